This is an optimization exercise on Yosys and OpenROAD, whose aim is small area, a short achievable clock period and few clock cycles, not a production implementation.
At most, simulation tests tie the RTL to the original design; equivalence was not proved.
Order is by start time. A run may have started before the one above it ended, and the first run may already hold edits.
Some runs may be left out. An edit can pass the tests and still lose a function that they never use.
Function not checked in runs 2 to 4 and 7: the RTL went through the layout flow alone.

--- run.sh ---
#!/bin/bash
# synth_recipe.tcl (not shown) runs the flow's synth.tcl, then flattens the netlist and writes it again
# the make line also repeats each setting of config.mk as NAME=value (left out here)
make -C /OpenROAD-flow-scripts/flow DESIGN_CONFIG=/design/flow/config.mk WORK_HOME=/design/flow/orfs CLKGATE_MAP_FILE= SYNTH_SCRIPT=/design/flow/synth_recipe.tcl finish
--- config.mk ---
export PLATFORM = sky130hd
export DESIGN_NAME = dbrc
export DESIGN_NICKNAME = dbrc
export VERILOG_FILES = /design/flow/design.v
export SDC_FILE = /design/flow/constraint.sdc
export NUM_CORES = 4
export LEC_CHECK = 0
export CAP_MARGIN = 20
export CORE_MARGIN = 2
export CORE_UTILIZATION = 40
export PLACE_DENSITY = 0.6
export SLEW_MARGIN = 20
--- constraint.sdc ---
create_clock -name core_clock -period 11.0 [get_ports {clk}]
set_input_delay 2.2000 -clock core_clock [delete_from_list [all_inputs] [get_ports {clk}]]
set_output_delay 2.2000 -clock core_clock [all_outputs]
set_load 0.01 [all_outputs]
--- design.v ---
module dbrc (
    input  wire         clk,
    input  wire         rst,
    input  wire         cmd_valid,
    output wire         cmd_ready,
    input  wire [127:0] cmd_data,
    output reg          rsp_valid,
    output reg  [135:0] rsp_data,
    output wire         alloc_req,
    output wire [31:0]  alloc_count,
    input  wire         alloc_ack,
    input  wire [31:0]  alloc_addr,
    output wire         mem_req,
    output wire         mem_we,
    output wire [31:0]  mem_addr,
    output wire [31:0]  mem_wdata,
    input  wire         mem_gnt,
    input  wire [31:0]  mem_rdata,
    output wire         fatal
);
    localparam [1:0] MODE_UNCONF = 2'd0;
    localparam [1:0] MODE_READY  = 2'd1;
    localparam [1:0] MODE_HALTED = 2'd2;
    localparam [7:0] ST_OK      = 8'h00;
    localparam [7:0] ST_ILLEGAL = 8'h01;
    localparam [7:0] ST_STATE   = 8'h02;
    localparam [7:0] OP_INIT     = 8'h01;
    localparam [7:0] OP_DESTROY  = 8'h02;
    localparam [7:0] OP_RASTER   = 8'h10;
    localparam [7:0] OP_PENDFLIP = 8'h20;
    localparam [7:0] OP_FLIPNOW  = 8'h21;
    localparam [7:0] OP_GETBACK  = 8'h30;
    localparam [7:0] OP_MKGFX    = 8'h31;
    localparam [7:0] OP_COPY     = 8'h32;
    localparam [7:0] OP_ISBA     = 8'h40;
    localparam [7:0] OP_SETFG    = 8'h50;
    localparam [7:0] OP_SETBGC   = 8'h51;
    localparam [7:0] OP_BGREF    = 8'h52;
    localparam [7:0] OP_READREG  = 8'h60;
    localparam [3:0] S_IDLE   = 4'd0;
    localparam [3:0] S_DECODE = 4'd1;
    localparam [3:0] S_ALLOC0 = 4'd2;
    localparam [3:0] S_ALLOC1 = 4'd3;
    localparam [3:0] S_RD_WORD = 4'd4;
    localparam [3:0] S_RD_BG  = 4'd5;
    localparam [3:0] S_WR_PIX = 4'd6;
    localparam [3:0] S_CP_RD  = 4'd7;
    localparam [3:0] S_CP_WR  = 4'd8;
    localparam [3:0] S_RESP   = 4'd9;
    localparam [3:0] S_HALT   = 4'd10;
    reg [1:0]  mode;
    reg [15:0] width_r, height_r, wpl_r, top_line_r;
    reg [31:0] plane_base0, plane_base1;
    reg        active_index, flip_pending;
    reg [31:0] palette0, palette1;
    reg        bg_present;
    reg [31:0] bg_base;
    reg [3:0]   state;
    reg [127:0] cmd_r;
    reg [31:0]  src_ptr, bg_ptr, dst_ptr;
    reg [31:0]  words_left;
    reg [4:0]   bit_idx;
    reg [31:0]  word_r;
    reg [31:0]  bgpix_r;
    reg         overlay_r;
    wire [7:0]  opc  = cmd_r[127:120];
    wire [7:0]  sub  = cmd_r[119:112];
    wire [15:0] rsv0 = cmd_r[111:96];
    wire [31:0] w1   = cmd_r[95:64];
    wire [31:0] w2   = cmd_r[63:32];
    wire [31:0] w3   = cmd_r[31:0];
    wire w1z = (w1 == 32'd0);
    wire w2z = (w2 == 32'd0);
    wire w3z = (w3 == 32'd0);
    wire fmt_n = (sub == 8'd0) && w1z && w2z && w3z;
    reg legal;
    always @(*) begin
        legal = 1'b0;
        if (rsv0 == 16'd0) begin
            case (opc)
                OP_INIT:     legal = (sub <= 8'd1) && (w2[31:16] == 16'd0) &&
                                     (sub[0] || w3z);
                OP_DESTROY, OP_PENDFLIP, OP_FLIPNOW,
                OP_GETBACK, OP_MKGFX, OP_COPY:
                             legal = fmt_n;
                OP_RASTER:   legal = (sub == 8'd0) && (w2[31:16] == 16'd0);
                OP_ISBA:     legal = (sub <= 8'd3) && w1z && w2z && w3z;
                OP_SETFG, OP_SETBGC:
                             legal = (sub == 8'd0) && w2z && w3z;
                OP_BGREF:    legal = (sub == 8'd1) ? (w1z && w2z) :
                                     (sub == 8'd0) ? (w1z && w2z && w3z) : 1'b0;
                OP_READREG:  legal = (sub <= 8'd9) && w1z && w2z && w3z;
                default:     legal = 1'b0;
            endcase
        end
    end
    wire admitted = (opc == OP_INIT)    ? (mode == MODE_UNCONF) :
                    (opc == OP_READREG) ? 1'b1 :
                                          (mode == MODE_READY);
    wire        front = active_index;
    wire        back  = ~active_index;
    wire [31:0] front_base = front ? plane_base1 : plane_base0;
    wire [31:0] back_base  = back  ? plane_base1 : plane_base0;
    function in_window(input [31:0] a);
        in_window = (a[31:20] == 12'h200) || (a[31:20] == 12'h400);
    endfunction
    wire [31:0] plane_words = wpl_r * height_r;
    wire [15:0] line     = w2[15:0];
    wire [16:0] local_s  = {1'b0, line} - {1'b0, top_line_r};    
    wire        local_neg  = local_s[16];
    wire        local_zero = (local_s == 17'd0);
    wire        in_range   = !local_neg && (local_s[15:0] < height_r);
    wire        flip_now_r = local_zero && flip_pending;
    wire        act_after  = active_index ^ flip_now_r;
    wire [31:0] row_words  = local_s[15:0] * wpl_r;
    wire [31:0] src_row    = (act_after ? plane_base1 : plane_base0) + (row_words << 2);
    wire [31:0] bg_row     = bg_base + (row_words << 7);
    wire [31:0] row_pixels = {11'd0, wpl_r, 5'd0};
    wire sel_plane = (sub[1:0] == 2'd0) ? 1'b0 :
                     (sub[1:0] == 2'd1) ? 1'b1 :
                     (sub[1:0] == 2'd2) ? active_index : ~active_index;
    wire [31:0] sel_base = sel_plane ? plane_base1 : plane_base0;
    reg [31:0] reg_value;
    always @(*) begin
        case (sub[3:0])
            4'd0: reg_value = {28'd0, bg_present, flip_pending, active_index,
                               (mode == MODE_READY)};
            4'd1: reg_value = {16'd0, width_r};
            4'd2: reg_value = {16'd0, height_r};
            4'd3: reg_value = {16'd0, wpl_r};
            4'd4: reg_value = {16'd0, top_line_r};
            4'd5: reg_value = plane_base0;
            4'd6: reg_value = plane_base1;
            4'd7: reg_value = palette0;
            4'd8: reg_value = palette1;
            4'd9: reg_value = bg_base;
            default: reg_value = 32'd0;
        endcase
    end
    assign cmd_ready   = (state == S_IDLE);
    assign fatal       = (mode == MODE_HALTED);
    assign alloc_req   = (state == S_ALLOC0) || (state == S_ALLOC1);
    assign alloc_count = plane_words;
    wire [31:0] pix_value = word_r[bit_idx] ? palette1 :
                            (overlay_r ? bgpix_r : palette0);
    assign mem_req   = (state == S_RD_WORD) || (state == S_RD_BG) ||
                       (state == S_WR_PIX)  || (state == S_CP_RD) ||
                       (state == S_CP_WR);
    assign mem_we    = (state == S_WR_PIX) || (state == S_CP_WR);
    assign mem_addr  = (state == S_RD_BG) ? bg_ptr :
                       ((state == S_WR_PIX) || (state == S_CP_WR)) ? dst_ptr :
                       src_ptr;
    assign mem_wdata = (state == S_CP_WR) ? word_r : pix_value;
    wire mem_done = mem_req && mem_gnt;
    task respond(input [7:0] st, input [31:0] r0, input [31:0] r1,
                 input [31:0] r2, input [31:0] r3);
        rsp_data <= {st, r0, r1, r2, r3};
    endtask
    always @(posedge clk) begin
        if (rst) begin
            state        <= S_IDLE;
            mode         <= MODE_UNCONF;
            width_r      <= 16'd0;
            height_r     <= 16'd0;
            wpl_r        <= 16'd0;
            top_line_r   <= 16'd0;
            plane_base0  <= 32'd0;
            plane_base1  <= 32'd0;
            active_index <= 1'b0;
            flip_pending <= 1'b0;
            palette0     <= 32'd0;
            palette1     <= 32'd0;
            bg_present   <= 1'b0;
            bg_base      <= 32'd0;
            rsp_valid    <= 1'b0;
        end else begin
            rsp_valid <= 1'b0;
            case (state)
                S_IDLE: begin
                    if (cmd_valid) begin
                        cmd_r <= cmd_data;
                        state <= S_DECODE;
                    end
                end
                S_DECODE: begin
                    state <= S_RESP;
                    respond(ST_OK, 32'd0, 32'd0, 32'd0, 32'd0);
                    if (mode == MODE_HALTED) begin
                        state <= S_HALT;
                    end else if (!legal) begin
                        respond(ST_ILLEGAL, 32'd0, 32'd0, 32'd0, 32'd0);
                    end else if (!admitted) begin
                        respond(ST_STATE, 32'd0, 32'd0, 32'd0, 32'd0);
                    end else begin
                        case (opc)
                            OP_INIT: begin
                                width_r    <= w1[15:0];
                                height_r   <= w1[31:16];
                                wpl_r      <= {5'd0, w1[15:5]};
                                top_line_r <= w2[15:0];
                                state      <= S_ALLOC0;
                            end
                            OP_DESTROY: begin
                                mode         <= MODE_UNCONF;
                                width_r      <= 16'd0;
                                height_r     <= 16'd0;
                                wpl_r        <= 16'd0;
                                top_line_r   <= 16'd0;
                                plane_base0  <= 32'd0;
                                plane_base1  <= 32'd0;
                                active_index <= 1'b0;
                                flip_pending <= 1'b0;
                                palette0     <= 32'd0;
                                palette1     <= 32'd0;
                                bg_present   <= 1'b0;
                                bg_base      <= 32'd0;
                            end
                            OP_RASTER: begin
                                if (local_zero) begin
                                    flip_pending <= 1'b0;
                                    active_index <= act_after;
                                end
                                if (in_range) begin
                                    respond(ST_OK, 32'd0, row_pixels, w1, 32'd0);
                                    src_ptr    <= src_row;
                                    bg_ptr     <= bg_row;
                                    dst_ptr    <= w3;
                                    words_left <= {16'd0, wpl_r};
                                    overlay_r  <= bg_present;
                                    bit_idx    <= 5'd0;
                                    if (wpl_r != 16'd0)
                                        state <= S_RD_WORD;
                                end else begin
                                    respond(ST_OK, 32'd0, 32'd0, w1, 32'd0);
                                end
                            end
                            OP_PENDFLIP: flip_pending <= 1'b1;
                            OP_FLIPNOW:  active_index <= ~active_index;
                            OP_GETBACK: begin
                                respond(ST_OK, back_base, {16'd0, width_r},
                                        {16'd0, height_r}, {16'd0, wpl_r});
                            end
                            OP_MKGFX: begin
                                if (in_window(back_base)) begin
                                    respond(ST_OK, back_base, {16'd0, width_r},
                                            {16'd0, height_r}, {16'd0, wpl_r});
                                end else begin
                                    mode  <= MODE_HALTED;
                                    state <= S_HALT;
                                end
                            end
                            OP_COPY: begin
                                src_ptr    <= front_base;
                                dst_ptr    <= back_base;
                                words_left <= plane_words;
                                if (plane_words != 32'd0)
                                    state <= S_CP_RD;
                            end
                            OP_ISBA: begin
                                respond(ST_OK, {31'd0, in_window(sel_base)},
                                        32'd0, 32'd0, 32'd0);
                            end
                            OP_SETFG:  palette1 <= w1;
                            OP_SETBGC: palette0 <= w1;
                            OP_BGREF: begin
                                bg_present <= sub[0];
                                bg_base    <= sub[0] ? w3 : 32'd0;
                            end
                            OP_READREG: begin
                                respond(ST_OK, reg_value, 32'd0, 32'd0, 32'd0);
                            end
                            default: ;
                        endcase
                    end
                end
                S_ALLOC0: begin
                    if (alloc_ack) begin
                        plane_base0 <= alloc_addr;
                        state       <= S_ALLOC1;
                    end
                end
                S_ALLOC1: begin
                    if (alloc_ack) begin
                        plane_base1  <= alloc_addr;
                        palette0     <= 32'h00000000;
                        palette1     <= 32'hFFFFFFFF;
                        active_index <= 1'b0;
                        flip_pending <= 1'b0;
                        bg_present   <= sub[0];
                        bg_base      <= sub[0] ? w3 : 32'd0;
                        mode         <= MODE_READY;
                        state        <= S_RESP;
                    end
                end
                S_RD_WORD: begin
                    if (mem_done) begin
                        word_r  <= mem_rdata;
                        src_ptr <= src_ptr + 32'd4;
                        bit_idx <= 5'd0;
                        state   <= overlay_r ? S_RD_BG : S_WR_PIX;
                    end
                end
                S_RD_BG: begin
                    if (mem_done) begin
                        bgpix_r <= mem_rdata;
                        bg_ptr  <= bg_ptr + 32'd4;
                        state   <= S_WR_PIX;
                    end
                end
                S_WR_PIX: begin
                    if (mem_done) begin
                        dst_ptr <= dst_ptr + 32'd4;
                        bit_idx <= bit_idx + 5'd1;
                        if (bit_idx == 5'd31) begin
                            words_left <= words_left - 32'd1;
                            if (words_left == 32'd1)
                                state <= S_RESP;
                            else
                                state <= S_RD_WORD;
                        end else begin
                            state <= overlay_r ? S_RD_BG : S_WR_PIX;
                        end
                    end
                end
                S_CP_RD: begin
                    if (mem_done) begin
                        word_r  <= mem_rdata;
                        src_ptr <= src_ptr + 32'd4;
                        state   <= S_CP_WR;
                    end
                end
                S_CP_WR: begin
                    if (mem_done) begin
                        dst_ptr    <= dst_ptr + 32'd4;
                        words_left <= words_left - 32'd1;
                        if (words_left == 32'd1)
                            state <= S_RESP;
                        else
                            state <= S_CP_RD;
                    end
                end
                S_RESP: begin
                    rsp_valid <= 1'b1;
                    state     <= S_IDLE;
                end
                S_HALT: ;    
                default: state <= S_IDLE;
            endcase
        end
    end
endmodule
==> impl_results.md, run 1 <==
* Outcome: no timing/DRC/antenna violations
* Drt total wl at 183.7 mm
* Critical Path Fanout Max at 16
* Reg area at 16,950 um^2
* Via density at 5.839
* Initial antenna violation count at 13
* R2R depth at 37
* HP Class: reg -> reg
* Post-CTS setup buffers at 0
* Vias at 41.87k
* Slowest CP cell: dfxtp_1
* Latest clock arrival within the worst-skew pair at 710 ps
* Hpwl dp at 139.9 mm
* Fillers at 11.46k
* Setup WS post-layout at 590.8 ps
* Synth Area per Inst at 9.165 um^2
* Gp weighted congestion at 1.007
* PortBufs at 389
* Rel. slew slack at 23.06%
* Rows at 127
* Worst Path Required at 8800 ps
* Synthesis-to-layout area growth at 17.09%
* Final period util at 94.63%
* Top-Level Pins at 435
* Core box area at 119,500 um^2
* Cells along the critical path: buf_4, nand2_1, fa_1, fa_1, inv_1, ha_1, inv_1, fa_1, fa_1, fa_1, inv_1, ha_1, o211ai_1, o21ai_1, a21oi_1, or4_4, a21oi_2, o2111ai_1, a31o_2, nand2_1, xor2_1, clkdlybuf4s50_1
* Crit end category: primary output
* Hold depth at 2
* Yosys reg bits at 637
* Most common cell on crit path: fa_1
* WL/cell at 25.62 um
* CP startpoint kind: flop
* Worst Setup Path Type: reg -> out
* Post-synthesis cell count at 5,242
* CTS buffer count at 77
* CTS Hold Bufs at 0
* EDFF count, synth at 419
* Multi-input logic area at 28,280 um^2
* Final Max Slew Viols at 0
* Max Fclk at 0.09607 GHz
* Largest area contributor in the netlist: edfxtp_1
* Final instance area at 56,250 um^2
* Pre-CTS worst setup slack at 560.1 ps
* Async set or reset register ratio after synthesis at 0%
* GRT Overall Usage at 29.31%
* Synthesized area at 48,040 um^2
* Residual DRC at 0
* MaxCap Viol Count at 0
* Largest net degree at the start of global routing at 84
* GRT overflow at 0
* Worst flop-to-flop path startpoint: cmd_r[32]
* DP Area at 53,530 um^2
* Initial Util at 40.20%
* Die area at 122,900 um^2
* Die span in y at 350.6 um
* Worst Skew at 40.44 ps
* Hold_sp: plane_base1[4]
* CP arrival at 8210 ps
* Post-synthesis cell type count at 98
* Vias in the first global route at 39.68k
* DR pass1 iterations at 7
* CP peak stage delay at 930 ps
* Most area-consuming cells after synthesis: edfxtp_1 (26%), fa_1 (11%), dfxtp_1 (9.1%)
* Root Driver: clkbuf_16
* Fin crit period at 10,410 ps
* Final layout net count at 6,239
* Util after Layout at 47.08%
* CP Depth at 22
* Bufs and invs on worst path at 5
* Clock-pin slew on the worst setup and hold paths at 60 ps
* Share of Yosys cell area claimed by the top area cell type at 26.19%
* Routed Antenna Nets at 0
* Sequential-to-total area share from yosys stat at 35.27%
* CTS tree: done
* Top delay family on crit path: adder cells
* Chip width at 350.6 um
* R2R Path End: src_ptr[31]
* Share of cells above drive strength 1 at 6.877%
* Setup TNS at 0 ps
* Global-route wire length before repair at 267.0 mm
* YS warnings at 1
* FF-to-FF setup slack at 730 ps
* RSZ-0062 raised after global routing: false
* Final setup fails at 0
* Hold worst-path end: plane_base1[4]
* Slew @ Worst Pin at 1151 ps
* Clock sink total at 637
* Clock Path Buffers at 3
* DRT iter0 DRCs at 4,939
* H-tree Lvls at 3
* Top_reg_cell synth: edfxtp_1
* Final Hold Fails at 0
[area by class of cell]
cell class,count,area share (%)
diodes,4,0.01779
multi-input cells,3837,50.28
repair buffers,483,8.214
clock inverters,44,1.039
well taps,1612,3.585
inverters,455,3.036
clock buffers,99,3.697
flip-flops and latches,637,30.13
[cells in the final DEF (no fill, tap or decap), drive strengths merged, types with 47 or more instances in the layout]
cell type / synthesis / routed
a22oi: 57 / 57
a21oi: 367 / 367
nand3: 239 / 239
a211oi: 72 / 72
nor2: 338 / 338
buf: 94 / 95
dfxtp: 218 / 218
xnor2: 115 / 115
and2: 272 / 272
fa: 253 / 253
clkbuf: 263 / 99
o21ai: 181 / 181
ha: 298 / 298
nor2b: 47 / 47
a31oi: 95 / 95
nor3: 68 / 68
mux2: 60 / 60
mux2i: 66 / 66
nor4: 62 / 62
a22o: 51 / 51
and3: 47 / 47
xor2: 69 / 69
nand2: 615 / 615
clkdlybuf4s50: 0 / 388
inv: 454 / 459
edfxtp: 419 / 419
[kinds of logic after synthesis]
| logic type | count (synthesis) | share of synthesized area (%) |
|---|---|---|
| multiplexers | 136 | 3.250 |
| XOR/XNOR | 185 | 3.401 |
| other | 1 | 0.007806 |
| adder cells (fa/ha/maj) | 551 | 18.30 |
| flip-flops | 637 | 35.27 |
| AND/OR/NAND/NOR | 1834 | 18.45 |
| buffers and inverters | 812 | 6.792 |
| AO/OA/AOI/OAI | 1086 | 14.52 |
[per-layer routing]
metal  vias up  part of all wire, %  track usage (%)  wire (um)
met5         -                0.059           0.4710        109
met4         8                  3.8            10.03       6911
met3       326                   11            8.032      20880
met2      2251                   42            42.70      77420
met1     20540                   43            41.61      78420
li1      18750                    -                -          -
[per-stage QoR]
stage | hold slack, ps | std cells
floorplan | 431.6 | 5286
global placement | 450.8 | 7023
detailed placement | 455.7 | 7023
CTS | 466.9 | 7166
global route | 480.0 | 7169
finish | 463.6 | 7171
[tightest hold or removal path, cell delays in order (launching register included)]
cell     delay [ps]
dfxtp_1         310
nand2_1          50
a21oi_1          50
[how the worst max path moves through the flow]
stage           startpoint         endpoint  slack, ps
6_report       width_r[10]  alloc_count[27]        590
5_1_grt          cmd_r[32]      src_ptr[31]        100
4_1_cts          cmd_r[40]      src_ptr[31]        550
3_5_place_dp     cmd_r[40]      src_ptr[31]        560
3_3_place_gp     cmd_r[32]      src_ptr[31]        730
2_1_floorplan    cmd_r[34]      src_ptr[31]       1790
[timing repair]
action,4_1_cts,5_1_grt
gates resized for setup,0,4
setup endpoints to repair,0,1
endpoints found under the hold margin,0,0
[cell usage after synthesis (all sizes together) (22+ instances only)]
master	count
o21ai	181
edfxtp	419
a211oi	72
nand4	24
a222oi	22
nand2b	26
a22oi	57
and3	47
clkbuf	263
xor2	69
inv	454
a21oi	367
ha	298
nand2	615
o21a	33
nor4	62
buf	94
nor3	68
a31oi	95
a21o	34
a221oi	22
nor2	338
a22o	51
dfxtp	218
and2	272
o211ai	26
mux2	60
nand3	239
fa	253
or3	26
mux2i	66
xnor2	115
nor2b	47
[state kept, by name, summed over array words and instances (netlist names), 2 cells and up]
register     flops
height_r        16
plane_base0     32
plane_base1     32
width_r         16
palette1        32
src_ptr         32
dst_ptr         32
rsp_data        93
cmd_r          128
bg_ptr          32
bit_idx          5
palette0        32
words_left      32
state            4
top_line_r      16
mode             2
word_r          32
bg_base         32
bgpix_r         32
Testbench counts, summed over its fixed seeds: cycles 291,586.
Power of run 1 is not shown: the default activity estimate is doubtful for this run.
==> run 2: changes to the inputs <==
==> design.v (replaced) <==
module dbrc (
    input  wire         clk,
    input  wire         rst,
    input  wire         cmd_valid,
    output wire         cmd_ready,
    input  wire [127:0] cmd_data,
    output reg          rsp_valid,
    output wire [135:0] rsp_data,
    output wire         alloc_req,
    output wire [31:0]  alloc_count,
    input  wire         alloc_ack,
    input  wire [31:0]  alloc_addr,
    output wire         mem_req,
    output wire         mem_we,
    output wire [31:0]  mem_addr,
    output wire [31:0]  mem_wdata,
    input  wire         mem_gnt,
    input  wire [31:0]  mem_rdata,
    output wire         fatal
);
    localparam [7:0] OP_INIT     = 8'h01;
    localparam [7:0] OP_DESTROY  = 8'h02;
    localparam [7:0] OP_RASTER   = 8'h10;
    localparam [7:0] OP_PENDFLIP = 8'h20;
    localparam [7:0] OP_FLIPNOW  = 8'h21;
    localparam [7:0] OP_GETBACK  = 8'h30;
    localparam [7:0] OP_MKGFX    = 8'h31;
    localparam [7:0] OP_COPY     = 8'h32;
    localparam [7:0] OP_ISBA     = 8'h40;
    localparam [7:0] OP_SETFG    = 8'h50;
    localparam [7:0] OP_SETBGC   = 8'h51;
    localparam [7:0] OP_BGREF    = 8'h52;
    localparam [7:0] OP_READREG  = 8'h60;
    localparam S_IDLE = 0;
    localparam S_DEC  = 1;
    localparam S_MUL  = 2;
    localparam S_AL0  = 3;
    localparam S_AL1  = 4;
    localparam S_RDW  = 5;
    localparam S_RDBG = 6;
    localparam S_WR   = 7;
    localparam S_CPR  = 8;
    localparam S_CPW  = 9;
    localparam S_HALT = 10;
    reg        ready;
    reg [15:0] width_r, height_r, top_line_r;
    reg [31:0] plane_base0, plane_base1;
    reg        active_index, flip_pending;
    reg [31:0] palette0, palette1;
    reg        bg_present;
    reg [31:0] bg_base;
    reg [10:0] st;
    reg [7:0]  opc_r, sub_r;
    reg        rsvz_r, w1z_r, w2z_r, w3z_r, w2hz_r;
    reg [31:0] w1_r;             
    reg [15:0] line_r;           
    reg [31:0] dst_ptr;          
    reg [31:0] src_ptr, bg_ptr;
    reg [31:0] word_r;           
    reg [31:0] pix0_r;           
    reg [10:0] wc;               
    reg [4:0]  bit_idx;
    reg        overlay_r;
    reg [1:0]  rst_code;
    reg        k_gb, k_rr, k_ras, k_rin, isba_r;
    wire [15:0] wpl = {5'd0, width_r[15:5]};
    wire fmt_n = (sub_r == 8'd0) && w1z_r && w2z_r && w3z_r;
    reg legal;
    always @(*) begin
        legal = 1'b0;
        if (rsvz_r) begin
            case (opc_r)
                OP_INIT:     legal = (sub_r <= 8'd1) && w2hz_r && (sub_r[0] || w3z_r);
                OP_DESTROY, OP_PENDFLIP, OP_FLIPNOW,
                OP_GETBACK, OP_MKGFX, OP_COPY:
                             legal = fmt_n;
                OP_RASTER:   legal = (sub_r == 8'd0) && w2hz_r;
                OP_ISBA:     legal = (sub_r <= 8'd3) && w1z_r && w2z_r && w3z_r;
                OP_SETFG, OP_SETBGC:
                             legal = (sub_r == 8'd0) && w2z_r && w3z_r;
                OP_BGREF:    legal = (sub_r == 8'd1) ? (w1z_r && w2z_r) :
                                     (sub_r == 8'd0) ? (w1z_r && w2z_r && w3z_r) : 1'b0;
                OP_READREG:  legal = (sub_r <= 8'd9) && w1z_r && w2z_r && w3z_r;
                default:     legal = 1'b0;
            endcase
        end
    end
    wire admitted = (opc_r == OP_INIT)    ? !ready :
                    (opc_r == OP_READREG) ? 1'b1 : ready;
    wire [31:0] front_base = active_index ? plane_base1 : plane_base0;
    wire [31:0] back_base  = active_index ? plane_base0 : plane_base1;
    function in_window(input [31:0] a);
        in_window = (a[31:20] == 12'h200) || (a[31:20] == 12'h400);
    endfunction
    wire [16:0] local_s    = {1'b0, line_r} - {1'b0, top_line_r};
    wire        local_zero = (local_s == 17'd0);
    wire        in_range   = !local_s[16] && (local_s[15:0] < height_r);
    wire        act_after  = active_index ^ (local_zero && flip_pending);
    wire sel_plane = (sub_r[1:0] == 2'd0) ? 1'b0 :
                     (sub_r[1:0] == 2'd1) ? 1'b1 :
                     (sub_r[1:0] == 2'd2) ? active_index : ~active_index;
    wire [31:0] sel_base = sel_plane ? plane_base1 : plane_base0;
    reg [31:0] reg_value;
    always @(*) begin
        case (sub_r[3:0])
            4'd0: reg_value = {28'd0, bg_present, flip_pending, active_index, ready};
            4'd1: reg_value = {16'd0, width_r};
            4'd2: reg_value = {16'd0, height_r};
            4'd3: reg_value = {16'd0, wpl};
            4'd4: reg_value = {16'd0, top_line_r};
            4'd5: reg_value = plane_base0;
            4'd6: reg_value = plane_base1;
            4'd7: reg_value = palette0;
            4'd8: reg_value = palette1;
            4'd9: reg_value = bg_base;
            default: reg_value = 32'd0;
        endcase
    end
    wire [31:0] r0 = (k_rr ? reg_value : 32'd0) | (k_gb ? back_base : 32'd0) |
                     {31'd0, isba_r};
    wire [31:0] r1 = {16'd0, width_r[15:5] & {11{k_gb | k_rin}},
                             width_r[4:0] & {5{k_gb}}};
    wire [31:0] r2 = k_gb ? {16'd0, height_r} : (k_ras ? w1_r : 32'd0);
    wire [31:0] r3 = k_gb ? {16'd0, wpl} : 32'd0;
    assign rsp_data = {6'd0, rst_code, r0, r1, r2, r3};
    assign cmd_ready   = st[S_IDLE];
    assign fatal       = st[S_HALT];
    assign alloc_req   = st[S_AL0] | st[S_AL1];
    assign alloc_count = {2'd0, src_ptr[31:2]};
    wire rd_bg  = st[S_RDBG];
    wire wr_any = st[S_WR] | st[S_CPW];
    assign mem_req   = st[S_RDW] | st[S_RDBG] | st[S_WR] | st[S_CPR] | st[S_CPW];
    assign mem_we    = wr_any;
    assign mem_addr  = rd_bg ? bg_ptr : (wr_any ? dst_ptr : src_ptr);
    assign mem_wdata = word_r[0] ? palette1 : pix0_r;
    wire gnt = mem_gnt;
    wire [29:0] src_add = st[S_MUL] ? (wc[0] ? word_r[29:0] : 30'd0) : 30'd1;
    wire [29:0] bg_add  = st[S_MUL] ? {(wc[0] ? word_r[24:0] : 25'd0), 5'd0} : 30'd1;
    wire [29:0] src_sum = src_ptr[31:2] + src_add;
    wire [29:0] bg_sum  = bg_ptr[31:2] + bg_add;
    wire [29:0] dst_inc = dst_ptr[31:2] + 30'd1;
    wire is_init = (opc_r == OP_INIT);
    wire is_ras  = (opc_r == OP_RASTER);
    wire is_copy = (opc_r == OP_COPY);
    wire wpl_nz    = (width_r[15:5] != 11'd0);
    wire wpl_nz_init = (w1_r[15:5] != 11'd0);
    wire row_end   = (bit_idx == 5'd31);
    wire last_word = (wc == 11'd1);
    always @(posedge clk) begin
        if (st[S_IDLE]) begin
            opc_r  <= cmd_data[127:120];
            sub_r  <= cmd_data[119:112];
            rsvz_r <= (cmd_data[111:96] == 16'd0);
            w1z_r  <= (cmd_data[95:64] == 32'd0);
            w2z_r  <= (cmd_data[63:32] == 32'd0);
            w3z_r  <= (cmd_data[31:0] == 32'd0);
            w2hz_r <= (cmd_data[63:48] == 16'd0);
            w1_r   <= cmd_data[95:64];
            line_r <= cmd_data[47:32];
        end
        if (st[S_IDLE])
            dst_ptr <= cmd_data[31:0];
        else if (st[S_DEC] && is_copy)
            dst_ptr <= back_base;
        else if (wr_any && gnt)
            dst_ptr <= {dst_inc, dst_ptr[1:0]};
        if (st[S_DEC]) begin
            src_ptr <= is_init ? 32'd0 : is_copy ? front_base :
                       (act_after ? plane_base1 : plane_base0);
        end else if (st[S_MUL] || ((st[S_RDW] || st[S_CPR]) && gnt))
            src_ptr <= {src_sum, src_ptr[1:0]};
        if (st[S_DEC])
            bg_ptr <= is_copy ? {14'd0, ~height_r, 2'd0} : bg_base;
        else if (st[S_MUL] || (st[S_WR] && gnt) ||
                 (st[S_CPW] && gnt && last_word))
            bg_ptr <= {bg_sum, bg_ptr[1:0]};
        if (st[S_DEC])
            word_r <= is_init ? {16'd0, w1_r[31:16]} :
                      is_ras ? {16'd0, local_s[15:0]} : 32'd0;
        else if (st[S_MUL])
            word_r <= {word_r[30:0], 1'b0};
        else if (st[S_RDW])
            word_r <= mem_rdata;
        else if (st[S_WR] && gnt)
            word_r <= {1'b0, word_r[31:1]};
        if (st[S_DEC])
            pix0_r <= palette0;
        else if (st[S_RDBG] || st[S_CPR])
            pix0_r <= mem_rdata;
        if (st[S_DEC])
            wc <= is_init ? {w1_r[15:5]} : width_r[15:5];
        else if (st[S_MUL])
            wc <= (wc[10:1] == 10'd0) ? width_r[15:5] : {1'b0, wc[10:1]};
        else if ((st[S_WR] && gnt && row_end) || (st[S_CPW] && gnt))
            wc <= last_word ? width_r[15:5] : wc - 11'd1;
        if (st[S_DEC])
            bit_idx <= 5'd0;
        else if (st[S_WR] && gnt)
            bit_idx <= bit_idx + 5'd1;
        if (st[S_DEC])
            overlay_r <= bg_present;
        if (rst) begin
            st           <= 11'd1 << S_IDLE;
            rsp_valid    <= 1'b0;
            ready        <= 1'b0;
            width_r      <= 16'd0;
            height_r     <= 16'd0;
            top_line_r   <= 16'd0;
            plane_base0  <= 32'd0;
            plane_base1  <= 32'd0;
            active_index <= 1'b0;
            flip_pending <= 1'b0;
            palette0     <= 32'd0;
            palette1     <= 32'd0;
            bg_present   <= 1'b0;
            bg_base      <= 32'd0;
        end else begin
            rsp_valid <= 1'b0;
            if (st[S_IDLE]) begin
                if (cmd_valid)
                    st <= 11'd1 << S_DEC;
            end
            if (st[S_DEC]) begin
                st       <= 11'd1 << S_IDLE;
                rsp_valid <= 1'b1;
                rst_code <= 2'd0;
                k_gb     <= 1'b0;
                k_rr     <= 1'b0;
                k_ras    <= 1'b0;
                k_rin    <= 1'b0;
                isba_r   <= 1'b0;
                if (!legal) begin
                    rst_code <= 2'd1;
                end else if (!admitted) begin
                    rst_code <= 2'd2;
                end else begin
                    case (opc_r)
                        OP_INIT: begin
                            rsp_valid    <= 1'b0;
                            st           <= wpl_nz_init ? (11'd1 << S_MUL) : (11'd1 << S_AL0);
                            width_r      <= w1_r[15:0];
                            height_r     <= w1_r[31:16];
                            top_line_r   <= line_r;
                            palette0     <= 32'h00000000;
                            palette1     <= 32'hFFFFFFFF;
                            active_index <= 1'b0;
                            flip_pending <= 1'b0;
                            bg_present   <= sub_r[0];
                            bg_base      <= dst_ptr;      
                            ready        <= 1'b1;
                        end
                        OP_DESTROY: begin
                            ready        <= 1'b0;
                            width_r      <= 16'd0;
                            height_r     <= 16'd0;
                            top_line_r   <= 16'd0;
                            plane_base0  <= 32'd0;
                            plane_base1  <= 32'd0;
                            active_index <= 1'b0;
                            flip_pending <= 1'b0;
                            palette0     <= 32'd0;
                            palette1     <= 32'd0;
                            bg_present   <= 1'b0;
                            bg_base      <= 32'd0;
                        end
                        OP_RASTER: begin
                            k_ras <= 1'b1;
                            if (local_zero) begin
                                flip_pending <= 1'b0;
                                active_index <= act_after;
                            end
                            if (in_range) begin
                                k_rin <= 1'b1;
                                if (wpl_nz) begin
                                    rsp_valid <= 1'b0;
                                    st        <= 11'd1 << S_MUL;
                                end
                            end
                        end
                        OP_PENDFLIP: flip_pending <= 1'b1;
                        OP_FLIPNOW:  active_index <= ~active_index;
                        OP_GETBACK:  k_gb <= 1'b1;
                        OP_MKGFX: begin
                            if (in_window(back_base)) begin
                                k_gb <= 1'b1;
                            end else begin
                                rsp_valid <= 1'b0;
                                st        <= 11'd1 << S_HALT;
                            end
                        end
                        OP_COPY: begin
                            if (wpl_nz && (height_r != 16'd0)) begin
                                rsp_valid <= 1'b0;
                                st        <= 11'd1 << S_CPR;
                            end
                        end
                        OP_ISBA:    isba_r <= in_window(sel_base);
                        OP_SETFG:   palette1 <= w1_r;
                        OP_SETBGC:  palette0 <= w1_r;
                        OP_BGREF: begin
                            bg_present <= sub_r[0];
                            bg_base    <= dst_ptr;        
                        end
                        OP_READREG: k_rr <= 1'b1;
                        default: ;
                    endcase
                end
            end
            if (st[S_MUL]) begin
                if (wc[10:1] == 10'd0)
                    st <= is_init ? (11'd1 << S_AL0) : (11'd1 << S_RDW);
            end
            if (st[S_AL0] && alloc_ack) begin
                plane_base0 <= alloc_addr;
                st          <= 11'd1 << S_AL1;
            end
            if (st[S_AL1] && alloc_ack) begin
                plane_base1 <= alloc_addr;
                rsp_valid   <= 1'b1;
                st          <= 11'd1 << S_IDLE;
            end
            if (st[S_RDW] && gnt)
                st <= (overlay_r && !mem_rdata[0]) ? (11'd1 << S_RDBG) : (11'd1 << S_WR);
            if (st[S_RDBG] && gnt)
                st <= 11'd1 << S_WR;
            if (st[S_WR] && gnt) begin
                if (row_end) begin
                    if (last_word) begin
                        rsp_valid <= 1'b1;
                        st        <= 11'd1 << S_IDLE;
                    end else begin
                        st <= 11'd1 << S_RDW;
                    end
                end else begin
                    st <= (overlay_r && !word_r[1]) ? (11'd1 << S_RDBG) : (11'd1 << S_WR);
                end
            end
            if (st[S_CPR] && gnt)
                st <= 11'd1 << S_CPW;
            if (st[S_CPW] && gnt) begin
                if (last_word && (bg_ptr[17:2] == 16'hFFFE)) begin
                    rsp_valid <= 1'b1;
                    st        <= 11'd1 << S_IDLE;
                end else begin
                    st <= 11'd1 << S_CPR;
                end
            end
        end
    end
endmodule
==> run 2 against run 1 <==
Via count decreased by 34%; critical path depth decreased by 14; clock skew decreased by 20 ps; non-clock buffer count decreased by 43; count of clock-buffer cells in the layout decreased by 16; synthesized cell count decreased by 38%; utilization increased by 1.5 points; routed wire length decreased by 32%; register-to-register slack improved by 5100 ps; setup slack improved by 4400 ps.
==> impl_results.md, run 2 <==
* YS warnings at 1
* Latest clock arrival within the worst-skew pair at 630 ps
* Setup TNS at 0 ps
* Clock Path Buffers at 3
* Synth Area per Inst at 8.997 um^2
* Most frequent cells in the layout: clkdlybuf4s50_1 (388), nand2_1 (334), nor2_1 (268), edfxtp_1 (248), a21oi_1 (237)
* Rel. slew slack at 23.61%
* H-tree Lvls at 2
* Chip width at 275.1 um
* CP peak stage delay at 870 ps
* Largest area contributor in the netlist: edfxtp_1
* DRT iter0 DRCs at 3,754
* Max Fclk at 0.1663 GHz
* Gp weighted congestion at 0.9702
* Commonest non-fill, non-tap cell in the layout: clkdlybuf4s50_1
* Core box area at 72,830 um^2
* Final Max Slew Viols at 0
* Outcome: no timing/DRC/antenna violations
* PortBufs at 389
* RSZ-0062 raised after global routing: false
* Largest net degree at the start of global routing at 85
* Worst Skew at 20.44 ps
* Crit end category: primary output
* Share of Yosys cell area claimed by the top area cell type at 25.34%
* Via density at 6.137
* GRT overflow at 0
* Sequential-to-total area share from yosys stat at 40.93%
* Rows at 99
* Clock-pin slew on the worst setup and hold paths at 60 ps
* Yosys reg bits at 477
* CTS Hold Bufs at 0
* CTS buffer count at 56
* Final setup fails at 0
* GRT Overall Usage at 31.92%
* Drt total wl at 124.8 mm
* Commonest cells post-synth: nand2_1 (336), nor2_1 (272), edfxtp_1 (248), a21oi_1 (239), dfxtp_1 (229)
* Final period util at 54.68%
* Die area at 75,660 um^2
* Vias at 27.67k
* Post-synthesis cell type count at 82
* Root Driver: clkbuf_16
* CTS tree: done
* Fin crit period at 6015 ps
* MaxCap Viol Count at 0
* DR pass1 iterations at 7
* Routed Antenna Nets at 0
* HP Class: reg -> reg
* Clock sink total at 477
* Top_reg_cell synth: edfxtp_1
* Synthesized area at 29,390 um^2
* Async set or reset register ratio after synthesis at 0%
* Worst Path Required at 8800 ps
* Vias in the first global route at 25.74k
* Cells along the critical path: buf_4, nand2b_1, nor3_2, a22oi_1, nand4_1, a221oi_1, o21ai_0, clkdlybuf4s50_1
* Initial antenna violation count at 2
* Initial Util at 40.35%
* Slew @ Worst Pin at 1140 ps
* Synthesis-to-layout area growth at 20.50%
* Share of cells above drive strength 1 at 9.693%
* Residual DRC at 0
* EDFF count, synth at 248
* Top-Level Pins at 435
* CP startpoint kind: flop
* Post-synthesis cell count at 3,267
* Die span in y at 275.1 um
* Post-CTS setup buffers at 0
* CP arrival at 3810 ps
* Final layout net count at 3,793
* Final Hold Fails at 0
* Global-route wire length before repair at 177.6 mm
* # resized after CTS at 0
* Critical Path Fanout Max at 27
* Slowest CP cell: nor3_2
* Worst Setup Path Type: reg -> out
* Most area-consuming cells after synthesis: edfxtp_1 (25%), dfxtp_1 (16%), nand2_1 (4.3%)
* Hpwl dp at 93.04 mm
* Fillers at 6,980
* Top-count cell post-synth: nand2_1
* WL/cell at 27.69 um
[run 2: cell count changes after synthesis, sizes merged, moves of 121 or more]
cell	before	now
ha	298	91
edfxtp	419	248
a22oi	57	178
and2	272	49
fa	253	2
nand2	615	336
inv	454	67
a21oi	367	240
[run 2: cell families after synthesis]
kind of cell | Yosys count | synth area share, %
simple gates | 1104 | 18.08
mux | 210 | 7.582
buf+inv | 373 | 6.019
fa+ha+maj | 93 | 4.010
compound gates | 916 | 20.57
flops | 477 | 40.93
other cells | 1 | 0.01276
xor+xnor | 93 | 2.797
[run 2: metrics by stage]
| step | instances | hold WS [ps] | cell area [um^2] | worst slack [ps] | utilization, % |
|---|---|---|---|---|---|
| after global routing | 4509 | 483.8 | 35420 | 4825 | 48.63 |
| after global placement | 4404 | 445.9 | 33610 | 5638 | 46.14 |
| after CTS | 4508 | 465.4 | 35410 | 4983 | 48.61 |
| after detailed placement | 4404 | 456.6 | 33620 | 5636 | 46.16 |
| final | 4509 | 464.9 | 35420 | 4985 | 48.63 |
| after floorplan | 3311 | 431.0 | 29560 | 5827 | - |
[run 2: worst max-delay path: cells and delay by family, from the launching register on]
| family | cells | cell delay (ps) |
|---|---|---|
| buf+inv | 2 | 900 |
| flops | 1 | 350 |
| compound gates | 3 | 710 |
| simple gates | 3 | 1230 |
[run 2: final timing paths]
check / end / slack [ps] / startpoint / depth (start not counted)
min reg2reg: bit_idx[4] / 460 / bit_idx[4] / 2
max reg2reg: src_ptr[31] / 5850 / st[2] / 14
max: rsp_data[106] / 4990 / sub_r[0] / 8
min: bit_idx[4] / 460 / bit_idx[4] / 2
[run 2: final cells by class]
class	count	area [um^2]	area share (%)
flip-flops and latches	477	12050	34.02
multi-input cells	2461	15850	44.74
clock buffers	83	1648	4.653
repair buffers	440	4278	12.08
clock inverters	21	142.6	0.4027
diodes	1	2.502	0.007066
well taps	959	1200	3.388
inverters	67	251.5	0.7101
[run 2: per-layer routing]
metal | routed length, um | GRT usage, % | vias to the layer above
li1 | - | - | 12470
met1 | 51170 | 44.06 | 13330
met2 | 53740 | 47.70 | 1609
met3 | 14810 | 8.397 | 259
met4 | 5091 | 12.06 | 2
met5 | 18 | 0 | -
Power of run 2 is not shown: the default activity estimate is doubtful for this run.
==> run 3: changes to the inputs <==
==> design.v (replaced) <==
module dbrc (
    input  wire         clk,
    input  wire         rst,
    input  wire         cmd_valid,
    output wire         cmd_ready,
    input  wire [127:0] cmd_data,
    output reg          rsp_valid,
    output wire [135:0] rsp_data,
    output wire         alloc_req,
    output wire [31:0]  alloc_count,
    input  wire         alloc_ack,
    input  wire [31:0]  alloc_addr,
    output wire         mem_req,
    output wire         mem_we,
    output wire [31:0]  mem_addr,
    output wire [31:0]  mem_wdata,
    input  wire         mem_gnt,
    input  wire [31:0]  mem_rdata,
    output wire         fatal
);
    localparam [7:0] OP_INIT     = 8'h01;
    localparam [7:0] OP_DESTROY  = 8'h02;
    localparam [7:0] OP_RASTER   = 8'h10;
    localparam [7:0] OP_PENDFLIP = 8'h20;
    localparam [7:0] OP_FLIPNOW  = 8'h21;
    localparam [7:0] OP_GETBACK  = 8'h30;
    localparam [7:0] OP_MKGFX    = 8'h31;
    localparam [7:0] OP_COPY     = 8'h32;
    localparam [7:0] OP_ISBA     = 8'h40;
    localparam [7:0] OP_SETFG    = 8'h50;
    localparam [7:0] OP_SETBGC   = 8'h51;
    localparam [7:0] OP_BGREF    = 8'h52;
    localparam [7:0] OP_READREG  = 8'h60;
    localparam S_IDLE = 0;
    localparam S_DEC  = 1;
    localparam S_MUL  = 2;
    localparam S_AL   = 3;
    localparam S_RDW  = 4;
    localparam S_RDBG = 5;
    localparam S_WR   = 6;
    localparam S_CPR  = 7;
    localparam S_CPW  = 8;
    localparam S_HALT = 9;
    reg        ready;
    reg [15:0] width_r, height_r, top_line_r;
    reg [31:0] plane_base0, plane_base1;
    reg        active_index, flip_pending;
    reg [31:0] palette0, palette1;
    reg        bg_present;
    reg [31:0] bg_base;
    reg [9:0]  st;
    reg [7:0]  opc_r, sub_r;
    reg        rsvz_r, w1z_r, w2z_r, w3z_r, w2hz_r;
    reg [31:0] w1_r;             
    reg [31:0] dst_ptr;          
    reg [31:0] src_ptr, bg_ptr;
    reg [31:0] addr_r;           
    reg [31:0] wd_r;             
    reg [32:0] word_r;           
    reg [10:0] wc;               
    reg        al2;              
    reg        mreq_r, mwe_r;
    reg [1:0]  stc;
    reg        k_gb, k_r1;
    wire gnt = mem_gnt;
    wire fmt_n = (sub_r == 8'd0) && w1z_r && w2z_r && w3z_r;
    reg legal;
    always @(*) begin
        legal = 1'b0;
        if (rsvz_r) begin
            case (opc_r)
                OP_INIT:     legal = (sub_r <= 8'd1) && w2hz_r && (sub_r[0] || w3z_r);
                OP_DESTROY, OP_PENDFLIP, OP_FLIPNOW,
                OP_GETBACK, OP_MKGFX, OP_COPY:
                             legal = fmt_n;
                OP_RASTER:   legal = (sub_r == 8'd0) && w2hz_r;
                OP_ISBA:     legal = (sub_r <= 8'd3) && w1z_r && w2z_r && w3z_r;
                OP_SETFG, OP_SETBGC:
                             legal = (sub_r == 8'd0) && w2z_r && w3z_r;
                OP_BGREF:    legal = (sub_r == 8'd1) ? (w1z_r && w2z_r) :
                                     (sub_r == 8'd0) ? (w1z_r && w2z_r && w3z_r) : 1'b0;
                OP_READREG:  legal = (sub_r <= 8'd9) && w1z_r && w2z_r && w3z_r;
                default:     legal = 1'b0;
            endcase
        end
    end
    wire is_init = (opc_r == OP_INIT);
    wire is_ras  = (opc_r == OP_RASTER);
    wire is_copy = (opc_r == OP_COPY);
    wire admitted = is_init ? !ready :
                    (opc_r == OP_READREG) ? 1'b1 : ready;
    wire ok = legal && admitted;
    wire [31:0] front_base = active_index ? plane_base1 : plane_base0;
    wire [31:0] back_base  = active_index ? plane_base0 : plane_base1;
    function in_window(input [31:0] a);
        in_window = (a[31:20] == 12'h200) || (a[31:20] == 12'h400);
    endfunction
    wire [16:0] local_s    = {1'b0, word_r[15:0]} - {1'b0, top_line_r};
    wire        local_zero = (local_s == 17'd0);
    wire        in_range   = !local_s[16] && (local_s[15:0] < height_r);
    wire        flip_step  = is_ras && local_zero && flip_pending;
    wire        act_after  = active_index ^ flip_step;
    wire sel_plane = (sub_r[1:0] == 2'd0) ? 1'b0 :
                     (sub_r[1:0] == 2'd1) ? 1'b1 :
                     (sub_r[1:0] == 2'd2) ? active_index : ~active_index;
    wire [31:0] sel_base = sel_plane ? plane_base1 : plane_base0;
    wire wpl_nz      = (width_r[15:5] != 11'd0);
    wire wpl_nz_init = (w1_r[15:5] != 11'd0);
    wire back_in_win = in_window(back_base);
    wire d_init  = ok && is_init;
    wire d_mul   = ok && ((is_init && wpl_nz_init) || (is_ras && in_range && wpl_nz));
    wire d_al    = ok && is_init && !wpl_nz_init;
    wire d_copy  = ok && is_copy && wpl_nz && (height_r != 16'd0);
    wire d_halt  = ok && (opc_r == OP_MKGFX) && !back_in_win;
    wire d_resp  = !(d_mul || d_al || d_copy || d_halt);
    wire d_gb    = ok && ((opc_r == OP_GETBACK) || ((opc_r == OP_MKGFX) && back_in_win));
    wire d_rr    = ok && (opc_r == OP_READREG);
    wire d_isba  = ok && (opc_r == OP_ISBA);
    wire d_clear = ok && (opc_r == OP_DESTROY);
    reg [31:0] reg_value;
    always @(*) begin
        case (sub_r[3:0])
            4'd0: reg_value = {28'd0, bg_present, flip_pending, active_index, ready};
            4'd1: reg_value = {16'd0, width_r};
            4'd2: reg_value = {16'd0, height_r};
            4'd3: reg_value = {21'd0, width_r[15:5]};
            4'd4: reg_value = {16'd0, top_line_r};
            4'd5: reg_value = plane_base0;
            4'd6: reg_value = plane_base1;
            4'd7: reg_value = palette0;
            4'd8: reg_value = palette1;
            4'd9: reg_value = bg_base;
            default: reg_value = 32'd0;
        endcase
    end
    wire [31:0] r0_val = (d_rr ? reg_value : 32'd0) | (d_gb ? back_base : 32'd0) |
                         {31'd0, d_isba && in_window(sel_base)};
    wire mul_end   = (wc[10:1] == 10'd0);
    wire row_end   = (word_r[32:2] == 31'd0);       
    wire last_word = (wc == 11'd1);
    wire last_row  = (bg_ptr[17:2] == 16'hFFFE);    
    wire bg0_rd    = bg_present && !mem_rdata[0];   
    wire bg_next   = bg_present && !word_r[1];      
    wire cp_done   = last_word && last_row;
    reg [9:0] nst;
    always @(*) begin
        nst[S_IDLE] = (st[S_IDLE] && !cmd_valid) ||
                      (st[S_DEC] && d_resp) ||
                      (st[S_AL] && alloc_ack && al2) ||
                      (st[S_WR] && gnt && row_end && last_word) ||
                      (st[S_CPW] && gnt && cp_done);
        nst[S_DEC]  = st[S_IDLE] && cmd_valid;
        nst[S_MUL]  = (st[S_DEC] && d_mul) || (st[S_MUL] && !mul_end);
        nst[S_AL]   = (st[S_DEC] && d_al) || (st[S_MUL] && mul_end && is_init) ||
                      (st[S_AL] && !(alloc_ack && al2));
        nst[S_RDW]  = (st[S_MUL] && mul_end && !is_init) || (st[S_RDW] && !gnt) ||
                      (st[S_WR] && gnt && row_end && !last_word);
        nst[S_RDBG] = (st[S_RDW] && gnt && bg0_rd) || (st[S_RDBG] && !gnt) ||
                      (st[S_WR] && gnt && !row_end && bg_next);
        nst[S_WR]   = (st[S_RDW] && gnt && !bg0_rd) || (st[S_RDBG] && gnt) ||
                      (st[S_WR] && (!gnt || (!row_end && !bg_next)));
        nst[S_CPR]  = (st[S_DEC] && d_copy) || (st[S_CPR] && !gnt) ||
                      (st[S_CPW] && gnt && !cp_done);
        nst[S_CPW]  = (st[S_CPR] && gnt) || (st[S_CPW] && !gnt);
        nst[S_HALT] = (st[S_DEC] && d_halt) || st[S_HALT];
    end
    wire [29:0] src_add = st[S_MUL] ? (wc[0] ? word_r[29:0] : 30'd0) : 30'd1;
    wire [29:0] bg_add  = st[S_MUL] ? {(wc[0] ? word_r[24:0] : 25'd0), 5'd0} : 30'd1;
    wire [29:0] src_sum = src_ptr[31:2] + src_add;
    wire [29:0] bg_sum  = bg_ptr[31:2] + bg_add;
    wire [29:0] dst_inc = dst_ptr[31:2] + 30'd1;
    reg [31:0] src_d, bg_d, dst_d;
    always @(*) begin
        if (st[S_DEC])
            src_d = is_init ? 32'd0 : (act_after ? plane_base1 : plane_base0);
        else if (st[S_MUL] || ((st[S_RDW] || st[S_CPR]) && gnt))
            src_d = {src_sum, src_ptr[1:0]};
        else
            src_d = src_ptr;
        if (st[S_DEC])
            bg_d = is_copy ? {14'd0, ~height_r, 2'd0} : bg_base;
        else if (st[S_MUL] || (st[S_WR] && gnt) || (st[S_CPW] && gnt && last_word))
            bg_d = {bg_sum, bg_ptr[1:0]};
        else
            bg_d = bg_ptr;
        if (st[S_IDLE])
            dst_d = cmd_data[31:0];
        else if (st[S_DEC] && is_copy)
            dst_d = back_base;
        else if ((st[S_WR] || st[S_CPW]) && gnt)
            dst_d = {dst_inc, dst_ptr[1:0]};
        else
            dst_d = dst_ptr;
    end
    assign cmd_ready   = st[S_IDLE];
    assign fatal       = st[S_HALT];
    assign alloc_req   = st[S_AL];
    assign alloc_count = {2'd0, src_ptr[31:2]};
    assign mem_req     = mreq_r;
    assign mem_we      = mwe_r;
    assign mem_addr    = addr_r;
    assign mem_wdata   = wd_r;
    wire [31:0] r1 = {16'd0, width_r[15:5] & {11{k_r1}}, width_r[4:0] & {5{k_gb}}};
    wire [31:0] r3 = {21'd0, width_r[15:5] & {11{k_gb}}};
    assign rsp_data = {6'd0, stc, wd_r, r1, w1_r, r3};
    wire pix_bit = st[S_RDW] ? mem_rdata[0] : word_r[1];
    wire [31:0] pal_pix = pix_bit ? palette1 : palette0;
    always @(posedge clk) begin
        src_ptr <= src_d;
        bg_ptr  <= bg_d;
        dst_ptr <= dst_d;
        addr_r  <= nst[S_RDBG] ? bg_d :
                   (nst[S_WR] || nst[S_CPW]) ? dst_d : src_d;
        if (st[S_IDLE]) begin
            opc_r  <= cmd_data[127:120];
            sub_r  <= cmd_data[119:112];
            rsvz_r <= (cmd_data[111:96] == 16'd0);
            w1z_r  <= (cmd_data[95:64] == 32'd0);
            w2z_r  <= (cmd_data[63:32] == 32'd0);
            w3z_r  <= (cmd_data[31:0] == 32'd0);
            w2hz_r <= (cmd_data[63:48] == 16'd0);
        end
        if (st[S_IDLE])
            w1_r <= cmd_data[95:64];
        else if (st[S_DEC] && !(ok && is_ras))
            w1_r <= d_gb ? {16'd0, height_r} : 32'd0;
        if (st[S_IDLE])
            word_r[15:0] <= cmd_data[47:32];
        else if (st[S_DEC])
            word_r <= {17'd0, is_init ? w1_r[31:16] : local_s[15:0]};
        else if (st[S_MUL])
            word_r <= {word_r[31:0], 1'b0};
        else if (st[S_RDW])
            word_r <= {1'b1, mem_rdata};
        else if (st[S_WR] && gnt)
            word_r <= {1'b0, word_r[32:1]};
        if (st[S_DEC])
            wd_r <= r0_val;
        else if (st[S_RDW] || (st[S_WR] && gnt && !row_end))
            wd_r <= pal_pix;
        else if (st[S_RDBG] || st[S_CPR])
            wd_r <= mem_rdata;
        else if ((st[S_WR] || st[S_CPW]) && gnt)
            wd_r <= 32'd0;
        if (st[S_DEC])
            wc <= is_init ? w1_r[15:5] : width_r[15:5];
        else if (st[S_MUL])
            wc <= mul_end ? width_r[15:5] : {1'b0, wc[10:1]};
        else if ((st[S_WR] && gnt && row_end) || (st[S_CPW] && gnt))
            wc <= last_word ? width_r[15:5] : wc - 11'd1;
        if (st[S_DEC])
            al2 <= 1'b0;
        else if (st[S_AL] && alloc_ack)
            al2 <= 1'b1;
        if (st[S_DEC]) begin
            stc  <= !legal ? 2'd1 : !admitted ? 2'd2 : 2'd0;
            k_gb <= d_gb;
            k_r1 <= d_gb || (ok && is_ras && in_range);
        end
    end
    always @(posedge clk) begin
        if (rst) begin
            st        <= 10'd1 << S_IDLE;
            rsp_valid <= 1'b0;
            mreq_r    <= 1'b0;
            mwe_r     <= 1'b0;
        end else begin
            st        <= nst;
            rsp_valid <= !st[S_IDLE] && nst[S_IDLE];
            mreq_r    <= nst[S_RDW] || nst[S_RDBG] || nst[S_WR] || nst[S_CPR] || nst[S_CPW];
            mwe_r     <= nst[S_WR] || nst[S_CPW];
        end
        if (rst || (st[S_DEC] && d_clear)) begin
            ready        <= 1'b0;
            width_r      <= 16'd0;
            height_r     <= 16'd0;
            top_line_r   <= 16'd0;
            plane_base0  <= 32'd0;
            plane_base1  <= 32'd0;
            active_index <= 1'b0;
            flip_pending <= 1'b0;
            palette0     <= 32'd0;
            palette1     <= 32'd0;
            bg_present   <= 1'b0;
            bg_base      <= 32'd0;
        end else begin
            if (st[S_DEC] && d_init) begin
                width_r      <= w1_r[15:0];
                height_r     <= w1_r[31:16];
                top_line_r   <= word_r[15:0];
                palette0     <= 32'h00000000;
                palette1     <= 32'hFFFFFFFF;
                active_index <= 1'b0;
                flip_pending <= 1'b0;
                bg_present   <= sub_r[0];
                bg_base      <= dst_ptr;           
                ready        <= 1'b1;
            end
            if (st[S_DEC] && ok) begin
                case (opc_r)
                    OP_RASTER: begin
                        if (local_zero) begin
                            flip_pending <= 1'b0;
                            active_index <= act_after;
                        end
                    end
                    OP_PENDFLIP: flip_pending <= 1'b1;
                    OP_FLIPNOW:  active_index <= ~active_index;
                    OP_SETFG:    palette1 <= w1_r;
                    OP_SETBGC:   palette0 <= w1_r;
                    OP_BGREF: begin
                        bg_present <= sub_r[0];
                        bg_base    <= dst_ptr;         
                    end
                    default: ;
                endcase
            end
            if (st[S_AL] && alloc_ack) begin
                if (al2) plane_base1 <= alloc_addr;
                else     plane_base0 <= alloc_addr;
            end
        end
    end
endmodule
==> run 3 against run 2 <==
Still clean on timing, DRC and antenna; design area rose by 1.4%; routed wire length rose by 8.0%; area after synthesis rose by 1.7%; sequential share of layout area fell by 3.1 points; setup slack improved by 500 ps; first-iteration DRC count rose by 25%; critical endpoint is now palette1[13]; largest cell class unchanged.
==> impl_results.md, run 3 <==
* Commonest cells post-synth: nand2_1 (630), a21oi_1 (384), dfxtp_1 (354), nor2_1 (259), clkbuf_1 (211)
* CTS Hold Bufs at 0
* Most area-consuming cells after synthesis: dfxtp_1 (24%), edfxtp_1 (13%), nand2_1 (7.9%)
* Clock Path Buffers at 3
* EDFF count, synth at 133
* CP arrival at 6000 ps
* Chip width at 277.4 um
* Largest register FFs at 33
* Synthesis-to-layout area growth at 20.08%
* Top delay family on crit path: simple AND/OR/NAND/NOR gates
* Share of Yosys cell area claimed by the top area cell type at 23.70%
* Fin crit period at 5510 ps
* Latest clock arrival within the worst-skew pair at 660 ps
* Rel. slew slack at 20.87%
* Worst Setup Path Type: reg -> reg
* Hpwl dp at 100.8 mm
* Residual DRC at 0
* PortBufs at 389
* Worst flop-to-flop path startpoint: opc_r[0]
* Rows at 100
* Final std cells w/o fill at 4,947
* Gp weighted congestion at 0.9975
* HP Class: reg -> reg
* DRT iter0 DRCs at 4,683
* Drt total wl at 134.8 mm
* Final period util at 50.09%
* Clock sink total at 487
* Cells after DPL at 4,837
* MaxCap Viol Count at 0
* Max Fclk at 0.1815 GHz
* Top_reg_cell synth: dfxtp_1
* Slowest CP cell: buf_4
* RSZ-0062 raised after global routing: false
* FF-to-FF setup slack at 5490 ps
* Post-synthesis mux area share at 4.533%
* Largest area contributor in the netlist: dfxtp_1
* Clock-pin slew on the worst setup and hold paths at 70 ps
* Synth Area per Inst at 7.968 um^2
* Hold depth at 2
* Global-route wire length before repair at 193.0 mm
* YS warnings at 1
* WL/cell at 27.25 um
* Die area at 76,940 um^2
* CP peak stage delay at 830 ps
* Adder-cell area share of the yosys netlist at 3.859%
* Share of cells above drive strength 1 at 6.789%
* Bufs and invs on worst path at 2
* GRT overflow at 0
* Simple-Gate Fraction of Synth Area at 23.34%
* XOR/XNOR share of the synthesized area at 2.666%
* Most common cell on crit path: buf_4
* Via density at 6.203
* # resized after CTS at 0
* Top-count cell post-synth: nand2_1
* Hold worst-path end: src_ptr[1]
* Setup WS post-layout at 5490 ps
* Most frequent cells in the layout: nand2_1 (627), clkdlybuf4s50_1 (389), a21oi_1 (383), dfxtp_1 (349), nor2_1 (251)
* Commonest non-fill, non-tap cell in the layout: nand2_1
* CTS tree: done
* Outcome: no timing/DRC/antenna violations
* Final layout net count at 4,216
* Sequential-to-total area share from yosys stat at 37.06%
* Largest net degree at the start of global routing at 113
* Worst Skew at 36.34 ps
* Main combinational cell family by area after synthesis: simple AND/OR/NAND/NOR gates
* H-tree Lvls at 2
* Synthesized area at 29,900 um^2
* DR pass1 iterations at 7
* R2R depth at 11
* Vias in the first global route at 27.42k
* Vias at 30.69k
* Register name with the most flops: word_r
* Fillers at 7,388
* Routed Antenna Nets at 0
* Util after Layout at 48.39%
* Worst Path Required at 11,490 ps
* Top-Level Pins at 435
* Critical Path Fanout Max at 90
* Post-CTS setup buffers at 0
* Post-synthesis cell count at 3,752
* GRT Overall Usage at 33.50%
* Final setup fails at 0
* Final Max Slew Viols at 0
* Slew @ Worst Pin at 1187 ps
* Post-synthesis cell type count at 94
* CP startpoint kind: flop
* Initial antenna violation count at 2
* Die span in y at 277.4 um
* Hold_sp: src_ptr[1]
* Crit end category: flop
* Compound-gate portion of the synthesized area at 21.45%
* Async set or reset register ratio after synthesis at 0%
* Setup TNS at 0 ps
* Final Hold Fails at 0
* R2R Path End: palette1[13]
* Initial Util at 40.29%
* Cells along the critical path: nor4b_1, nand3b_1, buf_4, and2_1, a311o_1, nor3_2, o21ai_1, nor2_1, a21o_4, buf_4, nor3_1
* CTS buffer count at 57
* Yosys reg bits at 487
* Core box area at 74,200 um^2
* Root Driver: clkbuf_16
* Pre-CTS worst setup slack at 5465 ps
run 3: cell types whose count changed in the layout (fill, tap and decap cells not counted), sizes merged, moves of 32 or more:
cell | before | now
a22oi | 178 | 67
mux2 | 101 | 61
edfxtp | 248 | 133
a221oi | 25 | 59
mux2i | 109 | 63
nand3 | 121 | 166
nor3 | 37 | 114
dfxtp | 229 | 354
nor2 | 303 | 260
o211ai | 55 | 21
o21ai | 206 | 174
a21oi | 240 | 384
a31oi | 12 | 44
nand2 | 336 | 630
run 3: kinds of logic after synthesis:
group	Yosys count
other	1
AOI/OAI and AO/OA	1008
muxes	124
xor gates and xnor gates	91
DFF	487
adders and majority gates	91
and+or+nand+nor	1510
buffers and inverters	440
run 3: worst max-delay path by stage:
stage                        start      endpoint  cells past startpoint
after floorplan            mem_gnt       wd_r[0]                      6
after global placement     mem_gnt    addr_r[31]                     13
after detailed placement   mem_gnt    addr_r[31]                     13
after CTS                    st[2]    bg_ptr[31]                     14
after global routing         st[2]    bg_ptr[31]                     14
final                     opc_r[0]  palette1[13]                     11
run 3: cell type report:
| class | count | area (um^2) | share of cell area, % |
|---|---|---|---|
| multi-input combinational | 2869 | 16970 | 47.28 |
| sequential | 487 | 11090 | 30.90 |
| timing repair buffer | 444 | 4338 | 12.08 |
| clock buffer | 75 | 1608 | 4.478 |
| tap | 969 | 1212 | 3.377 |
| clock inverter | 33 | 412.9 | 1.150 |
| inverter | 69 | 259.0 | 0.7214 |
| antenna | 1 | 2.502 | 0.006970 |
run 3: stage by stage:
stage,area (um^2),hold WS [ps]
floorplan,30060,421.4
global placement,33820,437.4
detailed placement,33860,444.7
CTS,35880,458.3
global route,35900,476.1
finish,35900,452.0
run 3: layer usage:
metal  up-vias  share of wire (%)  GRT usage (%)
li1      13790                  -              -
met1     14610                 42          48.69
met4         2                3.3          10.01
met3       259                 14          10.31
met2      2019                 40          46.97
met5         -             0.0089              0
run 3: tightest hold or removal path, stage by stage, from the launching register on:
cell and delay (ps):
dfxtp_1 300, nand2_1 60, nand2_1 60
Power of run 3 is not shown: the default activity estimate is doubtful for this run.
==> run 4: changes to the inputs <==
--- a/design.v
+++ b/design.v
@@ -51,4 +51,5 @@
     reg [9:0]  st;
-    reg [7:0]  opc_r, sub_r;
-    reg        rsvz_r, w1z_r, w2z_r, w3z_r, w2hz_r;
+    reg        c_init, c_destroy, c_ras, c_pend, c_flip, c_getback, c_mkgfx,
+               c_copy, c_isba, c_setfg, c_setbgc, c_bgref, c_rr, c_illegal;
+    reg [3:0]  sub_r;
     reg [31:0] w1_r;             
@@ -65,29 +66,36 @@
     wire gnt = mem_gnt;
-    wire fmt_n = (sub_r == 8'd0) && w1z_r && w2z_r && w3z_r;
-    reg legal;
-    always @(*) begin
-        legal = 1'b0;
-        if (rsvz_r) begin
-            case (opc_r)
-                OP_INIT:     legal = (sub_r <= 8'd1) && w2hz_r && (sub_r[0] || w3z_r);
-                OP_DESTROY, OP_PENDFLIP, OP_FLIPNOW,
-                OP_GETBACK, OP_MKGFX, OP_COPY:
-                             legal = fmt_n;
-                OP_RASTER:   legal = (sub_r == 8'd0) && w2hz_r;
-                OP_ISBA:     legal = (sub_r <= 8'd3) && w1z_r && w2z_r && w3z_r;
-                OP_SETFG, OP_SETBGC:
-                             legal = (sub_r == 8'd0) && w2z_r && w3z_r;
-                OP_BGREF:    legal = (sub_r == 8'd1) ? (w1z_r && w2z_r) :
-                                     (sub_r == 8'd0) ? (w1z_r && w2z_r && w3z_r) : 1'b0;
-                OP_READREG:  legal = (sub_r <= 8'd9) && w1z_r && w2z_r && w3z_r;
-                default:     legal = 1'b0;
-            endcase
-        end
-    end
-    wire is_init = (opc_r == OP_INIT);
-    wire is_ras  = (opc_r == OP_RASTER);
-    wire is_copy = (opc_r == OP_COPY);
-    wire admitted = is_init ? !ready :
-                    (opc_r == OP_READREG) ? 1'b1 : ready;
-    wire ok = legal && admitted;
+    wire [7:0]  i_opc  = cmd_data[127:120];
+    wire [7:0]  i_sub  = cmd_data[119:112];
+    wire        i_rsvz = (cmd_data[111:96] == 16'd0);
+    wire        i_w1z  = (cmd_data[95:64] == 32'd0);
+    wire        i_w2z  = (cmd_data[63:32] == 32'd0);
+    wire        i_w3z  = (cmd_data[31:0] == 32'd0);
+    wire        i_w2hz = (cmd_data[63:48] == 16'd0);
+    wire        i_s0   = (i_sub == 8'd0);
+    wire        i_fmtn = i_rsvz && i_s0 && i_w1z && i_w2z && i_w3z;
+    wire i_init    = i_rsvz && (i_opc == OP_INIT) && (i_sub <= 8'd1) && i_w2hz &&
+                     (i_sub[0] || i_w3z);
+    wire i_destroy = (i_opc == OP_DESTROY) && i_fmtn;
+    wire i_ras     = i_rsvz && (i_opc == OP_RASTER) && i_s0 && i_w2hz;
+    wire i_pend    = (i_opc == OP_PENDFLIP) && i_fmtn;
+    wire i_flip    = (i_opc == OP_FLIPNOW) && i_fmtn;
+    wire i_getback = (i_opc == OP_GETBACK) && i_fmtn;
+    wire i_mkgfx   = (i_opc == OP_MKGFX) && i_fmtn;
+    wire i_copy    = (i_opc == OP_COPY) && i_fmtn;
+    wire i_isba    = i_rsvz && (i_opc == OP_ISBA) && (i_sub <= 8'd3) &&
+                     i_w1z && i_w2z && i_w3z;
+    wire i_setfg   = i_rsvz && (i_opc == OP_SETFG) && i_s0 && i_w2z && i_w3z;
+    wire i_setbgc  = i_rsvz && (i_opc == OP_SETBGC) && i_s0 && i_w2z && i_w3z;
+    wire i_bgref   = i_rsvz && (i_opc == OP_BGREF) && i_w1z && i_w2z &&
+                     ((i_sub == 8'd1) || (i_s0 && i_w3z));
+    wire i_rr      = i_rsvz && (i_opc == OP_READREG) && (i_sub <= 8'd9) &&
+                     i_w1z && i_w2z && i_w3z;
+    wire i_legal   = i_init || i_destroy || i_ras || i_pend || i_flip || i_getback ||
+                     i_mkgfx || i_copy || i_isba || i_setfg || i_setbgc || i_bgref || i_rr;
+    wire c_rdy = c_destroy || c_ras || c_pend || c_flip || c_getback || c_mkgfx ||
+                 c_copy || c_isba || c_setfg || c_setbgc || c_bgref;
+    wire not_admitted = (c_init && ready) || (c_rdy && !ready);
+    wire is_init = c_init;
+    wire is_ras  = c_ras;
+    wire is_copy = c_copy;
     wire [31:0] front_base = active_index ? plane_base1 : plane_base0;
@@ -97,11 +105,7 @@
     endfunction
-    wire [16:0] local_s    = {1'b0, word_r[15:0]} - {1'b0, top_line_r};
-    wire        local_zero = (local_s == 17'd0);
-    wire        in_range   = !local_s[16] && (local_s[15:0] < height_r);
+    wire        local_zero = (word_r[16:0] == 17'd0);
+    wire        in_range   = !word_r[16] && (word_r[15:0] < height_r);
     wire        flip_step  = is_ras && local_zero && flip_pending;
     wire        act_after  = active_index ^ flip_step;
-    wire sel_plane = (sub_r[1:0] == 2'd0) ? 1'b0 :
-                     (sub_r[1:0] == 2'd1) ? 1'b1 :
-                     (sub_r[1:0] == 2'd2) ? active_index : ~active_index;
-    wire [31:0] sel_base = sel_plane ? plane_base1 : plane_base0;
+    wire sel_plane = sub_r[1] ? (active_index ^ sub_r[0]) : sub_r[0];
     wire wpl_nz      = (width_r[15:5] != 11'd0);
@@ -109,30 +113,33 @@
     wire back_in_win = in_window(back_base);
-    wire d_init  = ok && is_init;
-    wire d_mul   = ok && ((is_init && wpl_nz_init) || (is_ras && in_range && wpl_nz));
-    wire d_al    = ok && is_init && !wpl_nz_init;
-    wire d_copy  = ok && is_copy && wpl_nz && (height_r != 16'd0);
-    wire d_halt  = ok && (opc_r == OP_MKGFX) && !back_in_win;
+    wire d_init  = c_init && !ready;
+    wire d_mul   = (d_init && wpl_nz_init) || (c_ras && ready && in_range && wpl_nz);
+    wire d_al    = d_init && !wpl_nz_init;
+    wire d_copy  = c_copy && ready && wpl_nz && (height_r != 16'd0);
+    wire d_halt  = c_mkgfx && ready && !back_in_win;
     wire d_resp  = !(d_mul || d_al || d_copy || d_halt);
-    wire d_gb    = ok && ((opc_r == OP_GETBACK) || ((opc_r == OP_MKGFX) && back_in_win));
-    wire d_rr    = ok && (opc_r == OP_READREG);
-    wire d_isba  = ok && (opc_r == OP_ISBA);
-    wire d_clear = ok && (opc_r == OP_DESTROY);
-    reg [31:0] reg_value;
-    always @(*) begin
-        case (sub_r[3:0])
-            4'd0: reg_value = {28'd0, bg_present, flip_pending, active_index, ready};
-            4'd1: reg_value = {16'd0, width_r};
-            4'd2: reg_value = {16'd0, height_r};
-            4'd3: reg_value = {21'd0, width_r[15:5]};
-            4'd4: reg_value = {16'd0, top_line_r};
-            4'd5: reg_value = plane_base0;
-            4'd6: reg_value = plane_base1;
-            4'd7: reg_value = palette0;
-            4'd8: reg_value = palette1;
-            4'd9: reg_value = bg_base;
-            default: reg_value = 32'd0;
-        endcase
-    end
-    wire [31:0] r0_val = (d_rr ? reg_value : 32'd0) | (d_gb ? back_base : 32'd0) |
-                         {31'd0, d_isba && in_window(sel_base)};
+    wire d_gb    = (c_getback || (c_mkgfx && back_in_win)) && ready;
+    wire d_rr    = c_rr;
+    wire d_clear = c_destroy && ready;
+    wire s_st  = d_rr && (sub_r == 4'd0);
+    wire s_w   = d_rr && (sub_r == 4'd1);
+    wire s_h   = d_rr && (sub_r == 4'd2);
+    wire s_wpl = d_rr && (sub_r == 4'd3);
+    wire s_top = d_rr && (sub_r == 4'd4);
+    wire s_b0  = (d_rr && (sub_r == 4'd5)) || (d_gb && active_index);
+    wire s_b1  = (d_rr && (sub_r == 4'd6)) || (d_gb && !active_index);
+    wire s_p0  = d_rr && (sub_r == 4'd7);
+    wire s_p1  = d_rr && (sub_r == 4'd8);
+    wire s_bgb = d_rr && (sub_r == 4'd9);
+    wire isba_bit = c_isba && ready &&
+                    in_window(sel_plane ? plane_base1 : plane_base0);
+    wire [31:0] r0_val = ({32{s_b0}}  & plane_base0) |
+                         ({32{s_b1}}  & plane_base1) |
+                         ({32{s_p0}}  & palette0) |
+                         ({32{s_p1}}  & palette1) |
+                         ({32{s_bgb}} & bg_base) |
+                         {16'd0, ({16{s_w}} & width_r) | ({16{s_h}} & height_r) |
+                                 ({16{s_top}} & top_line_r) |
+                                 {5'd0, {11{s_wpl}} & width_r[15:5]}} |
+                         {28'd0, {4{s_st}} & {bg_present, flip_pending, active_index, ready}} |
+                         {31'd0, isba_bit};
     wire mul_end   = (wc[10:1] == 10'd0);
@@ -214,9 +221,17 @@
         if (st[S_IDLE]) begin
-            opc_r  <= cmd_data[127:120];
-            sub_r  <= cmd_data[119:112];
-            rsvz_r <= (cmd_data[111:96] == 16'd0);
-            w1z_r  <= (cmd_data[95:64] == 32'd0);
-            w2z_r  <= (cmd_data[63:32] == 32'd0);
-            w3z_r  <= (cmd_data[31:0] == 32'd0);
-            w2hz_r <= (cmd_data[63:48] == 16'd0);
+            c_init    <= i_init;
+            c_destroy <= i_destroy;
+            c_ras     <= i_ras;
+            c_pend    <= i_pend;
+            c_flip    <= i_flip;
+            c_getback <= i_getback;
+            c_mkgfx   <= i_mkgfx;
+            c_copy    <= i_copy;
+            c_isba    <= i_isba;
+            c_setfg   <= i_setfg;
+            c_setbgc  <= i_setbgc;
+            c_bgref   <= i_bgref;
+            c_rr      <= i_rr;
+            c_illegal <= !i_legal;
+            sub_r     <= i_sub[3:0];
         end
@@ -224,8 +239,8 @@
             w1_r <= cmd_data[95:64];
-        else if (st[S_DEC] && !(ok && is_ras))
+        else if (st[S_DEC] && !(c_ras && ready))
             w1_r <= d_gb ? {16'd0, height_r} : 32'd0;
         if (st[S_IDLE])
-            word_r[15:0] <= cmd_data[47:32];
-        else if (st[S_DEC])
-            word_r <= {17'd0, is_init ? w1_r[31:16] : local_s[15:0]};
+            word_r <= {16'd0, {1'b0, cmd_data[47:32]} - {1'b0, top_line_r}};
+        else if (st[S_DEC] && is_init)
+            word_r <= {17'd0, w1_r[31:16]};
         else if (st[S_MUL])
@@ -255,5 +270,5 @@
         if (st[S_DEC]) begin
-            stc  <= !legal ? 2'd1 : !admitted ? 2'd2 : 2'd0;
+            stc  <= c_illegal ? 2'd1 : not_admitted ? 2'd2 : 2'd0;
             k_gb <= d_gb;
-            k_r1 <= d_gb || (ok && is_ras && in_range);
+            k_r1 <= d_gb || (c_ras && ready && in_range);
         end
@@ -298,20 +313,15 @@
             end
-            if (st[S_DEC] && ok) begin
-                case (opc_r)
-                    OP_RASTER: begin
-                        if (local_zero) begin
-                            flip_pending <= 1'b0;
-                            active_index <= act_after;
-                        end
-                    end
-                    OP_PENDFLIP: flip_pending <= 1'b1;
-                    OP_FLIPNOW:  active_index <= ~active_index;
-                    OP_SETFG:    palette1 <= w1_r;
-                    OP_SETBGC:   palette0 <= w1_r;
-                    OP_BGREF: begin
-                        bg_present <= sub_r[0];
-                        bg_base    <= dst_ptr;         
-                    end
-                    default: ;
-                endcase
+            if (st[S_DEC] && ready) begin
+                if (c_ras && local_zero) begin
+                    flip_pending <= 1'b0;
+                    active_index <= act_after;
+                end
+                if (c_pend)   flip_pending <= 1'b1;
+                if (c_flip)   active_index <= ~active_index;
+                if (c_setfg)  palette1 <= w1_r;
+                if (c_setbgc) palette0 <= w1_r;
+                if (c_bgref) begin
+                    bg_present <= sub_r[0];
+                    bg_base    <= dst_ptr;         
+                end
             end
==> flow/run.sh (new file) <==
#!/bin/bash
# Own layout flow: the standard ORFS layout (standard.sh, with the standard
# synthesis unchanged) with two changes in how the layout is made:
#  * the port buffers are buf_2 cells instead of the delay-cell buffers that
#    buffer_ports picks by default (every port still gets its own buffer);
#  * repair_timing aims for 7.5 ns of setup margin at the design's clock,
#    so the layout is optimised beyond the 11 ns the SDC asks for.
# The SDC, clock period and I/O constraints are the design's, untouched.
# make's full output goes to standard.log in the work folder.
set -euo pipefail
export BUFFER_PORTS_ARGS="-buffer_cell sky130_fd_sc_hd__buf_2"
bash standard.sh "BUFFER_PORTS_ARGS=$BUFFER_PORTS_ARGS" SETUP_SLACK_MARGIN=7.5 finish > standard.log 2>&1
==> standard.sh (new file) <==
#!/bin/bash
# synth_recipe.tcl (not shown) runs the flow's synth.tcl, then flattens the netlist and writes it again
# the make line also repeats each setting of config.mk as NAME=value (left out here)
make -C /OpenROAD-flow-scripts/flow DESIGN_CONFIG=/design/flow/config.mk WORK_HOME=/design/flow/orfs CLKGATE_MAP_FILE= SYNTH_SCRIPT=/design/flow/synth_recipe.tcl "${@:-finish}"
removed: run.sh
==> run 4 against run 3 <==
Setup slack improved by 1300 ps; first-iteration DRC count fell by 4.5%; register-to-register slack gained 1900 ps; global-route usage up 1.5 points; count of clock-buffer cells in the layout is 5 lower; area after synthesis down 3.5%; die area is 3.4% lower; critical path depth shrank 2; still clean; cell count down 0.87%.
==> impl_results.md, run 4 <==
* GRT overflow at 0
* CP arrival at 4660 ps
* WL/cell at 28.23 um
* Worst Setup Path Type: in -> reg
* Core box area at 71,490 um^2
* Initial Util at 40.37%
* Post-synthesis cell count at 3,590
* Hold_ws at 457.2 ps
* Via density at 6.241
* DRT iter0 DRCs at 4,473
* Slowest CP cell: or4_4
* Worst Path Required at 11,410 ps
* Die area at 74,320 um^2
* HP Class: reg -> reg
* Commonest non-fill, non-tap cell in the layout: nand2_1
* Outcome: no timing/DRC/antenna violations
* Fillers at 6,874
* Largest register FFs at 33
* Final Max Slew Viols at 0
* MaxCap Viol Count at 0
* Top-Level Pins at 435
* Largest area contributor in the netlist: dfxtp_1
* YS warnings at 1
* Most area-consuming cells after synthesis: dfxtp_1 (26%), edfxtp_1 (12%), nand2_1 (7.7%)
* Clock-pin slew on the worst setup and hold paths at 70 ps
* Vias at 30.61k
* Cells after DPL at 4,672
* Final std cells w/o fill at 4,904
* CP peak stage delay at 530 ps
* Rows at 98
* EDFF count, synth at 114
* Setup TNS at 0 ps
* Routed Antenna Nets at 0
* Top_reg_cell synth: dfxtp_1
* Sequential-to-total area share from yosys stat at 37.53%
* Chip width at 272.6 um
* Clock Path Buffers at 3
* Cells along the critical path: buf_6, or4_4, or3_4, or3_4, or3_4, nor4b_4, nor3b_4, a2bb2oi_2, nor3_1
* Max Fclk at 0.2351 GHz
* Final layout net count at 4,194
* CTS tree: done
* Commonest cells post-synth: nand2_1 (593), a21oi_1 (414), dfxtp_1 (370), nor2_1 (304), clkbuf_1 (196)
* RSZ-0062 raised after global routing: true
* Yosys reg bits at 484
* Top-count cell post-synth: nand2_1
* Final period util at 38.66%
* Largest net degree at the start of global routing at 105
* Most frequent cells in the layout: nand2_1 (582), a21oi_1 (381), buf_2 (362), dfxtp_1 (352), nor2_1 (285)
* Final Hold Fails at 0
* Synthesis-to-layout area growth at 24.33%
* Root Driver: clkbuf_16
* Final setup fails at 0
* Vias in the first global route at 27.14k
* Synthesized area at 28,860 um^2
* Fin crit period at 4253 ps
* Clock sink total at 484
* H-tree Lvls at 2
* Most common cell on crit path: or3_4
* Residual DRC at 0
* Global-route wire length before repair at 191.0 mm
* Slew @ Worst Pin at 1128 ps
* Crit end category: flop
* Synth Area per Inst at 8.039 um^2
* Worst Skew at 32.98 ps
* Share of cells above drive strength 1 at 24.49%
* Latest clock arrival within the worst-skew pair at 670 ps
* Async set or reset register ratio after synthesis at 0%
* Rel. slew slack at 24.79%
* Die span in y at 272.6 um
* DR pass1 iterations at 9
* GRT Overall Usage at 35.03%
* PortBufs at 389
* Initial antenna violation count at 4
* Post-synthesis cell type count at 91
* CP startpoint kind: input port
* Gp weighted congestion at 0.9962
* Hpwl dp at 97.65 mm
* CTS buffer count at 55
* Register name with the most flops: word_r
* Drt total wl at 138.5 mm
* Critical Path Fanout Max at 4
* Share of Yosys cell area claimed by the top area cell type at 25.67%
[run 4: cell count changes in the layout (fill, tap and decap cells not counted), moves of 45 or more]
| cell | before | now |
|---|---|---|
| o21ai_0 | 169 | 122 |
| buf_2 | 0 | 362 |
| mux2i_1 | 62 | 140 |
| nor3_1 | 110 | 43 |
| buf_4 | 52 | 125 |
| nand3_1 | 163 | 63 |
| buf_6 | 1 | 52 |
| clkdlybuf4s50_1 | 389 | 0 |
| nand2_1 | 627 | 582 |
[run 4: routing by layer]
metal	global-route usage [%]	vias to the layer above	part of all wire [%]
li1	-	13490	-
met4	15.36	4	5.5
met1	48.36	14760	40
met3	6.959	322	12
met2	52.97	2035	43
met5	0	-	0.019
[run 4: path summary, 6_finish.rpt]
kind,from,to,slack [ps],depth (start not counted)
hold / removal,dst_ptr[1],bg_base[1],460,2
hold reg to reg,dst_ptr[1],bg_base[1],460,2
setup / recovery,cmd_data[119],c_illegal,6750,9
setup reg to reg,active_index,wd_r[19],7440,10
[run 4: what timing repair did]
action	4_1_cts	5_1_grt
pin swaps	45	75
hold buffers	0	0
resized for setup	185	190
gates cloned	3	4
setup buffers	90	30
setup endpoints to repair	409	194
[run 4: critical path: cells and delay by family]
| family | cells | cell delay [ps] |
|---|---|---|
| buffers and inverters | 1 | 90 |
| AO/OA/AOI/OAI | 1 | 150 |
| AND/OR/NAND/NOR | 7 | 2230 |
[run 4: kinds of logic after synthesis]
| logic type | Yosys count | synth area share, % |
|---|---|---|
| other cells | 1 | 0.01299 |
| mux | 167 | 5.853 |
| flops | 484 | 37.53 |
| xor+xnor | 82 | 2.489 |
| simple gates | 1314 | 20.52 |
| fa+ha+maj | 91 | 3.997 |
| buf+inv | 417 | 6.915 |
| compound gates | 1034 | 22.69 |
[run 4: cell type report]
class	count	area, um^2	share of cell area, %
antenna	5	12.51	0.03487
clock buffer	70	1568	4.369
clock inverter	30	401.6	1.119
inverter	71	281.5	0.7845
multi-input combinational	2734	17790	49.57
sequential	484	10870	30.29
tap	950	1189	3.313
timing repair buffer	560	3774	10.52
[run 4: per-stage QoR]
stage | setup slack [ps] | utilization, % | instance area (um^2)
5_1_grt | 6689 | 50.18 | 35870
3_3_place_gp | 5597 | 43.52 | 31110
2_1_floorplan | 6373 | - | 29340
3_5_place_dp | 5582 | 43.52 | 31110
6_report | 6747 | 50.20 | 35880
4_1_cts | 6678 | 48.46 | 34640
Power of run 4 is not shown: the default activity estimate is doubtful for this run.
==> run 5: changes to the inputs <==
--- a/design.v
+++ b/design.v
@@ -51,5 +51,7 @@
     reg [9:0]  st;
-    reg        c_init, c_destroy, c_ras, c_pend, c_flip, c_getback, c_mkgfx,
-               c_copy, c_isba, c_setfg, c_setbgc, c_bgref, c_rr, c_illegal;
+    reg        o_init, o_destroy, o_ras, o_pend, o_flip, o_getback, o_mkgfx,
+               o_copy, o_isba, o_setfg, o_setbgc, o_bgref, o_rr;
     reg [3:0]  sub_r;
+    reg        w1z_r, w2z_r, w3z_r, w2hz_r;
+    reg [15:0] r1_r;             
     reg [31:0] w1_r;             
@@ -64,32 +66,22 @@
     reg [1:0]  stc;
-    reg        k_gb, k_r1;
     wire gnt = mem_gnt;
-    wire [7:0]  i_opc  = cmd_data[127:120];
-    wire [7:0]  i_sub  = cmd_data[119:112];
-    wire        i_rsvz = (cmd_data[111:96] == 16'd0);
-    wire        i_w1z  = (cmd_data[95:64] == 32'd0);
-    wire        i_w2z  = (cmd_data[63:32] == 32'd0);
-    wire        i_w3z  = (cmd_data[31:0] == 32'd0);
-    wire        i_w2hz = (cmd_data[63:48] == 16'd0);
-    wire        i_s0   = (i_sub == 8'd0);
-    wire        i_fmtn = i_rsvz && i_s0 && i_w1z && i_w2z && i_w3z;
-    wire i_init    = i_rsvz && (i_opc == OP_INIT) && (i_sub <= 8'd1) && i_w2hz &&
-                     (i_sub[0] || i_w3z);
-    wire i_destroy = (i_opc == OP_DESTROY) && i_fmtn;
-    wire i_ras     = i_rsvz && (i_opc == OP_RASTER) && i_s0 && i_w2hz;
-    wire i_pend    = (i_opc == OP_PENDFLIP) && i_fmtn;
-    wire i_flip    = (i_opc == OP_FLIPNOW) && i_fmtn;
-    wire i_getback = (i_opc == OP_GETBACK) && i_fmtn;
-    wire i_mkgfx   = (i_opc == OP_MKGFX) && i_fmtn;
-    wire i_copy    = (i_opc == OP_COPY) && i_fmtn;
-    wire i_isba    = i_rsvz && (i_opc == OP_ISBA) && (i_sub <= 8'd3) &&
-                     i_w1z && i_w2z && i_w3z;
-    wire i_setfg   = i_rsvz && (i_opc == OP_SETFG) && i_s0 && i_w2z && i_w3z;
-    wire i_setbgc  = i_rsvz && (i_opc == OP_SETBGC) && i_s0 && i_w2z && i_w3z;
-    wire i_bgref   = i_rsvz && (i_opc == OP_BGREF) && i_w1z && i_w2z &&
-                     ((i_sub == 8'd1) || (i_s0 && i_w3z));
-    wire i_rr      = i_rsvz && (i_opc == OP_READREG) && (i_sub <= 8'd9) &&
-                     i_w1z && i_w2z && i_w3z;
-    wire i_legal   = i_init || i_destroy || i_ras || i_pend || i_flip || i_getback ||
-                     i_mkgfx || i_copy || i_isba || i_setfg || i_setbgc || i_bgref || i_rr;
+    wire [7:0]  i_opc = cmd_data[127:120];
+    wire        i_ok  = (cmd_data[111:96] == 16'd0) && (cmd_data[119:116] == 4'd0);
+    wire s_z    = (sub_r == 4'd0);
+    wire w123z  = w1z_r && w2z_r && w3z_r;
+    wire c_init    = o_init && (sub_r[3:1] == 3'd0) && w2hz_r && (sub_r[0] || w3z_r);
+    wire c_destroy = o_destroy && s_z && w123z;
+    wire c_ras     = o_ras && s_z && w2hz_r;
+    wire c_pend    = o_pend && s_z && w123z;
+    wire c_flip    = o_flip && s_z && w123z;
+    wire c_getback = o_getback && s_z && w123z;
+    wire c_mkgfx   = o_mkgfx && s_z && w123z;
+    wire c_copy    = o_copy && s_z && w123z;
+    wire c_isba    = o_isba && (sub_r[3:2] == 2'd0) && w123z;
+    wire c_setfg   = o_setfg && s_z && w2z_r && w3z_r;
+    wire c_setbgc  = o_setbgc && s_z && w2z_r && w3z_r;
+    wire c_bgref   = o_bgref && w1z_r && w2z_r && ((sub_r == 4'd1) || (s_z && w3z_r));
+    wire c_rr      = o_rr && (sub_r <= 4'd9) && w123z;
+    wire c_illegal = !(c_init || c_destroy || c_ras || c_pend || c_flip || c_getback ||
+                       c_mkgfx || c_copy || c_isba || c_setfg || c_setbgc || c_bgref || c_rr);
     wire c_rdy = c_destroy || c_ras || c_pend || c_flip || c_getback || c_mkgfx ||
@@ -209,5 +201,3 @@
     assign mem_wdata   = wd_r;
-    wire [31:0] r1 = {16'd0, width_r[15:5] & {11{k_r1}}, width_r[4:0] & {5{k_gb}}};
-    wire [31:0] r3 = {21'd0, width_r[15:5] & {11{k_gb}}};
-    assign rsp_data = {6'd0, stc, wd_r, r1, w1_r, r3};
+    assign rsp_data = {6'd0, stc, wd_r, 16'd0, r1_r, w1_r, 21'd0, wc};
     wire pix_bit = st[S_RDW] ? mem_rdata[0] : word_r[1];
@@ -221,17 +211,20 @@
         if (st[S_IDLE]) begin
-            c_init    <= i_init;
-            c_destroy <= i_destroy;
-            c_ras     <= i_ras;
-            c_pend    <= i_pend;
-            c_flip    <= i_flip;
-            c_getback <= i_getback;
-            c_mkgfx   <= i_mkgfx;
-            c_copy    <= i_copy;
-            c_isba    <= i_isba;
-            c_setfg   <= i_setfg;
-            c_setbgc  <= i_setbgc;
-            c_bgref   <= i_bgref;
-            c_rr      <= i_rr;
-            c_illegal <= !i_legal;
-            sub_r     <= i_sub[3:0];
+            o_init    <= i_ok && (i_opc == OP_INIT);
+            o_destroy <= i_ok && (i_opc == OP_DESTROY);
+            o_ras     <= i_ok && (i_opc == OP_RASTER);
+            o_pend    <= i_ok && (i_opc == OP_PENDFLIP);
+            o_flip    <= i_ok && (i_opc == OP_FLIPNOW);
+            o_getback <= i_ok && (i_opc == OP_GETBACK);
+            o_mkgfx   <= i_ok && (i_opc == OP_MKGFX);
+            o_copy    <= i_ok && (i_opc == OP_COPY);
+            o_isba    <= i_ok && (i_opc == OP_ISBA);
+            o_setfg   <= i_ok && (i_opc == OP_SETFG);
+            o_setbgc  <= i_ok && (i_opc == OP_SETBGC);
+            o_bgref   <= i_ok && (i_opc == OP_BGREF);
+            o_rr      <= i_ok && (i_opc == OP_READREG);
+            sub_r     <= cmd_data[115:112];
+            w1z_r     <= (cmd_data[95:64] == 32'd0);
+            w2z_r     <= (cmd_data[63:32] == 32'd0);
+            w3z_r     <= (cmd_data[31:0] == 32'd0);
+            w2hz_r    <= (cmd_data[63:48] == 16'd0);
         end
@@ -260,7 +253,10 @@
         if (st[S_DEC])
-            wc <= is_init ? w1_r[15:5] : width_r[15:5];
+            wc <= d_init ? w1_r[15:5] :
+                  (d_gb || d_mul || d_copy) ? width_r[15:5] : 11'd0;
         else if (st[S_MUL])
-            wc <= mul_end ? width_r[15:5] : {1'b0, wc[10:1]};
-        else if ((st[S_WR] && gnt && row_end) || (st[S_CPW] && gnt))
-            wc <= last_word ? width_r[15:5] : wc - 11'd1;
+            wc <= !mul_end ? {1'b0, wc[10:1]} : is_init ? 11'd0 : width_r[15:5];
+        else if (st[S_WR] && gnt && row_end)
+            wc <= last_word ? 11'd0 : wc - 11'd1;
+        else if (st[S_CPW] && gnt)
+            wc <= !last_word ? wc - 11'd1 : last_row ? 11'd0 : width_r[15:5];
         if (st[S_DEC])
@@ -271,4 +267,4 @@
             stc  <= c_illegal ? 2'd1 : not_admitted ? 2'd2 : 2'd0;
-            k_gb <= d_gb;
-            k_r1 <= d_gb || (c_ras && ready && in_range);
+            r1_r <= d_gb ? width_r :
+                    (c_ras && ready && in_range) ? {width_r[15:5], 5'd0} : 16'd0;
         end
==> run 5 against run 4 <==
Setup slack gained 380 ps; synthesized cell count shrank 0.61%; die area increased by 0.62%; still clean.
==> impl_results.md, run 5 <==
* Final instance area at 35,340 um^2
* Max Fclk at 0.2581 GHz
* Die area at 74,780 um^2
* Critical Path Fanout Max at 3
* MaxCap Viol Count at 0
* WL/cell at 27.66 um
* Pre-CTS worst setup slack at 5865 ps
* Hold worst-path end: bg_base[0]
* YS warnings at 1
* CP arrival at 4340 ps
* Chip width at 273.5 um
* Routed Antenna Nets at 0
* Sequential-to-total area share from yosys stat at 39.05%
* Latest clock arrival within the worst-skew pair at 650 ps
* Final Hold Fails at 0
* Slew @ Worst Pin at 1098 ps
* Vias at 30.20k
* Cells after DPL at 4,655
* Clock Path Buffers at 3
* DRT iter0 DRCs at 4,763
* Top_reg_cell synth: dfxtp_1
* Final setup fails at 0
* Vias in the first global route at 27.24k
* Crit end category: flop
* CP startpoint kind: input port
* Cells along the critical path: buf_8, ha_4, nor2b_4, o21ai_2, nand2b_1, a21o_1, a31o_4, a211oi_4, nor3_2, a2111oi_4, nor2_1, a311oi_2
* EDFF count, synth at 131
* Final std cells w/o fill at 4,895
* Rows at 98
* Yosys reg bits at 501
* Async set or reset register ratio after synthesis at 0%
* Setup WS post-layout at 7126 ps
* Root Driver: clkbuf_16
* Worst Path Required at 11,470 ps
* CTS buffer count at 56
* Initial Util at 40.49%
* Commonest cells post-synth: nand2_1 (618), a21oi_1 (412), dfxtp_1 (370), nor2_1 (271), clkbuf_1 (181)
* CTS Hold Bufs at 0
* Setup TNS at 0 ps
* FF-to-FF setup slack at 7390 ps
* CP Launch Point: cmd_data[33]
* Final layout net count at 4,179
* HP Class: reg -> reg
* Residual DRC at 0
* Final Max Slew Viols at 0
* Worst Skew at 33.16 ps
* Clock-pin slew on the worst setup and hold paths at 60 ps
* GRT overflow at 0
* Fin crit period at 3874 ps
* Share of Yosys cell area claimed by the top area cell type at 25.50%
* Hold depth at 2
* Gp weighted congestion at 1.012
* Clock sink total at 501
* Rel. slew slack at 26.59%
* Register name with the most flops: word_r
* Synthesis-to-layout area growth at 21.69%
* Top-count cell post-synth: nand2_1
* Core box area at 71,730 um^2
* Commonest non-fill, non-tap cell in the layout: nand2_1
* Synthesized area at 29,040 um^2
* Synth Area per Inst at 8.140 um^2
* Most frequent cells in the layout: nand2_1 (614), a21oi_1 (400), buf_2 (384), dfxtp_1 (362), nor2_1 (252)
* Largest area contributor in the netlist: dfxtp_1
* Top-Level Pins at 435
* H-tree Lvls at 2
* DP Area at 31,330 um^2
* DR pass1 iterations at 10
* Worst flop-to-flop path startpoint: word_r[7]
* Post-synthesis cell type count at 99
* Bufs and invs on worst path at 1
* Hpwl dp at 96.08 mm
* Worst Setup Path Type: in -> reg
* Initial antenna violation count at 12
* GRT Overall Usage at 34.37%
* Largest net degree at the start of global routing at 120
* Top delay family on crit path: compound AO/OA/AOI/OAI gates
* PortBufs at 389
* Die span in y at 273.5 um
* Hold_sp: dst_ptr[0]
* Via density at 6.169
* Largest register FFs at 33
* R2R depth at 12
* Global-route wire length before repair at 188.3 mm
* Post-synthesis cell count at 3,568
* RSZ-0062 raised after global routing: true
* Final period util at 35.22%
* Drt total wl at 135.4 mm
* CTS tree: done
* Share of cells above drive strength 1 at 22.67%
* Slowest CP cell: a2111oi_4
* Outcome: no timing/DRC/antenna violations
* R2R Path End: addr_r[29]
* CP peak stage delay at 360 ps
* Most area-consuming cells after synthesis: dfxtp_1 (26%), edfxtp_1 (14%), nand2_1 (8.0%)
[run 5: changes by cell type in the layout (fill, tap and decap cells not counted), sizes merged, moves of 17 or more]
cell	delta
o21ai	-23
a31oi	+21
nor2	-29
nand2	+27
nor3	+48
mux2i	-39
edfxtp	+17
o22ai	-24
[run 5: timing repair]
item | CTS | global route
cloned | 2 | 2
pin swaps | 27 | 46
setup buffers | 83 | 41
resized for setup | 90 | 129
endpoints found under the setup margin | 420 | 199
[run 5: worst min-delay path, cell delays in order, from the launching register on]
cell     delay (ps)
dfxtp_1         310
nand2_1          60
a21oi_1          60
[run 5: stage by stage]
stage | hold slack (ps) | util [%]
3_5_place_dp | 450.8 | 43.67
6_report | 468.4 | 49.27
4_1_cts | 469.6 | 47.84
5_1_grt | 486.4 | 49.25
3_3_place_gp | 444.9 | 43.67
2_1_floorplan | 431.8 | -
[run 5: cell type report]
type                       instances  area [um^2]
clock inverter                    35        352.8
multi-input combinational       2703        16970
fill                            6984        36390
antenna                            6        15.01
sequential                       501        11360
timing repair buffer             560         3627
clock buffer                      71         1551
tap                              950         1189
inverter                          69        274.0
[run 5: worst max-delay path by stage]
stage	slack, ps	end	depth (start not counted)
2_1_floorplan	6710	addr_r[29]	11
3_3_place_gp	5900	palette1[23]	5
3_5_place_dp	5870	palette1[23]	5
4_1_cts	7120	word_r[15]	12
5_1_grt	7040	word_r[15]	12
6_report	7130	word_r[15]	12
[run 5: logic make-up (layout without fill, tap and decap cells)]
family | after synthesis | after routing | share of synthesized area [%]
xor gates and xnor gates | 88 | 88 | 2.680
AOI/OAI and AO/OA | 976 | 977 | 21.26
other | 1 | 51 | 0.01291
and+or+nand+nor | 1370 | 1370 | 21.51
DFF | 501 | 501 | 39.05
adders and majority gates | 91 | 91 | 3.972
muxes | 132 | 132 | 4.627
buffers and inverters | 409 | 735 | 6.901
[run 5: routing by layer]
| metal | share of wire (%) | routed length (um) | up-vias | global-route usage (%) |
|---|---|---|---|---|
| li1 | - | - | 13390 | - |
| met1 | 40 | 54050 | 14480 | 46.41 |
| met2 | 43 | 57690 | 1955 | 51.09 |
| met3 | 12 | 15860 | 368 | 8.333 |
| met4 | 5.7 | 7734 | 8 | 17.08 |
| met5 | 0.033 | 45 | - | 0.06418 |
Testbench counts for the RTL of run 5, summed over its fixed seeds: cycles 251,090.
Power of run 5 is not shown: the default activity estimate is doubtful for this run.
==> run 6: changes to the inputs <==
--- a/design.v
+++ b/design.v
@@ -56,3 +56,8 @@
     reg [15:0] r1_r;             
+    reg [10:0] r3_r;             
+    reg        k_gb, k_rin;      
+    reg [16:0] tph_r;            
     reg [31:0] w1_r;             
+    reg [31:0] r2_r;             
+    reg        k_rok;            
     reg [31:0] dst_ptr;          
@@ -64,2 +69,3 @@
     reg        al2;              
+    reg        addm;             
     reg        mreq_r, mwe_r;
@@ -89,5 +95,5 @@
     wire not_admitted = (c_init && ready) || (c_rdy && !ready);
-    wire is_init = c_init;
-    wire is_ras  = c_ras;
-    wire is_copy = c_copy;
+    wire is_init = o_init;
+    wire is_ras  = o_ras;
+    wire is_copy = o_copy;
     wire [31:0] front_base = active_index ? plane_base1 : plane_base0;
@@ -97,4 +103,6 @@
     endfunction
-    wire        local_zero = (word_r[16:0] == 17'd0);
-    wire        in_range   = !word_r[16] && (word_r[15:0] < height_r);
+    wire [15:0] line       = word_r[15:0];
+    wire        local_zero = (line == top_line_r);
+    wire        in_range   = (line >= top_line_r) && ({1'b0, line} < tph_r);
+    wire [15:0] local_l    = line - top_line_r;
     wire        flip_step  = is_ras && local_zero && flip_pending;
@@ -142,3 +150,5 @@
     wire bg_next   = bg_present && !word_r[1];      
+    wire bg_cur    = bg_present && !word_r[0];      
     wire cp_done   = last_word && last_row;
+    wire row_done  = st[S_WR] ? (row_end && last_word) : cp_done;
     reg [9:0] nst;
@@ -157,12 +167,12 @@
         nst[S_RDBG] = (st[S_RDW] && gnt && bg0_rd) || (st[S_RDBG] && !gnt) ||
-                      (st[S_WR] && gnt && !row_end && bg_next);
+                      (st[S_WR] && (gnt ? (!row_end && bg_next) : bg_cur));
         nst[S_WR]   = (st[S_RDW] && gnt && !bg0_rd) || (st[S_RDBG] && gnt) ||
-                      (st[S_WR] && (!gnt || (!row_end && !bg_next)));
+                      (st[S_WR] && (gnt ? (!row_end && !bg_next) : !bg_cur));
         nst[S_CPR]  = (st[S_DEC] && d_copy) || (st[S_CPR] && !gnt) ||
-                      (st[S_CPW] && gnt && !cp_done);
-        nst[S_CPW]  = (st[S_CPR] && gnt) || (st[S_CPW] && !gnt);
+                      (st[S_CPW] && !(gnt && cp_done));
+        nst[S_CPW]  = st[S_CPR] && gnt;
         nst[S_HALT] = (st[S_DEC] && d_halt) || st[S_HALT];
     end
-    wire [29:0] src_add = st[S_MUL] ? (wc[0] ? word_r[29:0] : 30'd0) : 30'd1;
-    wire [29:0] bg_add  = st[S_MUL] ? {(wc[0] ? word_r[24:0] : 25'd0), 5'd0} : 30'd1;
+    wire [29:0] src_add = addm ? word_r[29:0] : 30'd1;
+    wire [29:0] bg_add  = addm ? {word_r[24:0], 5'd0} : 30'd1;
     wire [29:0] src_sum = src_ptr[31:2] + src_add;
@@ -174,3 +184,3 @@
             src_d = is_init ? 32'd0 : (act_after ? plane_base1 : plane_base0);
-        else if (st[S_MUL] || ((st[S_RDW] || st[S_CPR]) && gnt))
+        else if (addm || ((st[S_RDW] || st[S_CPW]) && gnt))
             src_d = {src_sum, src_ptr[1:0]};
@@ -180,3 +190,3 @@
             bg_d = is_copy ? {14'd0, ~height_r, 2'd0} : bg_base;
-        else if (st[S_MUL] || (st[S_WR] && gnt) || (st[S_CPW] && gnt && last_word))
+        else if (addm || (st[S_WR] && gnt) || (st[S_CPW] && gnt && last_word))
             bg_d = {bg_sum, bg_ptr[1:0]};
@@ -196,3 +206,3 @@
     assign alloc_req   = st[S_AL];
-    assign alloc_count = {2'd0, src_ptr[31:2]};
+    assign alloc_count = {2'd0, addr_r[31:2]};      
     assign mem_req     = mreq_r;
@@ -201,4 +211,4 @@
     assign mem_wdata   = wd_r;
-    assign rsp_data = {6'd0, stc, wd_r, 16'd0, r1_r, w1_r, 21'd0, wc};
-    wire pix_bit = st[S_RDW] ? mem_rdata[0] : word_r[1];
+    assign rsp_data = {6'd0, stc, wd_r, 16'd0, r1_r, r2_r, 21'd0, r3_r};
+    wire pix_bit = st[S_RDW] ? mem_rdata[0] : gnt ? word_r[1] : word_r[0];
     wire [31:0] pal_pix = pix_bit ? palette1 : palette0;
@@ -232,8 +242,6 @@
             w1_r <= cmd_data[95:64];
-        else if (st[S_DEC] && !(c_ras && ready))
-            w1_r <= d_gb ? {16'd0, height_r} : 32'd0;
         if (st[S_IDLE])
-            word_r <= {16'd0, {1'b0, cmd_data[47:32]} - {1'b0, top_line_r}};
-        else if (st[S_DEC] && is_init)
-            word_r <= {17'd0, w1_r[31:16]};
+            word_r[15:0] <= cmd_data[47:32];
+        else if (st[S_DEC])
+            word_r <= {17'd0, is_init ? w1_r[31:16] : local_l};
         else if (st[S_MUL])
@@ -246,17 +254,15 @@
             wd_r <= r0_val;
-        else if (st[S_RDW] || (st[S_WR] && gnt && !row_end))
-            wd_r <= pal_pix;
         else if (st[S_RDBG] || st[S_CPR])
             wd_r <= mem_rdata;
-        else if ((st[S_WR] || st[S_CPW]) && gnt)
+        else if (st[S_AL] || ((st[S_WR] || st[S_CPW]) && gnt && row_done))
             wd_r <= 32'd0;
+        else
+            wd_r <= pal_pix;
         if (st[S_DEC])
-            wc <= d_init ? w1_r[15:5] :
-                  (d_gb || d_mul || d_copy) ? width_r[15:5] : 11'd0;
+            wc <= is_init ? w1_r[15:5] : width_r[15:5];
         else if (st[S_MUL])
-            wc <= !mul_end ? {1'b0, wc[10:1]} : is_init ? 11'd0 : width_r[15:5];
-        else if (st[S_WR] && gnt && row_end)
-            wc <= last_word ? 11'd0 : wc - 11'd1;
-        else if (st[S_CPW] && gnt)
-            wc <= !last_word ? wc - 11'd1 : last_row ? 11'd0 : width_r[15:5];
+            wc <= mul_end ? width_r[15:5] : {1'b0, wc[10:1]};
+        else if ((st[S_WR] && gnt && row_end) || (st[S_CPW] && gnt))
+            wc <= last_word ? width_r[15:5] : wc - 11'd1;
+        addm <= nst[S_MUL] && (st[S_DEC] ? (is_init ? w1_r[5] : width_r[5]) : wc[1]);
         if (st[S_DEC])
@@ -266,6 +272,14 @@
         if (st[S_DEC]) begin
-            stc  <= c_illegal ? 2'd1 : not_admitted ? 2'd2 : 2'd0;
-            r1_r <= d_gb ? width_r :
-                    (c_ras && ready && in_range) ? {width_r[15:5], 5'd0} : 16'd0;
+            k_rok <= c_ras && ready;
+            k_gb  <= d_gb;
+            k_rin <= c_ras && ready && in_range;
         end
+        tph_r <= {1'b0, top_line_r} + {1'b0, height_r};
+        stc  <= !st[S_DEC] ? 2'd0 : c_illegal ? 2'd1 : not_admitted ? 2'd2 : 2'd0;
+        r1_r <= {width_r[15:5] & {11{st[S_DEC] ? (d_gb || (c_ras && ready && in_range)) :
+                                                 (k_gb || k_rin)}},
+                 width_r[4:0] & {5{st[S_DEC] ? d_gb : k_gb}}};
+        r3_r <= width_r[15:5] & {11{st[S_DEC] ? d_gb : k_gb}};
+        r2_r <= (st[S_DEC] ? (c_ras && ready) : k_rok) ? w1_r :
+                {16'd0, height_r & {16{st[S_DEC] ? d_gb : k_gb}}};
     end
--- a/flow/run.sh
+++ b/flow/run.sh
@@ -5,3 +5,3 @@
 #    buffer_ports picks by default (every port still gets its own buffer);
-#  * repair_timing aims for 7.5 ns of setup margin at the design's clock,
+#  * repair_timing aims for 7.7 ns of setup margin at the design's clock,
 #    so the layout is optimised beyond the 11 ns the SDC asks for.
@@ -11,2 +11,2 @@
 export BUFFER_PORTS_ARGS="-buffer_cell sky130_fd_sc_hd__buf_2"
-bash standard.sh "BUFFER_PORTS_ARGS=$BUFFER_PORTS_ARGS" SETUP_SLACK_MARGIN=7.5 finish > standard.log 2>&1
+bash standard.sh "BUFFER_PORTS_ARGS=$BUFFER_PORTS_ARGS" SETUP_SLACK_MARGIN=7.7 finish > standard.log 2>&1
--- a/config.mk
+++ b/config.mk
@@ -9,4 +9,4 @@
 export CORE_MARGIN = 2
-export CORE_UTILIZATION = 40
-export PLACE_DENSITY = 0.6
+export CORE_UTILIZATION = 55
+export PLACE_DENSITY = 0.7
 export SLEW_MARGIN = 20
==> run 6 against run 5 <==
Global-route usage increased by 9.3 points; utilization up 20 points; non-clock buffer count is 25 lower; critical path depth down 11; hold slack better by 1.5 ps; first-iteration DRC count up 11%; cell count fell by 2.9%; synthesized cell count rose by 2.0%; area after synthesis rose by 5.1%; count of clock-buffer cells in the layout up 16; critical endpoint is now cmd_ready; die area is 23% lower.
==> impl_results.md, run 6 <==
* GRT Overall Usage at 43.66%
* Rows at 86
* CP startpoint kind: flop
* RSZ-0062 raised after global routing: true
* Worst Skew at 40.29 ps
* Die area at 57,390 um^2
* Core box area at 54,990 um^2
* Top-Level Pins at 435
* Synthesis-to-layout area growth at 25.32%
* CP Launch Point: st[0]
* CTS tree: done
* Yosys reg bits at 565
* Residual DRC at 0
* Setup TNS at 0 ps
* Most frequent cells in the layout: nand2_1 (600), dfxtp_1 (358), a21oi_1 (321), buf_2 (242), nor2_1 (233)
* PortBufs at 389
* Most area-consuming cells after synthesis: dfxtp_1 (31%), edfxtp_1 (9.6%), nand2_1 (7.5%)
* Outcome: no timing/DRC/antenna violations
* Critical Path Fanout Max at 19
* Routed Antenna Nets at 0
* Worst flop-to-flop path startpoint: addm
* Slowest CP cell: dfxtp_4
* Gp weighted congestion at 0.9939
* Largest net degree at the start of global routing at 99
* CP peak stage delay at 550 ps
* DRT iter0 DRCs at 5,295
* Synthesized area at 30,520 um^2
* Sequential-to-total area share from yosys stat at 40.28%
* CP arrival at 1470 ps
* Latest clock arrival within the worst-skew pair at 670 ps
* Top_reg_cell synth: dfxtp_1
* Synth Area per Inst at 8.389 um^2
* Chip width at 239.6 um
* YS warnings at 1
* Top delay family on crit path: flip-flops
* Vias at 31.45k
* HP Class: reg -> reg
* Clock sink total at 565
* Final Hold Fails at 0
* Root Driver: clkbuf_16
* Commonest cells post-synth: nand2_1 (607), dfxtp_1 (467), a21oi_1 (336), nor2_1 (255), clkbuf_1 (182)
* Rel. slew slack at 23.78%
* Clock Path Buffers at 3
* Drt total wl at 132.5 mm
* Hpwl dp at 91.60 mm
* Global-route wire length before repair at 184.6 mm
* CTS buffer count at 59
* Share of cells above drive strength 1 at 26.11%
* Final setup fails at 0
* Initial antenna violation count at 11
* Via density at 6.617
* Die span in y at 239.6 um
* Slew @ Worst Pin at 1141 ps
* Max Fclk at 0.2723 GHz
* H-tree Lvls at 2
* DR pass1 iterations at 9
* Largest area contributor in the netlist: dfxtp_1
* Worst Setup Path Type: reg -> out
* Final layout net count at 4,258
* Final Max Slew Viols at 0
* Clock-pin slew on the worst setup and hold paths at 70 ps
* MaxCap Viol Count at 0
* Fin crit period at 3672 ps
* WL/cell at 27.88 um
* Commonest non-fill, non-tap cell in the layout: nand2_1
* Cells along the critical path: buf_2
* Largest register FFs at 33
* Share of Yosys cell area claimed by the top area cell type at 30.63%
* Post-synthesis cell count at 3,638
* Final period util at 33.38%
* Crit end category: primary output
* Post-synthesis cell type count at 100
* Async set or reset register ratio after synthesis at 0%
* EDFF count, synth at 98
* Top-count cell post-synth: nand2_1
* GRT overflow at 0
* Hold_sp: dst_ptr[30]
* Register name with the most flops: word_r
* Initial Util at 55.50%
* Bufs and invs on worst path at 1
* Vias in the first global route at 28.02k
* Worst Path Required at 8800 ps
[run 6: cell types whose count changed after synthesis, moves of 20 or more]
cell	previous run	this run
edfxtp_1	131	98
and3_1	51	26
a221oi_1	28	56
mux2_2	17	41
a311oi_1	21	1
a21oi_1	412	336
and2_1	43	82
dfxtp_1	370	467
xnor2_1	45	65
o21ai_0	132	180
[run 6: through the flow]
stage	hold WS [ps]	worst slack [ps]	utilization (%)	instances	area [um^2]
after floorplan	431.8	6732	-	3682	31340
after global placement	453.0	6064	59.68	4529	32820
after detailed placement	460.8	6007	59.69	4529	32820
after CTS	465.7	7328	66.85	4687	36760
after global routing	490.8	7248	69.53	4746	38230
final	469.9	7328	69.56	4753	38250
[run 6: worst register-to-register path, cell delays in order (launching register included)]
cell       delay [ps]
dfxtp_4           360
buf_12            180
and2_1            280
ha_1              340
a21oi_2           260
o21ai_0           210
a221oi_1          400
nand3b_1          140
o221ai_2          210
nor2b_1           210
or4_1             160
o2111ai_2         140
mux2_4            310
mux2_2            250
[run 6: layer usage]
metal	track usage (%)	wire [um]	vias up
li1	-	-	13580
met1	59.26	50060	14890
met2	60.66	54190	2482
met3	14.18	19460	490
met4	24.68	8657	12
met5	0	125	-
[run 6: what timing repair did]
action | CTS | global route
cloned | 4 | 10
hold buffers | 0 | 0
gates resized for setup | 344 | 189
setup endpoints to repair | 515 | 395
setup buffers | 48 | 49
pin swaps | 22 | 58
[run 6: cells by family (layout without fill, tap and decap cells)]
family / after synthesis / in the layout / synth area share, %
AND/OR/NAND/NOR: 1327 / 1330 / 19.67
AO/OA/AOI/OAI: 948 / 951 / 20.15
flip-flops: 565 / 565 / 40.28
buffers and inverters: 407 / 717 / 6.420
multiplexers: 174 / 174 / 5.879
adder cells (fa/ha/maj): 108 / 108 / 4.501
XOR/XNOR: 108 / 108 / 3.099
other: 1 / 52 / 0.01229
[run 6: worst paths after layout]
path,end,cells past startpoint,slack (ps)
hold reg to reg,bg_base[30],2,470
setup / recovery,cmd_ready,1,7330
hold / removal,bg_base[30],2,470
setup reg to reg,addr_r[28],13,7460
[run 6: layout make-up]
cell class	count	area [um^2]
flip-flops and latches	565	12490
fillers	4416	16740
clock buffers	87	1733
well taps	748	935.9
inverters	76	305.3
multi-input cells	2716	18140
clock inverters	19	265.3
repair buffers	535	4359
diodes	7	17.52
Testbench counts for the RTL of run 6, summed over its fixed seeds: cycles 251,090.
Power of run 6 is not shown: the default activity estimate is doubtful for this run.
==> run 7: changes to the inputs <==
--- a/design.v
+++ b/design.v
@@ -70,2 +70,4 @@
     reg        addm;             
+    reg        minit;            
+    reg        stl;              
     reg        mreq_r, mwe_r;
@@ -75,2 +77,3 @@
     wire        i_ok  = (cmd_data[111:96] == 16'd0) && (cmd_data[119:116] == 4'd0);
+    wire        i_acc = !rst && st[S_IDLE] && cmd_valid && i_ok;
     wire s_z    = (sub_r == 4'd0);
@@ -153,24 +156,30 @@
     wire row_done  = st[S_WR] ? (row_end && last_word) : cp_done;
-    reg [9:0] nst;
+    wire bus     = st[S_RDW] || st[S_RDBG] || st[S_WR] || st[S_CPR] || st[S_CPW];
+    wire xg      = gnt && !stl;                     
+    wire refused = bus && !stl && !gnt;
+    reg [9:0] nsg;
     always @(*) begin
-        nst[S_IDLE] = (st[S_IDLE] && !cmd_valid) ||
+        nsg[S_IDLE] = (st[S_IDLE] && !cmd_valid) ||
                       (st[S_DEC] && d_resp) ||
                       (st[S_AL] && alloc_ack && al2) ||
-                      (st[S_WR] && gnt && row_end && last_word) ||
-                      (st[S_CPW] && gnt && cp_done);
-        nst[S_DEC]  = st[S_IDLE] && cmd_valid;
-        nst[S_MUL]  = (st[S_DEC] && d_mul) || (st[S_MUL] && !mul_end);
-        nst[S_AL]   = (st[S_DEC] && d_al) || (st[S_MUL] && mul_end && is_init) ||
+                      (st[S_WR] && row_end && last_word) ||
+                      (st[S_CPW] && cp_done);
+        nsg[S_DEC]  = st[S_IDLE] && cmd_valid;
+        nsg[S_MUL]  = (st[S_DEC] && d_mul) || (st[S_MUL] && !mul_end);
+        nsg[S_AL]   = (st[S_DEC] && d_al) || (st[S_MUL] && mul_end && minit) ||
                       (st[S_AL] && !(alloc_ack && al2));
-        nst[S_RDW]  = (st[S_MUL] && mul_end && !is_init) || (st[S_RDW] && !gnt) ||
-                      (st[S_WR] && gnt && row_end && !last_word);
-        nst[S_RDBG] = (st[S_RDW] && gnt && bg0_rd) || (st[S_RDBG] && !gnt) ||
-                      (st[S_WR] && (gnt ? (!row_end && bg_next) : bg_cur));
-        nst[S_WR]   = (st[S_RDW] && gnt && !bg0_rd) || (st[S_RDBG] && gnt) ||
-                      (st[S_WR] && (gnt ? (!row_end && !bg_next) : !bg_cur));
-        nst[S_CPR]  = (st[S_DEC] && d_copy) || (st[S_CPR] && !gnt) ||
-                      (st[S_CPW] && !(gnt && cp_done));
-        nst[S_CPW]  = st[S_CPR] && gnt;
-        nst[S_HALT] = (st[S_DEC] && d_halt) || st[S_HALT];
+        nsg[S_RDW]  = (st[S_MUL] && mul_end && !minit) ||
+                      (st[S_WR] && row_end && !last_word);
+        nsg[S_RDBG] = (st[S_RDW] && bg0_rd) || (st[S_WR] && !row_end && bg_next);
+        nsg[S_WR]   = (st[S_RDW] && !bg0_rd) || st[S_RDBG] ||
+                      (st[S_WR] && !row_end && !bg_next);
+        nsg[S_CPR]  = (st[S_DEC] && d_copy) || (st[S_CPW] && !cp_done);
+        nsg[S_CPW]  = st[S_CPR];
+        nsg[S_HALT] = (st[S_DEC] && d_halt) || st[S_HALT];
     end
+    wire [9:0] rty = {st[S_HALT], 1'b0, st[S_CPR] || st[S_CPW], st[S_WR] && !bg_cur,
+                      st[S_RDBG] || (st[S_WR] && bg_cur), st[S_RDW], st[S_AL],
+                      st[S_MUL], st[S_DEC], st[S_IDLE]};
+    wire [9:0] nst = stl ? st : refused ? rty : nsg;
+    wire [9:0] nsel = stl ? st : nsg;                
     wire [29:0] src_add = addm ? word_r[29:0] : 30'd1;
@@ -180,24 +189,30 @@
     wire [29:0] dst_inc = dst_ptr[31:2] + 30'd1;
-    reg [31:0] src_d, bg_d, dst_d;
+    wire src_adv = (st[S_RDW] || st[S_CPW]) && !stl;
+    wire bg_adv  = (st[S_WR] || (st[S_CPW] && last_word)) && !stl;
+    wire dst_adv = (st[S_WR] || st[S_CPW]) && !stl;
+    reg [31:0] src_g, bg_g, dst_g, src_d, bg_d, dst_d;
     always @(*) begin
         if (st[S_DEC])
-            src_d = is_init ? 32'd0 : (act_after ? plane_base1 : plane_base0);
-        else if (addm || ((st[S_RDW] || st[S_CPW]) && gnt))
-            src_d = {src_sum, src_ptr[1:0]};
+            src_g = is_init ? 32'd0 : (act_after ? plane_base1 : plane_base0);
+        else if (addm || src_adv)
+            src_g = {src_sum, src_ptr[1:0]};
         else
-            src_d = src_ptr;
+            src_g = src_ptr;
         if (st[S_DEC])
-            bg_d = is_copy ? {14'd0, ~height_r, 2'd0} : bg_base;
-        else if (addm || (st[S_WR] && gnt) || (st[S_CPW] && gnt && last_word))
-            bg_d = {bg_sum, bg_ptr[1:0]};
+            bg_g = is_copy ? {14'd0, ~height_r, 2'd0} : bg_base;
+        else if (addm || bg_adv)
+            bg_g = {bg_sum, bg_ptr[1:0]};
         else
-            bg_d = bg_ptr;
+            bg_g = bg_ptr;
         if (st[S_IDLE])
-            dst_d = cmd_data[31:0];
+            dst_g = cmd_data[31:0];
         else if (st[S_DEC] && is_copy)
-            dst_d = back_base;
-        else if ((st[S_WR] || st[S_CPW]) && gnt)
-            dst_d = {dst_inc, dst_ptr[1:0]};
+            dst_g = back_base;
+        else if (dst_adv)
+            dst_g = {dst_inc, dst_ptr[1:0]};
         else
-            dst_d = dst_ptr;
+            dst_g = dst_ptr;
+        src_d = (src_adv && !xg) ? src_ptr : src_g;
+        bg_d  = (bg_adv && !xg)  ? bg_ptr  : bg_g;
+        dst_d = (dst_adv && !xg) ? dst_ptr : dst_g;
     end
@@ -212,3 +227,3 @@
     assign rsp_data = {6'd0, stc, wd_r, 16'd0, r1_r, r2_r, 21'd0, r3_r};
-    wire pix_bit = st[S_RDW] ? mem_rdata[0] : gnt ? word_r[1] : word_r[0];
+    wire pix_bit = stl ? word_r[0] : st[S_RDW] ? mem_rdata[0] : word_r[1];
     wire [31:0] pal_pix = pix_bit ? palette1 : palette0;
@@ -218,18 +233,17 @@
         dst_ptr <= dst_d;
-        addr_r  <= nst[S_RDBG] ? bg_d :
-                   (nst[S_WR] || nst[S_CPW]) ? dst_d : src_d;
+        addr_r  <= nsel[S_RDBG] ? bg_g : (nsel[S_WR] || nsel[S_CPW]) ? dst_g : src_g;
+        o_init    <= i_acc && (i_opc == OP_INIT);
+        o_destroy <= i_acc && (i_opc == OP_DESTROY);
+        o_ras     <= i_acc && (i_opc == OP_RASTER);
+        o_pend    <= i_acc && (i_opc == OP_PENDFLIP);
+        o_flip    <= i_acc && (i_opc == OP_FLIPNOW);
+        o_getback <= i_acc && (i_opc == OP_GETBACK);
+        o_mkgfx   <= i_acc && (i_opc == OP_MKGFX);
+        o_copy    <= i_acc && (i_opc == OP_COPY);
+        o_isba    <= i_acc && (i_opc == OP_ISBA);
+        o_setfg   <= i_acc && (i_opc == OP_SETFG);
+        o_setbgc  <= i_acc && (i_opc == OP_SETBGC);
+        o_bgref   <= i_acc && (i_opc == OP_BGREF);
+        o_rr      <= i_acc && (i_opc == OP_READREG);
         if (st[S_IDLE]) begin
-            o_init    <= i_ok && (i_opc == OP_INIT);
-            o_destroy <= i_ok && (i_opc == OP_DESTROY);
-            o_ras     <= i_ok && (i_opc == OP_RASTER);
-            o_pend    <= i_ok && (i_opc == OP_PENDFLIP);
-            o_flip    <= i_ok && (i_opc == OP_FLIPNOW);
-            o_getback <= i_ok && (i_opc == OP_GETBACK);
-            o_mkgfx   <= i_ok && (i_opc == OP_MKGFX);
-            o_copy    <= i_ok && (i_opc == OP_COPY);
-            o_isba    <= i_ok && (i_opc == OP_ISBA);
-            o_setfg   <= i_ok && (i_opc == OP_SETFG);
-            o_setbgc  <= i_ok && (i_opc == OP_SETBGC);
-            o_bgref   <= i_ok && (i_opc == OP_BGREF);
-            o_rr      <= i_ok && (i_opc == OP_READREG);
             sub_r     <= cmd_data[115:112];
@@ -250,5 +264,7 @@
             word_r <= {1'b1, mem_rdata};
-        else if (st[S_WR] && gnt)
+        else if (st[S_WR] && xg)
             word_r <= {1'b0, word_r[32:1]};
-        if (st[S_DEC])
+        if (stl)
+            wd_r <= pal_pix;
+        else if (st[S_DEC])
             wd_r <= r0_val;
@@ -256,3 +272,3 @@
             wd_r <= mem_rdata;
-        else if (st[S_AL] || ((st[S_WR] || st[S_CPW]) && gnt && row_done))
+        else if (st[S_AL] || ((st[S_WR] || st[S_CPW]) && row_done))
             wd_r <= 32'd0;
@@ -264,3 +280,3 @@
             wc <= mul_end ? width_r[15:5] : {1'b0, wc[10:1]};
-        else if ((st[S_WR] && gnt && row_end) || (st[S_CPW] && gnt))
+        else if ((st[S_WR] && xg && row_end) || (st[S_CPW] && xg))
             wc <= last_word ? width_r[15:5] : wc - 11'd1;
@@ -272,2 +288,3 @@
         if (st[S_DEC]) begin
+            minit <= is_init;
             k_rok <= c_ras && ready;
@@ -291,9 +308,12 @@
             mwe_r     <= 1'b0;
+            stl       <= 1'b0;
         end else begin
             st        <= nst;
+            stl       <= refused;
             rsp_valid <= !st[S_IDLE] && nst[S_IDLE];
-            mreq_r    <= nst[S_RDW] || nst[S_RDBG] || nst[S_WR] || nst[S_CPR] || nst[S_CPW];
+            mreq_r    <= !refused &&
+                         (nst[S_RDW] || nst[S_RDBG] || nst[S_WR] || nst[S_CPR] || nst[S_CPW]);
             mwe_r     <= nst[S_WR] || nst[S_CPW];
         end
-        if (rst || (st[S_DEC] && d_clear)) begin
+        if (rst || d_clear) begin
             ready        <= 1'b0;
@@ -311,3 +331,3 @@
         end else begin
-            if (st[S_DEC] && d_init) begin
+            if (d_init) begin
                 width_r      <= w1_r[15:0];
@@ -323,3 +343,3 @@
             end
-            if (st[S_DEC] && ready) begin
+            if (ready) begin
                 if (c_ras && local_zero) begin
==> run 7 against run 6 <==
Still clean on timing, DRC and antenna; global-route usage is 2.1 points higher; first-iteration DRC count is 6.7% higher; clock skew is 17 ps lower; setup slack better by 140 ps; utilization is 0.55 points lower; sequential cell count is 2 higher; largest cell class unchanged.
==> impl_results.md, run 7 <==
* Outcome: no timing/DRC/antenna violations
* Slowest CP cell: or4_4
* YS warnings at 1
* Rows at 88
* Synthesis-to-layout area growth at 24.51%
* Top-Level Pins at 435
* Largest register FFs at 33
* FF-to-FF setup slack at 7470 ps
* PortBufs at 389
* CTS tree: done
* Most area-consuming cells after synthesis: dfxtp_1 (24%), edfxtp_1 (17%), nand2_1 (7.6%)
* Clock-pin slew on the worst setup and hold paths at 60 ps
* Commonest non-fill, non-tap cell in the layout: nand2_1
* Largest area contributor in the netlist: dfxtp_1
* Commonest cells post-synth: nand2_1 (644), a21oi_1 (403), dfxtp_1 (385), nor2_1 (278), o21ai_0 (187)
* Worst flop-to-flop path startpoint: addm
* Post-synthesis cell type count at 97
* Most common cell on crit path: or4_4
* Crit end category: flop
* Vias in the first global route at 29.79k
* Global-route wire length before repair at 201.8 mm
* GRT Overall Usage at 45.77%
* Final Hold Fails at 0
* Register name with the most flops: word_r
* Most frequent cells in the layout: nand2_1 (634), a21oi_1 (378), dfxtp_1 (279), nor2_1 (263), buf_2 (234)
* WL/cell at 29.43 um
* Core box area at 57,590 um^2
* Main combinational cell family by area after synthesis: compound AO/OA/AOI/OAI gates
* Largest net degree at the start of global routing at 162
* Adder-cell area share of the yosys netlist at 4.305%
* Sequential-to-total area share from yosys stat at 41.27%
* DRT iter0 DRCs at 5,650
* HP Class: reg -> reg
* H-tree Lvls at 2
* Final Max Slew Viols at 0
* Worst Skew at 23.39 ps
* Critical Path Fanout Max at 8
* Die area at 59,970 um^2
* Chip width at 244.9 um
* Hold worst-path end: palette0[9]
* Vias at 33.14k
* Async set or reset register ratio after synthesis at 0%
* Setup TNS at 0 ps
* CTS buffer count at 61
* Hold depth at 2
* GRT overflow at 0
* Top_reg_cell synth: dfxtp_1
* Post-synthesis cell count at 3,747
* Routed Antenna Nets at 0
* Initial Util at 55.42%
* Latest clock arrival within the worst-skew pair at 660 ps
* EDFF count, synth at 182
* R2R depth at 13
* Max Fclk at 0.2832 GHz
* Yosys reg bits at 567
* Share of Yosys cell area claimed by the top area cell type at 24.15%
* Hpwl dp at 99.61 mm
* Rel. slew slack at 8.962%
* Share of cells above drive strength 1 at 25.12%
* MaxCap Viol Count at 0
* Worst Setup Path Type: reg -> reg
* Slew @ Worst Pin at 1361 ps
* Root Driver: clkbuf_16
* Final layout net count at 4,377
* Top-count cell post-synth: nand2_1
* Post-synthesis mux area share at 6.057%
* Worst Path Required at 11,520 ps
* Synthesized area at 31,910 um^2
* DR pass1 iterations at 11
* Hold_sp: palette0[9]
* CP startpoint kind: flop
* XOR/XNOR share of the synthesized area at 2.936%
* Via density at 6.763
* Fin crit period at 3531 ps
* Die span in y at 244.9 um
* Final setup fails at 0
* Drt total wl at 144.2 mm
* CP arrival at 4050 ps
* Synth Area per Inst at 8.517 um^2
* Compound-gate portion of the synthesized area at 20.04%
* Simple-Gate Fraction of Synth Area at 18.93%
* Initial antenna violation count at 3
* CP peak stage delay at 490 ps
* Clock sink total at 567
* RSZ-0062 raised after global routing: true
* Residual DRC at 0
* R2R Path End: addr_r[22]
* Final period util at 32.10%
* Gp weighted congestion at 1.083
* Cells along the critical path: buf_12, buf_16, and2_4, ha_4, or4_4, a211oi_4, a21oi_2, a221o_4, or4_4, a32oi_4, o21ai_2, mux2i_1, a21oi_1
* Clock Path Buffers at 3
## run 7: cell types whose count changed after synthesis, sizes merged, moves of 33 or more
cell,before,now
a31oi,47,9
dfxtp,467,385
edfxtp,98,182
nand2,607,644
o22ai,21,54
nor3,107,54
a21oi,336,404
## run 7: area by class of cell
cell class	instances	area (um^2)
diodes	10	25.02
clock buffers	80	1712
clock inverters	36	442.9
fillers	4570	17850
inverters	75	286.5
multi-input cells	2817	18500
flip-flops and latches	567	13420
well taps	765	957.2
repair buffers	550	4400
## run 7: worst max path at each step
stage / from / end / slack [ps]
4_1_cts: addm / addr_r[22] / 7530
3_5_place_dp: rst / palette1[7] / 6250
6_report: addm / addr_r[22] / 7470
5_1_grt: addm / addr_r[30] / 7410
3_3_place_gp: rst / palette1[6] / 6300
2_1_floorplan: mem_rdata[0] / addr_r[0] / 7400
## run 7: per-layer routing
layer	share of wire, %	track usage, %	up-vias
met5	0.014	0	-
met4	6.0	20.55	4
met3	18	20.16	601
met2	40	63.54	2913
met1	36	61.01	15630
li1	-	-	13990
## run 7: kinds of logic after synthesis
logic type,Yosys count
other,1
flip-flops,567
multiplexers,189
adder cells (fa/ha/maj),108
buffers and inverters,412
AO/OA/AOI/OAI,1021
AND/OR/NAND/NOR,1342
XOR/XNOR,107
## run 7: worst max-delay path, delay by kind of cell (launching register included)
family | cells | cell delay, ps
muxes | 1 | 180
adders and majority gates | 1 | 160
and+or+nand+nor | 3 | 1130
AOI/OAI and AO/OA | 6 | 1260
buffers and inverters | 2 | 270
DFF | 1 | 390
## run 7: stage by stage
| step | hold WS [ps] | cell area (um^2) | util (%) | worst slack, ps | cells |
|---|---|---|---|---|---|
| after floorplan | 406.4 | 32370 | - | 7396 | 3791 |
| after global placement | 457.5 | 33920 | 58.90 | 6305 | 4649 |
| after detailed placement | 461.2 | 33920 | 58.91 | 6251 | 4649 |
| after CTS | 469.9 | 38680 | 67.18 | 7526 | 4837 |
| after global routing | 485.0 | 39710 | 68.96 | 7410 | 4890 |
| final | 470.8 | 39740 | 69.01 | 7469 | 4900 |
## run 7: what timing repair did
action,CTS,global route
setup buffers,63,52
hold buffers,0,0
gates cloned,9,1
pin swaps,45,56
setup endpoints to repair,420,433
resized for setup,427,156
Power of run 7 is not shown: the default activity estimate is doubtful for this run.
==> run 8: changes to the inputs <==
==> design.v: back to that of run 6 <==
--- a/flow/run.sh
+++ b/flow/run.sh
@@ -5,3 +5,3 @@
 #    buffer_ports picks by default (every port still gets its own buffer);
-#  * repair_timing aims for 7.7 ns of setup margin at the design's clock,
+#  * repair_timing aims for 7.5 ns of setup margin at the design's clock,
 #    so the layout is optimised beyond the 11 ns the SDC asks for.
@@ -11,2 +11,2 @@
 export BUFFER_PORTS_ARGS="-buffer_cell sky130_fd_sc_hd__buf_2"
-bash standard.sh "BUFFER_PORTS_ARGS=$BUFFER_PORTS_ARGS" SETUP_SLACK_MARGIN=7.7 finish > standard.log 2>&1
+bash standard.sh "BUFFER_PORTS_ARGS=$BUFFER_PORTS_ARGS" SETUP_SLACK_MARGIN=7.5 finish > standard.log 2>&1
--- a/config.mk
+++ b/config.mk
@@ -9,4 +9,4 @@
 export CORE_MARGIN = 2
-export CORE_UTILIZATION = 55
-export PLACE_DENSITY = 0.7
+export CORE_UTILIZATION = 40
+export PLACE_DENSITY = 0.6
 export SLEW_MARGIN = 20
==> run 8 against run 7 <==
Still clean; register-to-register slack got worse by 110 ps; utilization shrank 21 points; sequential share of layout area is 0.24 points higher; sequential cell count is 2 lower; non-clock buffer count down 49; critical path depth fell by 3; clock skew decreased by 5.6 ps; die area grew 31%; synthesized cell count is 2.9% lower; global-route usage shrank 13 points; first-iteration DRC count decreased by 22%; largest cell class unchanged; highest routed layer unchanged.
==> impl_results.md, run 8 <==
* Outcome: no timing/DRC/antenna violations
* Final period util at 33.73%
* Final Hold Fails at 0
* Final Max Slew Viols at 0
* GRT Overall Usage at 32.78%
* Top-count cell post-synth: nand2_1
* GRT overflow at 0
* Sequential-to-total area share from yosys stat at 40.28%
* Clock-pin slew on the worst setup and hold paths at 70 ps
* Register name with the most flops: word_r
* Critical Path Fanout Max at 5
* RSZ-0062 raised after global routing: true
* Synth Area per Inst at 8.389 um^2
* Most area-consuming cells after synthesis: dfxtp_1 (31%), edfxtp_1 (9.6%), nand2_1 (7.5%)
* Cells along the critical path: buf_12, o21a_4, and4_4, or3b_4, or4_4, xnor2_1, o21ai_1, o21ai_2, and2b_1, a211o_1
* Share of Yosys cell area claimed by the top area cell type at 30.63%
* DRT iter0 DRCs at 4,431
* Cells after DPL at 4,761
* Commonest non-fill, non-tap cell in the layout: nand2_1
* DR pass1 iterations at 6
* R2R depth at 12
* CP peak stage delay at 430 ps
* Initial antenna violation count at 10
* Final layout net count at 4,226
* Post-synthesis cell type count at 100
* Largest register FFs at 33
* Root Driver: clkbuf_16
* Crit end category: flop
* CTS tree: done
* Hold_sp: dst_ptr[0]
* R2R Path End: addr_r[31]
* Initial Util at 40.32%
* Top-Level Pins at 435
* Setup TNS at 0 ps
* Top delay family on crit path: simple AND/OR/NAND/NOR gates
* EDFF count, synth at 98
* Largest area contributor in the netlist: dfxtp_1
* CP startpoint kind: input port
* Worst Path Required at 11,540 ps
* Drt total wl at 136.9 mm
* Slowest CP cell: or4_4
* Die area at 78,520 um^2
* YS warnings at 1
* Synthesized area at 30,520 um^2
* Yosys reg bits at 565
* Worst Setup Path Type: in -> reg
* Hold worst-path end: bg_base[0]
* Largest net degree at the start of global routing at 94
* CP arrival at 4250 ps
* HP Class: reg -> reg
* Post-synthesis cell count at 3,638
* Hpwl dp at 98.11 mm
* Global-route wire length before repair at 188.6 mm
* Residual DRC at 0
* Vias in the first global route at 26.97k
* Util after Layout at 47.89%
* Async set or reset register ratio after synthesis at 0%
* CTS Hold Bufs at 0
* Via density at 6.139
* Rel. slew slack at 25.50%
* Top_reg_cell synth: dfxtp_1
* Core box area at 75,700 um^2
* Clock sink total at 565
* CP Launch Point: mem_gnt
* Synthesis-to-layout area growth at 18.78%
* Final setup fails at 0
* H-tree Lvls at 2
* Slew @ Worst Pin at 1113 ps
* Gp weighted congestion at 0.9803
* Bufs and invs on worst path at 1
* Most frequent cells in the layout: nand2_1 (602), dfxtp_1 (449), buf_2 (387), a21oi_1 (333), nor2_1 (245)
* MaxCap Viol Count at 0
* WL/cell at 27.64 um
* Rows at 101
* Hold depth at 2
* Chip width at 280.2 um
* Worst flop-to-flop path startpoint: word_r[21]
* FF-to-FF setup slack at 7360 ps
* Latest clock arrival within the worst-skew pair at 660 ps
* Vias at 30.39k
* CTS buffer count at 61
* Die span in y at 280.2 um
* Clock Path Buffers at 3
* Share of cells above drive strength 1 at 20.45%
* Final std cells w/o fill at 4,951
* Worst Skew at 17.81 ps
* Commonest cells post-synth: nand2_1 (607), dfxtp_1 (467), a21oi_1 (336), nor2_1 (255), clkbuf_1 (182)
* Fin crit period at 3710 ps
* Routed Antenna Nets at 0
* PortBufs at 389
* Max Fclk at 0.2695 GHz
[run 8: cell types whose count changed after synthesis, sizes merged, moves of 24 or more]
cell    previous run  this run
nor3              54       107
mux2i            156       132
a31oi              9        47
nand2            644       607
a21oi            404       336
dfxtp            385       467
o22ai             54        21
edfxtp           182        98
[run 8: logic make-up after synthesis]
logic type,synth area share (%)
mux,5.879
buf+inv,6.420
fa+ha+maj,4.501
other cells,0.01229
compound gates,20.15
simple gates,19.67
flops,40.28
xor+xnor,3.099
[run 8: cell type report]
class                           instances  area (um^2)
Clock buffer                           93         1809
Inverter                               76        294.0
Fill cell                            7372        39440
Multi-Input combinational cell       2716        17340
Timing Repair Buffer                  501         2973
Tap cell                              978         1224
Clock inverter                         20        282.8
Sequential cell                       565        12330
Antenna cell                            2        5.005
[run 8: routing by layer]
layer  track usage, %  wire length [um]  up-vias  share of wire, %
li1                 -                 -    13510                 -
met1            45.74             55700    14550                41
met2            48.67             58290     1980                43
met3            6.787             15440      348                11
met4            14.22              7301        6               5.3
met5           0.9381               127        -             0.093
[run 8: worst max path at each step]
stage                        to  depth (start not counted)  slack, ps
floorplan            addr_r[31]                         10       6730
global placement    palette1[7]                          5       5900
detailed placement  palette1[7]                          5       5870
CTS                  addr_r[31]                         10       7310
global route         addr_r[31]                         10       7250
finish               addr_r[31]                         10       7290
[run 8: repair_timing]
action                     4_1_cts  5_1_grt
gates cloned                     2        8
setup buffers                   49       16
setup endpoints to repair      293      167
gates resized for setup         64       53
pin swaps                        6       15
[run 8: per-stage QoR]
step | hold WS, ps | setup slack [ps] | cell area, um^2
2_1_floorplan | 431.8 | 6732 | 31140
3_3_place_gp | 450.3 | 5896 | 33020
3_5_place_dp | 451.0 | 5873 | 33020
4_1_cts | 466.0 | 7310 | 35770
5_1_grt | 470.7 | 7245 | 36250
6_report | 475.4 | 7290 | 36250
[run 8: worst register-to-register path, cell delays in order (launching register included)]
cell and delay (ps):
edfxtp_1 580, and2_1 300, ha_1 400, a211oi_2 340, nand2b_1 90, a311o_1 350
a221o_1 350, a41o_1 240, xnor2_1 140, nand2_1 100, xor2_1 190, a21oi_1 110
a211o_1 330
Testbench counts for the RTL of run 8, summed over its fixed seeds: cycles 251,090.
Power of run 8 is not shown: the default activity estimate is doubtful for this run.
==> run 9: changes to the inputs <==
--- a/flow/run.sh
+++ b/flow/run.sh
@@ -5,3 +5,3 @@
 #    buffer_ports picks by default (every port still gets its own buffer);
-#  * repair_timing aims for 7.5 ns of setup margin at the design's clock,
+#  * repair_timing aims for 7.2 ns of setup margin at the design's clock,
 #    so the layout is optimised beyond the 11 ns the SDC asks for.
@@ -11,2 +11,2 @@
 export BUFFER_PORTS_ARGS="-buffer_cell sky130_fd_sc_hd__buf_2"
-bash standard.sh "BUFFER_PORTS_ARGS=$BUFFER_PORTS_ARGS" SETUP_SLACK_MARGIN=7.5 finish > standard.log 2>&1
+bash standard.sh "BUFFER_PORTS_ARGS=$BUFFER_PORTS_ARGS" SETUP_SLACK_MARGIN=7.2 finish > standard.log 2>&1
==> run 9 against run 8 <==
Critical path type is now reg -> reg; still clean on timing, DRC and antenna; routed wire length decreased by 3.2%; largest cell class unchanged; sequential share of layout area is 1.0 points higher; area after synthesis is the same; via count is 2.2% lower; critical endpoint is now addr_r[7]; first-iteration DRC count decreased by 11%.
==> impl_results.md, run 9 <==
* Clock-pin slew on the worst setup and hold paths at 60 ps
* Met3 WL at 14.84 mm
* Slowest CP cell: edfxtp_1
* Global-route wire length before repair at 186.9 mm
* Top_reg_cell synth: dfxtp_1
* Vias in the first global route at 27.13k
* Routed Antenna Nets at 0
* Cells along the critical path: ha_1, nand4_1, nor4_2, buf_4, nand3_1, xor2_4, buf_12, mux2i_1, o22ai_1, mux2i_1, o21ai_0
* GRT overflow at 0
* R2R depth at 11
* CP arrival at 4300 ps
* YS warnings at 1
* H-tree Lvls at 2
* Core box area at 75,700 um^2
* Outcome: no timing/DRC/antenna violations
* Top-count cell post-synth: nand2_1
* Largest area contributor in the netlist: dfxtp_1
* Initial antenna violation count at 8
* Die area at 78,520 um^2
* CP startpoint kind: flop
* Most common cell on crit path: mux2i_1
* Top-Level Pins at 435
* Share of Yosys cell area claimed by the top area cell type at 30.63%
* Sequential-to-total area share from yosys stat at 40.28%
* Hpwl dp at 97.23 mm
* WL/cell at 26.99 um
* EDFF count, synth at 98
* Clock Path Buffers at 3
* Synthesis-to-layout area growth at 15.15%
* Synthesized area at 30,520 um^2
* Synth Area per Inst at 8.389 um^2
* Worst flop-to-flop path startpoint: word_r[7]
* CP peak stage delay at 600 ps
* Top delay family on crit path: multiplexers
* CTS buffer count at 61
* Hold depth at 2
* Crit end category: flop
* Rel. slew slack at 24.98%
* HP Class: reg -> reg
* Latest clock arrival within the worst-skew pair at 650 ps
* Worst Path Required at 11,500 ps
* DR pass1 iterations at 7
* Worst Setup Path Type: reg -> reg
* Final setup fails at 0
* Root Driver: clkbuf_16
* Initial Util at 40.32%
* Largest register FFs at 33
* Share of cells above drive strength 1 at 17.65%
* Vias at 29.72k
* Largest net degree at the start of global routing at 130
* Final Hold Fails at 0
* Async set or reset register ratio after synthesis at 0%
* Fillers at 7,461
* GRT Overall Usage at 32.32%
* Metal2 WL at 55.90 mm
* Max Fclk at 0.2633 GHz
* RSZ-0062 raised after global routing: true
* CTS tree: done
* DRT iter0 DRCs at 3,954
* Gp weighted congestion at 0.9709
* Final std cells w/o fill at 4,907
* Bufs and invs on worst path at 2
* FF-to-FF setup slack at 7200 ps
* Final period util at 34.53%
* Die span in y at 280.2 um
* Most area-consuming cells after synthesis: dfxtp_1 (31%), edfxtp_1 (9.6%), nand2_1 (7.5%)
* PortBufs at 389
* Final layout net count at 4,181
* Yosys reg bits at 565
* Critical Path Fanout Max at 33
* MaxCap Viol Count at 0
* Rows at 101
* Worst Skew at 19.73 ps
* Setup TNS at 0 ps
* Top layer in use: met5
* Clock sink total at 565
* Commonest cells post-synth: nand2_1 (607), dfxtp_1 (467), a21oi_1 (336), nor2_1 (255), clkbuf_1 (182)
* Wl on met1 at 54.85 mm
* Hold worst-path end: bg_base[1]
* Most frequent cells in the layout: nand2_1 (606), dfxtp_1 (462), buf_2 (388), a21oi_1 (334), nor2_1 (250)
* Cells after DPL at 4,764
* Fin crit period at 3798 ps
* Residual DRC at 0
* Via density at 6.056
* Commonest non-fill, non-tap cell in the layout: nand2_1
* Slew @ Worst Pin at 1121 ps
* Chip width at 280.2 um
* R2R Path End: addr_r[7]
* Drt total wl at 132.5 mm
* Register name with the most flops: word_r
* Final Max Slew Viols at 0
* Hold_sp: dst_ptr[1]
* Post-synthesis cell count at 3,638
* Post-synthesis cell type count at 100
* Util after Layout at 46.43%
==> run 9: cell counts after synthesis <==
Identical to the previous run, type by type.
==> run 9: cell families (layout without fill, tap and decap cells) <==
logic type / count (synthesis) / after routing / share of synthesized area [%]
AND/OR/NAND/NOR: 1327 / 1327 / 19.67
other: 1 / 48 / 0.01229
AO/OA/AOI/OAI: 948 / 948 / 20.15
flip-flops: 565 / 565 / 40.28
XOR/XNOR: 108 / 108 / 3.099
multiplexers: 174 / 174 / 5.879
buffers and inverters: 407 / 651 / 6.420
adder cells (fa/ha/maj): 108 / 108 / 4.501
==> run 9: area by class of cell <==
cell class	instances	area, um^2	area share (%)
diodes	3	7.507	0.02136
clock buffers	81	1702	4.842
clock inverters	32	304.0	0.8651
inverters	76	289.0	0.8224
multi-input cells	2710	16750	47.66
flip-flops and latches	565	12300	35.01
well taps	978	1224	3.482
repair buffers	462	2566	7.302
==> run 9: how the worst max path moves through the flow <==
| stage | end | startpoint | slack (ps) | depth (start not counted) |
|---|---|---|---|---|
| finish | addr_r[7] | word_r[7] | 7200 | 11 |
| global route | r1_r[14] | word_r[0] | 7170 | 13 |
| CTS | addr_r[28] | mem_gnt | 7110 | 11 |
| detailed placement | addr_r[28] | mem_gnt | 6180 | 11 |
| global placement | addr_r[28] | mem_gnt | 6210 | 11 |
| floorplan | addr_r[31] | mem_gnt | 6730 | 10 |
==> run 9: per-layer routing <==
layer / vias to the layer above / global-route usage [%]
li1: 13390 / -
met1: 14270 / 45.36
met2: 1788 / 47.74
met3: 260 / 6.229
met4: 6 / 14.80
met5: - / 0
==> run 9: timing repair <==
item                                    4_1_cts  5_1_grt
endpoints found under the setup margin       32      204
hold buffers                                  0        0
pin swaps                                     0        3
resized for setup                            12       37
setup buffers                                 9       18
==> run 9: worst register-to-register path: stages, from the launching register on <==
cell and delay, ps:
edfxtp_1 600, ha_1 490, nand4_1 150, nor4_2 320
buf_4 240, nand3_1 180, xor2_4 190, buf_12 270
mux2i_1 630, o22ai_1 190, mux2i_1 240, o21ai_0 140
==> run 9: stage by stage <==
| step | setup WS [ps] | hold WS (ps) | instance area (um^2) |
|---|---|---|---|
| detailed placement | 6185 | 461.9 | 32690 |
| finish | 7202 | 471.6 | 35140 |
| CTS | 7115 | 472.6 | 34810 |
| floorplan | 6731 | 431.8 | 30700 |
| global route | 7168 | 492.2 | 35140 |
| global placement | 6210 | 463.4 | 32690 |
Power of run 9 is not shown: the default activity estimate is doubtful for this run.
==> run 10: changes to the inputs <==
--- a/flow/run.sh
+++ b/flow/run.sh
@@ -5,3 +5,3 @@
 #    buffer_ports picks by default (every port still gets its own buffer);
-#  * repair_timing aims for 7.2 ns of setup margin at the design's clock,
+#  * repair_timing aims for 7.35 ns of setup margin at the design's clock,
 #    so the layout is optimised beyond the 11 ns the SDC asks for.
@@ -11,2 +11,2 @@
 export BUFFER_PORTS_ARGS="-buffer_cell sky130_fd_sc_hd__buf_2"
-bash standard.sh "BUFFER_PORTS_ARGS=$BUFFER_PORTS_ARGS" SETUP_SLACK_MARGIN=7.2 finish > standard.log 2>&1
+bash standard.sh "BUFFER_PORTS_ARGS=$BUFFER_PORTS_ARGS" SETUP_SLACK_MARGIN=7.35 finish > standard.log 2>&1
==> run 10 against run 9 <==
Cell count grew 0.16%; first-iteration DRC count grew 6.9%; synthesized cell count is the same; sequential cell count is the same; highest routed layer is now met4; still clean; maximum frequency grew 2.2%.
==> impl_results.md, run 10 <==
* Outcome: no timing/DRC/antenna violations
* Worst Setup Path Type: in -> reg
* Rel. slew slack at 27.86%
* Final Max Slew Viols at 0
* Final std cells w/o fill at 4,915
* WL/cell at 27.36 um
* MaxCap Viol Count at 0
* Commonest non-fill, non-tap cell in the layout: nand2_1
* Final setup fails at 0
* Hpwl dp at 97.78 mm
* YS warnings at 1
* Root Driver: clkbuf_16
* H-tree Lvls at 2
* Vias in the first global route at 27.08k
* Max Fclk at 0.2691 GHz
* Most area-consuming cells after synthesis: dfxtp_1 (31%), edfxtp_1 (9.6%), nand2_1 (7.5%)
* Initial Util at 40.32%
* Chip width at 280.2 um
* Util after Layout at 46.96%
* Register name with the most flops: word_r
* Share of cells above drive strength 1 at 18.68%
* Critical Path Fanout Max at 4
* Largest net degree at the start of global routing at 130
* CTS buffer count at 60
* Slew @ Worst Pin at 1082 ps
* Fillers at 7,386
* Multi-input logic area at 17,000 um^2
* Gp weighted congestion at 0.9802
* EDFF count, synth at 98
* Residual DRC at 0
* Worst Skew at 19.91 ps
* DR pass1 iterations at 10
* Die span in y at 280.2 um
* Reg area at 12,310 um^2
* Setup WS post-layout at 7284 ps
* DRT iter0 DRCs at 4,228
* PortBufs at 389
* Initial antenna violation count at 7
* CP startpoint kind: input port
* Die area at 78,520 um^2
* Clock-pin slew on the worst setup and hold paths at 60 ps
* Main combinational cell family by area after synthesis: compound AO/OA/AOI/OAI gates
* Metal2 WL at 56.43 mm
* Largest area contributor in the netlist: dfxtp_1
* Yosys reg bits at 565
* Global-route wire length before repair at 187.5 mm
* Largest register FFs at 33
* Final period util at 33.78%
* Synthesized area at 30,520 um^2
* Rows at 101
* Final Hold Fails at 0
* Core box area at 75,700 um^2
* Top layer in use: met4
* Post-synthesis mux area share at 5.879%
* Most frequent cells in the layout: nand2_1 (605), dfxtp_1 (460), buf_2 (388), a21oi_1 (334), nor2_1 (247)
* Clock sink total at 565
* Latest clock arrival within the worst-skew pair at 660 ps
* Share of Yosys cell area claimed by the top area cell type at 30.63%
* Pre-CTS worst setup slack at 5873 ps
* Setup TNS at 0 ps
* Wl on met1 at 55.95 mm
* Compound-gate portion of the synthesized area at 20.15%
* GRT overflow at 0
* Clock Path Buffers at 3
* Vias at 29.91k
* Synth Area per Inst at 8.389 um^2
* Simple-Gate Fraction of Synth Area at 19.67%
* Async set or reset register ratio after synthesis at 0%
* Routed Antenna Nets at 0
* XOR/XNOR share of the synthesized area at 3.099%
* Met3 WL at 14.91 mm
* Synthesis-to-layout area growth at 16.46%
* Crit end category: flop
* Commonest cells post-synth: nand2_1 (607), dfxtp_1 (467), a21oi_1 (336), nor2_1 (255), clkbuf_1 (182)
* Post-synthesis cell type count at 100
* GRT Overall Usage at 32.49%
* Sequential-to-total area share from yosys stat at 40.28%
* Via density at 6.086
* Drt total wl at 134.5 mm
* HP Class: reg -> reg
* RSZ-0062 raised after global routing: true
* Top_reg_cell synth: dfxtp_1
* Fin crit period at 3716 ps
* Adder-cell area share of the yosys netlist at 4.501%
* Final layout net count at 4,188
* Post-synthesis cell count at 3,638
* Top-Level Pins at 435
* Worst Path Required at 11,540 ps
* CP arrival at 4250 ps
* Cells after DPL at 4,761
* Top-count cell post-synth: nand2_1
* CTS tree: done
run 10: changes by cell type in the layout (fill, tap and decap cells not counted), moves of 6 or more:
cell      change
a221oi_1     -19
a221oi_2     +19
mux2_4        +8
mux2i_2       -6
o21ai_0      -10
mux2i_1       +7
mux2_2        -8
o21ai_1       +7
run 10: what timing repair did:
action / CTS / global route
cloned: 1 / 3
setup endpoints to repair: 232 / 163
setup buffers: 11 / 23
resized for setup: 28 / 43
hold buffers: 0 / 0
pin swaps: 5 / 6
endpoints found under the hold margin: 0 / 0
run 10: cell families (layout without fill, tap and decap cells):
family,count (synthesis),count (layout)
muxes,174,174
adders and majority gates,108,108
xor gates and xnor gates,108,108
AOI/OAI and AO/OA,948,951
and+or+nand+nor,1327,1327
DFF,565,565
buffers and inverters,407,656
other,1,48
run 10: cell type report:
| type | instances | area share [%] |
|---|---|---|
| Antenna cell | 3 | 0.02112 |
| Tap cell | 978 | 3.443 |
| Sequential cell | 565 | 34.62 |
| Timing Repair Buffer | 467 | 7.452 |
| Clock buffer | 76 | 4.622 |
| Inverter | 76 | 0.8167 |
| Multi-Input combinational cell | 2713 | 47.82 |
| Clock inverter | 37 | 1.200 |
run 10: final timing paths:
check | startpoint | endpoint | slack (ps) | cells past startpoint
max | mem_gnt | addr_r[31] | 7280 | 10
min | dst_ptr[0] | bg_base[0] | 470 | 2
max reg2reg | word_r[13] | addr_r[8] | 7320 | 11
min reg2reg | dst_ptr[0] | bg_base[0] | 470 | 2
run 10: routing by layer:
metal	global-route usage, %	vias up
li1	-	13430
met1	44.97	14350
met2	47.51	1796
met3	7.861	336
met4	14.96	0
met5	0	-
run 10: worst max-delay path, cell delays in order:
cell and delay (ps):
buf_12 80, o21a_4 110, and4_4 240, or3b_4 430
or4_4 430, xnor2_1 140, o21ai_1 150, o21ai_2 70
and2b_1 180, a211o_1 220
run 10: metrics by stage:
| step | area, um^2 | hold slack (ps) |
|---|---|---|
| floorplan | 30920 | 431.8 |
| global placement | 32850 | 452.6 |
| detailed placement | 32860 | 452.3 |
| CTS | 35160 | 468.6 |
| global route | 35540 | 495.7 |
| finish | 35540 | 470.4 |
Power of run 10 is not shown: the default activity estimate is doubtful for this run.

## separate check: timing with driven ports
No port has a modelled driver above. Below, the same layouts with a new extraction and two added sets of constraints.
Step 1 sets driving cells, clkbuf_16 on the clock port and buf_2 on the other inputs (assumed; they add their load-dependent delay and slew).
Step 2 times the ports against the registers' clock, not the clock port: input delays grow and output delays shrink by t, the midpoint of the rising clock arrivals with the driver on.
Slacks: ideal / step 1 / step 2; pairs: ideal / step 1.
run	shift t [ns]	setup slack, ns	worst setup path after step 2	worst data-port slew with drivers (ns)
run 1	0.770	0.591 / 0.507 / 0.732	register to register	0.11
run 2	0.680	4.985 / 4.920 / 5.600	register to output	0.10
run 3	0.707	5.490 / 5.490 / 5.337	input to register	0.07
run 4	0.716	6.747 / 6.783 / 6.066	input to register	0.16
run 5	0.700	7.126 / 7.156 / 6.457	input to register	0.19
run 6	0.720	7.328 / 7.261 / 6.544	input to register	0.13
run 7	0.710	7.469 / 7.469 / 6.920	input to register	0.14
run 8	0.718	7.290 / 7.242 / 6.524	input to register	0.13
run 9	0.710	7.202 / 7.139 / 6.428	input to register	0.15
run 10	0.714	7.284 / 7.203 / 6.489	input to register	0.14
After both steps setup and hold are still met in every run listed. The setup slack of run 10, which loses most, moves by -0.081 ns with the drivers and by -0.795 ns with both steps.
